Context: an optimization exercise on an open-source flow, tuned for small area, a short achievable clock period and few clock cycles. The choices shown serve that exercise and are no tape-out recipe. Where RTL was checked, it was by simulation tests only, not by an equivalence proof against the original. Order is by start time. A run may have started before the one above it ended, and the first run may already hold edits. Some runs may be left out. An edit can pass the tests and still lose a function that they never use. No functional check of the RTL was part of run 1. Power and IR drop assume default switching activity.

**design/flow/config.mk**
```make
export PLATFORM = sky130hd
export DESIGN_NAME = ahb1_refill
export DESIGN_NICKNAME = ahb1_refill
export VERILOG_FILES = /design/flow/design.v
export SDC_FILE = /design/flow/constraint.sdc
export NUM_CORES = 4
export LEC_CHECK = 0
export CAP_MARGIN = 20
export CORE_MARGIN = 2
export CORE_UTILIZATION = 30
export PLACE_DENSITY = 0.45
export SLEW_MARGIN = 20
```
**design/flow/constraint.sdc**
```tcl
create_clock -name core_clock -period 100.0 [get_ports {clk}]
set_input_delay 20.0000 -clock core_clock [delete_from_list [all_inputs] [get_ports {clk}]]
set_output_delay 20.0000 -clock core_clock [all_outputs]
set_load 0.01 [all_outputs]
```
**design/flow/design.v**
```verilog
module fp_add (
    input  wire [31:0] a,
    input  wire [31:0] b,
    output reg  [31:0] y
);
    wire        a_big = (a[30:0] >= b[30:0]);
    wire [31:0] x = a_big ? a : b;
    wire [31:0] z = a_big ? b : a;
    wire [7:0]  ex = (x[30:23] == 8'd0) ? 8'd1 : x[30:23];
    wire [7:0]  ez = (z[30:23] == 8'd0) ? 8'd1 : z[30:23];
    wire [23:0] mx = {x[30:23] != 8'd0, x[22:0]};
    wire [23:0] mz = {z[30:23] != 8'd0, z[22:0]};
    wire [7:0]  d      = ex - ez;
    wire [5:0]  dsh    = (d > 8'd48) ? 6'd48 : d[5:0];
    wire [71:0] zshift = {mz, 48'd0} >> dsh;
    wire [26:0] mz_e   = {zshift[71:46], |zshift[45:0]};
    wire [26:0] mx_e   = {mx, 3'b000};
    wire        sub = x[31] ^ z[31];
    wire [27:0] sum = sub ? ({1'b0, mx_e} - {1'b0, mz_e})
                          : ({1'b0, mx_e} + {1'b0, mz_e});
    reg  [4:0]  lz;
    integer     i;
    always @* begin
        lz = 5'd27;
        for (i = 0; i <= 26; i = i + 1)
            if (sum[i]) lz = 5'd26 - i[4:0];
    end
    reg  [26:0] n;
    reg  [8:0]  e;
    reg  [7:0]  s;
    reg  [24:0] mr;
    reg         rnd;
    reg  [8:0]  ef;
    always @* begin
        s = 8'd0;
        if (sum[27]) begin
            n = {sum[27:2], sum[1] | sum[0]};
            e = {1'b0, ex} + 9'd1;
        end else begin
            s = ({3'b000, lz} < (ex - 8'd1)) ? {3'b000, lz} : (ex - 8'd1);
            n = sum[26:0] << s;
            e = {1'b0, ex} - {1'b0, s};
        end
        rnd = n[2] & (n[1] | n[0] | n[3]);
        mr  = {1'b0, n[26:3]} + {24'd0, rnd};
        if (mr[24])
            ef = e + 9'd1;
        else if (mr[23])
            ef = e;
        else
            ef = 9'd0;
        if (sum == 28'd0)
            y = {sub ? 1'b0 : x[31], 31'd0};
        else if (ef >= 9'd255)
            y = {x[31], 8'hFF, 23'd0};
        else
            y = {x[31], ef[7:0], mr[24] ? 23'd0 : mr[22:0]};
    end
endmodule
module fp_mul (
    input  wire [31:0] a,
    input  wire [31:0] b,
    output reg  [31:0] y
);
    wire        sgn = a[31] ^ b[31];
    wire        zero = (a[30:0] == 31'd0) || (b[30:0] == 31'd0);
    wire [7:0]  ea = (a[30:23] == 8'd0) ? 8'd1 : a[30:23];
    wire [7:0]  eb = (b[30:23] == 8'd0) ? 8'd1 : b[30:23];
    wire [23:0] ma = {a[30:23] != 8'd0, a[22:0]};
    wire [23:0] mb = {b[30:23] != 8'd0, b[22:0]};
    wire [47:0] p  = ma * mb;
    reg  [5:0]  lz;
    integer     i;
    always @* begin
        lz = 6'd48;
        for (i = 0; i <= 47; i = i + 1)
            if (p[i]) lz = 6'd47 - i[5:0];
    end
    wire [47:0]        pn = p << lz;
    wire signed [10:0] en = $signed({3'b000, ea}) + $signed({3'b000, eb})
                          - $signed({5'd0, lz}) - 11'sd126;
    reg  [73:0] v;
    reg  [10:0] rs;
    reg  [8:0]  e;
    reg         rnd;
    reg  [24:0] mr;
    reg  [9:0]  ef;
    always @* begin
        if (en < 11'sd1) begin
            rs = 11'sd1 - en;
            if (rs > 11'd50) rs = 11'd50;
            v  = {pn, 26'd0} >> rs;
            e  = 9'd1;
        end else begin
            rs = 11'd0;
            v  = {pn, 26'd0};
            e  = en[8:0];
        end
        rnd = v[49] & (v[48] | (|v[47:0]) | v[50]);
        mr  = {1'b0, v[73:50]} + {24'd0, rnd};
        if (mr[24])
            ef = {1'b0, e} + 10'd1;
        else if (mr[23])
            ef = {1'b0, e};
        else
            ef = 10'd0;
        if (zero)
            y = {sgn, 31'd0};
        else if (!en[10] && (ef >= 10'd255 || en > 11'sd254))
            y = {sgn, 8'hFF, 23'd0};
        else
            y = {sgn, ef[7:0], mr[24] ? 23'd0 : mr[22:0]};
    end
endmodule
module quant (
    input  wire [31:0] s,
    output wire [15:0] q16,
    output wire [31:0] q32
);
    wire [7:0]  es = (s[30:23] == 8'd0) ? 8'd1 : s[30:23];
    wire [23:0] ms = {s[30:23] != 8'd0, s[22:0]};
    wire [38:0] p16 = ms * 15'd32767;
    wire [54:0] p32 = ms * 31'h7FFFFFFF;
    reg  [15:0] m16;
    reg  [31:0] m32;
    always @* begin
        if (es >= 8'd150) begin
            m16 = p16[15:0] << (es - 8'd150);
            m32 = p32[31:0] << (es - 8'd150);
        end else begin
            m16 = p16 >> (8'd150 - es);
            m32 = p32 >> (8'd150 - es);
        end
    end
    assign q16 = s[31] ? (16'd0 - m16) : m16;
    assign q32 = s[31] ? (32'd0 - m32) : m32;
endmodule
module ahb1_refill (
    input  wire        clk,
    input  wire        rst,         
    input  wire        start,       
    input  wire        half,        
    input  wire        depth32,     
    input  wire        wave,        
    input  wire [31:0] inc,         
    output wire        ready,
    output reg         done,
    output wire [31:0] phase,
    output wire        mem_we,
    output wire [9:0]  mem_addr,
    output wire [15:0] mem_wdata
);
    localparam B = 128;
    localparam S_IDLE  = 2'd0;
    localparam S_OSC   = 2'd1;
    localparam S_QUANT = 2'd2;
    localparam S_WRITE = 2'd3;
    reg [1:0]  state;
    reg [31:0] phase_r;
    reg [31:0] inc_r;
    reg        half_r;
    reg        depth_r;
    reg        wave_r;
    reg [6:0]  idx;         
    reg [1:0]  k;           
    reg [31:0] smp_r;       
    reg [31:0] q_r;         
    localparam [31:0] F_ONE = 32'h3F800000;
    localparam [31:0] F_TWO = 32'h40000000;
    wire [31:0] p2, s_saw;
    fp_mul u_mul_p2  (.a(F_TWO), .b(phase_r), .y(p2));
    fp_add u_add_saw (.a(p2), .b(F_ONE | 32'h80000000), .y(s_saw));
    wire [31:0] s2, t, two_m_t, s_sin;
    fp_mul u_mul_s2  (.a(F_TWO), .b({1'b0, s_saw[30:0]}), .y(s2));
    fp_add u_add_t   (.a(s2), .b(F_ONE | 32'h80000000), .y(t));
    fp_add u_add_tmt (.a(F_TWO), .b({1'b1, t[30:0]}), .y(two_m_t));
    fp_mul u_mul_sin (.a(t), .b(two_m_t), .y(s_sin));
    wire [31:0] sample = wave_r ? s_sin : s_saw;
    wire [31:0] q;
    fp_add u_add_ph (.a(phase_r), .b(inc_r), .y(q));
    reg [31:0] q_floor;
    always @* begin
        if (q[30:23] < 8'd127)
            q_floor = 32'd0;
        else if (q[30:23] >= 8'd150)
            q_floor = q;
        else
            q_floor = {q[31:23], q[22:0] & ~(23'h7FFFFF >> (q[30:23] - 8'd127))};
    end
    wire [31:0] phase_next;
    fp_add u_add_wrap (.a(q), .b({~q_floor[31], q_floor[30:0]}), .y(phase_next));
    wire [15:0] q16;
    wire [31:0] q32;
    quant u_quant (.s(smp_r), .q16(q16), .q32(q32));
    wire [1:0]  k_last = depth_r ? 2'd3 : 2'd1;
    wire [9:0]  base = half_r ? (depth_r ? 10'd512 : 10'd256) : 10'd0;
    wire [9:0]  offs = depth_r ? {1'b0, idx, k} : {2'b00, idx, k[0]};
    assign ready     = (state == S_IDLE);
    assign phase     = phase_r;
    assign mem_we    = (state == S_WRITE);
    assign mem_addr  = base + offs;
    assign mem_wdata = (depth_r && !k[0]) ? q_r[31:16] : q_r[15:0];
    always @(posedge clk) begin
        if (rst) begin
            state   <= S_IDLE;
            phase_r <= 32'd0;
            inc_r   <= 32'd0;
            half_r  <= 1'b0;
            depth_r <= 1'b0;
            wave_r  <= 1'b0;
            idx     <= 7'd0;
            k       <= 2'd0;
            smp_r   <= 32'd0;
            q_r     <= 32'd0;
            done    <= 1'b0;
        end else begin
            done <= 1'b0;
            case (state)
                S_IDLE: begin
                    if (start) begin
                        inc_r   <= inc;
                        half_r  <= half;
                        depth_r <= depth32;
                        wave_r  <= wave;
                        idx     <= 7'd0;
                        state   <= S_OSC;
                    end
                end
                S_OSC: begin
                    smp_r   <= sample;
                    phase_r <= phase_next;
                    state   <= S_QUANT;
                end
                S_QUANT: begin
                    q_r   <= depth_r ? q32 : {16'd0, q16};
                    k     <= 2'd0;
                    state <= S_WRITE;
                end
                S_WRITE: begin
                    k <= k + 2'd1;
                    if (k == k_last) begin
                        if (idx == B - 1) begin
                            state <= S_IDLE;
                            done  <= 1'b1;
                        end else begin
                            idx   <= idx + 7'd1;
                            state <= S_OSC;
                        end
                    end
                end
            endcase
        end
    end
endmodule
```
**design/flow/run.sh**
```bash
#!/bin/bash
# synth_recipe.tcl (not shown) runs the flow's synth.tcl, then flattens the netlist and writes it again
# the make line also repeats each setting of config.mk as NAME=value (left out here)
make -C /OpenROAD-flow-scripts/flow DESIGN_CONFIG=/design/flow/config.mk WORK_HOME=/design/flow/orfs CLKGATE_MAP_FILE= SYNTH_SCRIPT=/design/flow/synth_recipe.tcl finish
```
==> results.cfg, run 1 <==
[route]
top_layer = met5
vias = 135233
viasPerCell = 6.00
wl_um = 581000
met3_length_um = 38800
dr.first_iter.drc_count = 14996
met1_length_um = 255000
dr.pass1.iters = 7
route.detailed.drc = 0
avgRoutedWirePerCell_um = 25.8
antenna_left = 0
dr_wl_met2_um = 262000

[die]
core-area_um2 = 423000
start_util = 0.301
rows = 239
die_area_um2 = 429000
dieHeight_um = 655
io_pins = 99
die_w_um = 655

[synth]
netlist_area_um2 = 127000
synth.most_common_cell = nand2_1
yosys_warnings = 4
synth-seq-area-share = 0.0225
synth_edf_count = 0
ys_types = 239
synthTopCellsByCount = 2230 x nand2_1, 1704 x nor2_1, 1319 x inv_1, 1194 x a21oi_1, 867 x fa_1
synthCells = 17394
synthArstFlopShare = 0
synth_top_area_frac = 0.137
yosys_most_used_dff = dfxtp_1
synth_seq_cells = 143
yosysTopAreaCell = fa_1
yosys-top-cells-area = fa_1 14%, ha_1 8.5%, nand2_1 6.6%
synth.avg_cell_area_um2 = 7.31

[critical_path]
crit_path_max_fanout = 67
cp-end-kind = register
startpoint_type = register
slowest_delay_ns = 1.22
crit_path_top_delay_cell = nor4_1
critPathBufInv = 28
crit_required_ns = 100.37
critical_path_class = register to register
cp.arrival_ns = 90.11
path_common_cell = a21oi_1
cp_top_family = compound AO/OA/AOI/OAI gates

[grt]
grt_usage = 0.261
grt_max_degree = 72
grt_pass1_vias = 130436
grt_antenna_before_repair = 9
grt-ovfl-total = 0
grt_pass1_wl_um = 867000

[cts]
cts_tree = done
hold_buffers = 0
post_cts_buffers = 0
cts_root_buffer = clkbuf_16
path_clk_slew_ns = 0.09
clockBufferDepth = 2
worstSkewPairLatency_ns = 0.56
cts-htree-levels = 4
clock_sinks = 143
cts_resized = 0
cts_buffers = 17

[sta]
min_period_ns = 89.73
max_slew_margin = 0.136
setup_tns_ns = 0
post-route-period-util = 0.897
rsz0062_at_grt = no
hold_viol = 0
fin_skew_ns = 0.0254
worst_pin_slew_ns = 1.28
drv_slew = 0
setup_viol = 0
fmax_ghz = 0.0111

[placed_design]
hpwl_um = 471000
place.gp.congestion = 0.994
io_buffers = 98

[cells_and_area]
syn_to_final_growth_pct = 3.11
layout-drive-gt1-share = 0.111
nNetsFinal = 18621
fillCellCount = 46731

[worst_hold_path]
hp-class = register to register

[run_status]
outcome = finished clean

[job]
maxCapViolCount = 0
==> layout by cell type, fill, tap and decap left out, types with 313 or more instances in the layout <==
master   instances
fa_1           866
ha_1           861
inv_1         1319
nor2_1        1671
mux2i_1        313
a21oi_1       1187
buf_4          334
o21ai_0        806
nor3_1         534
xnor2_1        420
nand3_1        547
nand2_1       2228
==> tightest hold or removal path, delay by kind of cell, from the launching register on <==
| kind | cells | cell delay (ns) |
|---|---|---|
| flip-flops | 1 | 0.33 |
| AND/OR/NAND/NOR | 1 | 0.05 |
| AO/OA/AOI/OAI | 1 | 0.06 |
==> path summary, 6_finish.rpt <==
| check | start | endpoint | slack (ns) | cells past startpoint |
|---|---|---|---|---|
| setup reg to reg | phase_r[30]$_SDFFE_PP0N_ | smp_r[11]$_SDFFE_PP0N_ | 10.27 | 325 |
| hold / removal | phase_r[18]$_SDFFE_PP0N_ | phase_r[18]$_SDFFE_PP0N_ | 0.46 | 2 |
| setup / recovery | phase_r[30]$_SDFFE_PP0N_ | smp_r[11]$_SDFFE_PP0N_ | 10.27 | 325 |
| hold reg to reg | phase_r[18]$_SDFFE_PP0N_ | phase_r[18]$_SDFFE_PP0N_ | 0.46 | 2 |
==> through the flow <==
step | std cells | cell area, um^2 | util | worst slack (ns) | hold WS [ns]
floorplan | 17398 | 127000 | - | 30.30 | 0.442
detailed placement | 22496 | 130000 | 0.308 | 12.33 | 0.447
global placement | 22496 | 130000 | 0.308 | 14.01 | 0.437
finish | 22536 | 131000 | 0.310 | 10.27 | 0.461
CTS | 22528 | 131000 | 0.310 | 11.91 | 0.465
global route | 22534 | 131000 | 0.310 | 3.46 | 0.504
==> cells by family after synthesis <==
logic type,synth area share
muxes,0.0392
xor gates and xnor gates,0.0461
and+or+nand+nor,0.268
other,0.0000295
adders and majority gates,0.222
AOI/OAI and AO/OA,0.302
DFF,0.0225
buffers and inverters,0.101
==> sequential cells by signal, indices dropped and copies added (netlist names) <==
| name | flops |
|---|---|
| depth_r | 1 |
| done | 1 |
| half_r | 1 |
| idx | 7 |
| inc_r | 32 |
| k | 2 |
| phase_r | 32 |
| q_r | 32 |
| smp_r | 32 |
| state | 2 |
| wave_r | 1 |
==> cell type report <==
cell class              count  area (um^2)  area share
clock buffers              18          429     0.00328
repair buffers            431         3480      0.0265
multi-input cells       14905       112000       0.853
flip-flops and latches    143         2870      0.0219
clock inverters            14          153     0.00116
inverters                1354         5170      0.0395
well taps                5663         7090      0.0541
diodes                      8         20.0    0.000153
==> layer usage <==
metal | track usage | vias to the layer above
met5 | 0 | -
li1 | - | 61911
met1 | 0.354 | 66232
met4 | 0.0986 | 6
met2 | 0.422 | 5996
met3 | 0.0279 | 1088
Power of run 1 is not shown: default switching activity piles up to over one toggle a cycle in this logic, so the estimate is an artifact.
==> inputs of run 2 (changes only) <==
==> design/flow/design.v (replaced) <==
module phase_step (
    input  wire [29:0] p,       
    input  wire [30:0] inc,     
    output reg  [29:0] pn       
);
    wire        inc_big = (inc >= {1'b0, p});
    wire [30:0] x = inc_big ? inc : {1'b0, p};
    wire [30:0] z = inc_big ? {1'b0, p} : inc;
    wire [7:0]  ex = (x[30:23] == 8'd0) ? 8'd1 : x[30:23];
    wire [7:0]  ez = (z[30:23] == 8'd0) ? 8'd1 : z[30:23];
    wire [23:0] mx = {x[30:23] != 8'd0, x[22:0]};
    wire [23:0] mz = {z[30:23] != 8'd0, z[22:0]};
    wire [7:0]  d    = ex - ez;
    wire [4:0]  dsh  = (d > 8'd31) ? 5'd31 : d[4:0];
    wire [49:0] wide = {mz, 26'd0} >> dsh;
    wire [26:0] sum  = {1'b0, mx, 2'b00} + {1'b0, wide[49:26], wide[25], |wide[24:0]};
    reg  [23:0] m;
    reg         g, s, rnd;
    reg  [8:0]  e;
    reg  [24:0] mr;
    reg  [8:0]  eq;
    reg  [22:0] f, fn;
    reg  [4:0]  lz;
    reg  [8:0]  k;
    reg  [8:0]  en;
    integer     i;
    always @* begin
        if (sum[26]) begin
            m = sum[26:3]; g = sum[2]; s = sum[1] | sum[0]; e = {1'b0, ex} + 9'd1;
        end else begin
            m = sum[25:2]; g = sum[1]; s = sum[0];        e = {1'b0, ex};
        end
        rnd = g & (s | m[0]);
        mr  = {1'b0, m} + {24'd0, rnd};
        if (mr[24])      eq = e + 9'd1;
        else if (mr[23]) eq = e;
        else             eq = 9'd0;
        k  = eq - 9'd127;                   
        f  = mr[22:0] & (23'h7FFFFF >> k[4:0]);
        lz = 5'd0;
        for (i = 0; i <= 22; i = i + 1)
            if (f[i]) lz = 5'd22 - i[4:0];
        fn = f << lz;
        en = eq - 9'd1 - {4'd0, lz};
        if (eq < 9'd127)
            pn = {eq[6:0], mr[22:0]};
        else if (eq >= 9'd150 || f == 23'd0)
            pn = 30'd0;
        else
            pn = {en[6:0], fn[21:0], 1'b0};
    end
endmodule
module osc_sample (
    input  wire [29:0] p,
    input  wire        wave,      
    output wire        sign,
    output wire [46:0] Y
);
    wire [6:0]  ep = p[29:23];
    wire [6:0]  ee = (ep == 7'd0) ? 7'd1 : ep;
    wire [24:0] A  = {ep != 7'd0, p[22:0], 1'b0};    
    wire [6:0]  r   = 7'd126 - ee;
    wire [4:0]  r5  = (r > 7'd31) ? 5'd31 : r[4:0];
    wire [49:0] wide = {A, 25'd0} >> r5;
    wire        g   = wide[24];
    wire        st  = |wide[23:0];
    wire [24:0] P   = wide[49:25] + {24'd0, g & (st | wide[25])};
    wire        saw_neg = ~P[24];
    wire [24:0] sabs    = P[24] ? {1'b0, P[23:0]} : (25'h1000000 - P);
    wire [24:0] whx    = 25'h1000000 - {1'b0, P[23:0]};
    wire [23:0] wh     = P[23] ? whx[23:0] : {1'b0, P[22:0]};
    wire        sin_neg = ~sabs[24] & ~sabs[23];
    wire [45:0] wsq    = wh[22:0] * wh[22:0];
    wire [46:0] V      = wh[23] ? 47'd0 : ({1'b1, 46'd0} - {1'b0, wsq});
    reg  [46:0] sm;
    integer     i;
    always @* begin
        sm[46] = V[46];
        for (i = 45; i >= 0; i = i - 1)
            sm[i] = sm[i + 1] | V[i];
    end
    wire [46:0] drop  = {24'd0, sm[46:24]};            
    wire [46:0] isg   = drop & ~{1'b0, drop[46:1]};     
    wire [46:0] islsb = {drop[45:0], 1'b0} & ~drop;     
    wire        G     = |(V & isg);
    wire        St    = |(V & drop & ~isg);
    wire        L     = |(V & islsb);
    wire [46:0] Ysin  = (V & ~drop) + ((G & (St | L)) ? islsb : 47'd0);
    assign sign = wave ? sin_neg : saw_neg;
    assign Y    = wave ? Ysin : {sabs, 22'd0};
endmodule
module quant (
    input  wire        sign,
    input  wire [46:0] Y,
    input  wire        depth32,
    output wire [31:0] q
);
    wire [31:0] H  = depth32 ? Y[46:15] : {16'd0, Y[46:31]};
    wire [45:0] LX = depth32 ? {Y[14:0], 31'd0} : {Y[30:0], 15'd0};
    wire        b  = {1'b0, LX} < Y;
    wire [31:0] R  = H - {31'd0, b};
    assign q = sign ? (32'd0 - R) : R;
endmodule
module ahb1_refill (
    input  wire        clk,
    input  wire        rst,         
    input  wire        start,       
    input  wire        half,        
    input  wire        depth32,     
    input  wire        wave,        
    input  wire [31:0] inc,         
    output wire        ready,
    output wire        done,
    output wire [31:0] phase,
    output wire        mem_we,
    output wire [9:0]  mem_addr,
    output wire [15:0] mem_wdata
);
    reg        idle_r;      
    reg        done_r;
    reg        we_r;
    reg [9:0]  addr_r;      
    reg [15:0] wd_r;
    reg [29:0] ph_r;        
    reg [30:0] inc_r;       
    reg        depth_r;
    reg        wave_r;
    wire [29:0] ph_next;
    phase_step u_step (.p(ph_r), .inc(inc_r), .pn(ph_next));
    wire        smp_sign;
    wire [46:0] smp_y;
    osc_sample u_smp (.p(ph_r), .wave(wave_r), .sign(smp_sign), .Y(smp_y));
    wire [31:0] q;
    quant u_quant (.sign(smp_sign), .Y(smp_y), .depth32(depth_r), .q(q));
    wire [9:0] a_perm = depth_r ? {addr_r[9:2], addr_r[0], addr_r[1]} : addr_r;
    wire [9:0] a_inc  = a_perm + 10'd1;
    wire [9:0] a_next = depth_r ? {a_inc[9:2], a_inc[0], a_inc[1]} : a_inc;
    wire [9:0] a_t    = we_r ? a_next : addr_r;       
    wire       last   = depth_r ? (addr_r[8:0] == 9'h1FF) : (addr_r[7:0] == 8'hFF);
    wire       hi     = depth_r & ~a_t[0];
    wire       adv    = depth_r ? (a_t[1:0] == 2'b11) : a_t[0];
    wire [15:0] word  = hi ? q[31:16] : q[15:0];
    assign ready     = idle_r;
    assign done      = done_r;
    assign phase     = {2'b00, ph_r};
    assign mem_we    = we_r;
    assign mem_addr  = addr_r;
    assign mem_wdata = wd_r;
    always @(posedge clk) begin
        if (rst) begin
            idle_r <= 1'b1;
            done_r <= 1'b0;
            we_r   <= 1'b0;
            ph_r   <= 30'd0;
        end else begin
            done_r <= 1'b0;
            if (idle_r) begin
                if (start) idle_r <= 1'b0;
            end else if (we_r && last) begin
                idle_r <= 1'b1;
                done_r <= 1'b1;
                we_r   <= 1'b0;
            end else begin
                we_r <= 1'b1;
                if (adv) ph_r <= ph_next;
            end
        end
    end
    always @(posedge clk) begin
        if (idle_r) begin
            inc_r   <= inc[30:0];
            depth_r <= depth32;
            wave_r  <= wave;
            addr_r  <= {half & depth32, half & ~depth32, 8'd0};
        end else begin
            addr_r  <= a_t;
            wd_r    <= word;
        end
    end
endmodule
==> results.cfg, run 2 <==
[sta]
max_slew_margin = 0.204
fmax_ghz = 0.0339
setup_viol = 0
fin_skew_ns = 0.0254
hold_viol = 0
rsz0062_at_grt = no
min_period_ns = 29.52
hold_slack_ns = 0.529
setup_tns_ns = 0
post-route-period-util = 0.295
drv_slew = 0
worst_pin_slew_ns = 1.16

[cells_and_area]
seqCellArea_um2 = 2350
regMostFlops = inc_r
top_regs = inc_r (31), ph_r (30), wd_r (16)
nNetsFinal = 6299
fin_util = 0.325
instances_no_fill = 7329
layout_commonest_cell = inv_1
largest_reg_flops = 31
fillCellCount = 15010
multi_input_area_um2 = 35100
syn_to_final_growth_pct = 7.90
layout_common_cells = 742 x inv_1, 580 x nand2_1, 496 x nor2_1, 414 x fa_1, 317 x ha_1
layout-drive-gt1-share = 0.0524

[route]
viasPerCell = 5.85
dr.pass1.iters = 6
wl_um = 176000
antenna_left = 0
avgRoutedWirePerCell_um = 24.0
vias = 42900
dr.first_iter.drc_count = 4751
route.detailed.drc = 0

[die]
dieHeight_um = 375
core-area_um2 = 137000
die_area_um2 = 141000
rows = 136
io_pins = 99
start_util = 0.301
die_w_um = 375

[power_and_ir_drop]
powerDensity_nw_per_um2 = 7.49
seqPwrFrac = 0.146
p_clk_frac = 0.120
ir_drop_mv = 0.0162
switchingPower_uw = 193
switching_share = 0.578
power.share.combinational = 0.735
total_power_uw = 334
p_int_uw = 141
leakage_nw = 18.8

[cts]
cts-htree-levels = 3
clock_sinks = 92
cts_root_buffer = clkbuf_16
cts_tree = done
cts_resized = 0
clockBufferDepth = 2
post_cts_buffers = 0
cts_buffers = 9
hold_buffers = 0
worstSkewPairLatency_ns = 0.42
path_clk_slew_ns = 0.09

[critical_path]
startpoint_type = register
critical_path_class = register to register
cp_top_family = simple AND/OR/NAND/NOR gates
slowest_delay_ns = 1.02
crit_required_ns = 100.18
critPathBufInv = 9
path_common_cell = fa_1
cp.arrival_ns = 29.70
crit_path_max_fanout = 46
crit_path_top_delay_cell = nor4_1
cp-end-kind = register

[placed_design]
io_buffers = 95
place.gp.congestion = 0.957
dp_cells = 7311
hpwl_um = 138000

[grt]
grt-ovfl-total = 0
grt_antenna_before_repair = 3
use_met3 = 0.0314
met1_usage = 0.368
grt_pass1_vias = 41615
grt_pass1_wl_um = 267000
grt_busiest_layer = met1
grt_usage = 0.246
grt_max_degree = 71
grtUsageMet2 = 0.364

[synth]
synthArstFlopShare = 0
netlist_area_um2 = 41300
synthTopCellsByCount = 742 x inv_1, 581 x nand2_1, 497 x nor2_1, 414 x fa_1, 319 x ha_1
synth_edf_count = 51
synth-seq-area-share = 0.0569
yosys_warnings = 3
yosys_most_used_dff = edfxtp_1
synth.most_common_cell = inv_1
synth_top_area_frac = 0.200
yosysTopAreaCell = fa_1
yosys-top-cells-area = fa_1 20%, ha_1 9.7%, inv_1 6.7%
ys_types = 122
synthCells = 5618
synth_seq_cells = 92
synth.avg_cell_area_um2 = 7.36

[worst_hold_path]
hp-class = register to register

[job]
maxCapViolCount = 0

[run_status]
outcome = finished clean
-- run 2: power by group through the flow --
stage	sequential (mW)	clock (mW)	combinational (mW)
6_report	0.0487	0.0400	0.246
5_1_grt	0.0487	0.0421	0.263
4_1_cts	0.0483	0.0412	0.237
3_5_place_dp	0.0490	0	0.236
3_3_place_gp	0.0493	0	0.237
2_1_floorplan	0.0461	0	0.164
-- run 2: routing by layer --
| layer | part of all wire | up-vias | routed length (um) |
|---|---|---|---|
| met5 | 0.000074 | - | 13 |
| met4 | 0.030 | 2 | 5310 |
| met3 | 0.073 | 271 | 12900 |
| met2 | 0.42 | 1809 | 73500 |
| met1 | 0.48 | 21113 | 84000 |
| li1 | - | 19705 | - |
-- run 2: logic make-up after synthesis --
kind of cell,count (synthesis),share of synthesized area
other,1,0.0000907
buffers and inverters,1063,0.0988
adders and majority gates,735,0.297
xor gates and xnor gates,202,0.0440
AOI/OAI and AO/OA,1458,0.244
muxes,104,0.0277
DFF,92,0.0569
and+or+nand+nor,1963,0.231
-- run 2: final cells by class --
cell class	instances	area share
antenna	2	0.000112
clock buffer	9	0.00505
clock inverter	7	0.00199
inverter	760	0.0639
multi-input combinational	4464	0.787
sequential	92	0.0528
tap	1794	0.0503
timing repair buffer	201	0.0391
-- run 2: worst paths after layout --
check / start / end / slack, ns / cells past startpoint
max: ph_r[23]$_SDFFE_PP0P_ / wd_r[5]$_DFFE_PN_ / 70.48 / 81
min: addr_r[5]$_SDFFE_PP0P_ / addr_r[5]$_SDFFE_PP0P_ / 0.53 / 2
min reg2reg: addr_r[5]$_SDFFE_PP0P_ / addr_r[5]$_SDFFE_PP0P_ / 0.53 / 2
max reg2reg: ph_r[23]$_SDFFE_PP0P_ / wd_r[5]$_DFFE_PN_ / 70.48 / 81
-- run 2: worst reg2reg max path: cells and delay by family, from the launching register on --
kind / cells / cell delay [ns]
DFF: 1 / 0.52
AOI/OAI and AO/OA: 25 / 7.90
and+or+nand+nor: 32 / 11.87
adders and majority gates: 11 / 5.19
muxes: 1 / 0.61
xor gates and xnor gates: 3 / 0.91
buffers and inverters: 9 / 2.31
-- run 2: per-stage QoR --
stage	instance area, um^2	worst slack [ns]
finish	44600	70.48
global route	44600	68.72
CTS	44600	71.00
detailed placement	44300	71.09
global placement	44300	70.80
floorplan	41400	77.54
Testbench counts for the RTL of run 2, summed over its fixed seeds: cycles 49,416.
==> inputs of run 3 (changes only) <==
==> design/flow/design.v (replaced) <==
module phase_step (
    input  wire [29:0] p,       
    input  wire [30:0] inc,     
    output reg  [29:0] pn       
);
    wire [7:0]  ep = {1'b0, p[29:23]};
    wire [7:0]  ei = inc[30:23];
    wire [7:0]  epe = (ep == 8'd0) ? 8'd1 : ep;
    wire [7:0]  eie = (ei == 8'd0) ? 8'd1 : ei;
    wire [23:0] mp = {ep != 8'd0, p[22:0]};
    wire [23:0] mi = {ei != 8'd0, inc[22:0]};
    wire [7:0]  d_ip = eie - epe;
    wire [7:0]  d_pi = epe - eie;
    wire        ip   = (eie > epe);
    wire [7:0]  d    = ip ? d_ip : d_pi;
    wire [7:0]  ex   = ip ? eie : epe;
    wire [23:0] mx   = ip ? mi : mp;
    wire [23:0] mz   = ip ? mp : mi;
    reg  [25:0] v;
    reg         st;
    integer     k;
    always @* begin
        v  = {mz, 2'b00};
        st = 1'b0;
        for (k = 0; k < 5; k = k + 1)
            if (d[k]) begin
                st = st | (|(v & ((26'd1 << (1 << k)) - 26'd1)));
                v  = v >> (1 << k);
            end
        if (d[7:5] != 3'd0) begin
            v  = 26'd0;
            st = |mz;
        end
    end
    wire [26:0] sum = {1'b0, mx, 2'b00} + {1'b0, v[25:1], v[0] | st};
    reg  [23:0] m;
    reg         g, s, rnd;
    reg  [24:0] mr;
    reg  [8:0]  eq, en;
    reg  [22:0] f, fn;
    reg  [4:0]  lz, kk;
    integer     i;
    always @* begin
        if (sum[26]) begin
            m = sum[26:3]; g = sum[2]; s = sum[1] | sum[0];
        end else begin
            m = sum[25:2]; g = sum[1]; s = sum[0];
        end
        rnd = g & (s | m[0]);
        mr  = {1'b0, m} + {24'd0, rnd};
        if (mr[24] | mr[23])
            eq = {1'b0, ex} + {8'd0, sum[26]} + {8'd0, mr[24]};
        else
            eq = 9'd0;
        kk = eq[4:0] + 5'd1;                
        f  = mr[22:0] & (23'h7FFFFF >> kk);
        lz = 5'd0;
        for (i = 0; i <= 22; i = i + 1)
            if (f[i]) lz = 5'd22 - i[4:0];
        fn = f << lz;
        en = eq - 9'd1 - {4'd0, lz};
        if (eq < 9'd127)
            pn = {eq[6:0], mr[22:0]};
        else if (eq >= 9'd150 || f == 23'd0)
            pn = 30'd0;
        else
            pn = {en[6:0], fn[21:0], 1'b0};
    end
endmodule
module add_rc #(parameter W = 8) (
    input  wire [W-1:0] a,
    input  wire [W-1:0] b,
    input  wire         ci,
    output wire [W-1:0] s,
    output wire         co
);
    wire [W:0] c;
    assign c[0] = ci;
    genvar i;
    generate
        for (i = 0; i < W; i = i + 1) begin : g
            wire x = a[i] ^ b[i];
            assign s[i]     = x ^ c[i];
            assign c[i + 1] = (a[i] & b[i]) | (x & c[i]);
        end
    endgenerate
    assign co = c[W];
endmodule
module osc_front (
    input  wire [29:0] p,
    output wire [25:0] r         
);
    wire [6:0]  ep = p[29:23];
    wire [6:0]  ee = (ep == 7'd0) ? 7'd1 : ep;
    wire [24:0] A  = {ep != 7'd0, p[22:0], 1'b0};    
    wire [6:0]  rs  = 7'd126 - ee;
    reg  [25:0] v;               
    reg         st;              
    integer     k;
    always @* begin
        v  = {A, 1'b0};
        st = 1'b0;
        for (k = 0; k < 5; k = k + 1)
            if (rs[k]) begin
                st = st | (|(v & ((26'd1 << (1 << k)) - 26'd1)));
                v  = v >> (1 << k);
            end
        if (rs[6:5] != 2'd0) begin
            v  = 26'd0;
            st = 1'b1;
        end
    end
    wire [24:0] P  = v[25:1] + {24'd0, v[0] & (st | v[1])};
    wire [24:0] N  = 25'h1000000 - {1'b0, P[23:0]};
    wire [23:0] wh = P[23] ? N[23:0] : {1'b0, P[22:0]};
    assign r = {P[24], P[23], wh};
endmodule
module osc_mid (
    input  wire [25:0] r,
    input  wire        wave,
    output wire        sign,
    output wire [46:0] V
);
    wire [23:0] wh = r[23:0];
    wire        same = (r[25] == r[24]);
    wire [24:0] sabs = same ? (25'h1000000 - {1'b0, wh}) : {1'b0, wh};
    wire [46:0] vsin;
    sq_v u_sq (.a(wh), .v(vsin));
    assign sign = wave ? ~same : ~r[25];
    assign V    = wave ? vsin : {sabs, 22'd0};
endmodule
module round24 (
    input  wire [46:0] V,
    output wire [46:0] Y
);
    reg  [46:0] sm;
    integer     i;
    always @* begin
        sm[46] = V[46];
        for (i = 45; i >= 0; i = i - 1)
            sm[i] = sm[i + 1] | V[i];
    end
    wire [46:0] drop  = {24'd0, sm[46:24]};            
    wire [46:0] isg   = drop & ~{1'b0, drop[46:1]};     
    wire [46:0] islsb = {drop[45:0], 1'b0} & ~drop;     
    wire        G     = |(V & isg);
    wire        St    = |(V & drop & ~isg);
    wire        L     = |(V & islsb);
    assign Y = (V & ~drop) + ((G & (St | L)) ? islsb : 47'd0);
endmodule
module sq_v (
    input  wire [23:0] a,
    output wire [46:0] v
);
    wire pp1 = ~(a[0] & a[1]);
    wire pp2 = ~(a[0] & a[2]);
    wire pp3 = ~(a[0] & a[3]);
    wire pp4 = ~(a[0] & a[4]);
    wire pp5 = ~(a[0] & a[5]);
    wire pp6 = ~(a[0] & a[6]);
    wire pp7 = ~(a[0] & a[7]);
    wire pp8 = ~(a[0] & a[8]);
    wire pp9 = ~(a[0] & a[9]);
    wire pp10 = ~(a[0] & a[10]);
    wire pp11 = ~(a[0] & a[11]);
    wire pp12 = ~(a[0] & a[12]);
    wire pp13 = ~(a[0] & a[13]);
    wire pp14 = ~(a[0] & a[14]);
    wire pp15 = ~(a[0] & a[15]);
    wire pp16 = ~(a[0] & a[16]);
    wire pp17 = ~(a[0] & a[17]);
    wire pp18 = ~(a[0] & a[18]);
    wire pp19 = ~(a[0] & a[19]);
    wire pp20 = ~(a[0] & a[20]);
    wire pp21 = ~(a[0] & a[21]);
    wire pp22 = ~(a[0] & a[22]);
    wire pp23 = ~(a[1] & a[2]);
    wire pp24 = ~(a[1] & a[3]);
    wire pp25 = ~(a[1] & a[4]);
    wire pp26 = ~(a[1] & a[5]);
    wire pp27 = ~(a[1] & a[6]);
    wire pp28 = ~(a[1] & a[7]);
    wire pp29 = ~(a[1] & a[8]);
    wire pp30 = ~(a[1] & a[9]);
    wire pp31 = ~(a[1] & a[10]);
    wire pp32 = ~(a[1] & a[11]);
    wire pp33 = ~(a[1] & a[12]);
    wire pp34 = ~(a[1] & a[13]);
    wire pp35 = ~(a[1] & a[14]);
    wire pp36 = ~(a[1] & a[15]);
    wire pp37 = ~(a[1] & a[16]);
    wire pp38 = ~(a[1] & a[17]);
    wire pp39 = ~(a[1] & a[18]);
    wire pp40 = ~(a[1] & a[19]);
    wire pp41 = ~(a[1] & a[20]);
    wire pp42 = ~(a[1] & a[21]);
    wire pp43 = ~(a[1] & a[22]);
    wire pp44 = ~(a[2] & a[3]);
    wire pp45 = ~(a[2] & a[4]);
    wire pp46 = ~(a[2] & a[5]);
    wire pp47 = ~(a[2] & a[6]);
    wire pp48 = ~(a[2] & a[7]);
    wire pp49 = ~(a[2] & a[8]);
    wire pp50 = ~(a[2] & a[9]);
    wire pp51 = ~(a[2] & a[10]);
    wire pp52 = ~(a[2] & a[11]);
    wire pp53 = ~(a[2] & a[12]);
    wire pp54 = ~(a[2] & a[13]);
    wire pp55 = ~(a[2] & a[14]);
    wire pp56 = ~(a[2] & a[15]);
    wire pp57 = ~(a[2] & a[16]);
    wire pp58 = ~(a[2] & a[17]);
    wire pp59 = ~(a[2] & a[18]);
    wire pp60 = ~(a[2] & a[19]);
    wire pp61 = ~(a[2] & a[20]);
    wire pp62 = ~(a[2] & a[21]);
    wire pp63 = ~(a[2] & a[22]);
    wire pp64 = ~(a[3] & a[4]);
    wire pp65 = ~(a[3] & a[5]);
    wire pp66 = ~(a[3] & a[6]);
    wire pp67 = ~(a[3] & a[7]);
    wire pp68 = ~(a[3] & a[8]);
    wire pp69 = ~(a[3] & a[9]);
    wire pp70 = ~(a[3] & a[10]);
    wire pp71 = ~(a[3] & a[11]);
    wire pp72 = ~(a[3] & a[12]);
    wire pp73 = ~(a[3] & a[13]);
    wire pp74 = ~(a[3] & a[14]);
    wire pp75 = ~(a[3] & a[15]);
    wire pp76 = ~(a[3] & a[16]);
    wire pp77 = ~(a[3] & a[17]);
    wire pp78 = ~(a[3] & a[18]);
    wire pp79 = ~(a[3] & a[19]);
    wire pp80 = ~(a[3] & a[20]);
    wire pp81 = ~(a[3] & a[21]);
    wire pp82 = ~(a[3] & a[22]);
    wire pp83 = ~(a[4] & a[5]);
    wire pp84 = ~(a[4] & a[6]);
    wire pp85 = ~(a[4] & a[7]);
    wire pp86 = ~(a[4] & a[8]);
    wire pp87 = ~(a[4] & a[9]);
    wire pp88 = ~(a[4] & a[10]);
    wire pp89 = ~(a[4] & a[11]);
    wire pp90 = ~(a[4] & a[12]);
    wire pp91 = ~(a[4] & a[13]);
    wire pp92 = ~(a[4] & a[14]);
    wire pp93 = ~(a[4] & a[15]);
    wire pp94 = ~(a[4] & a[16]);
    wire pp95 = ~(a[4] & a[17]);
    wire pp96 = ~(a[4] & a[18]);
    wire pp97 = ~(a[4] & a[19]);
    wire pp98 = ~(a[4] & a[20]);
    wire pp99 = ~(a[4] & a[21]);
    wire pp100 = ~(a[4] & a[22]);
    wire pp101 = ~(a[5] & a[6]);
    wire pp102 = ~(a[5] & a[7]);
    wire pp103 = ~(a[5] & a[8]);
    wire pp104 = ~(a[5] & a[9]);
    wire pp105 = ~(a[5] & a[10]);
    wire pp106 = ~(a[5] & a[11]);
    wire pp107 = ~(a[5] & a[12]);
    wire pp108 = ~(a[5] & a[13]);
    wire pp109 = ~(a[5] & a[14]);
    wire pp110 = ~(a[5] & a[15]);
    wire pp111 = ~(a[5] & a[16]);
    wire pp112 = ~(a[5] & a[17]);
    wire pp113 = ~(a[5] & a[18]);
    wire pp114 = ~(a[5] & a[19]);
    wire pp115 = ~(a[5] & a[20]);
    wire pp116 = ~(a[5] & a[21]);
    wire pp117 = ~(a[5] & a[22]);
    wire pp118 = ~(a[6] & a[7]);
    wire pp119 = ~(a[6] & a[8]);
    wire pp120 = ~(a[6] & a[9]);
    wire pp121 = ~(a[6] & a[10]);
    wire pp122 = ~(a[6] & a[11]);
    wire pp123 = ~(a[6] & a[12]);
    wire pp124 = ~(a[6] & a[13]);
    wire pp125 = ~(a[6] & a[14]);
    wire pp126 = ~(a[6] & a[15]);
    wire pp127 = ~(a[6] & a[16]);
    wire pp128 = ~(a[6] & a[17]);
    wire pp129 = ~(a[6] & a[18]);
    wire pp130 = ~(a[6] & a[19]);
    wire pp131 = ~(a[6] & a[20]);
    wire pp132 = ~(a[6] & a[21]);
    wire pp133 = ~(a[6] & a[22]);
    wire pp134 = ~(a[7] & a[8]);
    wire pp135 = ~(a[7] & a[9]);
    wire pp136 = ~(a[7] & a[10]);
    wire pp137 = ~(a[7] & a[11]);
    wire pp138 = ~(a[7] & a[12]);
    wire pp139 = ~(a[7] & a[13]);
    wire pp140 = ~(a[7] & a[14]);
    wire pp141 = ~(a[7] & a[15]);
    wire pp142 = ~(a[7] & a[16]);
    wire pp143 = ~(a[7] & a[17]);
    wire pp144 = ~(a[7] & a[18]);
    wire pp145 = ~(a[7] & a[19]);
    wire pp146 = ~(a[7] & a[20]);
    wire pp147 = ~(a[7] & a[21]);
    wire pp148 = ~(a[7] & a[22]);
    wire pp149 = ~(a[8] & a[9]);
    wire pp150 = ~(a[8] & a[10]);
    wire pp151 = ~(a[8] & a[11]);
    wire pp152 = ~(a[8] & a[12]);
    wire pp153 = ~(a[8] & a[13]);
    wire pp154 = ~(a[8] & a[14]);
    wire pp155 = ~(a[8] & a[15]);
    wire pp156 = ~(a[8] & a[16]);
    wire pp157 = ~(a[8] & a[17]);
    wire pp158 = ~(a[8] & a[18]);
    wire pp159 = ~(a[8] & a[19]);
    wire pp160 = ~(a[8] & a[20]);
    wire pp161 = ~(a[8] & a[21]);
    wire pp162 = ~(a[8] & a[22]);
    wire pp163 = ~(a[9] & a[10]);
    wire pp164 = ~(a[9] & a[11]);
    wire pp165 = ~(a[9] & a[12]);
    wire pp166 = ~(a[9] & a[13]);
    wire pp167 = ~(a[9] & a[14]);
    wire pp168 = ~(a[9] & a[15]);
    wire pp169 = ~(a[9] & a[16]);
    wire pp170 = ~(a[9] & a[17]);
    wire pp171 = ~(a[9] & a[18]);
    wire pp172 = ~(a[9] & a[19]);
    wire pp173 = ~(a[9] & a[20]);
    wire pp174 = ~(a[9] & a[21]);
    wire pp175 = ~(a[9] & a[22]);
    wire pp176 = ~(a[10] & a[11]);
    wire pp177 = ~(a[10] & a[12]);
    wire pp178 = ~(a[10] & a[13]);
    wire pp179 = ~(a[10] & a[14]);
    wire pp180 = ~(a[10] & a[15]);
    wire pp181 = ~(a[10] & a[16]);
    wire pp182 = ~(a[10] & a[17]);
    wire pp183 = ~(a[10] & a[18]);
    wire pp184 = ~(a[10] & a[19]);
    wire pp185 = ~(a[10] & a[20]);
    wire pp186 = ~(a[10] & a[21]);
    wire pp187 = ~(a[10] & a[22]);
    wire pp188 = ~(a[11] & a[12]);
    wire pp189 = ~(a[11] & a[13]);
    wire pp190 = ~(a[11] & a[14]);
    wire pp191 = ~(a[11] & a[15]);
    wire pp192 = ~(a[11] & a[16]);
    wire pp193 = ~(a[11] & a[17]);
    wire pp194 = ~(a[11] & a[18]);
    wire pp195 = ~(a[11] & a[19]);
    wire pp196 = ~(a[11] & a[20]);
    wire pp197 = ~(a[11] & a[21]);
    wire pp198 = ~(a[11] & a[22]);
    wire pp199 = ~(a[12] & a[13]);
    wire pp200 = ~(a[12] & a[14]);
    wire pp201 = ~(a[12] & a[15]);
    wire pp202 = ~(a[12] & a[16]);
    wire pp203 = ~(a[12] & a[17]);
    wire pp204 = ~(a[12] & a[18]);
    wire pp205 = ~(a[12] & a[19]);
    wire pp206 = ~(a[12] & a[20]);
    wire pp207 = ~(a[12] & a[21]);
    wire pp208 = ~(a[12] & a[22]);
    wire pp209 = ~(a[13] & a[14]);
    wire pp210 = ~(a[13] & a[15]);
    wire pp211 = ~(a[13] & a[16]);
    wire pp212 = ~(a[13] & a[17]);
    wire pp213 = ~(a[13] & a[18]);
    wire pp214 = ~(a[13] & a[19]);
    wire pp215 = ~(a[13] & a[20]);
    wire pp216 = ~(a[13] & a[21]);
    wire pp217 = ~(a[13] & a[22]);
    wire pp218 = ~(a[14] & a[15]);
    wire pp219 = ~(a[14] & a[16]);
    wire pp220 = ~(a[14] & a[17]);
    wire pp221 = ~(a[14] & a[18]);
    wire pp222 = ~(a[14] & a[19]);
    wire pp223 = ~(a[14] & a[20]);
    wire pp224 = ~(a[14] & a[21]);
    wire pp225 = ~(a[14] & a[22]);
    wire pp226 = ~(a[15] & a[16]);
    wire pp227 = ~(a[15] & a[17]);
    wire pp228 = ~(a[15] & a[18]);
    wire pp229 = ~(a[15] & a[19]);
    wire pp230 = ~(a[15] & a[20]);
    wire pp231 = ~(a[15] & a[21]);
    wire pp232 = ~(a[15] & a[22]);
    wire pp233 = ~(a[16] & a[17]);
    wire pp234 = ~(a[16] & a[18]);
    wire pp235 = ~(a[16] & a[19]);
    wire pp236 = ~(a[16] & a[20]);
    wire pp237 = ~(a[16] & a[21]);
    wire pp238 = ~(a[16] & a[22]);
    wire pp239 = ~(a[17] & a[18]);
    wire pp240 = ~(a[17] & a[19]);
    wire pp241 = ~(a[17] & a[20]);
    wire pp242 = ~(a[17] & a[21]);
    wire pp243 = ~(a[17] & a[22]);
    wire pp244 = ~(a[18] & a[19]);
    wire pp245 = ~(a[18] & a[20]);
    wire pp246 = ~(a[18] & a[21]);
    wire pp247 = ~(a[18] & a[22]);
    wire pp248 = ~(a[19] & a[20]);
    wire pp249 = ~(a[19] & a[21]);
    wire pp250 = ~(a[19] & a[22]);
    wire pp251 = ~(a[20] & a[21]);
    wire pp252 = ~(a[20] & a[22]);
    wire pp253 = ~(a[21] & a[22]);
    wire s254 = ~a[8] ^ pp15;
    wire c255 = ~a[8] & pp15;
    wire s256 = pp16 ^ pp36;
    wire c257 = pp16 & pp36;
    wire s258 = ~a[9] ^ pp17 ^ pp37;
    wire c259 = (~a[9] & pp17) | (pp37 & (~a[9] ^ pp17));
    wire s260 = pp56 ^ pp74;
    wire c261 = pp56 & pp74;
    wire s262 = pp18 ^ pp38 ^ pp57;
    wire c263 = (pp18 & pp38) | (pp57 & (pp18 ^ pp38));
    wire s264 = pp75 ^ pp92;
    wire c265 = pp75 & pp92;
    wire s266 = ~a[10] ^ pp19 ^ pp39;
    wire c267 = (~a[10] & pp19) | (pp39 & (~a[10] ^ pp19));
    wire s268 = pp58 ^ pp76 ^ pp93;
    wire c269 = (pp58 & pp76) | (pp93 & (pp58 ^ pp76));
    wire s270 = pp109 ^ pp124;
    wire c271 = pp109 & pp124;
    wire s272 = pp20 ^ pp40 ^ pp59;
    wire c273 = (pp20 & pp40) | (pp59 & (pp20 ^ pp40));
    wire s274 = pp77 ^ pp94 ^ pp110;
    wire c275 = (pp77 & pp94) | (pp110 & (pp77 ^ pp94));
    wire s276 = pp125 ^ pp139;
    wire c277 = pp125 & pp139;
    wire s278 = ~a[11] ^ pp21 ^ pp41;
    wire c279 = (~a[11] & pp21) | (pp41 & (~a[11] ^ pp21));
    wire s280 = pp60 ^ pp78 ^ pp95;
    wire c281 = (pp60 & pp78) | (pp95 & (pp60 ^ pp78));
    wire s282 = pp111 ^ pp126 ^ pp140;
    wire c283 = (pp111 & pp126) | (pp140 & (pp111 ^ pp126));
    wire s284 = pp153 ^ pp165;
    wire c285 = pp153 & pp165;
    wire s286 = pp22 ^ pp42 ^ pp61;
    wire c287 = (pp22 & pp42) | (pp61 & (pp22 ^ pp42));
    wire s288 = pp79 ^ pp96 ^ pp112;
    wire c289 = (pp79 & pp96) | (pp112 & (pp79 ^ pp96));
    wire s290 = pp127 ^ pp141 ^ pp154;
    wire c291 = (pp127 & pp141) | (pp154 & (pp127 ^ pp141));
    wire s292 = pp166 ^ pp177;
    wire c293 = pp166 & pp177;
    wire s294 = ~a[12] ^ pp43 ^ pp62;
    wire c295 = (~a[12] & pp43) | (pp62 & (~a[12] ^ pp43));
    wire s296 = pp80 ^ pp97 ^ pp113;
    wire c297 = (pp80 & pp97) | (pp113 & (pp80 ^ pp97));
    wire s298 = pp128 ^ pp142 ^ pp155;
    wire c299 = (pp128 & pp142) | (pp155 & (pp128 ^ pp142));
    wire s300 = pp167 ^ pp178;
    wire c301 = pp167 & pp178;
    wire s302 = pp63 ^ pp81 ^ pp98;
    wire c303 = (pp63 & pp81) | (pp98 & (pp63 ^ pp81));
    wire s304 = pp114 ^ pp129 ^ pp143;
    wire c305 = (pp114 & pp129) | (pp143 & (pp114 ^ pp129));
    wire s306 = pp156 ^ pp168;
    wire c307 = pp156 & pp168;
    wire s308 = ~a[13] ^ pp82 ^ pp99;
    wire c309 = (~a[13] & pp82) | (pp99 & (~a[13] ^ pp82));
    wire s310 = pp115 ^ pp130 ^ pp144;
    wire c311 = (pp115 & pp130) | (pp144 & (pp115 ^ pp130));
    wire s312 = pp157 ^ pp169;
    wire c313 = pp157 & pp169;
    wire s314 = pp100 ^ pp116 ^ pp131;
    wire c315 = (pp100 & pp116) | (pp131 & (pp100 ^ pp116));
    wire s316 = pp145 ^ pp158;
    wire c317 = pp145 & pp158;
    wire s318 = ~a[14] ^ pp117 ^ pp132;
    wire c319 = (~a[14] & pp117) | (pp132 & (~a[14] ^ pp117));
    wire s320 = pp146 ^ pp159;
    wire c321 = pp146 & pp159;
    wire s322 = pp133 ^ pp147;
    wire c323 = pp133 & pp147;
    wire s324 = ~a[15] ^ pp148;
    wire c325 = ~a[15] & pp148;
    wire s326 = ~a[5] ^ pp9;
    wire c327 = ~a[5] & pp9;
    wire s328 = pp10 ^ pp30;
    wire c329 = pp10 & pp30;
    wire s330 = ~a[6] ^ pp11 ^ pp31;
    wire c331 = (~a[6] & pp11) | (pp31 & (~a[6] ^ pp11));
    wire s332 = pp50 ^ pp68;
    wire c333 = pp50 & pp68;
    wire s334 = pp12 ^ pp32 ^ pp51;
    wire c335 = (pp12 & pp32) | (pp51 & (pp12 ^ pp32));
    wire s336 = pp69 ^ pp86;
    wire c337 = pp69 & pp86;
    wire s338 = ~a[7] ^ pp13 ^ pp33;
    wire c339 = (~a[7] & pp13) | (pp33 & (~a[7] ^ pp13));
    wire s340 = pp52 ^ pp70 ^ pp87;
    wire c341 = (pp52 & pp70) | (pp87 & (pp52 ^ pp70));
    wire s342 = pp103 ^ pp118;
    wire c343 = pp103 & pp118;
    wire s344 = pp14 ^ pp34 ^ pp53;
    wire c345 = (pp14 & pp34) | (pp53 & (pp14 ^ pp34));
    wire s346 = pp71 ^ pp88 ^ pp104;
    wire c347 = (pp71 & pp88) | (pp104 & (pp71 ^ pp88));
    wire s348 = pp119 ^ 1'b1;
    wire c349 = pp119 & 1'b1;
    wire s350 = s254 ^ pp35 ^ pp54;
    wire c351 = (s254 & pp35) | (pp54 & (s254 ^ pp35));
    wire s352 = pp72 ^ pp89 ^ pp105;
    wire c353 = (pp72 & pp89) | (pp105 & (pp72 ^ pp89));
    wire s354 = pp120 ^ pp134 ^ 1'b1;
    wire c355 = (pp120 & pp134) | (1'b1 & (pp120 ^ pp134));
    wire s356 = s256 ^ pp55 ^ pp73;
    wire c357 = (s256 & pp55) | (pp73 & (s256 ^ pp55));
    wire s358 = pp90 ^ pp106 ^ pp121;
    wire c359 = (pp90 & pp106) | (pp121 & (pp90 ^ pp106));
    wire s360 = pp135 ^ 1'b1 ^ c255;
    wire c361 = (pp135 & 1'b1) | (c255 & (pp135 ^ 1'b1));
    wire s362 = s258 ^ s260 ^ pp91;
    wire c363 = (s258 & s260) | (pp91 & (s258 ^ s260));
    wire s364 = pp107 ^ pp122 ^ pp136;
    wire c365 = (pp107 & pp122) | (pp136 & (pp107 ^ pp122));
    wire s366 = pp149 ^ 1'b1 ^ c257;
    wire c367 = (pp149 & 1'b1) | (c257 & (pp149 ^ 1'b1));
    wire s368 = s262 ^ s264 ^ pp108;
    wire c369 = (s262 & s264) | (pp108 & (s262 ^ s264));
    wire s370 = pp123 ^ pp137 ^ pp150;
    wire c371 = (pp123 & pp137) | (pp150 & (pp123 ^ pp137));
    wire s372 = 1'b1 ^ c259 ^ c261;
    wire c373 = (1'b1 & c259) | (c261 & (1'b1 ^ c259));
    wire s374 = s266 ^ s268 ^ s270;
    wire c375 = (s266 & s268) | (s270 & (s266 ^ s268));
    wire s376 = pp138 ^ pp151 ^ pp163;
    wire c377 = (pp138 & pp151) | (pp163 & (pp138 ^ pp151));
    wire s378 = 1'b1 ^ c263 ^ c265;
    wire c379 = (1'b1 & c263) | (c265 & (1'b1 ^ c263));
    wire s380 = s272 ^ s274 ^ s276;
    wire c381 = (s272 & s274) | (s276 & (s272 ^ s274));
    wire s382 = pp152 ^ pp164 ^ 1'b1;
    wire c383 = (pp152 & pp164) | (1'b1 & (pp152 ^ pp164));
    wire s384 = c267 ^ c269 ^ c271;
    wire c385 = (c267 & c269) | (c271 & (c267 ^ c269));
    wire s386 = s278 ^ s280 ^ s282;
    wire c387 = (s278 & s280) | (s282 & (s278 ^ s280));
    wire s388 = s284 ^ pp176 ^ 1'b1;
    wire c389 = (s284 & pp176) | (1'b1 & (s284 ^ pp176));
    wire s390 = c273 ^ c275 ^ c277;
    wire c391 = (c273 & c275) | (c277 & (c273 ^ c275));
    wire s392 = s286 ^ s288 ^ s290;
    wire c393 = (s286 & s288) | (s290 & (s286 ^ s288));
    wire s394 = s292 ^ 1'b1 ^ c279;
    wire c395 = (s292 & 1'b1) | (c279 & (s292 ^ 1'b1));
    wire s396 = c281 ^ c283 ^ c285;
    wire c397 = (c281 & c283) | (c285 & (c281 ^ c283));
    wire s398 = s294 ^ s296 ^ s298;
    wire c399 = (s294 & s296) | (s298 & (s294 ^ s296));
    wire s400 = s300 ^ pp188 ^ c287;
    wire c401 = (s300 & pp188) | (c287 & (s300 ^ pp188));
    wire s402 = c289 ^ c291 ^ c293;
    wire c403 = (c289 & c291) | (c293 & (c289 ^ c291));
    wire s404 = s302 ^ s304 ^ s306;
    wire c405 = (s302 & s304) | (s306 & (s302 ^ s304));
    wire s406 = pp179 ^ pp189 ^ c295;
    wire c407 = (pp179 & pp189) | (c295 & (pp179 ^ pp189));
    wire s408 = c297 ^ c299 ^ c301;
    wire c409 = (c297 & c299) | (c301 & (c297 ^ c299));
    wire s410 = s308 ^ s310 ^ s312;
    wire c411 = (s308 & s310) | (s312 & (s308 ^ s310));
    wire s412 = pp180 ^ pp190 ^ pp199;
    wire c413 = (pp180 & pp190) | (pp199 & (pp180 ^ pp190));
    wire s414 = c303 ^ c305 ^ c307;
    wire c415 = (c303 & c305) | (c307 & (c303 ^ c305));
    wire s416 = s314 ^ s316 ^ pp170;
    wire c417 = (s314 & s316) | (pp170 & (s314 ^ s316));
    wire s418 = pp181 ^ pp191 ^ pp200;
    wire c419 = (pp181 & pp191) | (pp200 & (pp181 ^ pp191));
    wire s420 = c309 ^ c311 ^ c313;
    wire c421 = (c309 & c311) | (c313 & (c309 ^ c311));
    wire s422 = s318 ^ s320 ^ pp171;
    wire c423 = (s318 & s320) | (pp171 & (s318 ^ s320));
    wire s424 = pp182 ^ pp192 ^ pp201;
    wire c425 = (pp182 & pp192) | (pp201 & (pp182 ^ pp192));
    wire s426 = pp209 ^ c315 ^ c317;
    wire c427 = (pp209 & c315) | (c317 & (pp209 ^ c315));
    wire s428 = s322 ^ pp160 ^ pp172;
    wire c429 = (s322 & pp160) | (pp172 & (s322 ^ pp160));
    wire s430 = pp183 ^ pp193 ^ pp202;
    wire c431 = (pp183 & pp193) | (pp202 & (pp183 ^ pp193));
    wire s432 = pp210 ^ c319 ^ c321;
    wire c433 = (pp210 & c319) | (c321 & (pp210 ^ c319));
    wire s434 = s324 ^ pp161 ^ pp173;
    wire c435 = (s324 & pp161) | (pp173 & (s324 ^ pp161));
    wire s436 = pp184 ^ pp194 ^ pp203;
    wire c437 = (pp184 & pp194) | (pp203 & (pp184 ^ pp194));
    wire s438 = pp211 ^ pp218 ^ c323;
    wire c439 = (pp211 & pp218) | (c323 & (pp211 ^ pp218));
    wire s440 = pp162 ^ pp174 ^ pp185;
    wire c441 = (pp162 & pp174) | (pp185 & (pp162 ^ pp174));
    wire s442 = pp195 ^ pp204 ^ pp212;
    wire c443 = (pp195 & pp204) | (pp212 & (pp195 ^ pp204));
    wire s444 = pp219 ^ c325;
    wire c445 = pp219 & c325;
    wire s446 = ~a[16] ^ pp175 ^ pp186;
    wire c447 = (~a[16] & pp175) | (pp186 & (~a[16] ^ pp175));
    wire s448 = pp196 ^ pp205 ^ pp213;
    wire c449 = (pp196 & pp205) | (pp213 & (pp196 ^ pp205));
    wire s450 = pp220 ^ pp226;
    wire c451 = pp220 & pp226;
    wire s452 = pp187 ^ pp197 ^ pp206;
    wire c453 = (pp187 & pp197) | (pp206 & (pp187 ^ pp197));
    wire s454 = pp214 ^ pp221;
    wire c455 = pp214 & pp221;
    wire s456 = ~a[17] ^ pp198 ^ pp207;
    wire c457 = (~a[17] & pp198) | (pp207 & (~a[17] ^ pp198));
    wire s458 = pp215 ^ pp222;
    wire c459 = pp215 & pp222;
    wire s460 = pp208 ^ pp216;
    wire c461 = pp208 & pp216;
    wire s462 = ~a[18] ^ pp217;
    wire c463 = ~a[18] & pp217;
    wire s464 = ~a[3] ^ pp5;
    wire c465 = ~a[3] & pp5;
    wire s466 = pp6 ^ pp26;
    wire c467 = pp6 & pp26;
    wire s468 = ~a[4] ^ pp7 ^ pp27;
    wire c469 = (~a[4] & pp7) | (pp27 & (~a[4] ^ pp7));
    wire s470 = pp46 ^ pp64;
    wire c471 = pp46 & pp64;
    wire s472 = pp8 ^ pp28 ^ pp47;
    wire c473 = (pp8 & pp28) | (pp47 & (pp8 ^ pp28));
    wire s474 = pp65 ^ 1'b1;
    wire c475 = pp65 & 1'b1;
    wire s476 = s326 ^ pp29 ^ pp48;
    wire c477 = (s326 & pp29) | (pp48 & (s326 ^ pp29));
    wire s478 = pp66 ^ pp83 ^ 1'b1;
    wire c479 = (pp66 & pp83) | (1'b1 & (pp66 ^ pp83));
    wire s480 = s328 ^ pp49 ^ pp67;
    wire c481 = (s328 & pp49) | (pp67 & (s328 ^ pp49));
    wire s482 = pp84 ^ 1'b1 ^ c327;
    wire c483 = (pp84 & 1'b1) | (c327 & (pp84 ^ 1'b1));
    wire s484 = s330 ^ s332 ^ pp85;
    wire c485 = (s330 & s332) | (pp85 & (s330 ^ s332));
    wire s486 = pp101 ^ 1'b1 ^ c329;
    wire c487 = (pp101 & 1'b1) | (c329 & (pp101 ^ 1'b1));
    wire s488 = s334 ^ s336 ^ pp102;
    wire c489 = (s334 & s336) | (pp102 & (s334 ^ s336));
    wire s490 = 1'b1 ^ c331 ^ c333;
    wire c491 = (1'b1 & c331) | (c333 & (1'b1 ^ c331));
    wire s492 = s338 ^ s340 ^ s342;
    wire c493 = (s338 & s340) | (s342 & (s338 ^ s340));
    wire s494 = 1'b1 ^ c335 ^ c337;
    wire c495 = (1'b1 & c335) | (c337 & (1'b1 ^ c335));
    wire s496 = s344 ^ s346 ^ s348;
    wire c497 = (s344 & s346) | (s348 & (s344 ^ s346));
    wire s498 = c339 ^ c341 ^ c343;
    wire c499 = (c339 & c341) | (c343 & (c339 ^ c341));
    wire s500 = s350 ^ s352 ^ s354;
    wire c501 = (s350 & s352) | (s354 & (s350 ^ s352));
    wire s502 = c345 ^ c347 ^ c349;
    wire c503 = (c345 & c347) | (c349 & (c345 ^ c347));
    wire s504 = s356 ^ s358 ^ s360;
    wire c505 = (s356 & s358) | (s360 & (s356 ^ s358));
    wire s506 = c351 ^ c353 ^ c355;
    wire c507 = (c351 & c353) | (c355 & (c351 ^ c353));
    wire s508 = s362 ^ s364 ^ s366;
    wire c509 = (s362 & s364) | (s366 & (s362 ^ s364));
    wire s510 = c357 ^ c359 ^ c361;
    wire c511 = (c357 & c359) | (c361 & (c357 ^ c359));
    wire s512 = s368 ^ s370 ^ s372;
    wire c513 = (s368 & s370) | (s372 & (s368 ^ s370));
    wire s514 = c363 ^ c365 ^ c367;
    wire c515 = (c363 & c365) | (c367 & (c363 ^ c365));
    wire s516 = s374 ^ s376 ^ s378;
    wire c517 = (s374 & s376) | (s378 & (s374 ^ s376));
    wire s518 = c369 ^ c371 ^ c373;
    wire c519 = (c369 & c371) | (c373 & (c369 ^ c371));
    wire s520 = s380 ^ s382 ^ s384;
    wire c521 = (s380 & s382) | (s384 & (s380 ^ s382));
    wire s522 = c375 ^ c377 ^ c379;
    wire c523 = (c375 & c377) | (c379 & (c375 ^ c377));
    wire s524 = s386 ^ s388 ^ s390;
    wire c525 = (s386 & s388) | (s390 & (s386 ^ s388));
    wire s526 = c381 ^ c383 ^ c385;
    wire c527 = (c381 & c383) | (c385 & (c381 ^ c383));
    wire s528 = s392 ^ s394 ^ s396;
    wire c529 = (s392 & s394) | (s396 & (s392 ^ s394));
    wire s530 = c387 ^ c389 ^ c391;
    wire c531 = (c387 & c389) | (c391 & (c387 ^ c389));
    wire s532 = s398 ^ s400 ^ s402;
    wire c533 = (s398 & s400) | (s402 & (s398 ^ s400));
    wire s534 = c393 ^ c395 ^ c397;
    wire c535 = (c393 & c395) | (c397 & (c393 ^ c395));
    wire s536 = s404 ^ s406 ^ s408;
    wire c537 = (s404 & s406) | (s408 & (s404 ^ s406));
    wire s538 = c399 ^ c401 ^ c403;
    wire c539 = (c399 & c401) | (c403 & (c399 ^ c401));
    wire s540 = s410 ^ s412 ^ s414;
    wire c541 = (s410 & s412) | (s414 & (s410 ^ s412));
    wire s542 = c405 ^ c407 ^ c409;
    wire c543 = (c405 & c407) | (c409 & (c405 ^ c407));
    wire s544 = s416 ^ s418 ^ s420;
    wire c545 = (s416 & s418) | (s420 & (s416 ^ s418));
    wire s546 = c411 ^ c413 ^ c415;
    wire c547 = (c411 & c413) | (c415 & (c411 ^ c413));
    wire s548 = s422 ^ s424 ^ s426;
    wire c549 = (s422 & s424) | (s426 & (s422 ^ s424));
    wire s550 = c417 ^ c419 ^ c421;
    wire c551 = (c417 & c419) | (c421 & (c417 ^ c419));
    wire s552 = s428 ^ s430 ^ s432;
    wire c553 = (s428 & s430) | (s432 & (s428 ^ s430));
    wire s554 = c423 ^ c425 ^ c427;
    wire c555 = (c423 & c425) | (c427 & (c423 ^ c425));
    wire s556 = s434 ^ s436 ^ s438;
    wire c557 = (s434 & s436) | (s438 & (s434 ^ s436));
    wire s558 = c429 ^ c431 ^ c433;
    wire c559 = (c429 & c431) | (c433 & (c429 ^ c431));
    wire s560 = s440 ^ s442 ^ s444;
    wire c561 = (s440 & s442) | (s444 & (s440 ^ s442));
    wire s562 = c435 ^ c437 ^ c439;
    wire c563 = (c435 & c437) | (c439 & (c435 ^ c437));
    wire s564 = s446 ^ s448 ^ s450;
    wire c565 = (s446 & s448) | (s450 & (s446 ^ s448));
    wire s566 = c441 ^ c443 ^ c445;
    wire c567 = (c441 & c443) | (c445 & (c441 ^ c443));
    wire s568 = s452 ^ s454 ^ pp227;
    wire c569 = (s452 & s454) | (pp227 & (s452 ^ s454));
    wire s570 = c447 ^ c449 ^ c451;
    wire c571 = (c447 & c449) | (c451 & (c447 ^ c449));
    wire s572 = s456 ^ s458 ^ pp228;
    wire c573 = (s456 & s458) | (pp228 & (s456 ^ s458));
    wire s574 = pp233 ^ c453 ^ c455;
    wire c575 = (pp233 & c453) | (c455 & (pp233 ^ c453));
    wire s576 = s460 ^ pp223 ^ pp229;
    wire c577 = (s460 & pp223) | (pp229 & (s460 ^ pp223));
    wire s578 = pp234 ^ c457 ^ c459;
    wire c579 = (pp234 & c457) | (c459 & (pp234 ^ c457));
    wire s580 = s462 ^ pp224 ^ pp230;
    wire c581 = (s462 & pp224) | (pp230 & (s462 ^ pp224));
    wire s582 = pp235 ^ pp239 ^ c461;
    wire c583 = (pp235 & pp239) | (c461 & (pp235 ^ pp239));
    wire s584 = pp225 ^ pp231 ^ pp236;
    wire c585 = (pp225 & pp231) | (pp236 & (pp225 ^ pp231));
    wire s586 = pp240 ^ c463;
    wire c587 = pp240 & c463;
    wire s588 = ~a[19] ^ pp232 ^ pp237;
    wire c589 = (~a[19] & pp232) | (pp237 & (~a[19] ^ pp232));
    wire s590 = pp241 ^ pp244;
    wire c591 = pp241 & pp244;
    wire s592 = pp238 ^ pp242;
    wire c593 = pp238 & pp242;
    wire s594 = ~a[20] ^ pp243;
    wire c595 = ~a[20] & pp243;
    wire s596 = ~a[2] ^ pp3;
    wire c597 = ~a[2] & pp3;
    wire s598 = pp4 ^ pp24;
    wire c599 = pp4 & pp24;
    wire s600 = s464 ^ pp25 ^ pp44;
    wire c601 = (s464 & pp25) | (pp44 & (s464 ^ pp25));
    wire s602 = s466 ^ pp45 ^ 1'b1;
    wire c603 = (s466 & pp45) | (1'b1 & (s466 ^ pp45));
    wire s604 = s468 ^ s470 ^ 1'b1;
    wire c605 = (s468 & s470) | (1'b1 & (s468 ^ s470));
    wire s606 = s472 ^ s474 ^ c469;
    wire c607 = (s472 & s474) | (c469 & (s472 ^ s474));
    wire s608 = s476 ^ s478 ^ c473;
    wire c609 = (s476 & s478) | (c473 & (s476 ^ s478));
    wire s610 = s480 ^ s482 ^ c477;
    wire c611 = (s480 & s482) | (c477 & (s480 ^ s482));
    wire s612 = s484 ^ s486 ^ c481;
    wire c613 = (s484 & s486) | (c481 & (s484 ^ s486));
    wire s614 = s488 ^ s490 ^ c485;
    wire c615 = (s488 & s490) | (c485 & (s488 ^ s490));
    wire s616 = s492 ^ s494 ^ c489;
    wire c617 = (s492 & s494) | (c489 & (s492 ^ s494));
    wire s618 = s496 ^ s498 ^ c493;
    wire c619 = (s496 & s498) | (c493 & (s496 ^ s498));
    wire s620 = s500 ^ s502 ^ c497;
    wire c621 = (s500 & s502) | (c497 & (s500 ^ s502));
    wire s622 = s504 ^ s506 ^ c501;
    wire c623 = (s504 & s506) | (c501 & (s504 ^ s506));
    wire s624 = s508 ^ s510 ^ c505;
    wire c625 = (s508 & s510) | (c505 & (s508 ^ s510));
    wire s626 = s512 ^ s514 ^ c509;
    wire c627 = (s512 & s514) | (c509 & (s512 ^ s514));
    wire s628 = s516 ^ s518 ^ c513;
    wire c629 = (s516 & s518) | (c513 & (s516 ^ s518));
    wire s630 = s520 ^ s522 ^ c517;
    wire c631 = (s520 & s522) | (c517 & (s520 ^ s522));
    wire s632 = s524 ^ s526 ^ c521;
    wire c633 = (s524 & s526) | (c521 & (s524 ^ s526));
    wire s634 = s528 ^ s530 ^ c525;
    wire c635 = (s528 & s530) | (c525 & (s528 ^ s530));
    wire s636 = s532 ^ s534 ^ c529;
    wire c637 = (s532 & s534) | (c529 & (s532 ^ s534));
    wire s638 = s536 ^ s538 ^ c533;
    wire c639 = (s536 & s538) | (c533 & (s536 ^ s538));
    wire s640 = s540 ^ s542 ^ c537;
    wire c641 = (s540 & s542) | (c537 & (s540 ^ s542));
    wire s642 = s544 ^ s546 ^ c541;
    wire c643 = (s544 & s546) | (c541 & (s544 ^ s546));
    wire s644 = s548 ^ s550 ^ c545;
    wire c645 = (s548 & s550) | (c545 & (s548 ^ s550));
    wire s646 = s552 ^ s554 ^ c549;
    wire c647 = (s552 & s554) | (c549 & (s552 ^ s554));
    wire s648 = s556 ^ s558 ^ c553;
    wire c649 = (s556 & s558) | (c553 & (s556 ^ s558));
    wire s650 = s560 ^ s562 ^ c557;
    wire c651 = (s560 & s562) | (c557 & (s560 ^ s562));
    wire s652 = s564 ^ s566 ^ c561;
    wire c653 = (s564 & s566) | (c561 & (s564 ^ s566));
    wire s654 = s568 ^ s570 ^ c565;
    wire c655 = (s568 & s570) | (c565 & (s568 ^ s570));
    wire s656 = s572 ^ s574 ^ c569;
    wire c657 = (s572 & s574) | (c569 & (s572 ^ s574));
    wire s658 = s576 ^ s578 ^ c573;
    wire c659 = (s576 & s578) | (c573 & (s576 ^ s578));
    wire s660 = s580 ^ s582 ^ c577;
    wire c661 = (s580 & s582) | (c577 & (s580 ^ s582));
    wire s662 = s584 ^ s586 ^ c581;
    wire c663 = (s584 & s586) | (c581 & (s584 ^ s586));
    wire s664 = s588 ^ s590 ^ c585;
    wire c665 = (s588 & s590) | (c585 & (s588 ^ s590));
    wire s666 = s592 ^ pp245 ^ c589;
    wire c667 = (s592 & pp245) | (c589 & (s592 ^ pp245));
    wire s668 = s594 ^ pp246 ^ pp248;
    wire c669 = (s594 & pp246) | (pp248 & (s594 ^ pp246));
    wire s670 = pp247 ^ pp249;
    wire c671 = pp247 & pp249;
    wire s672 = ~a[21] ^ pp250;
    wire c673 = ~a[21] & pp250;
    wire s674 = ~a[1] ^ pp1;
    wire c675 = ~a[1] & pp1;
    wire s676 = pp2 ^ 1'b1;
    wire c677 = pp2 & 1'b1;
    wire s678 = s596 ^ pp23 ^ 1'b1;
    wire c679 = (s596 & pp23) | (1'b1 & (s596 ^ pp23));
    wire s680 = s598 ^ 1'b1 ^ c597;
    wire c681 = (s598 & 1'b1) | (c597 & (s598 ^ 1'b1));
    wire s682 = s600 ^ 1'b1 ^ c599;
    wire c683 = (s600 & 1'b1) | (c599 & (s600 ^ 1'b1));
    wire s684 = s602 ^ c465 ^ c601;
    wire c685 = (s602 & c465) | (c601 & (s602 ^ c465));
    wire s686 = s604 ^ c467 ^ c603;
    wire c687 = (s604 & c467) | (c603 & (s604 ^ c467));
    wire s688 = s606 ^ c471 ^ c605;
    wire c689 = (s606 & c471) | (c605 & (s606 ^ c471));
    wire s690 = s608 ^ c475 ^ c607;
    wire c691 = (s608 & c475) | (c607 & (s608 ^ c475));
    wire s692 = s610 ^ c479 ^ c609;
    wire c693 = (s610 & c479) | (c609 & (s610 ^ c479));
    wire s694 = s612 ^ c483 ^ c611;
    wire c695 = (s612 & c483) | (c611 & (s612 ^ c483));
    wire s696 = s614 ^ c487 ^ c613;
    wire c697 = (s614 & c487) | (c613 & (s614 ^ c487));
    wire s698 = s616 ^ c491 ^ c615;
    wire c699 = (s616 & c491) | (c615 & (s616 ^ c491));
    wire s700 = s618 ^ c495 ^ c617;
    wire c701 = (s618 & c495) | (c617 & (s618 ^ c495));
    wire s702 = s620 ^ c499 ^ c619;
    wire c703 = (s620 & c499) | (c619 & (s620 ^ c499));
    wire s704 = s622 ^ c503 ^ c621;
    wire c705 = (s622 & c503) | (c621 & (s622 ^ c503));
    wire s706 = s624 ^ c507 ^ c623;
    wire c707 = (s624 & c507) | (c623 & (s624 ^ c507));
    wire s708 = s626 ^ c511 ^ c625;
    wire c709 = (s626 & c511) | (c625 & (s626 ^ c511));
    wire s710 = s628 ^ c515 ^ c627;
    wire c711 = (s628 & c515) | (c627 & (s628 ^ c515));
    wire s712 = s630 ^ c519 ^ c629;
    wire c713 = (s630 & c519) | (c629 & (s630 ^ c519));
    wire s714 = s632 ^ c523 ^ c631;
    wire c715 = (s632 & c523) | (c631 & (s632 ^ c523));
    wire s716 = s634 ^ c527 ^ c633;
    wire c717 = (s634 & c527) | (c633 & (s634 ^ c527));
    wire s718 = s636 ^ c531 ^ c635;
    wire c719 = (s636 & c531) | (c635 & (s636 ^ c531));
    wire s720 = s638 ^ c535 ^ c637;
    wire c721 = (s638 & c535) | (c637 & (s638 ^ c535));
    wire s722 = s640 ^ c539 ^ c639;
    wire c723 = (s640 & c539) | (c639 & (s640 ^ c539));
    wire s724 = s642 ^ c543 ^ c641;
    wire c725 = (s642 & c543) | (c641 & (s642 ^ c543));
    wire s726 = s644 ^ c547 ^ c643;
    wire c727 = (s644 & c547) | (c643 & (s644 ^ c547));
    wire s728 = s646 ^ c551 ^ c645;
    wire c729 = (s646 & c551) | (c645 & (s646 ^ c551));
    wire s730 = s648 ^ c555 ^ c647;
    wire c731 = (s648 & c555) | (c647 & (s648 ^ c555));
    wire s732 = s650 ^ c559 ^ c649;
    wire c733 = (s650 & c559) | (c649 & (s650 ^ c559));
    wire s734 = s652 ^ c563 ^ c651;
    wire c735 = (s652 & c563) | (c651 & (s652 ^ c563));
    wire s736 = s654 ^ c567 ^ c653;
    wire c737 = (s654 & c567) | (c653 & (s654 ^ c567));
    wire s738 = s656 ^ c571 ^ c655;
    wire c739 = (s656 & c571) | (c655 & (s656 ^ c571));
    wire s740 = s658 ^ c575 ^ c657;
    wire c741 = (s658 & c575) | (c657 & (s658 ^ c575));
    wire s742 = s660 ^ c579 ^ c659;
    wire c743 = (s660 & c579) | (c659 & (s660 ^ c579));
    wire s744 = s662 ^ c583 ^ c661;
    wire c745 = (s662 & c583) | (c661 & (s662 ^ c583));
    wire s746 = s664 ^ c587 ^ c663;
    wire c747 = (s664 & c587) | (c663 & (s664 ^ c587));
    wire s748 = s666 ^ c591 ^ c665;
    wire c749 = (s666 & c591) | (c665 & (s666 ^ c591));
    wire s750 = s668 ^ c593 ^ c667;
    wire c751 = (s668 & c593) | (c667 & (s668 ^ c593));
    wire s752 = s670 ^ c595 ^ c669;
    wire c753 = (s670 & c595) | (c669 & (s670 ^ c595));
    wire s754 = s672 ^ pp251 ^ c671;
    wire c755 = (s672 & pp251) | (c671 & (s672 ^ pp251));
    wire s756 = pp252 ^ c673;
    wire c757 = pp252 & c673;
    wire s758 = ~a[22] ^ pp253;
    wire c759 = ~a[22] & pp253;
    wire [46:0] ra = {1'b0, c759, s758, s756, s754, s752, s750, s748, s746, s744, s742, s740, s738, s736, s734, s732, s730, s728, s726, s724, s722, s720, s718, s716, s714, s712, s710, s708, s706, s704, s702, s700, s698, s696, s694, s692, s690, s688, s686, s684, s682, s680, s678, s676, s674, 1'b1, ~a[0]};
    wire [46:0] rb = {1'b0, 1'b0, c757, c755, c753, c751, c749, c747, c745, c743, c741, c739, c737, c735, c733, c731, c729, c727, c725, c723, c721, c719, c717, c715, c713, c711, c709, c707, c705, c703, c701, c699, c697, c695, c693, c691, c689, c687, c685, c683, c681, c679, c677, c675, 1'b1, 1'b0, 1'b1};
    wire [46:0] sum;
    add_rc #(.W(47)) u_fin (.a(ra), .b(rb), .ci(1'b0), .s(sum), .co());
    assign v = {sum[46] & ~a[23], sum[45:0]};
endmodule
module quant (
    input  wire        sign,
    input  wire [46:0] Y,
    input  wire        depth32,
    output wire [31:0] q
);
    wire        b32 = {Y[14:0], 31'd0} < Y;
    wire        b16 = {Y[30:0], 15'd0} < Y;
    wire        b   = depth32 ? b32 : b16;
    wire [31:0] H   = depth32 ? Y[46:15] : {16'd0, Y[46:31]};
    wire [31:0] R   = H - {31'd0, b} - {31'd0, sign};
    assign q = R ^ {32{sign}};
endmodule
module ahb1_refill (
    input  wire        clk,
    input  wire        rst,         
    input  wire        start,       
    input  wire        half,        
    input  wire        depth32,     
    input  wire        wave,        
    input  wire [31:0] inc,         
    output wire        ready,
    output wire        done,
    output wire [31:0] phase,
    output wire        mem_we,
    output wire [9:0]  mem_addr,
    output wire [15:0] mem_wdata
);
    reg        idle_r;      
    reg        done_r;
    reg        pre_r;       
    reg        we_r;
    reg [9:0]  addr_r;      
    reg [15:0] wd_r;
    reg [29:0] ph_r;        
    reg [30:0] inc_r;       
    reg        depth_r;
    reg        wave_r;
    reg [25:0] r1;          
    reg [47:0] r2;
    wire [29:0] ph_next;
    phase_step u_step (.p(ph_r), .inc(inc_r), .pn(ph_next));
    wire [25:0] front;
    osc_front u_front (.p(ph_r), .r(front));
    wire        mid_sign;
    wire [46:0] mid_v;
    osc_mid u_mid (.r(r1), .wave(wave_r), .sign(mid_sign), .V(mid_v));
    wire [46:0] y;
    round24 u_round (.V(r2[46:0]), .Y(y));
    wire [31:0] q;
    quant u_quant (.sign(r2[47]), .Y(y), .depth32(depth_r), .q(q));
    always @(posedge clk) begin
        r1 <= front;
        r2 <= {mid_sign, mid_v};
    end
    wire [9:0] a_perm = depth_r ? {addr_r[9:2], addr_r[0], addr_r[1]} : addr_r;
    wire [9:0] a_inc  = a_perm + 10'd1;
    wire [9:0] a_next = depth_r ? {a_inc[9:2], a_inc[0], a_inc[1]} : a_inc;
    wire [9:0] a_t    = we_r ? a_next : addr_r;       
    wire       last   = depth_r ? (addr_r[8:0] == 9'h1FF) : (addr_r[7:0] == 8'hFF);
    wire       hi     = depth_r & ~a_t[0];
    wire       adv    = pre_r ? ~depth_r
                      : depth_r ? (a_t[1:0] == 2'b10)
                      : (a_t[0] & (a_t[7:0] != 8'hFF));
    wire [15:0] word  = hi ? q[31:16] : q[15:0];
    assign ready     = idle_r;
    assign done      = done_r;
    assign phase     = {2'b00, ph_r};
    assign mem_we    = we_r;
    assign mem_addr  = addr_r;
    assign mem_wdata = wd_r;
    always @(posedge clk) begin
        if (rst) begin
            idle_r <= 1'b1;
            done_r <= 1'b0;
            pre_r  <= 1'b0;
            we_r   <= 1'b0;
            ph_r   <= 30'd0;
        end else begin
            done_r <= 1'b0;
            pre_r  <= 1'b0;
            if (idle_r) begin
                if (start) begin
                    idle_r <= 1'b0;
                    pre_r  <= 1'b1;
                end
            end else if (we_r && last) begin
                idle_r <= 1'b1;
                done_r <= 1'b1;
                we_r   <= 1'b0;
            end else begin
                if (!pre_r) we_r <= 1'b1;
                if (adv) ph_r <= ph_next;
            end
        end
    end
    always @(posedge clk) begin
        if (idle_r) begin
            inc_r   <= inc[30:0];
            depth_r <= depth32;
            wave_r  <= wave;
            addr_r  <= {half & depth32, half & ~depth32, 8'd0};
        end else begin
            addr_r  <= a_t;
            wd_r    <= word;
        end
    end
endmodule
==> results.cfg, run 3 <==
[critical_path]
crit_chain = clkdlybuf4s50_1
slowest_delay_ns = 0.83
cp_top_family = flip-flops
cp.arrival_ns = 2.00
startpoint_type = register
crit_path_max_fanout = 10
r2r-start = r1[2]$_DFF_P_
cp-end-kind = output port
crit_path_top_delay_cell = dfxtp_1
ff2ff_setup_slack_ns = 81.46
timing.rr.end = r2[45]$_DFF_P_
critPathBufInv = 1
crit_required_ns = 80.00
reg2reg_depth = 52
critical_path_class = register to output port

[cts]
clock_sinks = 166
cts_root_buffer = clkbuf_16
cts_tree = done
path_clk_slew_ns = 0.07
clockBufferDepth = 2
post_cts_buffers = 0
hold_buffers = 0
cts_resized = 0
cts_buffers = 17
worstSkewPairLatency_ns = 0.50
cts-htree-levels = 4

[sta]
setup_viol = 0
min_period_ns = 22.00
drv_slew = 0
post-route-period-util = 0.220
fmax_ghz = 0.0455
fin_skew_ns = 0.0169
worst_pin_slew_ns = 1.01
setup_tns_ns = 0
max_slew_margin = 0.322
hold_viol = 0
rsz0062_at_grt = no

[synth]
synthCells = 3982
synth.most_common_cell = nand2_1
synth_top_area_frac = 0.158
yosysTopAreaCell = fa_1
synth.avg_cell_area_um2 = 7.67
netlist_area_um2 = 30500
yosys_most_used_dff = dfxtp_1
yosys-top-cells-area = fa_1 16%, nand2_1 7.6%, dfxtp_1 7.5%
synth-seq-area-share = 0.126
yosys_warnings = 4
synthArstFlopShare = 0
synthTopCellsByCount = 616 x nand2_1, 317 x nor2_1, 246 x inv_1, 241 x fa_1, 209 x a21oi_1
synth_seq_cells = 166
ys_types = 129
synth_edf_count = 51

[die]
die_w_um = 323
io_pins = 99
start_util = 0.301
die_area_um2 = 104000
core-area_um2 = 101000
rows = 117
dieHeight_um = 323

[power_and_ir_drop]
ir_drop_mv = 0.0104
power.share.combinational = 0.665
p_clk_frac = 0.153
leakage_nw = 12.2
seqPwrFrac = 0.182
p_int_uw = 207
switching_share = 0.531
powerDensity_nw_per_um2 = 13.2
switchingPower_uw = 234

[route]
dr.pass1.iters = 6
vias = 29836
wl_um = 121000
dr.first_iter.drc_count = 2611
route.detailed.drc = 0
antenna_left = 0
avgRoutedWirePerCell_um = 22.8
viasPerCell = 5.63

[cells_and_area]
postLayoutCellArea_um2 = 33300
syn_to_final_growth_pct = 9.01
top_regs = r2 (47), inc_r (31), ph_r (30)
layout-drive-gt1-share = 0.0629
layout_commonest_cell = nand2_1
seqCellArea_um2 = 3830
multi_input_area_um2 = 24700
layout_common_cells = 616 x nand2_1, 316 x nor2_1, 246 x inv_1, 241 x fa_1, 207 x a21oi_1
regMostFlops = r2
fillCellCount = 11075
fin_util = 0.329
nNetsFinal = 4377
largest_reg_flops = 47
instances_no_fill = 5298

[placed_design]
post_dp_cell_area_um2 = 32700
hpwl_um = 92600
dp_cells = 5265
io_buffers = 95
place.gp.congestion = 0.966

[worst_hold_path]
worstHoldEndpoint = r2[46]$_DFF_P_
hold_depth = 1
hp-start = r1[23]$_SDFF_PP0_
hp-class = register to register

[grt]
grt-ovfl-total = 0
grt_usage = 0.230
grt_pass1_vias = 29173
grt_pass1_wl_um = 184000
grt_max_degree = 72
grt_antenna_before_repair = 2

[job]
maxCapViolCount = 0

[run_status]
outcome = finished clean
-- run 3: kinds of logic after synthesis --
logic type,count (synthesis),synth area share
AND/OR/NAND/NOR,1563,0.245
AO/OA/AOI/OAI,984,0.219
buffers and inverters,510,0.0671
adder cells (fa/ha/maj),423,0.233
XOR/XNOR,218,0.0628
flip-flops,166,0.126
multiplexers,117,0.0479
other,1,0.000123
-- run 3: worst max-delay path by stage --
stage,from,to,slack (ns),cells past startpoint
5_1_grt,ph_r[14]$_SDFFE_PP0P_,phase[14],77.97,1
2_1_floorplan,idle_r$_SDFF_PP1_,ready,78.84,0
4_1_cts,ph_r[14]$_SDFFE_PP0P_,phase[14],77.97,1
3_5_place_dp,ph_r[14]$_SDFFE_PP0P_,phase[14],78.53,1
3_3_place_gp,ph_r[14]$_SDFFE_PP0P_,phase[14],78.53,1
6_report,ph_r[14]$_SDFFE_PP0P_,phase[14],78.00,1
-- run 3: power groups by stage --
| stage | clock network, mW | logic, mW | registers, mW |
|---|---|---|---|
| CTS | 0.0706 | 0.285 | 0.0798 |
| detailed placement | 0 | 0.283 | 0.0812 |
| global placement | 0 | 0.285 | 0.0813 |
| global route | 0.0726 | 0.314 | 0.0802 |
| floorplan | 0 | 0.204 | 0.0795 |
| finish | 0.0674 | 0.293 | 0.0799 |
-- run 3: final cells by class --
cell class,instances,area share
multi-input cells,3307,0.742
flip-flops and latches,166,0.115
well taps,1368,0.0514
repair buffers,170,0.0453
inverters,254,0.0287
clock buffers,20,0.0141
clock inverters,12,0.00316
diodes,1,0.0000752
-- run 3: layer usage --
| metal | GRT usage | vias to the layer above | routed length (um) |
|---|---|---|---|
| met5 | 0 | - | 12 |
| met4 | 0.0626 | 2 | 3150 |
| met3 | 0.0240 | 140 | 6280 |
| met2 | 0.377 | 957 | 55500 |
| met1 | 0.320 | 14715 | 55600 |
| li1 | - | 14022 | - |
-- run 3: metrics by stage --
stage | power [mW] | setup slack [ns] | hold WS [ns]
final | 0.440 | 78.00 | 0.481
after global routing | 0.467 | 77.97 | 0.489
after CTS | 0.435 | 77.97 | 0.489
after detailed placement | 0.365 | 78.53 | 0.479
after global placement | 0.366 | 78.53 | 0.475
after floorplan | 0.283 | 78.84 | 0.412
Testbench counts for the RTL of run 3, summed over its fixed seeds: cycles 49,544.
==> inputs of run 4 (changes only) <==
--- a/design/flow/design.v
+++ b/design/flow/design.v
@@ -1,7 +1,10 @@
 module phase_step (
     input  wire [29:0] p,       
     input  wire [30:0] inc,     
-    output reg  [29:0] pn       
+    input  wire        smp,     
+    output reg  [29:0] pn,      
+    output wire [25:0] vs,
+    output wire        sts
 );
     wire [7:0]  ep = {1'b0, p[29:23]};
     wire [7:0]  ei = inc[30:23];
@@ -15,56 +18,59 @@
     wire [7:0]  d    = ip ? d_ip : d_pi;
     wire [7:0]  ex   = ip ? eie : epe;
     wire [23:0] mx   = ip ? mi : mp;
-    wire [23:0] mz   = ip ? mp : mi;
+    wire [7:0]  rs  = 8'd126 - epe;
+    wire [23:0] msh = (ip | smp) ? mp : mi;
+    wire [7:0]  dsh = smp ? rs : d;
     reg  [25:0] v;
     reg         st;
     integer     k;
     always @* begin
-        v  = {mz, 2'b00};
+        v  = {msh, 2'b00};
         st = 1'b0;
         for (k = 0; k < 5; k = k + 1)
-            if (d[k]) begin
+            if (dsh[k]) begin
                 st = st | (|(v & ((26'd1 << (1 << k)) - 26'd1)));
                 v  = v >> (1 << k);
             end
-        if (d[7:5] != 3'd0) begin
+        if (dsh[7:5] != 3'd0) begin
             v  = 26'd0;
-            st = |mz;
+            st = |msh;
         end
     end
-    wire [26:0] sum = {1'b0, mx, 2'b00} + {1'b0, v[25:1], v[0] | st};
-    reg  [23:0] m;
-    reg         g, s, rnd;
-    reg  [24:0] mr;
-    reg  [8:0]  eq, en;
-    reg  [22:0] f, fn;
-    reg  [4:0]  lz, kk;
-    integer     i;
+    assign vs  = v;
+    assign sts = st;
+    wire [23:0] s24;
+    wire        c24;
+    add_cs #(.W(24), .B(8)) u_add (.a(mx), .b(v[25:2]), .ci(1'b0), .s(s24), .co(c24));
+    wire        s_lo = v[0] | st;
+    wire [23:0] m   = c24 ? {1'b1, s24[23:1]} : s24;
+    wire        g   = c24 ? s24[0] : v[1];
+    wire        s   = c24 ? (v[1] | s_lo) : s_lo;
+    wire        rnd = g & (s | m[0]);
+    wire [23:0] mr;
+    wire        mco;
+    inc_blk #(.W(24), .B(6)) u_rnd (.x(m), .c(rnd), .y(mr), .co(mco));
+    wire [8:0]  eq = (mco | mr[23]) ? ({1'b0, ex} + {8'd0, c24} + {8'd0, mco}) : 9'd0;
+    wire [4:0]  kk   = eq[4:0] + 5'd1;               
+    wire [22:0] f    = mr[22:0] & (23'h7FFFFF >> kk);
+    wire        z4 = ~|f[22:7];
+    wire [22:0] n1 = z4 ? {f[6:0], 16'd0} : f;
+    wire        z3 = ~|n1[22:15];
+    wire [22:0] n2 = z3 ? {n1[14:0], 8'd0} : n1;
+    wire        z2 = ~|n2[22:19];
+    wire [22:0] n3 = z2 ? {n2[18:0], 4'd0} : n2;
+    wire        z1 = ~|n3[22:21];
+    wire [22:0] n4 = z1 ? {n3[20:0], 2'd0} : n3;
+    wire        z0 = ~n4[22];
+    wire [22:0] n5 = z0 ? {n4[21:0], 1'b0} : n4;
+    wire [8:0]  en = eq - 9'd1 - {4'd0, z4, z3, z2, z1, z0};
     always @* begin
-        if (sum[26]) begin
-            m = sum[26:3]; g = sum[2]; s = sum[1] | sum[0];
-        end else begin
-            m = sum[25:2]; g = sum[1]; s = sum[0];
-        end
-        rnd = g & (s | m[0]);
-        mr  = {1'b0, m} + {24'd0, rnd};
-        if (mr[24] | mr[23])
-            eq = {1'b0, ex} + {8'd0, sum[26]} + {8'd0, mr[24]};
-        else
-            eq = 9'd0;
-        kk = eq[4:0] + 5'd1;                
-        f  = mr[22:0] & (23'h7FFFFF >> kk);
-        lz = 5'd0;
-        for (i = 0; i <= 22; i = i + 1)
-            if (f[i]) lz = 5'd22 - i[4:0];
-        fn = f << lz;
-        en = eq - 9'd1 - {4'd0, lz};
         if (eq < 9'd127)
             pn = {eq[6:0], mr[22:0]};
-        else if (eq >= 9'd150 || f == 23'd0)
+        else if (eq >= 9'd150 || !n5[22])
             pn = 30'd0;
         else
-            pn = {en[6:0], fn[21:0], 1'b0};
+            pn = {en[6:0], n5[21:0], 1'b0};
     end
 endmodule
 module add_rc #(parameter W = 8) (
@@ -86,34 +92,74 @@
     endgenerate
     assign co = c[W];
 endmodule
-module osc_front (
-    input  wire [29:0] p,
-    output wire [25:0] r         
+module add_cs #(parameter W = 24, parameter B = 8) (
+    input  wire [W-1:0] a,
+    input  wire [W-1:0] b,
+    input  wire         ci,
+    output wire [W-1:0] s,
+    output wire         co
 );
-    wire [6:0]  ep = p[29:23];
-    wire [6:0]  ee = (ep == 7'd0) ? 7'd1 : ep;
-    wire [24:0] A  = {ep != 7'd0, p[22:0], 1'b0};    
-    wire [6:0]  rs  = 7'd126 - ee;
-    reg  [25:0] v;               
-    reg         st;              
-    integer     k;
-    always @* begin
-        v  = {A, 1'b0};
-        st = 1'b0;
-        for (k = 0; k < 5; k = k + 1)
-            if (rs[k]) begin
-                st = st | (|(v & ((26'd1 << (1 << k)) - 26'd1)));
-                v  = v >> (1 << k);
+    localparam NB = (W + B - 1) / B;
+    wire [NB:0] c;
+    assign c[0] = ci;
+    genvar k;
+    generate
+        for (k = 0; k < NB; k = k + 1) begin : blk
+            localparam LO = k * B;
+            localparam HI = (LO + B > W) ? W : LO + B;
+            if (k == 0) begin : first
+                add_rc #(.W(HI - LO)) u (.a(a[HI-1:LO]), .b(b[HI-1:LO]), .ci(c[0]),
+                                         .s(s[HI-1:LO]), .co(c[1]));
+            end else begin : sel
+                wire [HI-LO-1:0] s0, s1;
+                wire             c0, c1;
+                add_rc #(.W(HI - LO)) u0 (.a(a[HI-1:LO]), .b(b[HI-1:LO]), .ci(1'b0), .s(s0), .co(c0));
+                add_rc #(.W(HI - LO)) u1 (.a(a[HI-1:LO]), .b(b[HI-1:LO]), .ci(1'b1), .s(s1), .co(c1));
+                assign s[HI-1:LO] = c[k] ? s1 : s0;
+                assign c[k + 1]   = c[k] ? c1 : c0;
             end
-        if (rs[6:5] != 2'd0) begin
-            v  = 26'd0;
-            st = 1'b1;
         end
-    end
-    wire [24:0] P  = v[25:1] + {24'd0, v[0] & (st | v[1])};
-    wire [24:0] N  = 25'h1000000 - {1'b0, P[23:0]};
-    wire [23:0] wh = P[23] ? N[23:0] : {1'b0, P[22:0]};
-    assign r = {P[24], P[23], wh};
+    endgenerate
+    assign co = c[NB];
+endmodule
+module inc_blk #(parameter W = 24, parameter B = 6) (
+    input  wire [W-1:0] x,
+    input  wire         c,
+    output wire [W-1:0] y,
+    output wire         co
+);
+    localparam NB = (W + B - 1) / B;
+    wire [NB:0] cb;
+    assign cb[0] = c;
+    genvar k, i;
+    generate
+        for (k = 0; k < NB; k = k + 1) begin : blk
+            localparam LO = k * B;
+            localparam HI = (LO + B > W) ? W : LO + B;
+            wire [HI-LO:0] pc;
+            assign pc[0] = cb[k];
+            for (i = LO; i < HI; i = i + 1) begin : bit_
+                assign y[i]          = x[i] ^ pc[i - LO];
+                assign pc[i - LO + 1] = pc[i - LO] & x[i];
+            end
+            assign cb[k + 1] = cb[k] & (&x[HI-1:LO]);
+        end
+    endgenerate
+    assign co = cb[NB];
+endmodule
+module osc_front (
+    input  wire [25:0] v,        
+    input  wire        st,       
+    output wire [25:0] r         
+);
+    wire [24:0] sh  = v[25:1];
+    wire        rnd = v[0] & (st | v[1]);
+    wire        c23 = rnd & (&sh[22:0]);
+    wire        p23 = sh[23] ^ c23;
+    wire        p24 = sh[24] | (sh[23] & c23);
+    wire [23:0] wh;
+    inc_blk #(.W(24), .B(24)) u_inc (.x(sh[23:0] ^ {24{p23}}), .c(p23 ^ rnd), .y(wh), .co());
+    assign r = {p24, p23, wh};
 endmodule
 module osc_mid (
     input  wire [25:0] r,
@@ -123,7 +169,8 @@
 );
     wire [23:0] wh = r[23:0];
     wire        same = (r[25] == r[24]);
-    wire [24:0] sabs = same ? (25'h1000000 - {1'b0, wh}) : {1'b0, wh};
+    wire [24:0] sabs;
+    inc_blk #(.W(24), .B(24)) u_neg (.x(wh ^ {24{same}}), .c(same), .y(sabs[23:0]), .co(sabs[24]));
     wire [46:0] vsin;
     sq_v u_sq (.a(wh), .v(vsin));
     assign sign = wave ? ~same : ~r[25];
@@ -133,20 +180,23 @@
     input  wire [46:0] V,
     output wire [46:0] Y
 );
-    reg  [46:0] sm;
+    reg  [46:23] sm;
     integer     i;
     always @* begin
         sm[46] = V[46];
-        for (i = 45; i >= 0; i = i - 1)
+        for (i = 45; i >= 23; i = i - 1)
             sm[i] = sm[i + 1] | V[i];
     end
-    wire [46:0] drop  = {24'd0, sm[46:24]};            
-    wire [46:0] isg   = drop & ~{1'b0, drop[46:1]};     
-    wire [46:0] islsb = {drop[45:0], 1'b0} & ~drop;     
-    wire        G     = |(V & isg);
-    wire        St    = |(V & drop & ~isg);
-    wire        L     = |(V & islsb);
-    assign Y = (V & ~drop) + ((G & (St | L)) ? islsb : 47'd0);
+    wire [22:0] drop = sm[46:24];                        
+    wire [22:0] isg  = sm[46:24] & ~{1'b0, sm[46:25]};   
+    wire [22:0] isl  = sm[45:23] & ~sm[46:24];           
+    wire        G    = |(V[22:0] & isg);
+    wire        St   = |(V[21:0] & sm[46:25]);
+    wire        L    = |(V[23:1] & isl);
+    wire        rnd  = G & (St | L);
+    wire [46:0] t;
+    inc_blk #(.W(47), .B(8)) u_inc (.x({V[46:23], V[22:0] | drop}), .c(rnd), .y(t), .co());
+    assign Y = {t[46:23], t[22:0] & ~drop};
 endmodule
 module sq_v (
     input  wire [23:0] a,
@@ -921,14 +971,26 @@
     input  wire        sign,
     input  wire [46:0] Y,
     input  wire        depth32,
-    output wire [31:0] q
+    input  wire        hiw,
+    output wire [15:0] w
 );
     wire        b32 = {Y[14:0], 31'd0} < Y;
     wire        b16 = {Y[30:0], 15'd0} < Y;
     wire        b   = depth32 ? b32 : b16;
-    wire [31:0] H   = depth32 ? Y[46:15] : {16'd0, Y[46:31]};
-    wire [31:0] R   = H - {31'd0, b} - {31'd0, sign};
-    assign q = R ^ {32{sign}};
+    wire        d0  = b ^ sign;
+    wire        d1  = b & sign;
+    wire [15:0] hl  = Y[30:15];      
+    wire [15:0] hh  = Y[46:31];      
+    wire        br  = (~|hl[15:1]) & ((~hl[0] & (d0 | d1)) | (hl[0] & d1));
+    wire        lo  = depth32 & ~hiw;
+    wire [15:0] x   = lo ? hl : hh;
+    wire        e0  = hiw ? br : d0;
+    wire        e1  = hiw ? 1'b0 : d1;
+    wire        bo0 = ~x[0] & e0;
+    wire [14:0] nr;
+    inc_blk #(.W(15), .B(5)) u_dec (.x(~x[15:1]), .c(e1 | bo0), .y(nr), .co());
+    wire [15:0] r   = {~nr, x[0] ^ e0};
+    assign w = r ^ {16{sign}};
 endmodule
 module ahb1_refill (
     input  wire        clk,
@@ -958,16 +1020,20 @@
     reg [25:0] r1;          
     reg [47:0] r2;
     wire [29:0] ph_next;
-    phase_step u_step (.p(ph_r), .inc(inc_r), .pn(ph_next));
+    wire [25:0] sv;
+    wire        sst;
+    wire        adv;
+    phase_step u_step (.p(ph_r), .inc(inc_r), .smp(~adv), .pn(ph_next), .vs(sv), .sts(sst));
     wire [25:0] front;
-    osc_front u_front (.p(ph_r), .r(front));
+    osc_front u_front (.v(sv), .st(sst), .r(front));
     wire        mid_sign;
     wire [46:0] mid_v;
     osc_mid u_mid (.r(r1), .wave(wave_r), .sign(mid_sign), .V(mid_v));
     wire [46:0] y;
     round24 u_round (.V(r2[46:0]), .Y(y));
-    wire [31:0] q;
-    quant u_quant (.sign(r2[47]), .Y(y), .depth32(depth_r), .q(q));
+    wire        hi;
+    wire [15:0] word;
+    quant u_quant (.sign(r2[47]), .Y(y), .depth32(depth_r), .hiw(hi), .w(word));
     always @(posedge clk) begin
         r1 <= front;
         r2 <= {mid_sign, mid_v};
@@ -977,11 +1043,11 @@
     wire [9:0] a_next = depth_r ? {a_inc[9:2], a_inc[0], a_inc[1]} : a_inc;
     wire [9:0] a_t    = we_r ? a_next : addr_r;       
     wire       last   = depth_r ? (addr_r[8:0] == 9'h1FF) : (addr_r[7:0] == 8'hFF);
-    wire       hi     = depth_r & ~a_t[0];
-    wire       adv    = pre_r ? ~depth_r
+    assign     hi     = depth_r & ~a_t[0];
+    wire       ld     = depth_r ? ~a_t[1] : ~a_t[0];
+    assign     adv    = pre_r ? ~depth_r
                       : depth_r ? (a_t[1:0] == 2'b10)
                       : (a_t[0] & (a_t[7:0] != 8'hFF));
-    wire [15:0] word  = hi ? q[31:16] : q[15:0];
     assign ready     = idle_r;
     assign done      = done_r;
     assign phase     = {2'b00, ph_r};
@@ -1021,7 +1087,7 @@
             addr_r  <= {half & depth32, half & ~depth32, 8'd0};
         end else begin
             addr_r  <= a_t;
-            wd_r    <= word;
+            if (ld) wd_r <= word;
         end
     end
 endmodule
--- a/design/flow/config.mk
+++ b/design/flow/config.mk
@@ -5,8 +5,9 @@
 export SDC_FILE = /design/flow/constraint.sdc
 export NUM_CORES = 4
 export LEC_CHECK = 0
+export ABC_AREA = 1
 export CAP_MARGIN = 20
 export CORE_MARGIN = 2
-export CORE_UTILIZATION = 30
-export PLACE_DENSITY = 0.45
+export CORE_UTILIZATION = 60
+export PLACE_DENSITY = 0.7
 export SLEW_MARGIN = 20
==> results.cfg, run 4 <==
[run_status]
outcome = finished clean

[route]
dr.pass1.iters = 5
route.detailed.drc = 0
antenna_left = 0
dr.first_iter.drc_count = 1817
avgRoutedWirePerCell_um = 18.9
wl_um = 71300
vias = 21884
viasPerCell = 5.82

[synth]
synth_seq_cells = 166
synth_edf_count = 51
netlist_area_um2 = 24000
synth.most_common_cell = nand2_1
yosys_warnings = 3
synth_top_area_frac = 0.216
yosys-top-cells-area = fa_1 22%, ha_1 13%, nand2_1 13%
synth_comb_area_leader = adder cells
synth_xor_xnor_area_share = 0.0322
synth-seq-area-share = 0.160
synthCells = 3213
synth_fa_ha_area_frac = 0.348
yosys_most_used_dff = dfxtp_1
synth-simple-area-share = 0.273
ys_types = 63
synth.avg_cell_area_um2 = 7.46
synthTopCellsByCount = 837 x nand2_1, 461 x inv_1, 308 x nand3_1, 259 x fa_1, 253 x ha_1
synth.area.mux_share = 0.0113
synth-compound-area-share = 0.0712
synthArstFlopShare = 0
yosysTopAreaCell = fa_1

[cts]
cts-htree-levels = 4
path_clk_slew_ns = 0.08
clock_sinks = 166
clockBufferDepth = 2
cts_buffers = 17
cts_root_buffer = clkbuf_16
post_cts_buffers = 0
worstSkewPairLatency_ns = 0.47
cts_tree = done
cts_resized = 0
hold_buffers = 0

[sta]
fmax_ghz = 0.0446
setup_viol = 0
worst_pin_slew_ns = 0.897
setup_slack_ns = 77.56
min_period_ns = 22.44
post-route-period-util = 0.224
drv_slew = 0
fin_skew_ns = 0.0138
max_slew_margin = 0.402
setup_tns_ns = 0
rsz0062_at_grt = no
hold_viol = 0

[cells_and_area]
largest_reg_flops = 47
layout_commonest_cell = nand2_1
syn_to_final_growth_pct = 7.68
nNetsFinal = 3774
top_regs = r2 (47), inc_r (31), ph_r (30)
regMostFlops = r2
layout-drive-gt1-share = 0.0544
layout_common_cells = 836 x nand2_1, 461 x inv_1, 308 x nand3_1, 259 x fa_1, 253 x ha_1
n_antenna_cell = 0

[grt]
grt_pass1_vias = 21436
grt-ovfl-total = 0
grt_usage = 0.348
grt_pass1_wl_um = 113000
grt_max_degree = 73
grt_antenna_before_repair = 0

[die]
core-area_um2 = 39500
start_util = 0.606
die_area_um2 = 41600
io_pins = 99
dieHeight_um = 204
die_w_um = 204
rows = 73

[critical_path]
crit_end = ph_r[27]$_SDFFE_PP0P_
ff2ff_setup_slack_ns = 77.56
crit_start = ph_r[24]$_SDFFE_PP0P_
critPathBufInv = 13
crit_required_ns = 100.33
worst-path-stages = 94
cp-end-kind = register
r2r-start = ph_r[24]$_SDFFE_PP0P_
crit_path_top_delay_cell = o21ai_0
crit_path_max_fanout = 72
cp.arrival_ns = 22.76
path_common_cell = fa_1
startpoint_type = register
critical_path_class = register to register
slowest_delay_ns = 0.67
timing.rr.end = ph_r[27]$_SDFFE_PP0P_
cp_top_family = adder cells
reg2reg_depth = 94

[worst_hold_path]
hp-class = register to register
hold_depth = 1

[job]
maxCapViolCount = 0

[placed_design]
hpwl_um = 56900
io_buffers = 95
place.gp.congestion = 0.997
pre_cts_ws_ns = 77.82

[power_and_ir_drop]
leakage_nw = 11.4
powerDensity_nw_per_um2 = 18.5
total_power_uw = 477
ir_drop_mv = 0.0269
run 4: cell count changes in the layout (fill, tap and decap cells not counted), moves of 50 or more:
cell,change
nand2_1,+220
inv_1,+215
nand3_1,+205
nor2_1,-151
xnor2_1,-126
a21oi_1,-119
nor3_1,-98
o21ai_0,-81
ha_1,+71
and2_1,-63
a211oi_1,-58
mux2i_1,-50
run 4: how the worst min path moves through the flow:
| stage | slack, ns | to | from |
|---|---|---|---|
| detailed placement | 0.49 | r2[47]$_DFF_P_ | r1[25]$_DFF_P_ |
| floorplan | 0.43 | r2[47]$_DFF_P_ | r1[25]$_DFF_P_ |
| global placement | 0.47 | r2[47]$_DFF_P_ | r1[25]$_DFF_P_ |
| finish | 0.51 | r2[47]$_DFF_P_ | r1[25]$_DFF_P_ |
| global route | 0.52 | r2[47]$_DFF_P_ | r1[25]$_DFF_P_ |
| CTS | 0.51 | r2[47]$_DFF_P_ | r1[25]$_DFF_P_ |
run 4: cells by family after synthesis:
kind of cell    Yosys count
compound gates          299
xor+xnor                 88
fa+ha+maj               512
buf+inv                 628
flops                   166
mux                      27
other cells               1
simple gates           1492
run 4: layer usage:
layer	vias to the layer above	global-route usage	routed length [um]
met5	-	0	0
met4	0	0.117	2130
met3	146	0.0695	5760
met2	890	0.583	34100
met1	10558	0.452	29300
li1	10290	-	-
run 4: stage by stage:
stage               std cells  hold WS (ns)  instance area [um^2]   util
floorplan                3214         0.433                 24000      -
global placement         3730         0.472                 25200  0.637
detailed placement       3730         0.488                 25200  0.637
CTS                      3762         0.507                 25800  0.653
global route             3762         0.525                 25800  0.652
finish                   3762         0.508                 25800  0.652
run 4: layout make-up:
| class | instances | area [um^2] |
|---|---|---|
| multi-input cells | 2420 | 17700 |
| fillers | 3498 | 13700 |
| flip-flops and latches | 166 | 3830 |
| inverters | 489 | 1840 |
| repair buffers | 130 | 1210 |
| well taps | 525 | 657 |
| clock buffers | 18 | 439 |
| clock inverters | 14 | 173 |
run 4: power breakdown:
group          internal (mW)  total (mW)  switching, mW  leakage [nW]
registers             0.0820      0.0949         0.0130          1.44
clock network         0.0345      0.0677         0.0332         0.300
logic                  0.108       0.314          0.207          9.67
total                  0.224       0.477          0.253          11.4
Testbench counts for the RTL of run 4, summed over its fixed seeds: cycles 49,544.
==> inputs of run 5 (changes only) <==
==> design/flow/flow/run.sh (new file) <==
#!/bin/bash
# The standard layout (standard.sh), with two changes to how it is
# made: the ports are buffered with buf_2 rather than the resizer's default
# choice, and repair_timing aims at a setup slack of at least
# SETUP_SLACK_MARGIN ns at the design's own clock period and constraints.
set -euo pipefail
export SETUP_SLACK_MARGIN=79
export BUFFER_PORTS_ARGS="-buffer_cell sky130_fd_sc_hd__buf_2"
bash standard.sh > standard_flow.log 2>&1
==> design/flow/standard.sh (new file) <==
#!/bin/bash
# synth_recipe.tcl (not shown) runs the flow's synth.tcl, then flattens the netlist and writes it again
# the make line also repeats each setting of config.mk as NAME=value (left out here)
make -C /OpenROAD-flow-scripts/flow DESIGN_CONFIG=/design/flow/config.mk WORK_HOME=/design/flow/orfs CLKGATE_MAP_FILE= SYNTH_SCRIPT=/design/flow/synth_recipe.tcl "${@:-finish}"
removed: design/flow/run.sh
==> results.cfg, run 5 <==
[run_status]
outcome = finished clean

[sta]
post-route-period-util = 0.210
drv_slew = 0
setup_tns_ns = 0
fin_skew_ns = 0.0183
hold_viol = 0
setup_viol = 0
min_period_ns = 21.01
max_slew_margin = 0.369
fmax_ghz = 0.0476
worst_pin_slew_ns = 0.946
rsz0062_at_grt = yes

[route]
dr.first_iter.drc_count = 2074
avgRoutedWirePerCell_um = 18.8
wl_um = 71500
dr.pass1.iters = 6
antenna_left = 0
viasPerCell = 5.76
route.detailed.drc = 0
vias = 21875

[cells_and_area]
fillCellCount = 3565
layout_commonest_cell = nand2_1
layout-drive-gt1-share = 0.111
layout_common_cells = 836 x nand2_1, 458 x inv_1, 306 x nand3_1, 258 x fa_1, 253 x ha_1
top_regs = r2 (47), inc_r (31), ph_r (30)
regMostFlops = r2
nNetsFinal = 3813
n_antenna_cell = 0
largest_reg_flops = 47
syn_to_final_growth_pct = 8.03

[critical_path]
slowest_delay_ns = 0.40
cp_top_family = flip-flops
crit_path_max_fanout = 2
startpoint_type = register
crit_required_ns = 80.00
critPathBufInv = 1
cp.arrival_ns = 1.01
crit_chain = buf_2
critical_path_class = register to output port
cp-end-kind = output port
crit_path_top_delay_cell = edfxtp_1

[synth]
ys_types = 63
synthArstFlopShare = 0
synth_edf_count = 51
synthTopCellsByCount = 837 x nand2_1, 461 x inv_1, 308 x nand3_1, 259 x fa_1, 253 x ha_1
yosys-top-cells-area = fa_1 22%, ha_1 13%, nand2_1 13%
synth_seq_cells = 166
yosysTopAreaCell = fa_1
synth-seq-area-share = 0.160
yosys_warnings = 3
synthCells = 3213
yosys_most_used_dff = dfxtp_1
netlist_area_um2 = 24000
synth.avg_cell_area_um2 = 7.46
synth_top_area_frac = 0.216
synth.most_common_cell = nand2_1

[placed_design]
place.gp.congestion = 0.946
hpwl_um = 56400
io_buffers = 95

[cts]
cts_buffers = 17
path_clk_slew_ns = 0.07
cts-htree-levels = 4
worstSkewPairLatency_ns = 0.46
clockBufferDepth = 2
cts_root_buffer = clkbuf_16
clock_sinks = 166
hold_buffers = 0
cts_tree = done

[grt]
grt_antenna_before_repair = 0
grt_pass1_vias = 21113
grt_usage = 0.350
grt-ovfl-total = 0
grt_pass1_wl_um = 113000
grt_max_degree = 73

[job]
maxCapViolCount = 0

[die]
io_pins = 99
dieHeight_um = 204
core-area_um2 = 39500
die_w_um = 204
rows = 73
start_util = 0.606
die_area_um2 = 41600

[power_and_ir_drop]
ir_drop_mv = 0.0209
total_power_uw = 477
powerDensity_nw_per_um2 = 18.4
leakage_nw = 11.7

[worst_hold_path]
hp-class = register to register
## run 5: changes by cell type in the layout (fill, tap and decap cells not counted), sizes merged
cell           change
clkinv             -3
bufinv             +1
buf              +133
clkinvlp           +2
clkdlybuf4s50     -94
## run 5: worst paths after layout
path / end / slack, ns / cells past startpoint / from
max reg2reg: ph_r[9]$_SDFFE_PP0P_ / 79.98 / 94 / ph_r[24]$_SDFFE_PP0P_
min: r2[47]$_DFF_P_ / 0.48 / 1 / r1[25]$_DFF_P_
max: mem_addr[8] / 78.99 / 1 / addr_r[8]$_DFFE_PP_
min reg2reg: r2[47]$_DFF_P_ / 0.48 / 1 / r1[25]$_DFF_P_
## run 5: report_power, final
group	total [mW]	internal, mW	switching [mW]
registers	0.0932	0.0818	0.0114
clock network	0.0680	0.0359	0.0321
logic	0.316	0.106	0.210
## run 5: area by class of cell
type | instances | area [um^2] | area share
tap | 525 | 657 | 0.0254
timing repair buffer | 169 | 1060 | 0.0410
clock inverter | 14 | 174 | 0.00672
sequential | 166 | 3980 | 0.154
clock buffer | 18 | 429 | 0.0166
multi-input combinational | 2420 | 17700 | 0.685
inverter | 489 | 1850 | 0.0713
## run 5: cell families after synthesis
family / after synthesis / synth area share
simple gates: 1492 / 0.273
buf+inv: 628 / 0.104
fa+ha+maj: 512 / 0.348
compound gates: 299 / 0.0712
flops: 166 / 0.160
xor+xnor: 88 / 0.0322
mux: 27 / 0.0113
other cells: 1 / 0.000156
## run 5: repair_timing
item,CTS,global route
resized for setup,83,29
setup endpoints to repair,76,55
setup buffers,18,21
pin swaps,0,2
## run 5: metal layers
metal	GRT usage	vias up	routed length [um]	part of all wire
met5	0	-	0	0
met4	0.115	0	2250	0.031
met3	0.0603	131	5890	0.082
met2	0.573	854	33500	0.47
met1	0.470	10499	29900	0.42
li1	-	10391	-	-
## run 5: worst reg2reg max path: cells and delay by family (launching register included)
kind / cells / cell delay, ns
flops: 1 / 0.37
buf+inv: 15 / 2.12
simple gates: 39 / 5.81
compound gates: 9 / 1.64
xor+xnor: 2 / 0.39
fa+ha+maj: 29 / 9.54
## run 5: metrics by stage
step                      hold slack, ns  setup WS (ns)  cell area (um^2)  cells   util
after floorplan                    0.433          79.26             24000   3214      -
after global placement             0.469          78.19             24700   3730  0.625
after detailed placement           0.473          77.95             24700   3730  0.625
after CTS                          0.489          78.94             25600   3780  0.648
after global routing               0.505          78.82             25900   3801  0.655
final                              0.485          78.99             25900   3801  0.655
==> inputs of run 6 (changes only) <==
--- a/design/flow/design.v
+++ b/design/flow/design.v
@@ -112,9 +112,10 @@
                                          .s(s[HI-1:LO]), .co(c[1]));
             end else begin : sel
                 wire [HI-LO-1:0] s0, s1;
-                wire             c0, c1;
+                wire             c0, c1, ca;
                 add_rc #(.W(HI - LO)) u0 (.a(a[HI-1:LO]), .b(b[HI-1:LO]), .ci(1'b0), .s(s0), .co(c0));
-                add_rc #(.W(HI - LO)) u1 (.a(a[HI-1:LO]), .b(b[HI-1:LO]), .ci(1'b1), .s(s1), .co(c1));
+                inc_blk #(.W(HI - LO), .B(HI - LO)) u1 (.x(s0), .c(1'b1), .y(s1), .co(ca));
+                assign c1         = c0 | ca;
                 assign s[HI-1:LO] = c[k] ? s1 : s0;
                 assign c[k + 1]   = c[k] ? c1 : c0;
             end
==> design/flow/run.sh (new file) <==
#!/bin/bash
# synth_recipe.tcl (not shown) runs the flow's synth.tcl, then flattens the netlist and writes it again
# the make line also repeats each setting of config.mk as NAME=value (left out here)
make -C /OpenROAD-flow-scripts/flow DESIGN_CONFIG=/design/flow/config.mk WORK_HOME=/design/flow/orfs CLKGATE_MAP_FILE= SYNTH_SCRIPT=/design/flow/synth_recipe.tcl finish
removed: design/flow/flow/run.sh
removed: design/flow/standard.sh
==> results.cfg, run 6 <==
[grt]
grt_antenna_before_repair = 0
grt-ovfl-total = 0
grt_pass1_vias = 21910
grt_usage = 0.347
grt_max_degree = 69
grt_pass1_wl_um = 114000

[critical_path]
crit_path_top_delay_cell = clkdlybuf4s50_1
cp-end-kind = output port
startpoint_type = register
cp_top_family = buffers and inverters
critPathBufInv = 1
crit_path_max_fanout = 7
slowest_delay_ns = 0.63
ff2ff_setup_slack_ns = 80.77
reg2reg_depth = 81
r2r-start = ph_r[24]$_SDFFE_PP0P_
crit_required_ns = 80.00
cp.arrival_ns = 1.70
timing.rr.end = ph_r[29]$_SDFFE_PP0P_
crit_chain = clkdlybuf4s50_1
critical_path_class = register to output port

[sta]
hold_viol = 0
worst_pin_slew_ns = 1.10
setup_viol = 0
rsz0062_at_grt = no
hold_slack_ns = 0.493
max_slew_margin = 0.264
min_period_ns = 21.70
setup_tns_ns = 0
fin_skew_ns = 0.00688
fmax_ghz = 0.0461
post-route-period-util = 0.217
drv_slew = 0

[cells_and_area]
fillCellCount = 3497
top_regs = r2 (47), inc_r (31), ph_r (30)
layout_commonest_cell = nand2_1
seqCellArea_um2 = 3830
regMostFlops = r2
nNetsFinal = 3806
layout_common_cells = 839 x nand2_1, 450 x inv_1, 314 x nand3_1, 267 x ha_1, 259 x fa_1
largest_reg_flops = 47
layout-drive-gt1-share = 0.0541
syn_to_final_growth_pct = 7.26
multi_input_area_um2 = 17900
n_antenna_cell = 0

[cts]
path_clk_slew_ns = 0.07
cts_resized = 0
clockBufferDepth = 2
hold_buffers = 0
clock_sinks = 166
cts_root_buffer = clkbuf_16
post_cts_buffers = 0
cts-htree-levels = 4
worstSkewPairLatency_ns = 0.45
cts_buffers = 17
cts_tree = done

[power_and_ir_drop]
ir_drop_mv = 0.0369
powerDensity_nw_per_um2 = 21.7
leakage_nw = 11.6

[synth]
synth-seq-area-share = 0.158
netlist_area_um2 = 24200
synth_top_area_frac = 0.214
synth-compound-area-share = 0.0747
synth_seq_cells = 166
synth-simple-area-share = 0.269
yosys-top-cells-area = fa_1 21%, ha_1 14%, nand2_1 13%
ys_types = 66
synth_fa_ha_area_frac = 0.352
yosys_warnings = 3
synth_xor_xnor_area_share = 0.0332
synthTopCellsByCount = 839 x nand2_1, 450 x inv_1, 314 x nand3_1, 267 x ha_1, 259 x fa_1
synth_edf_count = 51
synth.area.mux_share = 0.00831
synthCells = 3242
synth_comb_area_leader = adder cells
synth.most_common_cell = nand2_1
synthArstFlopShare = 0
yosys_most_used_dff = dfxtp_1
yosysTopAreaCell = fa_1
synth.avg_cell_area_um2 = 7.48

[placed_design]
io_buffers = 95
hpwl_um = 56600
place.gp.congestion = 1.05

[route]
viasPerCell = 5.86
route.detailed.drc = 0
dr.pass1.iters = 7
avgRoutedWirePerCell_um = 19.0
dr.first_iter.drc_count = 1906
wl_um = 71800
vias = 22165
antenna_left = 0

[die]
die_area_um2 = 42000
core-area_um2 = 39800
start_util = 0.609
io_pins = 99
dieHeight_um = 205
die_w_um = 205
rows = 73

[worst_hold_path]
worstHoldEndpoint = r2[46]$_DFF_P_
hp-class = register to register
hold_depth = 1
hp-start = r1[23]$_DFF_P_

[run_status]
outcome = finished clean

[job]
maxCapViolCount = 0
run 6: worst max path at each step:
stage | end | from | cells after the start | slack (ns)
after global routing | phase[24] | ph_r[24]$_SDFFE_PP0P_ | 1 | 78.30
after floorplan | ready | idle_r$_SDFF_PP1_ | 0 | 78.93
final | phase[24] | ph_r[24]$_SDFFE_PP0P_ | 1 | 78.30
after global placement | ph_r[22]$_SDFFE_PP0P_ | rst | 5 | 78.59
after CTS | phase[24] | ph_r[24]$_SDFFE_PP0P_ | 1 | 78.30
after detailed placement | ph_r[23]$_SDFFE_PP0P_ | rst | 5 | 78.56
run 6: cell type report:
type                            count  area share
Inverter                          487      0.0707
Sequential cell                   166       0.147
Tap cell                          525      0.0253
Clock inverter                      9     0.00438
Multi-Input combinational cell   2443       0.688
Clock buffer                       23      0.0188
Timing Repair Buffer              127      0.0458
run 6: logic make-up (layout without fill, tap and decap cells):
logic type	Yosys count	count (layout)
xor gates and xnor gates	92	92
buffers and inverters	634	646
muxes	20	20
AOI/OAI and AO/OA	323	323
other	1	2
adders and majority gates	526	526
DFF	166	166
and+or+nand+nor	1480	1480
run 6: routing by layer:
| metal | GRT usage | vias to the layer above | routed length (um) |
|---|---|---|---|
| met3 | 0.0485 | 192 | 4810 |
| met5 | 0 | - | 0 |
| li1 | - | 10385 | - |
| met2 | 0.610 | 939 | 35200 |
| met1 | 0.427 | 10649 | 28400 |
| met4 | 0.144 | 0 | 3380 |
run 6: per-stage QoR:
| step | power, mW | setup WS (ns) | cell area [um^2] | util | std cells |
|---|---|---|---|---|---|
| 2_1_floorplan | 0.391 | 78.93 | 24200 | - | 3243 |
| 3_5_place_dp | 0.485 | 78.56 | 25400 | 0.638 | 3748 |
| 3_3_place_gp | 0.479 | 78.59 | 25400 | 0.638 | 3748 |
| 4_1_cts | 0.556 | 78.30 | 26000 | 0.653 | 3780 |
| 6_report | 0.563 | 78.30 | 26000 | 0.653 | 3780 |
| 5_1_grt | 0.613 | 78.30 | 26000 | 0.653 | 3780 |
run 6: power breakdown:
group / total, mW / switching [mW] / internal [mW]
Sequential: 0.0960 / 0.0139 / 0.0821
Clock: 0.0688 / 0.0288 / 0.0399
Combinational: 0.398 / 0.265 / 0.133
Total: 0.563 / 0.308 / 0.255
Testbench counts for the RTL of run 6, summed over its fixed seeds: cycles 49,544.
==> inputs of run 7 (changes only) <==
==> design/flow/flow/run.sh (new file) <==
#!/bin/bash
# The standard layout (standard.sh), with two changes to how it is
# made: the ports are buffered with buf_2 rather than the resizer's default
# choice, and repair_timing aims at a setup slack of at least
# SETUP_SLACK_MARGIN ns at the design's own clock period and constraints.
set -euo pipefail
export SETUP_SLACK_MARGIN=79
export BUFFER_PORTS_ARGS="-buffer_cell sky130_fd_sc_hd__buf_2"
bash standard.sh > standard_flow.log 2>&1
==> design/flow/standard.sh (new file) <==
#!/bin/bash
# synth_recipe.tcl (not shown) runs the flow's synth.tcl, then flattens the netlist and writes it again
# the make line also repeats each setting of config.mk as NAME=value (left out here)
make -C /OpenROAD-flow-scripts/flow DESIGN_CONFIG=/design/flow/config.mk WORK_HOME=/design/flow/orfs CLKGATE_MAP_FILE= SYNTH_SCRIPT=/design/flow/synth_recipe.tcl "${@:-finish}"
removed: design/flow/run.sh
==> results.cfg, run 7 <==
[power_and_ir_drop]
power.share.combinational = 0.713
p_int_uw = 251
switchingPower_uw = 312
powerDensity_nw_per_um2 = 21.8
total_power_uw = 563
switching_share = 0.555
seqPwrFrac = 0.168
p_clk_frac = 0.118
leakage_nw = 11.9
ir_drop_mv = 0.0381

[cells_and_area]
n_antenna_cell = 0
layout-drive-gt1-share = 0.104
nNetsFinal = 3837
layout_common_cells = 839 x nand2_1, 450 x inv_1, 314 x nand3_1, 267 x ha_1, 259 x fa_1
fillCellCount = 3511
syn_to_final_growth_pct = 6.65
regMostFlops = r2
layout_commonest_cell = nand2_1
top_regs = r2 (47), inc_r (31), ph_r (30)
instances_no_fill = 3810
largest_reg_flops = 47

[sta]
rsz0062_at_grt = yes
max_slew_margin = 0.367
fin_skew_ns = 0.0127
hold_viol = 0
fmax_ghz = 0.0475
setup_viol = 0
min_period_ns = 21.06
post-route-period-util = 0.211
hold_slack_ns = 0.485
drv_slew = 0
setup_tns_ns = 0
worst_pin_slew_ns = 0.950

[synth]
ys_types = 66
synth_edf_count = 51
yosys_most_used_dff = dfxtp_1
synth.most_common_cell = nand2_1
synth-seq-area-share = 0.158
synthCells = 3242
yosys-top-cells-area = fa_1 21%, ha_1 14%, nand2_1 13%
synth.avg_cell_area_um2 = 7.48
synth_top_area_frac = 0.214
yosys_warnings = 3
synth_seq_cells = 166
synthArstFlopShare = 0
synthTopCellsByCount = 839 x nand2_1, 450 x inv_1, 314 x nand3_1, 267 x ha_1, 259 x fa_1
yosysTopAreaCell = fa_1
netlist_area_um2 = 24200

[critical_path]
critical_path_class = register to output port
cp-end-kind = output port
cp.arrival_ns = 1.06
cp_top_family = flip-flops
crit_required_ns = 80.00
crit_chain = buf_2
r2r-start = ph_r[24]$_SDFFE_PP0P_
startpoint_type = register
crit_start = addr_r[8]$_DFFE_PP_
crit_path_top_delay_cell = edfxtp_1
critPathBufInv = 1
crit_path_max_fanout = 2
slowest_delay_ns = 0.43

[grt]
grt-ovfl-total = 0
grt_pass1_vias = 21933
grt_usage = 0.353
grt_antenna_before_repair = 0
grt_max_degree = 69
grt_pass1_wl_um = 115000

[die]
rows = 73
die_w_um = 205
die_area_um2 = 42000
io_pins = 99
dieHeight_um = 205
core-area_um2 = 39800
start_util = 0.609

[cts]
cts_buffers = 17
path_clk_slew_ns = 0.07
clockBufferDepth = 2
cts_tree = done
cts_root_buffer = clkbuf_16
worstSkewPairLatency_ns = 0.45
clock_sinks = 166
cts-htree-levels = 4

[job]
maxCapViolCount = 0

[route]
avgRoutedWirePerCell_um = 19.2
wl_um = 73200
vias = 22290
viasPerCell = 5.85
dr.first_iter.drc_count = 1877
route.detailed.drc = 0
dr.pass1.iters = 7
antenna_left = 0

[placed_design]
dp_cells = 3749
place.gp.congestion = 1.05
io_buffers = 95
hpwl_um = 57400

[run_status]
outcome = finished clean

[worst_hold_path]
hp-start = r1[25]$_DFF_P_
hp-class = register to register
run 7: cell types whose count changed in the layout (fill, tap and decap cells not counted), moves of 2 or more:
cell and change:
clkbuf_1 -2, inv_8 +2, clkbuf_8 -2, buf_2 +95
dfxtp_1 -38, buf_4 +31, dfxtp_2 +7, clkdlybuf4s50_1 -95
dfxtp_4 +31
run 7: stage by stage:
stage	setup WS (ns)	area (um^2)	util
after global placement	78.80	24900	0.626
after floorplan	79.29	24200	-
after detailed placement	78.80	24900	0.626
after CTS	78.93	25700	0.645
after global routing	78.91	25900	0.649
final	78.94	25900	0.649
run 7: layout make-up:
cell class	count	area, um^2	share of cell area
Timing Repair Buffer	158	948	0.0367
Clock buffer	20	459	0.0178
Multi-Input combinational cell	2443	17900	0.691
Sequential cell	166	3960	0.153
Tap cell	525	657	0.0254
Clock inverter	11	114	0.00440
Inverter	487	1840	0.0711
run 7: what timing repair did:
action / in CTS / in global routing
setup endpoints to repair: 44 / 33
pin swaps: 0 / 0
hold buffers: 0 / 0
setup buffers: 13 / 17
resized for setup: 59 / 10
run 7: logic make-up (layout without fill, tap and decap cells):
logic type / count (synthesis) / in the layout / share of synthesized area
AO/OA/AOI/OAI: 323 / 323 / 0.0747
XOR/XNOR: 92 / 92 / 0.0332
adder cells (fa/ha/maj): 526 / 526 / 0.352
buffers and inverters: 634 / 676 / 0.105
flip-flops: 166 / 166 / 0.158
multiplexers: 20 / 20 / 0.00831
other: 1 / 2 / 0.000155
AND/OR/NAND/NOR: 1480 / 1480 / 0.269
run 7: per-layer routing:
metal,up-vias,track usage,routed length [um]
met1,10664,0.427,28200
met4,0,0.159,3470
met5,-,0,0
li1,10465,-,-
met3,198,0.0560,5410
met2,963,0.616,36100
run 7: power groups by stage:
stage               logic, mW  registers, mW  clock network, mW
finish                  0.401         0.0948             0.0667
global route            0.446         0.0953             0.0707
CTS                     0.391         0.0950             0.0673
detailed placement      0.387         0.0971                  0
global placement        0.378         0.0971                  0
floorplan               0.299         0.0924                  0
run 7: worst paths after layout:
kind / endpoint / slack (ns) / depth (start not counted)
worst max-delay path: mem_addr[8] / 78.94 / 1
worst min-delay path: r2[47]$_DFF_P_ / 0.48 / 1
worst max register to register: ph_r[29]$_SDFFE_PP0P_ / 81.46 / 83
worst min register to register: r2[47]$_DFF_P_ / 0.48 / 1
==> inputs of run 8 (changes only) <==
--- a/design/flow/design.v
+++ b/design/flow/design.v
@@ -151,6 +151,7 @@
 module osc_front (
     input  wire [25:0] v,        
     input  wire        st,       
+    input  wire        wave,     
     output wire [25:0] r         
 );
     wire [24:0] sh  = v[25:1];
@@ -158,9 +159,11 @@
     wire        c23 = rnd & (&sh[22:0]);
     wire        p23 = sh[23] ^ c23;
     wire        p24 = sh[24] | (sh[23] & c23);
-    wire [23:0] wh;
-    inc_blk #(.W(24), .B(24)) u_inc (.x(sh[23:0] ^ {24{p23}}), .c(p23 ^ rnd), .y(wh), .co());
-    assign r = {p24, p23, wh};
+    wire        neg = wave ? p23 : ~p24;
+    wire [24:0] m;
+    inc_blk #(.W(24), .B(24)) u_inc (.x(sh[23:0] ^ {24{neg}}), .c(neg ^ rnd), .y(m[23:0]), .co(m[24]));
+    wire        sgn = wave ? (p24 ^ p23) : ~p24;
+    assign r = {sgn, m};
 endmodule
 module osc_mid (
     input  wire [25:0] r,
@@ -168,14 +171,10 @@
     output wire        sign,
     output wire [46:0] V
 );
-    wire [23:0] wh = r[23:0];
-    wire        same = (r[25] == r[24]);
-    wire [24:0] sabs;
-    inc_blk #(.W(24), .B(24)) u_neg (.x(wh ^ {24{same}}), .c(same), .y(sabs[23:0]), .co(sabs[24]));
     wire [46:0] vsin;
-    sq_v u_sq (.a(wh), .v(vsin));
-    assign sign = wave ? ~same : ~r[25];
-    assign V    = wave ? vsin : {sabs, 22'd0};
+    sq_v u_sq (.a(r[23:0]), .v(vsin));
+    assign sign = r[25];
+    assign V    = wave ? vsin : {r[24:0], 22'd0};
 endmodule
 module round24 (
     input  wire [46:0] V,
@@ -1010,6 +1009,7 @@
 );
     reg        idle_r;      
     reg        done_r;
+    reg        wait_r;      
     reg        pre_r;       
     reg        we_r;
     reg [9:0]  addr_r;      
@@ -1026,7 +1026,7 @@
     wire        adv;
     phase_step u_step (.p(ph_r), .inc(inc_r), .smp(~adv), .pn(ph_next), .vs(sv), .sts(sst));
     wire [25:0] front;
-    osc_front u_front (.v(sv), .st(sst), .r(front));
+    osc_front u_front (.v(sv), .st(sst), .wave(wave_r), .r(front));
     wire        mid_sign;
     wire [46:0] mid_v;
     osc_mid u_mid (.r(r1), .wave(wave_r), .sign(mid_sign), .V(mid_v));
@@ -1059,17 +1059,20 @@
         if (rst) begin
             idle_r <= 1'b1;
             done_r <= 1'b0;
+            wait_r <= 1'b0;
             pre_r  <= 1'b0;
             we_r   <= 1'b0;
             ph_r   <= 30'd0;
         end else begin
             done_r <= 1'b0;
-            pre_r  <= 1'b0;
+            wait_r <= 1'b0;
+            pre_r  <= wait_r;
             if (idle_r) begin
                 if (start) begin
                     idle_r <= 1'b0;
-                    pre_r  <= 1'b1;
+                    wait_r <= 1'b1;
                 end
+            end else if (wait_r) begin
             end else if (we_r && last) begin
                 idle_r <= 1'b1;
                 done_r <= 1'b1;
--- a/design/flow/config.mk
+++ b/design/flow/config.mk
@@ -9,5 +9,6 @@
 export CAP_MARGIN = 20
 export CORE_MARGIN = 2
 export CORE_UTILIZATION = 60
+export CTS_BUF_LIST = sky130_fd_sc_hd__clkbuf_4 sky130_fd_sc_hd__clkbuf_8
 export PLACE_DENSITY = 0.7
 export SLEW_MARGIN = 20
==> results.cfg, run 8 <==
[sta]
setup_viol = 0
hold_slack_ns = 0.338
setup_tns_ns = 0
post-route-period-util = 0.211
worst_pin_slew_ns = 1.02
min_period_ns = 21.11
fmax_ghz = 0.0474
max_slew_margin = 0.320
fin_skew_ns = 0.0195
rsz0062_at_grt = yes
hold_viol = 0
drv_slew = 0

[critical_path]
critical_path_class = register to output port
cp.arrival_ns = 1.11
cp-end-kind = output port
crit_required_ns = 80.00
r2r-start = r1[2]$_DFF_P_
crit_chain = buf_12 > buf_6
startpoint_type = register
ff2ff_setup_slack_ns = 81.70
crit_path_max_fanout = 2
reg2reg_depth = 49
crit_end = ready
slowest_delay_ns = 0.37
crit_start = idle_r$_SDFF_PP1_
timing.rr.end = r2[44]$_DFF_P_
crit_path_top_delay_cell = dfxtp_4

[synth]
synth_edf_count = 51
netlist_area_um2 = 23700
synthTopCellsByCount = 879 x nand2_1, 425 x inv_1, 305 x nand3_1, 259 x fa_1, 244 x ha_1
synth_top_area_frac = 0.219
yosysTopAreaCell = fa_1
synth.most_common_cell = nand2_1
synth_seq_cells = 167
synthArstFlopShare = 0
synthCells = 3207
yosys_warnings = 3
synth.avg_cell_area_um2 = 7.40
synth-seq-area-share = 0.162
yosys_most_used_dff = dfxtp_1
ys_types = 63
yosys-top-cells-area = fa_1 22%, nand2_1 14%, ha_1 13%

[cts]
cts_buffers = 17
clock_sinks = 167
hold_buffers = 0
cts_tree = done
path_clk_slew_ns = 0.11
clockBufferDepth = 2
cts-htree-levels = 4
worstSkewPairLatency_ns = 0.51
cts_root_buffer = clkbuf_8

[grt]
grt_pass1_wl_um = 115000
grt_antenna_before_repair = 1
grt-ovfl-total = 0
grt_max_degree = 74
grt_usage = 0.357
grt_pass1_vias = 21942

[cells_and_area]
top_regs = r2 (47), inc_r (31), ph_r (30)
nNetsFinal = 3789
layout-drive-gt1-share = 0.112
largest_reg_flops = 47
regMostFlops = r2
layout_common_cells = 879 x nand2_1, 425 x inv_1, 305 x nand3_1, 259 x fa_1, 244 x ha_1
multi_input_area_um2 = 17400
syn_to_final_growth_pct = 7.97
n_antenna_cell = 0
layout_commonest_cell = nand2_1
fillCellCount = 3419
seqCellArea_um2 = 3990

[die]
die_area_um2 = 41100
start_util = 0.611
core-area_um2 = 38800
dieHeight_um = 203
rows = 72
die_w_um = 203
io_pins = 99

[route]
avgRoutedWirePerCell_um = 19.1
dr.first_iter.drc_count = 2105
viasPerCell = 5.88
wl_um = 72100
antenna_left = 0
vias = 22232
route.detailed.drc = 0
dr.pass1.iters = 8

[worst_hold_path]
hp-class = register to register

[run_status]
outcome = finished clean

[placed_design]
io_buffers = 95
hpwl_um = 55700
place.gp.congestion = 1.01

[job]
maxCapViolCount = 0
[run 8: cell count changes after synthesis, sizes merged, moves of 10 or more]
cell,previous run,this run
ha,267,244
inv,484,464
mux2i,19,4
nand2,861,901
nand3,319,309
nor2,178,188
o21ai,164,181
xor2,60,40
[run 8: timing repair]
item	CTS	global route
setup buffers	42	1
pin swaps	0	0
gates resized for setup	119	0
cloned	2	0
setup endpoints to repair	58	58
[run 8: cell families after synthesis]
kind of cell	synth area share
AO/OA/AOI/OAI	0.0768
AND/OR/NAND/NOR	0.282
other	0.000158
buffers and inverters	0.102
adder cells (fa/ha/maj)	0.347
flip-flops	0.162
XOR/XNOR	0.0262
multiplexers	0.00264
[run 8: final cells by class]
| class | count | area share |
|---|---|---|
| clock inverters | 15 | 0.00767 |
| multi-input cells | 2426 | 0.681 |
| clock buffers | 17 | 0.00913 |
| well taps | 518 | 0.0253 |
| flip-flops and latches | 167 | 0.156 |
| repair buffers | 169 | 0.0525 |
| inverters | 467 | 0.0685 |
[run 8: how the worst min path moves through the flow]
stage	from	to	slack (ns)	cells after the start
after floorplan	r1[25]$_DFF_P_	r2[47]$_DFF_P_	0.31	0
after CTS	r1[25]$_DFF_P_	r2[47]$_DFF_P_	0.34	0
final	r1[25]$_DFF_P_	r2[47]$_DFF_P_	0.34	0
after global placement	r1[25]$_DFF_P_	r2[47]$_DFF_P_	0.31	0
after detailed placement	r1[25]$_DFF_P_	r2[47]$_DFF_P_	0.31	0
after global routing	r1[25]$_DFF_P_	r2[47]$_DFF_P_	0.35	0
[run 8: metal layers]
| metal | vias to the layer above | part of all wire | GRT usage |
|---|---|---|---|
| li1 | 10326 | - | - |
| met1 | 10627 | 0.41 | 0.479 |
| met2 | 1085 | 0.46 | 0.574 |
| met3 | 192 | 0.094 | 0.0687 |
| met4 | 2 | 0.038 | 0.138 |
| met5 | - | 0.00019 | 0 |
[run 8: critical path: cells and delay by family (launching register included)]
| kind | cells | cell delay [ns] |
|---|---|---|
| buffers and inverters | 2 | 0.23 |
| DFF | 1 | 0.37 |
[run 8: through the flow]
step                setup slack [ns]  cells  area, um^2   util
floorplan                      79.25   3208       23700      -
global placement               78.83   3702       24400  0.628
detailed placement             78.83   3702       24400  0.628
CTS                            78.86   3778       25600  0.660
global route                   78.85   3779       25600  0.660
finish                         78.89   3779       25600  0.660
Testbench counts for the RTL of run 8, summed over its fixed seeds: cycles 49,672.
Power of run 8 is not shown: the default activity estimate is doubtful for this run.
==> inputs of run 9 (changes only) <==
--- a/design/flow/design.v
+++ b/design/flow/design.v
@@ -51,27 +51,23 @@
     wire        mco;
     inc_blk #(.W(24), .B(6)) u_rnd (.x(m), .c(rnd), .y(mr), .co(mco));
     wire [8:0]  eq = (mco | mr[23]) ? ({1'b0, ex} + {8'd0, c24} + {8'd0, mco}) : 9'd0;
+    wire        isq  = (eq < 9'd127);
     wire [4:0]  kk   = eq[4:0] + 5'd1;               
-    wire [22:0] f    = mr[22:0] & (23'h7FFFFF >> kk);
-    wire        z4 = ~|f[22:7];
-    wire [22:0] n1 = z4 ? {f[6:0], 16'd0} : f;
-    wire        z3 = ~|n1[22:15];
-    wire [22:0] n2 = z3 ? {n1[14:0], 8'd0} : n1;
-    wire        z2 = ~|n2[22:19];
-    wire [22:0] n3 = z2 ? {n2[18:0], 4'd0} : n2;
-    wire        z1 = ~|n3[22:21];
-    wire [22:0] n4 = z1 ? {n3[20:0], 2'd0} : n3;
-    wire        z0 = ~n4[22];
-    wire [22:0] n5 = z0 ? {n4[21:0], 1'b0} : n4;
-    wire [8:0]  en = eq - 9'd1 - {4'd0, z4, z3, z2, z1, z0};
-    always @* begin
-        if (eq < 9'd127)
-            pn = {eq[6:0], mr[22:0]};
-        else if (eq >= 9'd150 || !n5[22])
-            pn = 30'd0;
-        else
-            pn = {en[6:0], n5[21:0], 1'b0};
-    end
+    wire [22:0] fm   = isq ? 23'h7FFFFF : (23'h7FFFFF >> kk);
+    wire [23:0] gq   = {mr[23] & isq, mr[22:0] & fm};
+    wire        z4 = ~isq & ~|gq[23:8];
+    wire [23:0] n1 = z4 ? {gq[7:0], 16'd0} : gq;
+    wire        z3 = ~isq & ~|n1[23:16];
+    wire [23:0] n2 = z3 ? {n1[15:0], 8'd0} : n1;
+    wire        z2 = ~isq & ~|n2[23:20];
+    wire [23:0] n3 = z2 ? {n2[19:0], 4'd0} : n2;
+    wire        z1 = ~isq & ~|n3[23:22];
+    wire [23:0] n4 = z1 ? {n3[21:0], 2'd0} : n3;
+    wire        z0 = ~isq & ~n4[23];
+    wire [23:0] n5 = z0 ? {n4[22:0], 1'b0} : n4;
+    wire [8:0]  en   = eq - {4'd0, z4, z3, z2, z1, z0};
+    wire        zero = ~isq & ((eq >= 9'd150) | ~n5[23]);
+    always @* pn = zero ? 30'd0 : {en[6:0], n5[22:0]};
 endmodule
 module add_rc #(parameter W = 8) (
     input  wire [W-1:0] a,
@@ -974,8 +970,9 @@
     input  wire        hiw,
     output wire [15:0] w
 );
-    wire        b32 = {Y[14:0], 31'd0} < Y;
-    wire        b16 = {Y[30:0], 15'd0} < Y;
+    wire        b32, b16;
+    lt_rc #(.W(16)) u_b32 (.a({1'b0, Y[14:0]}), .b(Y[46:31]), .ci(|Y[30:0]), .lt(b32));
+    lt_rc #(.W(32)) u_b16 (.a({1'b0, Y[30:0]}), .b(Y[46:15]), .ci(|Y[14:0]), .lt(b16));
     wire        b   = depth32 ? b32 : b16;
     wire        d0  = b ^ sign;
     wire        d1  = b & sign;
@@ -992,6 +989,22 @@
     wire [15:0] r   = {~nr, x[0] ^ e0};
     assign w = r ^ {16{sign}};
 endmodule
+module lt_rc #(parameter W = 16) (
+    input  wire [W-1:0] a,
+    input  wire [W-1:0] b,
+    input  wire         ci,
+    output wire         lt
+);
+    wire [W:0] c;
+    assign c[0] = ci;
+    genvar i;
+    generate
+        for (i = 0; i < W; i = i + 1) begin : g
+            assign c[i + 1] = (~a[i] & b[i]) | (~(a[i] ^ b[i]) & c[i]);
+        end
+    endgenerate
+    assign lt = c[W];
+endmodule
 module ahb1_refill (
     input  wire        clk,
     input  wire        rst,         
==> results.cfg, run 9 <==
[run_status]
outcome = finished clean

[critical_path]
crit_chain = buf_2
cp_top_family = flip-flops
crit_path_max_fanout = 2
critical_path_class = register to output port
cp-end-kind = output port
critPathBufInv = 1
slowest_delay_ns = 0.42
crit_path_top_delay_cell = edfxtp_1
startpoint_type = register
crit_required_ns = 80.00
cp.arrival_ns = 1.15

[route]
met1_length_um = 26900
vias = 21354
avgRoutedWirePerCell_um = 17.7
viasPerCell = 5.59
antenna_left = 0
dr.pass1.iters = 6
top_layer = met5
dr.first_iter.drc_count = 1500
met3_length_um = 4590
route.detailed.drc = 0
wl_um = 67500
dr_wl_met2_um = 33200

[cts]
clock_sinks = 167
cts_buffers = 17
cts_tree = done
cts_root_buffer = clkbuf_8
cts-htree-levels = 4
worstSkewPairLatency_ns = 0.58
path_clk_slew_ns = 0.10
clockBufferDepth = 2

[synth]
yosys_warnings = 3
ys_types = 73
synth.avg_cell_area_um2 = 7.36
synth_seq_cells = 167
synthCells = 3243
synth_fa_ha_area_frac = 0.345
synth.area.mux_share = 0.00278
netlist_area_um2 = 23900
yosys_most_used_dff = dfxtp_1
synth-simple-area-share = 0.251
synth_top_area_frac = 0.217
synth-seq-area-share = 0.162
yosys-top-cells-area = fa_1 22%, nand2_1 15%, ha_1 13%
synth.most_common_cell = nand2_1
synth-compound-area-share = 0.0968
yosysTopAreaCell = fa_1
synth_comb_area_leader = adder cells
synthTopCellsByCount = 964 x nand2_1, 483 x inv_1, 259 x fa_1, 244 x ha_1, 179 x nor2_1
synth_xor_xnor_area_share = 0.0305
synth_edf_count = 51
synthArstFlopShare = 0

[grt]
grt-ovfl-total = 0
grt_max_degree = 63
grt_antenna_before_repair = 2
grt_pass1_wl_um = 109000
grt_usage = 0.336
grt_pass1_vias = 21345

[cells_and_area]
nNetsFinal = 3824
multi_input_area_um2 = 17300
layout_commonest_cell = nand2_1
top_regs = r2 (47), inc_r (31), ph_r (30)
layout-drive-gt1-share = 0.108
regMostFlops = r2
syn_to_final_growth_pct = 7.50
seqCellArea_um2 = 3960
fillCellCount = 3574
layout_common_cells = 964 x nand2_1, 483 x inv_1, 259 x fa_1, 244 x ha_1, 179 x nor2_1
largest_reg_flops = 47

[placed_design]
place.gp.congestion = 0.938
hpwl_um = 51500
io_buffers = 95
pre_cts_ws_ns = 78.72

[sta]
hold_viol = 0
worst_pin_slew_ns = 1.06
post-route-period-util = 0.211
setup_slack_ns = 78.85
setup_viol = 0
fmax_ghz = 0.0473
min_period_ns = 21.15
setup_tns_ns = 0
max_slew_margin = 0.290
rsz0062_at_grt = yes
drv_slew = 0
fin_skew_ns = 0.0355

[die]
core-area_um2 = 39500
rows = 73
dieHeight_um = 203
start_util = 0.605
die_w_um = 203
die_area_um2 = 41400
io_pins = 99

[job]
maxCapViolCount = 0

[worst_hold_path]
hp-class = register to register
run 9: cell count changes after synthesis, sizes merged, moves of 15 or more:
| cell | before | now |
|---|---|---|
| a21oi | 93 | 70 |
| o21ai | 181 | 279 |
| inv | 464 | 520 |
| nand3 | 309 | 93 |
| nand2 | 901 | 988 |
| o21a | 5 | 20 |
run 9: cells by family (layout without fill, tap and decap cells):
logic type	count (synthesis)	in the layout
compound gates	414	414
xor+xnor	80	80
fa+ha+maj	503	503
buf+inv	671	723
flops	167	167
mux	6	6
other cells	1	3
simple gates	1401	1401
run 9: what timing repair did:
item,CTS,global route
setup endpoints to repair,59,59
setup buffers,39,5
gates cloned,0,0
hold endpoints to repair,0,0
hold buffers,0,0
gates resized for setup,111,0
run 9: cell type report:
type / count / area share
diodes: 1 / 0.0000976
clock buffers: 17 / 0.00912
clock inverters: 15 / 0.00795
inverters: 523 / 0.0768
multi-input cells: 2406 / 0.676
flip-flops and latches: 167 / 0.155
well taps: 525 / 0.0256
repair buffers: 168 / 0.0494
run 9: layer usage:
layer | vias to the layer above | track usage
li1 | 10257 | -
met1 | 10160 | 0.415
met2 | 769 | 0.579
met3 | 166 | 0.0542
met4 | 2 | 0.150
met5 | - | 0
run 9: per-stage QoR:
stage / utilization / cell area [um^2] / hold slack [ns] / instances
after floorplan: - / 23900 / 0.310 / 3244
after global routing: 0.650 / 25600 / 0.344 / 3822
after CTS: 0.649 / 25600 / 0.337 / 3816
after global placement: 0.621 / 24500 / 0.314 / 3745
after detailed placement: 0.621 / 24500 / 0.313 / 3745
final: 0.650 / 25600 / 0.334 / 3822
run 9: worst paths after layout:
| check | slack (ns) | to | cells after the start | startpoint |
|---|---|---|---|---|
| worst min-delay path | 0.33 | r2[47]$_DFF_P_ | 0 | r1[25]$_DFF_P_ |
| worst min register to register | 0.33 | r2[47]$_DFF_P_ | 0 | r1[25]$_DFF_P_ |
| worst max-delay path | 78.85 | mem_addr[9] | 1 | addr_r[9]$_DFFE_PP_ |
| worst max register to register | 81.83 | ph_r[29]$_SDFFE_PP0P_ | 97 | ph_r[23]$_SDFFE_PP0P_ |
Testbench counts for the RTL of run 9, summed over its fixed seeds: cycles 49,672.
Power of run 9 is not shown: the default activity estimate is doubtful for this run.
==> inputs of run 10 (changes only) <==
--- a/design/flow/design.v
+++ b/design/flow/design.v
@@ -2,6 +2,7 @@
     input  wire [29:0] p,       
     input  wire [30:0] inc,     
     input  wire        smp,     
+    input  wire        clr,     
     output reg  [29:0] pn,      
     output wire [25:0] vs,
     output wire        sts
@@ -66,7 +67,7 @@
     wire        z0 = ~isq & ~n4[23];
     wire [23:0] n5 = z0 ? {n4[22:0], 1'b0} : n4;
     wire [8:0]  en   = eq - {4'd0, z4, z3, z2, z1, z0};
-    wire        zero = ~isq & ((eq >= 9'd150) | ~n5[23]);
+    wire        zero = clr | (~isq & ((eq >= 9'd150) | ~n5[23]));
     always @* pn = zero ? 30'd0 : {en[6:0], n5[22:0]};
 endmodule
 module add_rc #(parameter W = 8) (
@@ -1037,7 +1038,7 @@
     wire [25:0] sv;
     wire        sst;
     wire        adv;
-    phase_step u_step (.p(ph_r), .inc(inc_r), .smp(~adv), .pn(ph_next), .vs(sv), .sts(sst));
+    phase_step u_step (.p(ph_r), .inc(inc_r), .smp(~adv), .clr(rst), .pn(ph_next), .vs(sv), .sts(sst));
     wire [25:0] front;
     osc_front u_front (.v(sv), .st(sst), .wave(wave_r), .r(front));
     wire        mid_sign;
@@ -1075,7 +1076,6 @@
             wait_r <= 1'b0;
             pre_r  <= 1'b0;
             we_r   <= 1'b0;
-            ph_r   <= 30'd0;
         end else begin
             done_r <= 1'b0;
             wait_r <= 1'b0;
@@ -1092,10 +1092,12 @@
                 we_r   <= 1'b0;
             end else begin
                 if (!pre_r) we_r <= 1'b1;
-                if (adv) ph_r <= ph_next;
             end
         end
     end
+    always @(posedge clk)
+        if (rst || (!idle_r && !wait_r && !(we_r && last) && adv))
+            ph_r <= ph_next;
     always @(posedge clk) begin
         if (idle_r) begin
             inc_r   <= inc[30:0];
--- a/design/flow/config.mk
+++ b/design/flow/config.mk
@@ -9,6 +9,5 @@
 export CAP_MARGIN = 20
 export CORE_MARGIN = 2
 export CORE_UTILIZATION = 60
-export CTS_BUF_LIST = sky130_fd_sc_hd__clkbuf_4 sky130_fd_sc_hd__clkbuf_8
 export PLACE_DENSITY = 0.7
 export SLEW_MARGIN = 20
==> results.cfg, run 10 <==
[grt]
grt-ovfl-total = 0
grt_usage = 0.332
grt_pass1_vias = 20183
grt_max_degree = 63
grt_antenna_before_repair = 3
grt_pass1_wl_um = 105000

[critical_path]
cp_top_family = flip-flops
slowest_delay_ns = 0.47
crit_path_top_delay_cell = edfxtp_1
critPathBufInv = 1
crit_required_ns = 80.00
cp.arrival_ns = 1.09
crit_path_max_fanout = 2
cp-end-kind = output port
critical_path_class = register to output port
crit_chain = buf_2
startpoint_type = register

[placed_design]
place.gp.congestion = 0.956
io_buffers = 95
hpwl_um = 51600
post_dp_cell_area_um2 = 23900

[route]
route.detailed.drc = 0
dr.first_iter.drc_count = 1799
avgRoutedWirePerCell_um = 18.1
viasPerCell = 5.64
antenna_left = 0
wl_um = 65800
dr.pass1.iters = 7
vias = 20450

[job]
maxCapViolCount = 0

[synth]
yosys_warnings = 3
synth-simple-area-share = 0.235
netlist_area_um2 = 23100
synth-compound-area-share = 0.0926
synth.avg_cell_area_um2 = 7.60
synth.area.mux_share = 0.00259
yosysTopAreaCell = fa_1
synthArstFlopShare = 0
synth_seq_cells = 167
synth.most_common_cell = nand2_1
yosys-top-cells-area = fa_1 22%, nand2_1 15%, ha_1 13%
ys_types = 66
synth_edf_count = 81
synth_comb_area_leader = adder cells
synthTopCellsByCount = 938 x nand2_1, 454 x inv_1, 259 x fa_1, 243 x ha_1, 165 x o21ai_0
synthCells = 3046
synth_fa_ha_area_frac = 0.355
synth_xor_xnor_area_share = 0.0310
synth-seq-area-share = 0.179
yosys_most_used_dff = dfxtp_1
synth_top_area_frac = 0.224

[cts]
clockBufferDepth = 2
clock_sinks = 167
worstSkewPairLatency_ns = 0.46
path_clk_slew_ns = 0.07
cts_tree = done
cts-htree-levels = 4
cts_root_buffer = clkbuf_16
cts_buffers = 17

[cells_and_area]
layout_commonest_cell = nand2_1
layout_common_cells = 938 x nand2_1, 454 x inv_1, 259 x fa_1, 243 x ha_1, 165 x o21ai_0
top_regs = r2 (47), inc_r (31), ph_r (30)
n_antenna_cell = 0
regMostFlops = r2
largest_reg_flops = 47
fillCellCount = 3390
layout-drive-gt1-share = 0.0979
postLayoutCellArea_um2 = 24900
fin_util = 0.657
nNetsFinal = 3642
syn_to_final_growth_pct = 7.41

[sta]
fmax_ghz = 0.0474
setup_viol = 0
hold_viol = 0
post-route-period-util = 0.211
hold_slack_ns = 0.338
min_period_ns = 21.09
worst_pin_slew_ns = 1.05
drv_slew = 0
setup_tns_ns = 0
max_slew_margin = 0.291
rsz0062_at_grt = yes
fin_skew_ns = 0.0167

[die]
io_pins = 99
core-area_um2 = 37800
die_w_um = 200
rows = 71
start_util = 0.612
dieHeight_um = 200
die_area_um2 = 40200

[run_status]
outcome = finished clean

[worst_hold_path]
hp-class = register to register
[run 10: per-layer routing]
metal	GRT usage	vias up	wire, um
met5	0	-	0
li1	-	9694	-
met3	0.0597	134	4850
met4	0.120	0	2140
met1	0.426	9799	26500
met2	0.565	823	32300
[run 10: path summary, 6_finish.rpt]
check | from | endpoint | cells after the start | slack [ns]
hold / removal | r1[25]$_DFF_P_ | r2[47]$_DFF_P_ | 0 | 0.34
setup / recovery | ph_r[18]$_SDFFCE_PP0P_ | phase[18] | 1 | 78.91
hold reg to reg | r1[25]$_DFF_P_ | r2[47]$_DFF_P_ | 0 | 0.34
setup reg to reg | ph_r[26]$_SDFFCE_PP0P_ | ph_r[29]$_SDFFCE_PP0P_ | 90 | 80.65
[run 10: logic make-up after synthesis]
kind of cell    count (synthesis)
flops                         167
compound gates                375
simple gates                 1305
fa+ha+maj                     502
buf+inv                       609
other cells                     1
mux                             6
xor+xnor                       81
[run 10: timing repair]
| item | CTS | global route |
|---|---|---|
| setup endpoints to repair | 50 | 50 |
| hold buffers | 0 | 0 |
| setup buffers | 29 | 16 |
| gates resized for setup | 14 | 6 |
[run 10: area by class of cell]
cell class,count,area (um^2),area share
Sequential cell,167,4180,0.168
Inverter,476,1800,0.0722
Clock inverter,15,158,0.00634
Multi-Input combinational cell,2271,16600,0.668
Clock buffer,17,425,0.0171
Timing Repair Buffer,169,1050,0.0423
Tap cell,511,639,0.0257
[run 10: per-stage QoR]
| step | setup slack [ns] | instances |
|---|---|---|
| floorplan | 79.07 | 3047 |
| global placement | 78.40 | 3549 |
| detailed placement | 78.45 | 3549 |
| CTS | 78.88 | 3610 |
| global route | 78.89 | 3626 |
| finish | 78.91 | 3626 |
Testbench counts for the RTL of run 10, summed over its fixed seeds: cycles 49,672.
Power of run 10 is not shown: default switching activity piles up to over one toggle a cycle in this logic, so the estimate is an artifact.
==> inputs of run 11 (changes only) <==
--- a/design/flow/config.mk
+++ b/design/flow/config.mk
@@ -6,8 +6,8 @@
 export NUM_CORES = 4
 export LEC_CHECK = 0
 export ABC_AREA = 1
-export CAP_MARGIN = 20
+export CAP_MARGIN = 5
 export CORE_MARGIN = 2
 export CORE_UTILIZATION = 60
 export PLACE_DENSITY = 0.7
-export SLEW_MARGIN = 20
+export SLEW_MARGIN = 5
==> results.cfg, run 11 <==
[run_status]
outcome = finished clean

[grt]
grt_usage = 0.333
grt-ovfl-total = 0
grt_pass1_vias = 20185
grt_pass1_wl_um = 106000
grt_antenna_before_repair = 3
grt_max_degree = 63

[route]
vias = 20377
route.detailed.drc = 0
antenna_left = 0
wl_um = 65900
dr.first_iter.drc_count = 1677
viasPerCell = 5.63
dr.pass1.iters = 6
avgRoutedWirePerCell_um = 18.2

[placed_design]
io_buffers = 95
place.gp.congestion = 0.956
hpwl_um = 51600

[sta]
setup_viol = 0
post-route-period-util = 0.211
drv_slew = 0
rsz0062_at_grt = yes
hold_viol = 0
setup_tns_ns = 0
min_period_ns = 21.10
fin_skew_ns = 0.0179
worst_pin_slew_ns = 1.26
max_slew_margin = 0.155
fmax_ghz = 0.0474

[cts]
cts-htree-levels = 4
cts_root_buffer = clkbuf_16
path_clk_slew_ns = 0.07
cts_tree = done
cts_buffers = 17
hold_buffers = 0
worstSkewPairLatency_ns = 0.46
clock_sinks = 167
clockBufferDepth = 2

[synth]
synthCells = 3046
synth-seq-area-share = 0.179
yosysTopAreaCell = fa_1
synthArstFlopShare = 0
synth_top_area_frac = 0.224
yosys-top-cells-area = fa_1 22%, nand2_1 15%, ha_1 13%
synth_edf_count = 81
synth.avg_cell_area_um2 = 7.60
yosys_most_used_dff = dfxtp_1
synth_seq_cells = 167
ys_types = 66
synth.most_common_cell = nand2_1
yosys_warnings = 3
netlist_area_um2 = 23100
synthTopCellsByCount = 938 x nand2_1, 454 x inv_1, 259 x fa_1, 243 x ha_1, 165 x o21ai_0

[critical_path]
crit_path_top_delay_cell = edfxtp_1
cp-end-kind = output port
crit_path_max_fanout = 2
slowest_delay_ns = 0.47
crit_chain = buf_2
crit_required_ns = 80.00
critPathBufInv = 1
cp_top_family = flip-flops
startpoint_type = register
cp.arrival_ns = 1.10
critical_path_class = register to output port

[die]
dieHeight_um = 200
start_util = 0.612
die_area_um2 = 40200
die_w_um = 200
core-area_um2 = 37800
io_pins = 99
rows = 71

[cells_and_area]
fillCellCount = 3359
layout_commonest_cell = nand2_1
regMostFlops = r2
top_regs = r2 (47), inc_r (31), ph_r (30)
nNetsFinal = 3634
layout-drive-gt1-share = 0.0953
syn_to_final_growth_pct = 7.16
largest_reg_flops = 47
layout_common_cells = 938 x nand2_1, 454 x inv_1, 259 x fa_1, 243 x ha_1, 165 x o21ai_0

[worst_hold_path]
hp-class = register to register

[job]
maxCapViolCount = 0
## run 11: cell counts after synthesis
Identical to the previous run, type by type.
## run 11: final timing paths
check,endpoint,startpoint,slack [ns],depth (start not counted)
worst max register to register,ph_r[29]$_SDFFCE_PP0P_,ph_r[26]$_SDFFCE_PP0P_,80.75,89
worst max-delay path,phase[19],ph_r[19]$_SDFFCE_PP0P_,78.90,1
worst min-delay path,r2[47]$_DFF_P_,r1[25]$_DFF_P_,0.34,0
worst min register to register,r2[47]$_DFF_P_,r1[25]$_DFF_P_,0.34,0
## run 11: metrics by stage
step	std cells	util	worst slack, ns	area [um^2]	hold WS (ns)
2_1_floorplan	3047	-	79.07	23200	0.310
3_3_place_gp	3549	0.631	78.40	23900	0.312
3_5_place_dp	3549	0.631	78.44	23900	0.329
4_1_cts	3610	0.653	78.88	24700	0.347
5_1_grt	3618	0.655	78.90	24800	0.345
6_report	3619	0.655	78.90	24800	0.338
## run 11: routing by layer
metal | up-vias | global-route usage | wire length (um)
met1 | 9779 | 0.432 | 27000
met3 | 141 | 0.0532 | 4620
met2 | 784 | 0.567 | 32100
met5 | - | 0 | 0
met4 | 0 | 0.116 | 2130
li1 | 9673 | - | -
## run 11: cell type report
class	count	area, um^2	share of cell area
clock inverters	15	155	0.00625
well taps	511	639	0.0258
multi-input cells	2271	16600	0.670
inverters	476	1800	0.0724
clock buffers	17	425	0.0171
diodes	1	2.50	0.000101
flip-flops and latches	167	4180	0.168
repair buffers	161	996	0.0401
## run 11: cell families (layout without fill, tap and decap cells)
family          after synthesis  count (layout)  synth area share
simple gates               1305            1305             0.235
buf+inv                     609             669             0.104
fa+ha+maj                   502             502             0.355
compound gates              375             375            0.0926
flops                       167             167             0.179
xor+xnor                     81              81            0.0310
mux                           6               6           0.00259
other cells                   1               3          0.000162
## run 11: timing repair
| action | in CTS | in global routing |
|---|---|---|
| endpoints found under the setup margin | 48 | 46 |
| setup buffers | 29 | 8 |
| resized for setup | 13 | 8 |
| pin swaps | 0 | 0 |
Power of run 11 is left out for the same reason.
==> inputs of run 12 (changes only) <==
--- a/design/flow/flow/run.sh
+++ b/design/flow/flow/run.sh
@@ -4,6 +4,6 @@
 # choice, and repair_timing aims at a setup slack of at least
 # SETUP_SLACK_MARGIN ns at the design's own clock period and constraints.
 set -euo pipefail
-export SETUP_SLACK_MARGIN=79
+export SETUP_SLACK_MARGIN=79.15
 export BUFFER_PORTS_ARGS="-buffer_cell sky130_fd_sc_hd__buf_2"
 bash standard.sh > standard_flow.log 2>&1
==> results.cfg, run 12 <==
[critical_path]
critical_path_class = register to output port
crit_chain = buf_2
critPathBufInv = 1
crit_required_ns = 80.00
cp-end-kind = output port
slowest_delay_ns = 0.48
crit_path_max_fanout = 3
cp_top_family = flip-flops
startpoint_type = register
crit_path_top_delay_cell = edfxtp_1
cp.arrival_ns = 1.12

[cts]
clock_sinks = 167
cts-htree-levels = 4
worstSkewPairLatency_ns = 0.46
path_clk_slew_ns = 0.07
cts_root_buffer = clkbuf_16
cts_tree = done
cts_buffers = 17
clockBufferDepth = 2

[sta]
rsz0062_at_grt = yes
max_slew_margin = 0.324
drv_slew = 0
setup_tns_ns = 0
worst_pin_slew_ns = 1.00
hold_viol = 0
min_period_ns = 21.12
post-route-period-util = 0.211
setup_viol = 0
fin_skew_ns = 0.0171
fmax_ghz = 0.0474

[cells_and_area]
layout_commonest_cell = nand2_1
syn_to_final_growth_pct = 8.05
postLayoutCellArea_um2 = 25000
largest_reg_flops = 47
layout_common_cells = 938 x nand2_1, 454 x inv_1, 259 x fa_1, 243 x ha_1, 165 x o21ai_0
top_regs = r2 (47), inc_r (31), ph_r (30)
nNetsFinal = 3650
fillCellCount = 3386
n_antenna_cell = 0
regMostFlops = r2
layout-drive-gt1-share = 0.0999

[die]
die_w_um = 200
die_area_um2 = 40200
rows = 71
dieHeight_um = 200
start_util = 0.612
io_pins = 99
core-area_um2 = 37800

[grt]
grt_usage = 0.337
grt_pass1_wl_um = 107000
grt_antenna_before_repair = 4
grt_max_degree = 63
grt-ovfl-total = 0
grt_pass1_vias = 20583

[route]
dr.first_iter.drc_count = 1698
viasPerCell = 5.65
route.detailed.drc = 0
vias = 20538
wl_um = 67000
avgRoutedWirePerCell_um = 18.4
antenna_left = 0
dr.pass1.iters = 8

[job]
maxCapViolCount = 0

[synth]
synthCells = 3046
synthTopCellsByCount = 938 x nand2_1, 454 x inv_1, 259 x fa_1, 243 x ha_1, 165 x o21ai_0
synth_edf_count = 81
synthArstFlopShare = 0
synth-seq-area-share = 0.179
netlist_area_um2 = 23100
yosysTopAreaCell = fa_1
synth.avg_cell_area_um2 = 7.60
yosys-top-cells-area = fa_1 22%, nand2_1 15%, ha_1 13%
yosys_warnings = 3
synth_top_area_frac = 0.224
synth.most_common_cell = nand2_1
yosys_most_used_dff = dfxtp_1
synth_seq_cells = 167
ys_types = 66

[placed_design]
place.gp.congestion = 0.983
hpwl_um = 52200
io_buffers = 95
post_dp_cell_area_um2 = 23900

[run_status]
outcome = finished clean

[worst_hold_path]
hp-class = register to register
==> run 12: cell count changes in the layout (fill, tap and decap cells not counted), sizes merged <==
cell,before,now
buf,161,176
diode,1,0
clkinv,6,1
clkbuf,17,22
nand2,956,957
==> run 12: cell type report <==
class | instances | area [um^2] | area share
Clock inverter | 10 | 91.3 | 0.00365
Inverter | 476 | 1790 | 0.0716
Timing Repair Buffer | 176 | 1160 | 0.0466
Sequential cell | 167 | 4180 | 0.167
Clock buffer | 22 | 512 | 0.0205
Multi-Input combinational cell | 2272 | 16600 | 0.665
Tap cell | 511 | 639 | 0.0256
==> run 12: worst paths after layout <==
kind | end | from | cells after the start | slack, ns
hold reg to reg | r2[47]$_DFF_P_ | r1[25]$_DFF_P_ | 0 | 0.33
setup / recovery | phase[16] | ph_r[16]$_SDFFCE_PP0P_ | 1 | 78.88
setup reg to reg | ph_r[29]$_SDFFCE_PP0P_ | ph_r[26]$_SDFFCE_PP0P_ | 87 | 81.01
hold / removal | r2[47]$_DFF_P_ | r1[25]$_DFF_P_ | 0 | 0.33
==> run 12: metal layers <==
| metal | GRT usage | vias to the layer above | share of wire | wire, um |
|---|---|---|---|---|
| met3 | 0.0601 | 152 | 0.074 | 4990 |
| met1 | 0.432 | 9857 | 0.40 | 27100 |
| met2 | 0.568 | 818 | 0.49 | 32800 |
| met5 | 0 | - | 0 | 0 |
| met4 | 0.132 | 0 | 0.032 | 2170 |
| li1 | - | 9711 | - | - |
==> run 12: cells by family (layout without fill, tap and decap cells) <==
group / Yosys count / in the layout / synth area share
AND/OR/NAND/NOR: 1305 / 1306 / 0.235
buffers and inverters: 609 / 684 / 0.104
adder cells (fa/ha/maj): 502 / 502 / 0.355
AO/OA/AOI/OAI: 375 / 375 / 0.0926
flip-flops: 167 / 167 / 0.179
XOR/XNOR: 81 / 81 / 0.0310
multiplexers: 6 / 6 / 0.00259
other: 1 / 2 / 0.000162
==> run 12: what timing repair did <==
| action | in CTS | in global routing |
|---|---|---|
| endpoints found under the setup margin | 59 | 63 |
| hold buffers | 0 | 0 |
| resized for setup | 23 | 8 |
| cloned | 0 | 1 |
| pin swaps | 0 | 1 |
| setup buffers | 33 | 15 |
==> run 12: per-stage QoR <==
stage	util	std cells	setup WS [ns]	hold slack [ns]
floorplan	-	3047	79.16	0.310
global placement	0.632	3552	78.71	0.313
detailed placement	0.632	3552	78.70	0.320
CTS	0.657	3617	78.87	0.335
global route	0.661	3634	78.86	0.336
finish	0.661	3634	78.88	0.330
Power of run 12 is left out for the same reason.
==> inputs of run 13 (changes only) <==
--- a/design/flow/flow/run.sh
+++ b/design/flow/flow/run.sh
@@ -4,6 +4,6 @@
 # choice, and repair_timing aims at a setup slack of at least
 # SETUP_SLACK_MARGIN ns at the design's own clock period and constraints.
 set -euo pipefail
-export SETUP_SLACK_MARGIN=79.15
+export SETUP_SLACK_MARGIN=79
 export BUFFER_PORTS_ARGS="-buffer_cell sky130_fd_sc_hd__buf_2"
 bash standard.sh > standard_flow.log 2>&1
--- a/design/flow/config.mk
+++ b/design/flow/config.mk
@@ -6,8 +6,8 @@
 export NUM_CORES = 4
 export LEC_CHECK = 0
 export ABC_AREA = 1
-export CAP_MARGIN = 5
+export CAP_MARGIN = 0
 export CORE_MARGIN = 2
 export CORE_UTILIZATION = 60
 export PLACE_DENSITY = 0.7
-export SLEW_MARGIN = 5
+export SLEW_MARGIN = 0
==> results.cfg, run 13 <==
[cells_and_area]
layout-drive-gt1-share = 0.0953
top_regs = r2 (47), inc_r (31), ph_r (30)
fin_util = 0.655
layout_common_cells = 938 x nand2_1, 454 x inv_1, 259 x fa_1, 243 x ha_1, 165 x o21ai_0
multi_input_area_um2 = 16600
regMostFlops = r2
syn_to_final_growth_pct = 7.16
largest_reg_flops = 47
nNetsFinal = 3634
postLayoutCellArea_um2 = 24800
layout_commonest_cell = nand2_1
fillCellCount = 3359
seqCellArea_um2 = 4180

[sta]
worst_pin_slew_ns = 1.26
fin_skew_ns = 0.0179
drv_slew = 0
hold_viol = 0
rsz0062_at_grt = yes
hold_slack_ns = 0.338
setup_tns_ns = 0
min_period_ns = 21.10
setup_viol = 0
fmax_ghz = 0.0474
post-route-period-util = 0.211
max_slew_margin = 0.155

[critical_path]
crit_path_top_delay_cell = edfxtp_1
cp-end-kind = output port
slowest_delay_ns = 0.47
critical_path_class = register to output port
crit_path_max_fanout = 2
crit_required_ns = 80.00
cp.arrival_ns = 1.10
reg2reg_depth = 89
critPathBufInv = 1
startpoint_type = register
cp_top_family = flip-flops
crit_chain = buf_2
worst-path-stages = 1

[synth]
synthTopCellsByCount = 938 x nand2_1, 454 x inv_1, 259 x fa_1, 243 x ha_1, 165 x o21ai_0
synth.avg_cell_area_um2 = 7.60
ys_types = 66
synth_edf_count = 81
yosys_warnings = 3
yosys_most_used_dff = dfxtp_1
netlist_area_um2 = 23100
synthArstFlopShare = 0
synthCells = 3046
synth_top_area_frac = 0.224
yosys-top-cells-area = fa_1 22%, nand2_1 15%, ha_1 13%
synth.most_common_cell = nand2_1
synth_seq_cells = 167
yosysTopAreaCell = fa_1
synth-seq-area-share = 0.179

[route]
dr.pass1.iters = 6
dr.first_iter.drc_count = 1677
wl_um = 65900
avgRoutedWirePerCell_um = 18.2
vias = 20377
top_layer = met4
viasPerCell = 5.63
route.detailed.drc = 0
dr_wl_met2_um = 32100
met3_length_um = 4620
antenna_left = 0
met1_length_um = 27000

[die]
core-area_um2 = 37800
io_pins = 99
die_area_um2 = 40200
rows = 71
dieHeight_um = 200
die_w_um = 200
start_util = 0.612

[worst_hold_path]
hold_depth = 0
hp-class = register to register

[job]
maxCapViolCount = 0

[cts]
path_clk_slew_ns = 0.07
hold_buffers = 0
cts_root_buffer = clkbuf_16
cts_buffers = 17
worstSkewPairLatency_ns = 0.46
cts-htree-levels = 4
cts_tree = done
clock_sinks = 167
clockBufferDepth = 2

[grt]
grt_antenna_before_repair = 3
grt_pass1_wl_um = 106000
grt_max_degree = 63
grt-ovfl-total = 0
grt_pass1_vias = 20185
grt_usage = 0.333

[placed_design]
place.gp.congestion = 0.956
hpwl_um = 51600
io_buffers = 95
post_dp_cell_area_um2 = 23900

[run_status]
outcome = finished clean
run 13: cells by family after synthesis:
kind of cell / share of synthesized area
AO/OA/AOI/OAI: 0.0926
XOR/XNOR: 0.0310
other: 0.000162
multiplexers: 0.00259
AND/OR/NAND/NOR: 0.235
buffers and inverters: 0.104
adder cells (fa/ha/maj): 0.355
flip-flops: 0.179
run 13: routing by layer:
| metal | vias to the layer above | track usage |
|---|---|---|
| met4 | 0 | 0.116 |
| met2 | 784 | 0.567 |
| li1 | 9673 | - |
| met1 | 9779 | 0.432 |
| met3 | 141 | 0.0532 |
| met5 | - | 0 |
run 13: layout make-up:
| cell class | count | share of cell area |
|---|---|---|
| inverters | 476 | 0.0724 |
| clock buffers | 17 | 0.0171 |
| diodes | 1 | 0.000101 |
| well taps | 511 | 0.0258 |
| clock inverters | 15 | 0.00625 |
| multi-input cells | 2271 | 0.670 |
| repair buffers | 161 | 0.0401 |
| flip-flops and latches | 167 | 0.168 |
run 13: final timing paths:
check / to / slack (ns) / start
max: phase[19] / 78.90 / ph_r[19]$_SDFFCE_PP0P_
min: r2[47]$_DFF_P_ / 0.34 / r1[25]$_DFF_P_
max reg2reg: ph_r[29]$_SDFFCE_PP0P_ / 80.75 / ph_r[26]$_SDFFCE_PP0P_
min reg2reg: r2[47]$_DFF_P_ / 0.34 / r1[25]$_DFF_P_
run 13: stage by stage:
stage                     worst slack (ns)  instances
after global placement               78.40       3549
after CTS                            78.88       3610
after floorplan                      79.07       3047
final                                78.90       3619
after global routing                 78.90       3618
after detailed placement             78.44       3549
run 13: repair_timing:
item                       in CTS  in global routing
gates resized for setup        13                  8
setup buffers                  29                  8
setup endpoints to repair      48                 46
hold endpoints to repair        0                  0
Power of run 13 is left out for the same reason.
==> inputs of run 14 (changes only) <==
--- a/design/flow/design.v
+++ b/design/flow/design.v
@@ -13,15 +13,11 @@
     wire [7:0]  eie = (ei == 8'd0) ? 8'd1 : ei;
     wire [23:0] mp = {ep != 8'd0, p[22:0]};
     wire [23:0] mi = {ei != 8'd0, inc[22:0]};
-    wire [7:0]  d_ip = eie - epe;
-    wire [7:0]  d_pi = epe - eie;
     wire        ip   = (eie > epe);
-    wire [7:0]  d    = ip ? d_ip : d_pi;
     wire [7:0]  ex   = ip ? eie : epe;
     wire [23:0] mx   = ip ? mi : mp;
-    wire [7:0]  rs  = 8'd126 - epe;
+    wire [7:0]  dsh = (smp ? 8'd126 : ex) - ((smp | ip) ? epe : eie);
     wire [23:0] msh = (ip | smp) ? mp : mi;
-    wire [7:0]  dsh = smp ? rs : d;
     reg  [25:0] v;
     reg         st;
     integer     k;
--- a/design/flow/config.mk
+++ b/design/flow/config.mk
@@ -6,8 +6,8 @@
 export NUM_CORES = 4
 export LEC_CHECK = 0
 export ABC_AREA = 1
-export CAP_MARGIN = 0
+export CAP_MARGIN = 5
 export CORE_MARGIN = 2
 export CORE_UTILIZATION = 60
 export PLACE_DENSITY = 0.7
-export SLEW_MARGIN = 0
+export SLEW_MARGIN = 5
==> results.cfg, run 14 <==
[critical_path]
crit_required_ns = 80.00
ff2ff_setup_slack_ns = 81.20
critical_path_class = register to output port
startpoint_type = register
timing.rr.end = ph_r[28]$_SDFFCE_PP0P_
cp-end-kind = output port
crit_path_top_delay_cell = edfxtp_1
crit_path_max_fanout = 3
reg2reg_depth = 85
r2r-start = ph_r[23]$_SDFFCE_PP0P_
crit_start = ph_r[11]$_SDFFCE_PP0P_
crit_chain = buf_2
cp_top_family = flip-flops
cp.arrival_ns = 1.18
slowest_delay_ns = 0.51
critPathBufInv = 1

[sta]
hold_viol = 0
min_period_ns = 21.18
setup_tns_ns = 0
drv_slew = 0
fin_skew_ns = 0.0257
setup_viol = 0
hold_slack_ns = 0.372
post-route-period-util = 0.212
rsz0062_at_grt = yes
worst_pin_slew_ns = 0.923
fmax_ghz = 0.0472
max_slew_margin = 0.384

[cells_and_area]
layout_common_cells = 920 x nand2_1, 451 x inv_1, 258 x fa_1, 244 x ha_1, 155 x nor2_1
syn_to_final_growth_pct = 7.77
nNetsFinal = 3615
regMostFlops = r2
top_regs = r2 (47), inc_r (31), ph_r (30)
largest_reg_flops = 47
layout_commonest_cell = nand2_1
layout-drive-gt1-share = 0.108

[grt]
grt-ovfl-total = 0
grt_antenna_before_repair = 0
grt_pass1_wl_um = 103000
grt_pass1_vias = 20142
grt_usage = 0.332
grt_max_degree = 62

[synth]
synthArstFlopShare = 0
synth.area.mux_share = 0.00331
yosysTopAreaCell = fa_1
synth_xor_xnor_area_share = 0.0278
synthTopCellsByCount = 922 x nand2_1, 451 x inv_1, 258 x fa_1, 244 x ha_1, 155 x nor2_1
yosys-top-cells-area = fa_1 22%, nand2_1 15%, ha_1 13%
synth_edf_count = 81
synth.most_common_cell = nand2_1
synth_comb_area_leader = adder cells
synth_seq_cells = 167
synth.avg_cell_area_um2 = 7.65
netlist_area_um2 = 23000
yosys_warnings = 3
synth_top_area_frac = 0.224
yosys_most_used_dff = dfxtp_1
synth-compound-area-share = 0.0929
synth_fa_ha_area_frac = 0.357
synth-simple-area-share = 0.235
synthCells = 3009
ys_types = 62
synth-seq-area-share = 0.180

[cts]
cts_root_buffer = clkbuf_16
worstSkewPairLatency_ns = 0.47
cts_buffers = 17
path_clk_slew_ns = 0.09
cts_tree = done
clock_sinks = 167
cts-htree-levels = 4
clockBufferDepth = 2

[run_status]
outcome = finished clean

[route]
dr.pass1.iters = 8
viasPerCell = 5.61
dr.first_iter.drc_count = 1498
vias = 20191
wl_um = 64600
route.detailed.drc = 0
avgRoutedWirePerCell_um = 17.9
antenna_left = 0

[worst_hold_path]
hold_depth = 0
worstHoldEndpoint = r2[47]$_DFF_P_
hp-start = r1[25]$_DFF_P_
hp-class = register to register

[placed_design]
io_buffers = 95
hpwl_um = 50500
place.gp.congestion = 0.947

[die]
start_util = 0.610
rows = 71
die_area_um2 = 40000
dieHeight_um = 200
io_pins = 99
die_w_um = 200
core-area_um2 = 37800

[job]
maxCapViolCount = 0
==> run 14: logic make-up (layout without fill, tap and decap cells) <==
family | after synthesis | after routing
muxes | 7 | 7
DFF | 167 | 167
buffers and inverters | 602 | 679
adders and majority gates | 502 | 502
other | 1 | 3
and+or+nand+nor | 1290 | 1291
xor gates and xnor gates | 73 | 73
AOI/OAI and AO/OA | 367 | 367
==> run 14: worst max path at each step <==
stage	to	depth (start not counted)	slack, ns
after floorplan	ph_r[10]$_SDFFCE_PP0P_	4	79.01
after global placement	ph_r[1]$_SDFFCE_PP0P_	4	78.32
after detailed placement	ph_r[2]$_SDFFCE_PP0P_	4	78.32
after CTS	phase[11]	1	78.80
after global routing	phase[11]	1	78.80
final	phase[11]	1	78.82
==> run 14: cell type report <==
cell class	instances	area, um^2
multi-input cells	2242	16500
clock buffers	17	425
flip-flops and latches	167	4180
inverters	476	1790
diodes	1	2.50
repair buffers	171	1070
clock inverters	15	184
fillers	3306	12900
well taps	511	639
==> run 14: what timing repair did <==
action                     4_1_cts  5_1_grt
setup endpoints to repair       74       51
hold buffers                     0        0
pin swaps                        0        1
setup buffers                   31       11
resized for setup               16        4
gates cloned                     0        1
==> run 14: per-layer routing <==
layer  vias to the layer above  wire length, um  GRT usage
met5                         -                0          0
met4                         0             1800      0.113
met3                       138             4640     0.0667
met2                       739            31400      0.565
met1                      9705            26700      0.425
li1                       9609                -          -
==> run 14: per-stage QoR <==
| step | cell area [um^2] | std cells | utilization | worst slack [ns] |
|---|---|---|---|---|
| after floorplan | 23000 | 3010 | - | 79.01 |
| after global placement | 23800 | 3523 | 0.631 | 78.32 |
| after detailed placement | 23800 | 3523 | 0.631 | 78.32 |
| after CTS | 24700 | 3586 | 0.654 | 78.80 |
| after global routing | 24800 | 3599 | 0.657 | 78.80 |
| final | 24800 | 3600 | 0.657 | 78.82 |
Testbench counts for the RTL of run 14, summed over its fixed seeds: cycles 49,672.
Power of run 14 is left out for the same reason.
==> inputs of run 15 (changes only) <==
--- a/design/flow/design.v
+++ b/design/flow/design.v
@@ -13,11 +13,15 @@
     wire [7:0]  eie = (ei == 8'd0) ? 8'd1 : ei;
     wire [23:0] mp = {ep != 8'd0, p[22:0]};
     wire [23:0] mi = {ei != 8'd0, inc[22:0]};
+    wire [7:0]  d_ip = eie - epe;
+    wire [7:0]  d_pi = epe - eie;
     wire        ip   = (eie > epe);
+    wire [7:0]  d    = ip ? d_ip : d_pi;
     wire [7:0]  ex   = ip ? eie : epe;
     wire [23:0] mx   = ip ? mi : mp;
-    wire [7:0]  dsh = (smp ? 8'd126 : ex) - ((smp | ip) ? epe : eie);
+    wire [7:0]  rs  = 8'd126 - epe;
     wire [23:0] msh = (ip | smp) ? mp : mi;
+    wire [7:0]  dsh = smp ? rs : d;
     reg  [25:0] v;
     reg         st;
     integer     k;
--- a/design/flow/config.mk
+++ b/design/flow/config.mk
@@ -8,6 +8,6 @@
 export ABC_AREA = 1
 export CAP_MARGIN = 5
 export CORE_MARGIN = 2
-export CORE_UTILIZATION = 60
-export PLACE_DENSITY = 0.7
+export CORE_UTILIZATION = 70
+export PLACE_DENSITY = 0.8
 export SLEW_MARGIN = 5
==> results.cfg, run 15 <==
[synth]
yosys-top-cells-area = fa_1 22%, nand2_1 15%, ha_1 13%
synth.most_common_cell = nand2_1
synthCells = 3046
yosys_most_used_dff = dfxtp_1
synth.avg_cell_area_um2 = 7.60
synth_top_area_frac = 0.224
yosys_warnings = 3
synth-seq-area-share = 0.179
synth_seq_cells = 167
synth_edf_count = 81
ys_types = 66
netlist_area_um2 = 23100
yosysTopAreaCell = fa_1
synthTopCellsByCount = 938 x nand2_1, 454 x inv_1, 259 x fa_1, 243 x ha_1, 165 x o21ai_0
synthArstFlopShare = 0

[grt]
grt-ovfl-total = 0
grt_pass1_vias = 21235
grt_pass1_wl_um = 105000
grt_antenna_before_repair = 0
grt_usage = 0.394
grt_max_degree = 63

[critical_path]
crit_path_top_delay_cell = edfxtp_1
cp.arrival_ns = 1.10
startpoint_type = register
cp-end-kind = output port
crit_required_ns = 80.00
critical_path_class = register to output port
critPathBufInv = 1
slowest_delay_ns = 0.48
crit_path_max_fanout = 2
crit_chain = buf_6
ff2ff_setup_slack_ns = 81.15
cp_top_family = flip-flops

[cts]
cts_buffers = 17
worstSkewPairLatency_ns = 0.45
cts_tree = done
cts-htree-levels = 4
clockBufferDepth = 2
clock_sinks = 167
path_clk_slew_ns = 0.07
cts_root_buffer = clkbuf_16

[placed_design]
place.gp.congestion = 1.00
dp_cells = 3481
hpwl_um = 50400
post_dp_cell_area_um2 = 23800
io_buffers = 95

[cells_and_area]
layout_commonest_cell = nand2_1
layout-drive-gt1-share = 0.0947
nNetsFinal = 3631
syn_to_final_growth_pct = 6.66
layout_common_cells = 938 x nand2_1, 454 x inv_1, 259 x fa_1, 243 x ha_1, 165 x o21ai_0
postLayoutCellArea_um2 = 24700
fillCellCount = 2428
regMostFlops = r2
instances_no_fill = 3546
largest_reg_flops = 47
top_regs = r2 (47), inc_r (31), ph_r (30)
n_antenna_cell = 0

[sta]
fmax_ghz = 0.0474
hold_viol = 0
rsz0062_at_grt = yes
setup_tns_ns = 0
min_period_ns = 21.10
setup_viol = 0
worst_pin_slew_ns = 0.955
fin_skew_ns = 0.0109
max_slew_margin = 0.363
hold_slack_ns = 0.334
post-route-period-util = 0.211
drv_slew = 0

[die]
core-area_um2 = 32500
dieHeight_um = 186
die_w_um = 186
io_pins = 99
rows = 66
die_area_um2 = 34500
start_util = 0.712

[route]
antenna_left = 0
viasPerCell = 5.92
dr.pass1.iters = 6
vias = 21005
avgRoutedWirePerCell_um = 18.7
wl_um = 66300
route.detailed.drc = 0
dr.first_iter.drc_count = 1739

[job]
maxCapViolCount = 0

[worst_hold_path]
hp-class = register to register

[run_status]
outcome = finished clean
## run 15: cell types whose count changed after synthesis, sizes merged, moves of 4 or more
| cell | delta |
|---|---|
| o21ai | +25 |
| a21oi | -21 |
| nand2 | +18 |
| nor2 | -14 |
| clkbuf | +8 |
| xnor2 | +7 |
| a31oi | -6 |
| mux2 | -5 |
| o211ai | +5 |
| o21a | +5 |
| o22ai | -5 |
| mux2i | +4 |
| nor3 | +4 |
| or2 | +4 |
## run 15: cell families after synthesis
kind of cell,share of synthesized area
and+or+nand+nor,0.235
buffers and inverters,0.104
adders and majority gates,0.355
AOI/OAI and AO/OA,0.0926
DFF,0.179
xor gates and xnor gates,0.0310
muxes,0.00259
other,0.000162
## run 15: final cells by class
class                      count  area (um^2)  share of cell area
clock buffer                  21          470              0.0191
clock inverter                11         83.8             0.00340
inverter                     476         1790              0.0726
multi-input combinational   2272        16600               0.674
sequential                   167         4170               0.169
tap                          442          553              0.0224
timing repair buffer         157          978              0.0396
## run 15: repair_timing
action / 4_1_cts / 5_1_grt
gates resized for setup: 10 / 9
hold buffers: 0 / 0
gates cloned: 0 / 1
setup buffers: 26 / 6
pin swaps: 0 / 1
setup endpoints to repair: 48 / 36
## run 15: per-stage QoR
| step | worst slack, ns | util |
|---|---|---|
| final | 78.90 | 0.759 |
| after global routing | 78.90 | 0.759 |
| after CTS | 78.92 | 0.756 |
| after detailed placement | 78.26 | 0.732 |
| after global placement | 78.32 | 0.732 |
| after floorplan | 79.07 | - |
## run 15: worst paths after layout
| kind | from | end | cells past startpoint |
|---|---|---|---|
| worst max-delay path | ph_r[15]$_SDFFCE_PP0P_ | phase[15] | 1 |
| worst min-delay path | r1[25]$_DFF_P_ | r2[47]$_DFF_P_ | 0 |
| worst max register to register | ph_r[24]$_SDFFCE_PP0P_ | ph_r[29]$_SDFFCE_PP0P_ | 91 |
| worst min register to register | r1[25]$_DFF_P_ | r2[47]$_DFF_P_ | 0 |
## run 15: routing by layer
metal	wire, um	global-route usage
met1	24700	0.468
met4	4340	0.255
met3	5040	0.0583
met5	0	0
met2	32200	0.669
## run 15: worst reg2reg max path: cells and delay by family (launching register included)
kind,cells,cell delay (ns)
buf+inv,16,3.39
compound gates,9,1.57
xor+xnor,2,0.78
simple gates,45,7.10
flops,1,0.42
fa+ha+maj,19,5.35
Testbench counts for the RTL of run 15, summed over its fixed seeds: cycles 49,672.
Power of run 15 is left out for the same reason.
==> inputs of run 16 (changes only) <==
--- a/design/flow/design.v
+++ b/design/flow/design.v
@@ -15,7 +15,7 @@
     wire [23:0] mi = {ei != 8'd0, inc[22:0]};
     wire [7:0]  d_ip = eie - epe;
     wire [7:0]  d_pi = epe - eie;
-    wire        ip   = (eie > epe);
+    wire        ip   = ~smp & (eie > epe);
     wire [7:0]  d    = ip ? d_ip : d_pi;
     wire [7:0]  ex   = ip ? eie : epe;
     wire [23:0] mx   = ip ? mi : mp;
@@ -42,11 +42,12 @@
     assign sts = st;
     wire [23:0] s24;
     wire        c24;
-    add_cs #(.W(24), .B(8)) u_add (.a(mx), .b(v[25:2]), .ci(1'b0), .s(s24), .co(c24));
-    wire        s_lo = v[0] | st;
+    wire [25:0] va   = v & {26{~smp}};
+    add_cs #(.W(24), .B(8)) u_add (.a(mx), .b(va[25:2]), .ci(1'b0), .s(s24), .co(c24));
+    wire        s_lo = va[0] | (st & ~smp);
     wire [23:0] m   = c24 ? {1'b1, s24[23:1]} : s24;
-    wire        g   = c24 ? s24[0] : v[1];
-    wire        s   = c24 ? (v[1] | s_lo) : s_lo;
+    wire        g   = c24 ? s24[0] : va[1];
+    wire        s   = c24 ? (va[1] | s_lo) : s_lo;
     wire        rnd = g & (s | m[0]);
     wire [23:0] mr;
     wire        mco;
@@ -1050,7 +1051,7 @@
     wire [15:0] word;
     quant u_quant (.sign(r2[47]), .Y(y), .depth32(depth_r), .hiw(hi), .w(word));
     always @(posedge clk) begin
-        r1 <= front;
+        if (!adv) r1 <= front;
         r2 <= {mid_sign, mid_v};
     end
     wire [9:0] a_perm = depth_r ? {addr_r[9:2], addr_r[0], addr_r[1]} : addr_r;
@@ -1059,10 +1060,10 @@
     wire [9:0] a_t    = we_r ? a_next : addr_r;       
     wire       last   = depth_r ? (addr_r[8:0] == 9'h1FF) : (addr_r[7:0] == 8'hFF);
     assign     hi     = depth_r & ~a_t[0];
-    wire       ld     = depth_r ? ~a_t[1] : ~a_t[0];
-    assign     adv    = pre_r ? ~depth_r
-                      : depth_r ? (a_t[1:0] == 2'b10)
-                      : (a_t[0] & (a_t[7:0] != 8'hFF));
+    wire       run    = ~idle_r & ~wait_r & ~(we_r & last);
+    assign     adv    = run & (pre_r ? ~depth_r
+                             : depth_r ? (a_t[1:0] == 2'b10)
+                             : (a_t[0] & (a_t[7:0] != 8'hFF)));
     assign ready     = idle_r;
     assign done      = done_r;
     assign phase     = {2'b00, ph_r};
@@ -1096,8 +1097,7 @@
         end
     end
     always @(posedge clk)
-        if (rst || (!idle_r && !wait_r && !(we_r && last) && adv))
-            ph_r <= ph_next;
+        ph_r <= ph_next;
     always @(posedge clk) begin
         if (idle_r) begin
             inc_r   <= inc[30:0];
@@ -1106,7 +1106,8 @@
             addr_r  <= {half & depth32, half & ~depth32, 8'd0};
         end else begin
             addr_r  <= a_t;
-            if (ld) wd_r <= word;
         end
     end
+    always @(posedge clk)
+        wd_r <= word;
 endmodule
--- a/design/flow/config.mk
+++ b/design/flow/config.mk
@@ -8,6 +8,6 @@
 export ABC_AREA = 1
 export CAP_MARGIN = 5
 export CORE_MARGIN = 2
-export CORE_UTILIZATION = 70
-export PLACE_DENSITY = 0.8
+export CORE_UTILIZATION = 60
+export PLACE_DENSITY = 0.7
 export SLEW_MARGIN = 5
==> results.cfg, run 16 <==
[run_status]
outcome = finished clean

[route]
dr.first_iter.drc_count = 1442
viasPerCell = 5.55
avgRoutedWirePerCell_um = 17.2
vias = 20382
route.detailed.drc = 0
wl_um = 63200
dr.pass1.iters = 7
antenna_left = 0

[synth]
synthCells = 3103
synth-seq-area-share = 0.169
ys_types = 69
synthTopCellsByCount = 894 x nand2_1, 460 x inv_1, 259 x fa_1, 242 x ha_1, 207 x nor2_1
yosys_warnings = 3
synth_seq_cells = 167
yosys-top-cells-area = fa_1 22%, nand2_1 14%, ha_1 13%
synth_top_area_frac = 0.221
synth.avg_cell_area_um2 = 7.56
yosysTopAreaCell = fa_1
yosys_most_used_dff = dfxtp_1
netlist_area_um2 = 23500
synth_edf_count = 61
synth.most_common_cell = nand2_1
synthArstFlopShare = 0

[critical_path]
worst-path-stages = 1
reg2reg_depth = 89
startpoint_type = register
crit_required_ns = 80.00
crit_path_max_fanout = 2
cp-end-kind = output port
ff2ff_setup_slack_ns = 81.26
cp.arrival_ns = 1.09
crit_chain = buf_2
crit_start = addr_r[8]$_DFFE_PP_
timing.rr.end = ph_r[29]$_SDFF_PP0_
crit_path_top_delay_cell = edfxtp_1
critical_path_class = register to output port
cp_top_family = flip-flops
critPathBufInv = 1
r2r-start = ph_r[28]$_SDFF_PP0_
slowest_delay_ns = 0.44
crit_end = mem_addr[8]

[die]
die_area_um2 = 40700
die_w_um = 202
rows = 72
io_pins = 99
dieHeight_um = 202
core-area_um2 = 38600
start_util = 0.607

[power_and_ir_drop]
ir_drop_mv = 0.0323
leakage_nw = 12.2
powerDensity_nw_per_um2 = 31.8

[cells_and_area]
top_regs = r2 (47), inc_r (31), ph_r (30)
n_antenna_cell = 0
syn_to_final_growth_pct = 6.65
layout_commonest_cell = nand2_1
layout-drive-gt1-share = 0.120
layout_common_cells = 893 x nand2_1, 460 x inv_1, 259 x fa_1, 242 x ha_1, 207 x nor2_1
fillCellCount = 3442
instances_no_fill = 3672
regMostFlops = r2
largest_reg_flops = 47
nNetsFinal = 3680

[sta]
min_period_ns = 21.09
setup_viol = 0
setup_slack_ns = 78.91
worst_pin_slew_ns = 1.21
fmax_ghz = 0.0474
max_slew_margin = 0.194
rsz0062_at_grt = yes
drv_slew = 0
setup_tns_ns = 0
hold_slack_ns = 0.351
post-route-period-util = 0.211
fin_skew_ns = 0.0146
hold_viol = 0

[worst_hold_path]
hold_depth = 0
hp-class = register to register

[grt]
grt_pass1_wl_um = 104000
grt_pass1_vias = 20605
grt_usage = 0.322
grt_antenna_before_repair = 0
grt-ovfl-total = 0
grt_max_degree = 63

[cts]
clockBufferDepth = 2
cts_tree = done
cts_root_buffer = clkbuf_16
hold_buffers = 0
worstSkewPairLatency_ns = 0.48
path_clk_slew_ns = 0.08
clock_sinks = 167
cts-htree-levels = 4
cts_buffers = 17

[placed_design]
dp_cells = 3612
hpwl_um = 49700
io_buffers = 95
place.gp.congestion = 0.958
pre_cts_ws_ns = 77.96

[job]
maxCapViolCount = 0
[run 16: cell families (layout without fill, tap and decap cells)]
group	after synthesis	count (layout)	synth area share
simple gates	1343	1343	0.243
compound gates	374	374	0.0937
xor+xnor	78	78	0.0299
mux	7	7	0.00320
flops	167	167	0.169
fa+ha+maj	501	501	0.350
buf+inv	632	682	0.112
other cells	1	2	0.000160
[run 16: cell type report]
class | count | area [um^2] | share of cell area
clock buffers | 17 | 425 | 0.0170
clock inverters | 15 | 180 | 0.00720
inverters | 495 | 1860 | 0.0745
multi-input cells | 2305 | 16900 | 0.676
flip-flops and latches | 167 | 4060 | 0.162
well taps | 518 | 648 | 0.0259
repair buffers | 155 | 937 | 0.0375
[run 16: worst reg2reg max path: cells and delay by family (launching register included)]
kind,cells,cell delay (ns)
AOI/OAI and AO/OA,16,4.40
DFF,1,0.34
adders and majority gates,19,5.45
and+or+nand+nor,36,5.53
xor gates and xnor gates,2,0.44
buffers and inverters,16,2.46
[run 16: repair_timing]
item / CTS / global route
setup endpoints to repair: 69 / 23
gates cloned: 0 / 0
pin swaps: 0 / 0
setup buffers: 15 / 13
resized for setup: 58 / 10
[run 16: stage by stage]
| stage | util | instance area, um^2 | total power, mW |
|---|---|---|---|
| global placement | 0.623 | 24100 | 0.710 |
| global route | 0.647 | 25000 | 0.890 |
| floorplan | - | 23500 | 0.552 |
| finish | 0.647 | 25000 | 0.795 |
| detailed placement | 0.623 | 24100 | 0.726 |
| CTS | 0.644 | 24900 | 0.798 |
[run 16: metal layers]
layer / part of all wire / vias up / global-route usage
li1: - / 9793 / -
met1: 0.40 / 9655 / 0.393
met3: 0.066 / 166 / 0.0549
met5: 0 / - / 0
met2: 0.50 / 768 / 0.564
met4: 0.042 / 0 / 0.136
[run 16: worst min-delay path by stage]
stage                          end        startpoint  slack [ns]
global placement    r2[47]$_DFF_P_  r1[25]$_DFFE_PN_        0.33
global route        r2[47]$_DFF_P_  r1[25]$_DFFE_PN_        0.37
CTS                 r2[47]$_DFF_P_  r1[25]$_DFFE_PN_        0.35
floorplan           r2[47]$_DFF_P_  r1[25]$_DFFE_PN_        0.32
finish              r2[47]$_DFF_P_  r1[25]$_DFFE_PN_        0.35
detailed placement  r2[47]$_DFF_P_  r1[25]$_DFFE_PN_        0.33
[run 16: report_power, final]
| part | leakage, nW | internal, mW | switching [mW] | total, mW |
|---|---|---|---|---|
| clock | 0.292 | 0.0337 | 0.0339 | 0.0676 |
| combinational | 10.4 | 0.254 | 0.366 | 0.620 |
| sequential | 1.53 | 0.0918 | 0.0155 | 0.107 |
Testbench counts for the RTL of run 16, summed over its fixed seeds: cycles 49,672.
==> inputs of run 17 (changes only) <==
==> design/flow/design.v: back to that of run 10 <==
--- a/design/flow/config.mk
+++ b/design/flow/config.mk
@@ -8,6 +8,8 @@
 export ABC_AREA = 1
 export CAP_MARGIN = 5
 export CORE_MARGIN = 2
-export CORE_UTILIZATION = 60
-export PLACE_DENSITY = 0.7
+export CORE_UTILIZATION = 70
+export CTS_CLUSTER_DIAMETER = 200
+export CTS_CLUSTER_SIZE = 40
+export PLACE_DENSITY = 0.8
 export SLEW_MARGIN = 5
==> results.cfg, run 17 <==
[run_status]
outcome = finished clean

[cells_and_area]
layout-drive-gt1-share = 0.0947
top_regs = r2 (47), inc_r (31), ph_r (30)
regMostFlops = r2
layout_common_cells = 938 x nand2_1, 454 x inv_1, 259 x fa_1, 243 x ha_1, 165 x o21ai_0
n_antenna_cell = 0
nNetsFinal = 3631
syn_to_final_growth_pct = 6.66
largest_reg_flops = 47
layout_commonest_cell = nand2_1
fillCellCount = 2428
fin_util = 0.759

[placed_design]
place.gp.congestion = 1.00
io_buffers = 95
hpwl_um = 50400

[job]
maxCapViolCount = 0

[critical_path]
crit_required_ns = 80.00
crit_path_top_delay_cell = edfxtp_1
cp.arrival_ns = 1.10
crit_path_max_fanout = 2
startpoint_type = register
cp-end-kind = output port
slowest_delay_ns = 0.48
critPathBufInv = 1
critical_path_class = register to output port
cp_top_family = flip-flops
crit_chain = buf_6

[cts]
clock_sinks = 167
cts-htree-levels = 4
cts_buffers = 17
worstSkewPairLatency_ns = 0.45
cts_tree = done
clockBufferDepth = 2
path_clk_slew_ns = 0.07
hold_buffers = 0
cts_root_buffer = clkbuf_16

[synth]
synthTopCellsByCount = 938 x nand2_1, 454 x inv_1, 259 x fa_1, 243 x ha_1, 165 x o21ai_0
synth.avg_cell_area_um2 = 7.60
yosysTopAreaCell = fa_1
synthArstFlopShare = 0
synth_edf_count = 81
yosys-top-cells-area = fa_1 22%, nand2_1 15%, ha_1 13%
netlist_area_um2 = 23100
yosys_most_used_dff = dfxtp_1
synth-seq-area-share = 0.179
yosys_warnings = 3
synthCells = 3046
synth_top_area_frac = 0.224
synth_seq_cells = 167
ys_types = 66
synth.most_common_cell = nand2_1

[grt]
grt_pass1_wl_um = 105000
grt_max_degree = 63
grt_antenna_before_repair = 0
grt_pass1_vias = 21235
grt_usage = 0.394
grt-ovfl-total = 0

[route]
antenna_left = 0
vias = 21005
avgRoutedWirePerCell_um = 18.7
dr.first_iter.drc_count = 1739
route.detailed.drc = 0
viasPerCell = 5.92
dr.pass1.iters = 6
wl_um = 66300

[sta]
setup_tns_ns = 0
worst_pin_slew_ns = 0.955
min_period_ns = 21.10
fin_skew_ns = 0.0109
max_slew_margin = 0.363
hold_viol = 0
drv_slew = 0
rsz0062_at_grt = yes
fmax_ghz = 0.0474
hold_slack_ns = 0.334
post-route-period-util = 0.211
setup_viol = 0

[die]
core-area_um2 = 32500
die_area_um2 = 34500
io_pins = 99
rows = 66
start_util = 0.712
dieHeight_um = 186
die_w_um = 186

[worst_hold_path]
hp-class = register to register
-- run 17: cell types whose count changed in the layout (fill, tap and decap cells not counted), moves of 11 or more --
cell,change
a21oi_2,+13
o21ai_2,-18
a21oi_1,-14
dfxtp_2,-11
o21ai_0,+20
edfxtp_1,+20
inv_2,-12
dfxtp_4,-22
nand2_1,+45
dfxtp_1,+13
nor2_1,-58
-- run 17: cells by family (layout without fill, tap and decap cells) --
family,Yosys count,in the layout,share of synthesized area
AO/OA/AOI/OAI,375,375,0.0926
XOR/XNOR,81,81,0.0310
adder cells (fa/ha/maj),502,502,0.355
buffers and inverters,609,665,0.104
flip-flops,167,167,0.179
multiplexers,6,6,0.00259
other,1,2,0.000162
AND/OR/NAND/NOR,1305,1306,0.235
-- run 17: path summary, 6_finish.rpt --
path / start / end / slack (ns) / cells past startpoint
min: r1[25]$_DFF_P_ / r2[47]$_DFF_P_ / 0.33 / 0
min reg2reg: r1[25]$_DFF_P_ / r2[47]$_DFF_P_ / 0.33 / 0
max reg2reg: ph_r[24]$_SDFFCE_PP0P_ / ph_r[29]$_SDFFCE_PP0P_ / 81.15 / 91
max: ph_r[15]$_SDFFCE_PP0P_ / phase[15] / 78.90 / 1
-- run 17: area by class of cell --
cell class / count / area [um^2] / area share
Multi-Input combinational cell: 2272 / 16600 / 0.674
Clock inverter: 11 / 83.8 / 0.00340
Tap cell: 442 / 553 / 0.0224
Sequential cell: 167 / 4170 / 0.169
Inverter: 476 / 1790 / 0.0726
Timing Repair Buffer: 157 / 978 / 0.0396
Clock buffer: 21 / 470 / 0.0191
-- run 17: what timing repair did --
| action | 4_1_cts | 5_1_grt |
|---|---|---|
| gates cloned | 0 | 1 |
| resized for setup | 10 | 9 |
| setup buffers | 26 | 6 |
| setup endpoints to repair | 48 | 36 |
| pin swaps | 0 | 1 |
-- run 17: per-stage QoR --
stage	cell area (um^2)	worst slack [ns]	std cells
CTS	24600	78.92	3539
floorplan	23200	79.07	3047
global placement	23800	78.32	3481
global route	24700	78.90	3546
detailed placement	23800	78.26	3481
finish	24700	78.90	3546
-- run 17: metal layers --
metal / wire (um) / track usage / vias to the layer above
li1: - / - / 9672
met1: 24700 / 0.468 / 9934
met2: 32200 / 0.669 / 1085
met3: 5040 / 0.0583 / 314
met4: 4340 / 0.255 / 0
met5: 0 / 0 / -
Testbench counts for the RTL of run 17, summed over its fixed seeds: cycles 49,672.
Power of run 17 is not shown: default switching activity piles up to over one toggle a cycle in this logic, so the estimate is an artifact.
==> inputs of run 18 (changes only) <==
--- a/design/flow/config.mk
+++ b/design/flow/config.mk
@@ -9,7 +9,7 @@
 export CAP_MARGIN = 5
 export CORE_MARGIN = 2
 export CORE_UTILIZATION = 70
-export CTS_CLUSTER_DIAMETER = 200
-export CTS_CLUSTER_SIZE = 40
+export CTS_CLUSTER_DIAMETER = 150
+export CTS_CLUSTER_SIZE = 25
 export PLACE_DENSITY = 0.8
 export SLEW_MARGIN = 5
==> results.cfg, run 18 <==
[route]
viasPerCell = 5.92
dr.pass1.iters = 6
route.detailed.drc = 0
avgRoutedWirePerCell_um = 18.7
antenna_left = 0
vias = 21005
wl_um = 66300
dr.first_iter.drc_count = 1739

[cells_and_area]
nNetsFinal = 3631
layout_common_cells = 938 x nand2_1, 454 x inv_1, 259 x fa_1, 243 x ha_1, 165 x o21ai_0
top_regs = r2 (47), inc_r (31), ph_r (30)
regMostFlops = r2
fillCellCount = 2428
layout_commonest_cell = nand2_1
layout-drive-gt1-share = 0.0947
multi_input_area_um2 = 16600
n_antenna_cell = 0
syn_to_final_growth_pct = 6.66
largest_reg_flops = 47
seqCellArea_um2 = 4170

[critical_path]
startpoint_type = register
cp.arrival_ns = 1.10
critical_path_class = register to output port
cp_top_family = flip-flops
crit_path_max_fanout = 2
crit_path_top_delay_cell = edfxtp_1
crit_required_ns = 80.00
crit_chain = buf_6
critPathBufInv = 1
slowest_delay_ns = 0.48
cp-end-kind = output port

[grt]
grt_usage = 0.394
grt_pass1_vias = 21235
grt_max_degree = 63
grt-ovfl-total = 0
grt_antenna_before_repair = 0
grt_pass1_wl_um = 105000

[synth]
yosys-top-cells-area = fa_1 22%, nand2_1 15%, ha_1 13%
ys_types = 66
synth_edf_count = 81
yosys_most_used_dff = dfxtp_1
synthArstFlopShare = 0
synth-seq-area-share = 0.179
netlist_area_um2 = 23100
yosysTopAreaCell = fa_1
synthCells = 3046
synth_top_area_frac = 0.224
synthTopCellsByCount = 938 x nand2_1, 454 x inv_1, 259 x fa_1, 243 x ha_1, 165 x o21ai_0
synth.avg_cell_area_um2 = 7.60
synth.most_common_cell = nand2_1
yosys_warnings = 3
synth_seq_cells = 167

[sta]
setup_viol = 0
worst_pin_slew_ns = 0.955
hold_viol = 0
fmax_ghz = 0.0474
fin_skew_ns = 0.0109
setup_tns_ns = 0
min_period_ns = 21.10
drv_slew = 0
rsz0062_at_grt = yes
hold_slack_ns = 0.334
max_slew_margin = 0.363
setup_slack_ns = 78.90
post-route-period-util = 0.211

[cts]
cts-htree-levels = 4
clock_sinks = 167
cts_root_buffer = clkbuf_16
worstSkewPairLatency_ns = 0.45
cts_tree = done
cts_buffers = 17
clockBufferDepth = 2
hold_buffers = 0
path_clk_slew_ns = 0.07

[die]
rows = 66
dieHeight_um = 186
io_pins = 99
die_w_um = 186
start_util = 0.712
core-area_um2 = 32500
die_area_um2 = 34500

[placed_design]
hpwl_um = 50400
place.gp.congestion = 1.00
io_buffers = 95
pre_cts_ws_ns = 78.26

[run_status]
outcome = finished clean

[job]
maxCapViolCount = 0

[worst_hold_path]
hp-class = register to register
[run 18: cell counts after synthesis]
No cell type changed its count.
[run 18: final timing paths]
kind	start	to	slack (ns)	depth (start not counted)
setup / recovery	ph_r[15]$_SDFFCE_PP0P_	phase[15]	78.90	1
hold / removal	r1[25]$_DFF_P_	r2[47]$_DFF_P_	0.33	0
setup reg to reg	ph_r[24]$_SDFFCE_PP0P_	ph_r[29]$_SDFFCE_PP0P_	81.15	91
hold reg to reg	r1[25]$_DFF_P_	r2[47]$_DFF_P_	0.33	0
[run 18: area by class of cell]
cell class / instances / area share
Clock buffer: 21 / 0.0191
Clock inverter: 11 / 0.00340
Inverter: 476 / 0.0726
Multi-Input combinational cell: 2272 / 0.674
Sequential cell: 167 / 0.169
Tap cell: 442 / 0.0224
Timing Repair Buffer: 157 / 0.0396
[run 18: what timing repair did]
action | CTS | global route
setup buffers | 26 | 6
cloned | 0 | 1
pin swaps | 0 | 1
resized for setup | 10 | 9
endpoints found under the setup margin | 48 | 36
[run 18: kinds of logic (layout without fill, tap and decap cells)]
| family | Yosys count | after routing | synth area share |
|---|---|---|---|
| and+or+nand+nor | 1305 | 1306 | 0.235 |
| xor gates and xnor gates | 81 | 81 | 0.0310 |
| muxes | 6 | 6 | 0.00259 |
| other | 1 | 2 | 0.000162 |
| DFF | 167 | 167 | 0.179 |
| AOI/OAI and AO/OA | 375 | 375 | 0.0926 |
| adders and majority gates | 502 | 502 | 0.355 |
| buffers and inverters | 609 | 665 | 0.104 |
[run 18: metal layers]
| metal | part of all wire | vias up | global-route usage |
|---|---|---|---|
| met5 | 0 | - | 0 |
| met4 | 0.066 | 0 | 0.255 |
| met3 | 0.076 | 314 | 0.0583 |
| met2 | 0.49 | 1085 | 0.669 |
| met1 | 0.37 | 9934 | 0.468 |
| li1 | - | 9672 | - |
[run 18: per-stage QoR]
step,area [um^2],util,instances
detailed placement,23800,0.732,3481
global placement,23800,0.732,3481
global route,24700,0.759,3546
CTS,24600,0.756,3539
floorplan,23200,-,3047
finish,24700,0.759,3546
Power of run 18 is left out for the same reason.
==> inputs of run 19 (changes only) <==
--- a/design/flow/design.v
+++ b/design/flow/design.v
@@ -15,7 +15,7 @@
     wire [23:0] mi = {ei != 8'd0, inc[22:0]};
     wire [7:0]  d_ip = eie - epe;
     wire [7:0]  d_pi = epe - eie;
-    wire        ip   = (eie > epe);
+    wire        ip   = ~smp & (eie > epe);
     wire [7:0]  d    = ip ? d_ip : d_pi;
     wire [7:0]  ex   = ip ? eie : epe;
     wire [23:0] mx   = ip ? mi : mp;
@@ -42,11 +42,12 @@
     assign sts = st;
     wire [23:0] s24;
     wire        c24;
-    add_cs #(.W(24), .B(8)) u_add (.a(mx), .b(v[25:2]), .ci(1'b0), .s(s24), .co(c24));
-    wire        s_lo = v[0] | st;
+    wire [25:0] va   = v & {26{~smp}};
+    add_cs #(.W(24), .B(8)) u_add (.a(mx), .b(va[25:2]), .ci(1'b0), .s(s24), .co(c24));
+    wire        s_lo = va[0] | (st & ~smp);
     wire [23:0] m   = c24 ? {1'b1, s24[23:1]} : s24;
-    wire        g   = c24 ? s24[0] : v[1];
-    wire        s   = c24 ? (v[1] | s_lo) : s_lo;
+    wire        g   = c24 ? s24[0] : va[1];
+    wire        s   = c24 ? (va[1] | s_lo) : s_lo;
     wire        rnd = g & (s | m[0]);
     wire [23:0] mr;
     wire        mco;
@@ -1031,6 +1032,7 @@
     reg [29:0] ph_r;        
     reg [30:0] inc_r;       
     reg        depth_r;
+    reg        half_r;
     reg        wave_r;
     reg [25:0] r1;          
     reg [47:0] r2;
@@ -1050,7 +1052,7 @@
     wire [15:0] word;
     quant u_quant (.sign(r2[47]), .Y(y), .depth32(depth_r), .hiw(hi), .w(word));
     always @(posedge clk) begin
-        r1 <= front;
+        if (!adv) r1 <= front;
         r2 <= {mid_sign, mid_v};
     end
     wire [9:0] a_perm = depth_r ? {addr_r[9:2], addr_r[0], addr_r[1]} : addr_r;
@@ -1059,10 +1061,10 @@
     wire [9:0] a_t    = we_r ? a_next : addr_r;       
     wire       last   = depth_r ? (addr_r[8:0] == 9'h1FF) : (addr_r[7:0] == 8'hFF);
     assign     hi     = depth_r & ~a_t[0];
-    wire       ld     = depth_r ? ~a_t[1] : ~a_t[0];
-    assign     adv    = pre_r ? ~depth_r
-                      : depth_r ? (a_t[1:0] == 2'b10)
-                      : (a_t[0] & (a_t[7:0] != 8'hFF));
+    wire       run    = ~idle_r & ~wait_r & ~(we_r & last);
+    assign     adv    = run & (pre_r ? ~depth_r
+                             : depth_r ? (a_t[1:0] == 2'b10)
+                             : (a_t[0] & (a_t[7:0] != 8'hFF)));
     assign ready     = idle_r;
     assign done      = done_r;
     assign phase     = {2'b00, ph_r};
@@ -1096,17 +1098,19 @@
         end
     end
     always @(posedge clk)
-        if (rst || (!idle_r && !wait_r && !(we_r && last) && adv))
-            ph_r <= ph_next;
+        ph_r <= ph_next;
     always @(posedge clk) begin
         if (idle_r) begin
             inc_r   <= inc[30:0];
             depth_r <= depth32;
             wave_r  <= wave;
-            addr_r  <= {half & depth32, half & ~depth32, 8'd0};
-        end else begin
-            addr_r  <= a_t;
-            if (ld) wd_r <= word;
+            half_r  <= half;
         end
     end
+    wire [9:0] base_in = {half & depth32, half & ~depth32, 8'd0};
+    wire [9:0] base_r  = {half_r & depth_r, half_r & ~depth_r, 8'd0};
+    always @(posedge clk)
+        addr_r <= we_r ? a_next : (idle_r ? base_in : base_r);
+    always @(posedge clk)
+        wd_r <= word;
 endmodule
--- a/design/flow/config.mk
+++ b/design/flow/config.mk
@@ -9,7 +9,5 @@
 export CAP_MARGIN = 5
 export CORE_MARGIN = 2
 export CORE_UTILIZATION = 70
-export CTS_CLUSTER_DIAMETER = 150
-export CTS_CLUSTER_SIZE = 25
 export PLACE_DENSITY = 0.8
 export SLEW_MARGIN = 5
==> results.cfg, run 19 <==
[run_status]
outcome = finished clean

[synth]
synth_seq_cells = 168
netlist_area_um2 = 23200
synth-seq-area-share = 0.170
synth_edf_count = 60
synth-compound-area-share = 0.0973
synth_xor_xnor_area_share = 0.0294
yosys_most_used_dff = dfxtp_1
synthCells = 3082
synth-simple-area-share = 0.237
synth_fa_ha_area_frac = 0.354
synth_top_area_frac = 0.223
yosys-top-cells-area = fa_1 22%, nand2_1 14%, ha_1 13%
synthTopCellsByCount = 894 x nand2_1, 456 x inv_1, 259 x fa_1, 243 x ha_1, 158 x o21ai_0
synth.most_common_cell = nand2_1
synth_comb_area_leader = adder cells
synth.area.mux_share = 0.00554
yosys_warnings = 3
yosysTopAreaCell = fa_1
synthArstFlopShare = 0
synth.avg_cell_area_um2 = 7.54
ys_types = 69

[route]
route.detailed.drc = 0
dr.first_iter.drc_count = 1577
viasPerCell = 5.90
met3_length_um = 5140
top_layer = met4
avgRoutedWirePerCell_um = 18.1
antenna_left = 0
wl_um = 64300
met1_length_um = 23700
dr_wl_met2_um = 31500
vias = 20945
dr.pass1.iters = 6

[cells_and_area]
nNetsFinal = 3638
layout-drive-gt1-share = 0.101
n_antenna_cell = 0
layout_common_cells = 894 x nand2_1, 456 x inv_1, 259 x fa_1, 243 x ha_1, 158 x o21ai_0
layout_commonest_cell = nand2_1
top_regs = r2 (47), inc_r (31), ph_r (30)
largest_reg_flops = 47
regMostFlops = r2
syn_to_final_growth_pct = 5.84
fin_util = 0.754

[cts]
clockBufferDepth = 2
cts_root_buffer = clkbuf_16
path_clk_slew_ns = 0.08
cts_tree = done
worstSkewPairLatency_ns = 0.47
cts_buffers = 17
cts-htree-levels = 4
clock_sinks = 168

[sta]
fin_skew_ns = 0.0177
min_period_ns = 20.99
hold_viol = 0
max_slew_margin = 0.282
post-route-period-util = 0.210
drv_slew = 0
setup_slack_ns = 79.01
setup_tns_ns = 0
worst_pin_slew_ns = 1.08
fmax_ghz = 0.0476
setup_viol = 0
rsz0062_at_grt = yes

[grt]
grt_pass1_wl_um = 104000
grt_max_degree = 63
grt_pass1_vias = 21104
grt_usage = 0.385
grt-ovfl-total = 0
grt_antenna_before_repair = 0

[critical_path]
critical_path_class = register to output port
cp-end-kind = output port
startpoint_type = register
cp_top_family = flip-flops
crit_path_top_delay_cell = dfxtp_4
slowest_delay_ns = 0.37
crit_chain = buf_4
cp.arrival_ns = 0.99
crit_required_ns = 80.00
crit_path_max_fanout = 5
critPathBufInv = 1

[power_and_ir_drop]
ir_drop_mv = 0.0279
leakage_nw = 11.8
powerDensity_nw_per_um2 = 30.0

[die]
die_w_um = 186
dieHeight_um = 186
start_util = 0.713
die_area_um2 = 34700
io_pins = 99
rows = 66
core-area_um2 = 32600

[placed_design]
pre_cts_ws_ns = 78.62
io_buffers = 95
hpwl_um = 49400
place.gp.congestion = 0.979

[job]
maxCapViolCount = 0

[worst_hold_path]
hp-class = register to register
-- run 19: cell types whose count changed after synthesis, moves of 5 or more --
cell      before  now
mux2_2         0    7
inv_2         19   27
nand3_1       70  100
o21ai_0      165  158
nor3_1        19   26
nand2_1      938  894
dfxtp_1       86  108
a21oi_2       12    7
edfxtp_1      81   60
nor2_1       150  156
o211ai_1       7    2
nand4_1       46   40
a21oi_1       37   73
xnor2_1       36   30
-- run 19: cells by family (layout without fill, tap and decap cells) --
logic type / Yosys count / in the layout
buffers and inverters: 622 / 650
AOI/OAI and AO/OA: 397 / 397
xor gates and xnor gates: 76 / 76
adders and majority gates: 502 / 502
and+or+nand+nor: 1304 / 1304
other: 1 / 2
muxes: 12 / 12
DFF: 168 / 168
-- run 19: layout make-up --
cell class,count,area [um^2]
well taps,442,553
clock inverters,13,136
repair buffers,132,772
flip-flops and latches,168,4040
multi-input cells,2293,16800
fillers,2487,8010
inverters,486,1830
clock buffers,19,453
-- run 19: routing by layer --
metal | GRT usage | up-vias
met5 | 0 | -
met1 | 0.451 | 9829
met2 | 0.658 | 1096
met3 | 0.0711 | 279
li1 | - | 9741
met4 | 0.240 | 0
-- run 19: path summary, 6_finish.rpt --
kind / from / to / slack [ns] / depth (start not counted)
hold reg to reg: r1[25]$_DFFE_PN_ / r2[47]$_DFF_P_ / 0.35 / 0
setup / recovery: ph_r[24]$_SDFF_PP0_ / phase[24] / 79.01 / 1
setup reg to reg: ph_r[23]$_SDFF_PP0_ / ph_r[29]$_SDFF_PP0_ / 80.84 / 90
hold / removal: r1[25]$_DFFE_PN_ / r2[47]$_DFF_P_ / 0.35 / 0
-- run 19: metrics by stage --
| stage | hold slack (ns) | cells | power [mW] | cell area (um^2) |
|---|---|---|---|---|
| after floorplan | 0.323 | 3083 | 0.506 | 23300 |
| after detailed placement | 0.335 | 3514 | 0.657 | 23900 |
| after global placement | 0.330 | 3514 | 0.641 | 23900 |
| after CTS | 0.352 | 3550 | 0.732 | 24600 |
| after global routing | 0.364 | 3553 | 0.815 | 24600 |
| final | 0.349 | 3553 | 0.738 | 24600 |
-- run 19: worst register-to-register path, delay by kind of cell, from the launching register on --
| family | cells | cell delay [ns] |
|---|---|---|
| xor gates and xnor gates | 3 | 0.74 |
| and+or+nand+nor | 39 | 6.25 |
| AOI/OAI and AO/OA | 13 | 3.09 |
| buffers and inverters | 18 | 3.61 |
| DFF | 1 | 0.36 |
| adders and majority gates | 17 | 4.98 |
-- run 19: repair_timing --
| action | CTS | global route |
|---|---|---|
| setup buffers | 4 | 3 |
| endpoints found under the setup margin | 28 | 17 |
| gates resized for setup | 41 | 14 |
| hold buffers | 0 | 0 |
-- run 19: power by group --
group / switching, mW / internal, mW / total (mW)
clock: 0.0308 / 0.0363 / 0.0672
combinational: 0.339 / 0.224 / 0.563
sequential: 0.0163 / 0.0908 / 0.107
Testbench counts for the RTL of run 19, summed over its fixed seeds: cycles 49,672.
==> inputs of run 20 (changes only) <==
--- a/design/flow/flow/run.sh
+++ b/design/flow/flow/run.sh
@@ -4,6 +4,6 @@
 # choice, and repair_timing aims at a setup slack of at least
 # SETUP_SLACK_MARGIN ns at the design's own clock period and constraints.
 set -euo pipefail
-export SETUP_SLACK_MARGIN=79
+export SETUP_SLACK_MARGIN=79.1
 export BUFFER_PORTS_ARGS="-buffer_cell sky130_fd_sc_hd__buf_2"
 bash standard.sh > standard_flow.log 2>&1
==> results.cfg, run 20 <==
[sta]
hold_viol = 0
setup_viol = 0
worst_pin_slew_ns = 1.08
min_period_ns = 21.02
setup_slack_ns = 78.99
max_slew_margin = 0.282
drv_slew = 0
fmax_ghz = 0.0476
setup_tns_ns = 0
fin_skew_ns = 0.0163
post-route-period-util = 0.210
rsz0062_at_grt = yes

[critical_path]
critical_path_class = register to output port
critPathBufInv = 1
startpoint_type = register
crit_path_top_delay_cell = dfxtp_4
slowest_delay_ns = 0.42
crit_required_ns = 80.00
cp_top_family = flip-flops
crit_chain = buf_6
cp-end-kind = output port
cp.arrival_ns = 1.02
reg2reg_depth = 92
worst-path-stages = 1
crit_path_max_fanout = 2

[cts]
clock_sinks = 168
cts_root_buffer = clkbuf_16
clockBufferDepth = 2
worstSkewPairLatency_ns = 0.47
hold_buffers = 0
cts-htree-levels = 4
cts_tree = done
path_clk_slew_ns = 0.07
cts_buffers = 17

[synth]
synth_seq_cells = 168
synthCells = 3082
synth-seq-area-share = 0.170
synthTopCellsByCount = 894 x nand2_1, 456 x inv_1, 259 x fa_1, 243 x ha_1, 158 x o21ai_0
yosysTopAreaCell = fa_1
synth.most_common_cell = nand2_1
yosys_most_used_dff = dfxtp_1
ys_types = 69
synth_edf_count = 60
yosys_warnings = 3
synth_top_area_frac = 0.223
yosys-top-cells-area = fa_1 22%, nand2_1 14%, ha_1 13%
synth.avg_cell_area_um2 = 7.54
netlist_area_um2 = 23200
synthArstFlopShare = 0

[worst_hold_path]
hold_depth = 0
hp-class = register to register

[cells_and_area]
largest_reg_flops = 47
layout_common_cells = 894 x nand2_1, 456 x inv_1, 259 x fa_1, 243 x ha_1, 158 x o21ai_0
layout_commonest_cell = nand2_1
postLayoutCellArea_um2 = 25200
regMostFlops = r2
syn_to_final_growth_pct = 8.41
top_regs = r2 (47), inc_r (31), ph_r (30)
fillCellCount = 2343
layout-drive-gt1-share = 0.115
nNetsFinal = 3675
fin_util = 0.773

[placed_design]
io_buffers = 95
post_dp_cell_area_um2 = 23900
place.gp.congestion = 0.979
hpwl_um = 49400
pre_cts_ws_ns = 78.62

[power_and_ir_drop]
switchingPower_uw = 389
p_clk_frac = 0.091
seqPwrFrac = 0.144
powerDensity_nw_per_um2 = 29.6
p_int_uw = 357
power.share.combinational = 0.765
switching_share = 0.521
ir_drop_mv = 0.0279
leakage_nw = 12.1

[die]
core-area_um2 = 32600
io_pins = 99
die_w_um = 186
dieHeight_um = 186
rows = 66
start_util = 0.713
die_area_um2 = 34700

[route]
avgRoutedWirePerCell_um = 18.5
viasPerCell = 5.92
dr.first_iter.drc_count = 1633
route.detailed.drc = 0
vias = 21256
dr.pass1.iters = 5
wl_um = 66500
antenna_left = 0

[grt]
grt_pass1_vias = 21591
grt-ovfl-total = 0
grt_antenna_before_repair = 2
grt_pass1_wl_um = 107000
grt_usage = 0.397
grt_max_degree = 63

[run_status]
outcome = finished clean

[job]
maxCapViolCount = 0
[run 20: what timing repair did]
action                                  4_1_cts  5_1_grt
endpoints found under the hold margin         0        0
resized for setup                           103       16
setup buffers                                40        4
endpoints found under the setup margin       57       59
[run 20: final timing paths]
check	slack, ns	endpoint	from
hold / removal	0.35	r2[47]$_DFF_P_	r1[25]$_DFFE_PN_
setup reg to reg	80.75	ph_r[29]$_SDFF_PP0_	ph_r[23]$_SDFF_PP0_
setup / recovery	78.99	ready	idle_r$_SDFF_PP1_
hold reg to reg	0.35	r2[47]$_DFF_P_	r1[25]$_DFFE_PN_
[run 20: cells by family (layout without fill, tap and decap cells)]
logic type	Yosys count	count (layout)	synth area share
and+or+nand+nor	1304	1304	0.237
DFF	168	168	0.170
buffers and inverters	622	687	0.106
other	1	4	0.000161
xor gates and xnor gates	76	76	0.0294
adders and majority gates	502	502	0.354
muxes	12	12	0.00554
AOI/OAI and AO/OA	397	397	0.0973
[run 20: area by class of cell]
cell class	instances	area, um^2	area share
clock inverter	13	136	0.00541
sequential	168	4060	0.161
antenna	2	5.00	0.000199
clock buffer	19	453	0.0180
timing repair buffer	169	1340	0.0533
multi-input combinational	2293	16800	0.668
inverter	486	1830	0.0725
tap	442	553	0.0219
[run 20: power by group through the flow]
stage	clock network, mW	registers [mW]	logic, mW
2_1_floorplan	0	0.104	0.403
3_3_place_gp	0	0.107	0.534
3_5_place_dp	0	0.107	0.549
4_1_cts	0.0677	0.106	0.562
5_1_grt	0.0708	0.108	0.643
6_report	0.0679	0.107	0.570
[run 20: stage by stage]
stage,hold WS (ns),instances,total power [mW]
2_1_floorplan,0.323,3083,0.506
3_3_place_gp,0.330,3514,0.641
3_5_place_dp,0.335,3514,0.657
4_1_cts,0.352,3586,0.736
5_1_grt,0.366,3592,0.822
6_report,0.354,3592,0.746
[run 20: metal layers]
metal,global-route usage,part of all wire,vias up
met5,0,0,-
met4,0.270,0.070,0
met3,0.0814,0.087,296
met2,0.670,0.48,1192
met1,0.458,0.36,9939
li1,-,-,9829
==> inputs of run 21 (changes only) <==
--- a/design/flow/design.v
+++ b/design/flow/design.v
@@ -1022,6 +1022,7 @@
     output wire [9:0]  mem_addr,
     output wire [15:0] mem_wdata
 );
+    reg        rst_r;       
     reg        idle_r;      
     reg        done_r;
     reg        wait_r;      
@@ -1040,7 +1041,7 @@
     wire [25:0] sv;
     wire        sst;
     wire        adv;
-    phase_step u_step (.p(ph_r), .inc(inc_r), .smp(~adv), .clr(rst), .pn(ph_next), .vs(sv), .sts(sst));
+    phase_step u_step (.p(ph_r), .inc(inc_r), .smp(~adv), .clr(rst_r), .pn(ph_next), .vs(sv), .sts(sst));
     wire [25:0] front;
     osc_front u_front (.v(sv), .st(sst), .wave(wave_r), .r(front));
     wire        mid_sign;
@@ -1051,6 +1052,8 @@
     wire        hi;
     wire [15:0] word;
     quant u_quant (.sign(r2[47]), .Y(y), .depth32(depth_r), .hiw(hi), .w(word));
+    always @(posedge clk)
+        rst_r <= rst;
     always @(posedge clk) begin
         if (!adv) r1 <= front;
         r2 <= {mid_sign, mid_v};
@@ -1072,8 +1075,8 @@
     assign mem_addr  = addr_r;
     assign mem_wdata = wd_r;
     always @(posedge clk) begin
-        if (rst) begin
-            idle_r <= 1'b1;
+        if (rst || rst_r) begin
+            idle_r <= ~rst;
             done_r <= 1'b0;
             wait_r <= 1'b0;
             pre_r  <= 1'b0;
--- a/design/flow/flow/run.sh
+++ b/design/flow/flow/run.sh
@@ -4,6 +4,6 @@
 # choice, and repair_timing aims at a setup slack of at least
 # SETUP_SLACK_MARGIN ns at the design's own clock period and constraints.
 set -euo pipefail
-export SETUP_SLACK_MARGIN=79.1
+export SETUP_SLACK_MARGIN=79
 export BUFFER_PORTS_ARGS="-buffer_cell sky130_fd_sc_hd__buf_2"
 bash standard.sh > standard_flow.log 2>&1
==> results.cfg, run 21 <==
[run_status]
outcome = finished clean

[placed_design]
hpwl_um = 49500
io_buffers = 95
place.gp.congestion = 0.998
post_dp_cell_area_um2 = 23900

[cells_and_area]
n_antenna_cell = 0
multi_input_area_um2 = 16800
seqCellArea_um2 = 4040
layout_commonest_cell = nand2_1
fillCellCount = 2536
largest_reg_flops = 47
layout_common_cells = 928 x nand2_1, 479 x inv_1, 259 x fa_1, 243 x ha_1, 170 x o21ai_0
layout-drive-gt1-share = 0.0951
postLayoutCellArea_um2 = 24600
regMostFlops = r2
syn_to_final_growth_pct = 5.48
top_regs = r2 (47), inc_r (31), ph_r (30)
nNetsFinal = 3662

[route]
avgRoutedWirePerCell_um = 17.7
wl_um = 63400
vias = 20897
antenna_left = 0
route.detailed.drc = 0
viasPerCell = 5.84
dr.first_iter.drc_count = 1537
dr.pass1.iters = 5

[die]
die_area_um2 = 34800
dieHeight_um = 187
die_w_um = 187
rows = 66
core-area_um2 = 32700
io_pins = 99
start_util = 0.713

[critical_path]
cp_top_family = flip-flops
crit_path_max_fanout = 3
critical_path_class = register to output port
slowest_delay_ns = 0.40
startpoint_type = register
cp.arrival_ns = 1.00
crit_chain = buf_2
crit_start = ph_r[21]$_SDFF_PP0_
r2r-start = r1[0]$_DFFE_PN_
crit_required_ns = 80.00
critPathBufInv = 1
cp-end-kind = output port
crit_path_top_delay_cell = dfxtp_2

[grt]
grt_max_degree = 63
grt_antenna_before_repair = 0
grt_pass1_vias = 21157
grt_usage = 0.371
grt-ovfl-total = 0
grt_pass1_wl_um = 104000

[cts]
cts_buffers = 17
clock_sinks = 169
clockBufferDepth = 2
worstSkewPairLatency_ns = 0.45
path_clk_slew_ns = 0.08
cts-htree-levels = 4
cts_root_buffer = clkbuf_16
cts_tree = done

[sta]
max_slew_margin = 0.185
setup_tns_ns = 0
rsz0062_at_grt = yes
fmax_ghz = 0.0476
post-route-period-util = 0.210
fin_skew_ns = 0.0173
min_period_ns = 21.00
setup_viol = 0
drv_slew = 0
hold_viol = 0
worst_pin_slew_ns = 1.22

[synth]
netlist_area_um2 = 23300
synthCells = 3111
synth_top_area_frac = 0.222
synth_xor_xnor_area_share = 0.0270
synth.area.mux_share = 0.00311
yosysTopAreaCell = fa_1
yosys_warnings = 3
synth_seq_cells = 169
synth_comb_area_leader = adder cells
ys_types = 70
yosys_most_used_dff = dfxtp_1
synth.most_common_cell = nand2_1
synthTopCellsByCount = 928 x nand2_1, 479 x inv_1, 259 x fa_1, 243 x ha_1, 170 x o21ai_0
synth_fa_ha_area_frac = 0.353
synth.avg_cell_area_um2 = 7.50
synthArstFlopShare = 0
synth-simple-area-share = 0.245
synth-seq-area-share = 0.171
synth_edf_count = 60
yosys-top-cells-area = fa_1 22%, nand2_1 15%, ha_1 13%
synth-compound-area-share = 0.0927

[worst_hold_path]
hp-class = register to register
hp-start = r1[25]$_DFFE_PN_

[job]
maxCapViolCount = 0
[run 21: changes by cell type after synthesis, sizes merged, moves of 8 or more]
cell	previous run	this run
nand2	915	950
inv	484	505
o21ai	252	236
nand3	107	92
or2	14	27
a21oi	82	74
[run 21: cells by family (layout without fill, tap and decap cells)]
kind of cell / count (synthesis) / after routing
flops: 169 / 169
mux: 7 / 7
other cells: 1 / 2
simple gates: 1338 / 1338
fa+ha+maj: 502 / 502
compound gates: 381 / 381
buf+inv: 641 / 664
xor+xnor: 72 / 72
[run 21: per-stage QoR]
| stage | std cells | hold WS (ns) | setup WS [ns] | utilization |
|---|---|---|---|---|
| after floorplan | 3112 | 0.323 | 79.25 | - |
| after global placement | 3543 | 0.331 | 79.32 | 0.732 |
| after detailed placement | 3543 | 0.336 | 79.28 | 0.732 |
| after CTS | 3575 | 0.360 | 78.95 | 0.751 |
| after global routing | 3577 | 0.366 | 79.00 | 0.752 |
| final | 3577 | 0.358 | 79.00 | 0.752 |
[run 21: what timing repair did]
action | 4_1_cts | 5_1_grt
hold buffers | 0 | 0
pin swaps | 0 | 0
resized for setup | 25 | 12
endpoints found under the setup margin | 23 | 12
setup buffers | 0 | 2
[run 21: path summary, 6_finish.rpt]
path / end / slack (ns) / cells after the start
min: r2[47]$_DFF_P_ / 0.36 / 0
max reg2reg: r2[44]$_DFF_P_ / 81.43 / 47
max: phase[21] / 79.00 / 1
min reg2reg: r2[47]$_DFF_P_ / 0.36 / 0
[run 21: cell type report]
cell class / count / area share
Inverter: 506 / 0.0772
Clock inverter: 13 / 0.00636
Tap cell: 442 / 0.0225
Timing Repair Buffer: 126 / 0.0288
Multi-Input combinational cell: 2302 / 0.683
Clock buffer: 19 / 0.0180
Sequential cell: 169 / 0.164
[run 21: routing by layer]
metal / GRT usage / vias up / part of all wire
met2: 0.632 / 1040 / 0.48
li1: - / 9775 / -
met1: 0.452 / 9822 / 0.38
met4: 0.212 / 0 / 0.063
met5: 0 / - / 0
met3: 0.0534 / 260 / 0.078
Testbench counts for the RTL of run 21, summed over its fixed seeds: cycles 49,672.
Power of run 21 is not shown: the default activity estimate is doubtful for this run.

static timing again, ports no longer ideal:
How much do the figures lean on ideal ports? The routed layouts below were timed once more, with nothing changed but the port constraints. Step 1: set_driving_cell puts a clkbuf_16 on clk and a buf_2 on each other input, an assumption about the parent block. Step 2 adds t to the input delays and takes it off the output delays; t is the mean of the earliest and latest rising clock arrival at the registers after step 1. Input paths then give back, and output paths get back, about the clock's delay inside the block. Slacks: ideal ports / drivers / drivers and shift; pairs: ideal ports / drivers.
| run | shift t [ns] | setup slack, ns | worst hold slack (ns) | worst setup path after step 2 | worst register clock-pin slew, ns |
|---|---|---|---|---|---|
| run 1 | 0.643 | 10.268 / 10.268 / 10.268 | 0.461 / 0.461 / 0.461 | register to register | 0.09 / 0.09 |
| run 2 | 0.472 | 70.477 / 70.477 / 70.477 | 0.529 / 0.529 / 0.529 | register to register | 0.10 / 0.10 |
| run 3 | 0.552 | 78.004 / 77.940 / 78.491 | 0.481 / 0.481 / 0.481 | register to output | 0.08 / 0.08 |
| run 4 | 0.515 | 77.563 / 77.563 / 77.563 | 0.508 / 0.508 / 0.508 | register to register | 0.08 / 0.08 |
| run 5 | 0.513 | 78.986 / 78.927 / 78.734 | 0.485 / 0.485 / 0.485 | input to register | 0.08 / 0.08 |
| run 6 | 0.496 | 78.304 / 78.251 / 78.513 | 0.493 / 0.493 / 0.493 | input to register | 0.07 / 0.07 |
| run 7 | 0.499 | 78.944 / 78.892 / 78.676 | 0.485 / 0.485 / 0.485 | input to register | 0.07 / 0.07 |
| run 8 | 0.553 | 78.889 / 78.839 / 78.729 | 0.338 / 0.338 / 0.338 | input to register | 0.11 / 0.11 |
| run 9 | 0.612 | 78.853 / 78.802 / 78.682 | 0.334 / 0.334 / 0.334 | input to register | 0.12 / 0.12 |
| run 10 | 0.499 | 78.905 / 78.856 / 78.632 | 0.338 / 0.338 / 0.338 | input to register | 0.08 / 0.08 |
| run 11 | 0.496 | 78.904 / 78.855 / 78.638 | 0.338 / 0.338 / 0.338 | input to register | 0.08 / 0.08 |
| run 12 | 0.503 | 78.882 / 78.826 / 78.770 | 0.330 / 0.330 / 0.330 | input to register | 0.08 / 0.08 |
| run 13 | 0.496 | 78.904 / 78.855 / 78.638 | 0.338 / 0.338 / 0.338 | input to register | 0.08 / 0.08 |
| run 14 | 0.514 | 78.824 / 78.771 / 78.451 | 0.372 / 0.372 / 0.372 | input to register | 0.09 / 0.09 |
| run 15 | 0.498 | 78.903 / 78.849 / 78.554 | 0.334 / 0.334 / 0.334 | input to register | 0.07 / 0.07 |
| run 16 | 0.526 | 78.911 / 78.857 / 78.764 | 0.351 / 0.351 / 0.351 | input to register | 0.08 / 0.08 |
| run 17 | 0.498 | 78.903 / 78.849 / 78.554 | 0.334 / 0.334 / 0.334 | input to register | 0.07 / 0.07 |
| run 18 | 0.498 | 78.903 / 78.849 / 78.554 | 0.334 / 0.334 / 0.334 | input to register | 0.07 / 0.07 |
| run 19 | 0.506 | 79.008 / 78.956 / 78.541 | 0.349 / 0.349 / 0.349 | input to register | 0.08 / 0.08 |
| run 20 | 0.512 | 78.985 / 78.934 / 78.663 | 0.354 / 0.354 / 0.354 | input to register | 0.08 / 0.08 |
| run 21 | 0.492 | 79.001 / 78.946 / 79.264 | 0.358 / 0.358 / 0.358 | input to register | 0.08 / 0.08 |
After both steps every run listed still meets setup and hold. For run 19, which loses most, drivers alone change the setup slack by -0.052 ns; drivers and shift together by -0.467 ns.
